From an optimization exercise on the open Yosys and OpenROAD flow, aimed at a short achievable clock period and few clock cycles per item; shortcuts taken in it are not production practice.
RTL that was checked went through simulation tests only; none was proved equivalent to the original.
The runs stand in the order in which they began. Some may have run side by side, so a run need not build on the results above it, and the first need not be the original design.
Some runs may be left out. An edit can pass the tests and still lose a function that they never use.
Function not checked in runs 2 and 3: the RTL went through the layout flow alone.

[flow/design.v]
module lc3_core (
    input  wire        clk,
    input  wire        reset,         
    output wire        mem_req,
    output wire        mem_we,
    output wire [15:0] mem_addr,
    output wire [15:0] mem_wdata,
    input  wire [15:0] mem_rdata,
    input  wire        mem_ready,
    input  wire        kbd_avail,
    input  wire [7:0]  kbd_char,
    output wire        kbd_take,
    output wire        disp_emit,
    output wire [7:0]  disp_char,
    output wire        halted,
    output wire        double_fault
);
    localparam [15:0] RESET_PC  = 16'h3000;
    localparam [15:0] SSP_INIT  = 16'h3000;
    localparam [15:0] USP_INIT  = 16'h0000;
    localparam [15:0] IO_BASE   = 16'hFE00;
    localparam [15:0] KBSR      = 16'hFE00;
    localparam [15:0] KBDR      = 16'hFE02;
    localparam [15:0] DSR       = 16'hFE04;
    localparam [15:0] DDR       = 16'hFE06;
    localparam [15:0] IVT_BASE  = 16'h0100;
    localparam [7:0]  KBD_VEC   = 8'h80;
    localparam [2:0]  KBD_PRIO  = 3'd4;
    localparam [7:0]  HALT_VEC  = 8'h25;
    localparam [7:0]  EXC_PRIV  = 8'h00;
    localparam [7:0]  EXC_ILL   = 8'h01;
    localparam [4:0] S_FETCH  = 5'd0,
                     S_DECODE = 5'd1,
                     S_LD     = 5'd2,    
                     S_LDI1   = 5'd3,    
                     S_STI1   = 5'd4,    
                     S_ST     = 5'd5,    
                     S_RTI1   = 5'd6,    
                     S_RTI2   = 5'd7,    
                     S_ENTRY  = 5'd8,    
                     S_PUSH1  = 5'd9,    
                     S_PUSH2  = 5'd10,   
                     S_VEC    = 5'd11,   
                     S_INTCHK = 5'd12,   
                     S_STOP   = 5'd13;   
    reg [15:0] regs [0:7];
    reg [15:0] pc;
    reg        priv;          
    reg [2:0]  prio;          
    reg [2:0]  nzp;           
    reg [15:0] saved_ssp;
    reg [15:0] saved_usp;
    reg        halted_r;
    reg        df_r;
    reg        kbsr_ie;
    reg [4:0]  state;
    reg [15:0] ir;
    reg [15:0] mar;           
    reg [15:0] entry_psr;     
    reg [15:0] vec_addr;      
    reg        entry_int;     
    wire [3:0]  opcode = ir[15:12];
    wire [2:0]  f_dr   = ir[11:9];
    wire [2:0]  f_sr1  = ir[8:6];
    wire [2:0]  f_sr2  = ir[2:0];
    wire [15:0] imm5   = {{11{ir[4]}}, ir[4:0]};
    wire [15:0] off6   = {{10{ir[5]}}, ir[5:0]};
    wire [15:0] off9   = {{7{ir[8]}},  ir[8:0]};
    wire [15:0] off11  = {{5{ir[10]}}, ir[10:0]};
    wire [7:0]  trapv  = ir[7:0];
    wire [15:0] sr1_val = regs[f_sr1];
    wire [15:0] sr2_val = regs[f_sr2];
    wire [15:0] dr_val  = regs[f_dr];      
    wire [15:0] r6_val  = regs[6];
    wire [15:0] psr_word = {priv, 4'b0000, prio, 5'b00000, nzp};
    reg illegal;
    always @(*) begin
        case (opcode)
            4'b0001, 4'b0101: illegal = (ir[5] == 1'b0) && (ir[4:3] != 2'b00);
            4'b0100:          illegal = (ir[11] == 1'b0) && ((ir[10:9] != 2'b00) || (ir[5:0] != 6'd0));
            4'b1000:          illegal = (ir[11:0] != 12'd0);
            4'b1001:          illegal = (ir[5:0] != 6'b111111);
            4'b1100:          illegal = (ir[11:9] != 3'd0) || (ir[5:0] != 6'd0);
            4'b1101:          illegal = 1'b1;
            4'b1111:          illegal = (ir[11:8] != 4'd0);
            default:          illegal = 1'b0;
        endcase
    end
    reg [15:0] alu_out;
    always @(*) begin
        case (opcode)
            4'b0001: alu_out = sr1_val + (ir[5] ? imm5 : sr2_val);
            4'b0101: alu_out = sr1_val & (ir[5] ? imm5 : sr2_val);
            default: alu_out = ~sr1_val;
        endcase
    end
    reg [15:0] ea;
    always @(*) begin
        case (opcode)
            4'b0110, 4'b0111: ea = sr1_val + off6;    
            default:          ea = pc + off9;         
        endcase
    end
    function [2:0] cc;
        input [15:0] v;
        begin
            cc = v[15] ? 3'b100 : ((v == 16'd0) ? 3'b010 : 3'b001);
        end
    endfunction
    reg        acc_valid;
    reg        acc_we;
    reg [15:0] acc_addr;
    reg [15:0] acc_wdata;
    always @(*) begin
        acc_valid = 1'b0;
        acc_we    = 1'b0;
        acc_addr  = mar;
        acc_wdata = 16'd0;
        case (state)
            S_FETCH: begin acc_valid = 1'b1; acc_addr = pc; end
            S_LD, S_LDI1, S_STI1: begin acc_valid = 1'b1; acc_addr = mar; end
            S_ST:    begin acc_valid = 1'b1; acc_we = 1'b1; acc_addr = mar; acc_wdata = dr_val; end
            S_RTI1, S_RTI2: begin acc_valid = 1'b1; acc_addr = r6_val; end
            S_PUSH1: begin acc_valid = 1'b1; acc_we = 1'b1; acc_addr = r6_val; acc_wdata = entry_psr; end
            S_PUSH2: begin acc_valid = 1'b1; acc_we = 1'b1; acc_addr = r6_val; acc_wdata = pc; end
            S_VEC:   begin acc_valid = 1'b1; acc_addr = vec_addr; end
            default: ;
        endcase
    end
    wire acc_kbsr = (acc_addr == KBSR);
    wire acc_kbdr = (acc_addr == KBDR);
    wire acc_dsr  = (acc_addr == DSR);
    wire acc_ddr  = (acc_addr == DDR);
    wire acc_dev  = acc_kbsr | acc_kbdr | acc_dsr | acc_ddr;
    reg [15:0] dev_rdata;
    always @(*) begin
        if (acc_kbsr)
            dev_rdata = {kbd_avail, kbsr_ie, 14'd0};
        else if (acc_kbdr)
            dev_rdata = kbd_avail ? {8'd0, kbd_char} : 16'd0;
        else if (acc_dsr)
            dev_rdata = 16'h8000;
        else
            dev_rdata = 16'd0;
    end
    wire        acc_done  = acc_valid & (acc_dev | mem_ready);
    wire [15:0] acc_rdata = acc_dev ? dev_rdata : mem_rdata;
    assign mem_req   = acc_valid & ~acc_dev;
    assign mem_we    = acc_we;
    assign mem_addr  = acc_addr;
    assign mem_wdata = acc_wdata;
    assign kbd_take  = acc_valid & acc_kbdr & ~acc_we & kbd_avail;
    assign disp_emit = acc_valid & acc_ddr & acc_we;
    assign disp_char = acc_wdata[7:0];
    assign halted       = halted_r;
    assign double_fault = df_r;
    wire ea_priv_fault   = priv & (ea >= IO_BASE);
    wire rd_priv_fault   = priv & (acc_rdata >= IO_BASE);
    wire int_req = kbd_avail & kbsr_ie & (KBD_PRIO > prio);
    wire [15:0] entry_sp = priv ? saved_ssp : r6_val;
    integer i;
    always @(posedge clk) begin
        if (reset) begin
            for (i = 0; i < 8; i = i + 1)
                regs[i] <= 16'd0;
            pc        <= RESET_PC;
            priv      <= 1'b1;
            prio      <= 3'd0;
            nzp       <= 3'b010;
            saved_ssp <= SSP_INIT;
            saved_usp <= USP_INIT;
            halted_r  <= 1'b0;
            df_r      <= 1'b0;
            kbsr_ie   <= 1'b0;
            state     <= S_FETCH;
            ir        <= 16'd0;
            mar       <= 16'd0;
            entry_psr <= 16'd0;
            vec_addr  <= 16'd0;
            entry_int <= 1'b0;
        end else begin
            if (acc_done && acc_we && acc_kbsr)
                kbsr_ie <= acc_wdata[14];
            case (state)
                S_FETCH: begin
                    if (acc_done) begin
                        ir    <= acc_rdata;
                        pc    <= pc + 16'd1;
                        state <= S_DECODE;
                    end
                end
                S_DECODE: begin
                    entry_int <= 1'b0;
                    if (illegal) begin
                        vec_addr <= {8'd0, EXC_ILL};
                        state    <= S_ENTRY;
                    end else begin
                        case (opcode)
                            4'b0001, 4'b0101, 4'b1001: begin    
                                regs[f_dr] <= alu_out;
                                nzp        <= cc(alu_out);
                                state      <= S_INTCHK;
                            end
                            4'b1110: begin                      
                                regs[f_dr] <= ea;
                                nzp        <= cc(ea);
                                state      <= S_INTCHK;
                            end
                            4'b0000: begin                      
                                if ((ir[11] & nzp[2]) | (ir[10] & nzp[1]) | (ir[9] & nzp[0]))
                                    pc <= pc + off9;
                                state <= S_INTCHK;
                            end
                            4'b1100: begin                      
                                pc    <= sr1_val;
                                state <= S_INTCHK;
                            end
                            4'b0100: begin                      
                                regs[7] <= pc;
                                pc      <= ir[11] ? (pc + off11) : sr1_val;
                                state   <= S_INTCHK;
                            end
                            4'b0010, 4'b0110, 4'b1010,           
                            4'b0011, 4'b0111, 4'b1011: begin     
                                mar <= ea;
                                if (ea_priv_fault) begin
                                    vec_addr <= {8'd0, EXC_PRIV};
                                    state    <= S_ENTRY;
                                end else begin
                                    case (opcode)
                                        4'b1010: state <= S_LDI1;
                                        4'b1011: state <= S_STI1;
                                        4'b0011, 4'b0111: state <= S_ST;
                                        default: state <= S_LD;
                                    endcase
                                end
                            end
                            4'b1000: begin                      
                                if (priv) begin
                                    vec_addr <= {8'd0, EXC_PRIV};
                                    state    <= S_ENTRY;
                                end else begin
                                    state <= S_RTI1;
                                end
                            end
                            default: begin                      
                                if (trapv == HALT_VEC) begin
                                    halted_r <= 1'b1;
                                    state    <= S_STOP;
                                end else begin
                                    vec_addr <= {8'd0, trapv};
                                    state    <= S_ENTRY;
                                end
                            end
                        endcase
                    end
                end
                S_LD: begin
                    if (acc_done) begin
                        regs[f_dr] <= acc_rdata;
                        nzp        <= cc(acc_rdata);
                        state      <= S_INTCHK;
                    end
                end
                S_LDI1, S_STI1: begin
                    if (acc_done) begin
                        mar <= acc_rdata;
                        if (rd_priv_fault) begin
                            vec_addr <= {8'd0, EXC_PRIV};
                            state    <= S_ENTRY;
                        end else begin
                            state <= (state == S_LDI1) ? S_LD : S_ST;
                        end
                    end
                end
                S_ST: begin
                    if (acc_done)
                        state <= S_INTCHK;
                end
                S_RTI1: begin
                    if (acc_done) begin
                        pc      <= acc_rdata;
                        regs[6] <= r6_val + 16'd1;
                        state   <= S_RTI2;
                    end
                end
                S_RTI2: begin
                    if (acc_done) begin
                        priv <= acc_rdata[15];
                        prio <= acc_rdata[10:8];
                        nzp  <= acc_rdata[2:0];
                        if (acc_rdata[15]) begin
                            saved_ssp <= r6_val + 16'd1;
                            regs[6]   <= saved_usp;
                        end else begin
                            regs[6] <= r6_val + 16'd1;
                        end
                        state <= S_INTCHK;
                    end
                end
                S_ENTRY: begin
                    if (entry_sp < 16'd2) begin
                        df_r  <= 1'b1;
                        state <= S_STOP;
                    end else begin
                        entry_psr <= psr_word;
                        if (priv)
                            saved_usp <= r6_val;
                        regs[6] <= entry_sp - 16'd1;
                        priv    <= 1'b0;
                        state   <= S_PUSH1;
                    end
                end
                S_PUSH1: begin
                    if (acc_done) begin
                        regs[6] <= r6_val - 16'd1;
                        state   <= S_PUSH2;
                    end
                end
                S_PUSH2: begin
                    if (acc_done) begin
                        if (entry_int)
                            prio <= KBD_PRIO;
                        state <= S_VEC;
                    end
                end
                S_VEC: begin
                    if (acc_done) begin
                        pc <= acc_rdata;
                        state <= entry_int ? S_FETCH : S_INTCHK;
                    end
                end
                S_INTCHK: begin
                    if (int_req) begin
                        entry_int <= 1'b1;
                        vec_addr  <= IVT_BASE + {8'd0, KBD_VEC};
                        state     <= S_ENTRY;
                    end else begin
                        state <= S_FETCH;
                    end
                end
                S_STOP: ;
                default: state <= S_FETCH;
            endcase
        end
    end
endmodule
[flow/run.sh]
#!/bin/bash
# synth_recipe.tcl (not shown) runs the flow's synth.tcl, then flattens the netlist and writes it again
# the make line also repeats each setting of config.mk as NAME=value (left out here)
make -C /OpenROAD-flow-scripts/flow DESIGN_CONFIG=/design/flow/config.mk WORK_HOME=/design/flow/orfs CLKGATE_MAP_FILE= SYNTH_SCRIPT=/design/flow/synth_recipe.tcl finish
[flow/config.mk]
export PLATFORM = sky130hd
export DESIGN_NAME = lc3_core
export DESIGN_NICKNAME = lc3_core
export VERILOG_FILES = /design/flow/design.v
export SDC_FILE = /design/flow/constraint.sdc
export NUM_CORES = 4
export LEC_CHECK = 0
export CAP_MARGIN = 20
export CORE_MARGIN = 2
export CORE_UTILIZATION = 30
export SLEW_MARGIN = 20
[flow/constraint.sdc]
create_clock -name core_clock -period 8.0 [get_ports {clk}]
set_input_delay 1.6000 -clock core_clock [delete_from_list [all_inputs] [get_ports {clk}]]
set_output_delay 1.6000 -clock core_clock [all_outputs]
set_load 0.01 [all_outputs]
==> impl_summary.txt, run 1 <==
----------------------------------------------------
[Hold path]
  Worst hold path endpoint ... saved_usp[7]
  Hold crit path type ... flip-flop to flip-flop
  Hold path startpoint ... saved_usp[7]
  Hold path cells ... 2

[Setup path]
  Stage delay of the slowest cell on the critical path ... 1230 ps
  CP required ... 8200 ps
  Worst reg2reg path startpoint ... state[3]
  Crit-path most repeated cell ... sky130_fd_sc_hd__nand2_1
  Crit path capture type ... flip-flop
  Data arrival, critical path ... 7100 ps
  Critical Path, Cell by Cell ... buf_4 -> nor4_4 -> a211oi_2 -> a221o_1 -> nand2_1 -> nor4b_4 -> a21oi_2 -> nor3_4 -> or2_1 -> nand2_1 -> nand2_1
  Critical path peak fanout ... 29
  Critical path class ... flip-flop to flip-flop
  Bufs and invs on worst path ... 1
  CP max stage cell ... sky130_fd_sc_hd__nand2_1
  CP delay by family, top ... simple AND/OR/NAND/NOR gates
  Critical R2R Capture ... regs[0][10]
  Setup slack of the worst register-to-register path ... 1100 ps
  CP startpoint kind ... flip-flop
  Worst reg-to-reg path cell count ... 11

[GRT]
  Total track usage ... 24.9%
  Final global-route overflow total ... 0
  Wire length of the first global-routing pass ... 128 mm
  Largest net degree at the start of global routing ... 54
  Number of global-route vias before repair ... 18900
  Antenna violations before repair ... 3

[Clocking]
  H-tree levels ... 1
  Clock-pin slew on the worst setup and hold paths ... 60 ps
  Count of clock tree sinks ... 248
  CTS Root Buffer Type ... sky130_fd_sc_hd__clkbuf_16
  CTS tree ... built
  Post-cts repair resize count ... 0
  Quantity of hold-fixing buffers added after cts ... 0
  Number of buffers created by CTS ... 31
  Max Buffers Root-to-Sink ... 3
  Post-CTS setup buffers ... 0
  Worst skew pair latency ... 600 ps

[Synth]
  Part of the Yosys area used for sequential elements ... 31.2%
  Number of distinct library cells after synthesis ... 105
  Proportion of synthesized flip-flops having asynchronous set or reset ... 0%
  Syn Area/Cell ... 8.70 um^2
  Largest area contributor in the synthesized netlist ... sky130_fd_sc_hd__edfxtp_1
  Leading cell types by count after synthesis ... sky130_fd_sc_hd__nand2_1, sky130_fd_sc_hd__nor2_1, sky130_fd_sc_hd__a21oi_1, sky130_fd_sc_hd__o21ai_0, sky130_fd_sc_hd__edfxtp_1
  Flip-flop and latch count after synthesis ... 248
  Dominant cell by count in the synthesized netlist ... sky130_fd_sc_hd__nand2_1
  Synthesized netlist cell count ... 2303
  Top_reg_cell synth ... sky130_fd_sc_hd__edfxtp_1
  Post-synth design cell area ... 0.0200 mm^2
  Yosys top cell area share ... 19.2%
  EDFF count, synth ... 128
  Leading post-synthesis cells by cell area ... sky130_fd_sc_hd__edfxtp_1, sky130_fd_sc_hd__dfxtp_1, sky130_fd_sc_hd__mux4_2
  Synthesized netlist net count ... 2390
  Number of warnings reported in the yosys synthesis log ... 1

[Floorplanning]
  Placeable Area ... 0.0660 mm^2
  Die area ... 0.0688 mm^2
  Count of boundary I/O pins ... 74
  Site Rows ... 94
  Chip height ... 262 um
  Die Width ... 262 um
  Initial core utilization ... 30.4%

[Timing]
  Maximum clock skew at final layout ... 15.9 ps
  Count of endpoints failing setup in the final report ... 0
  Number of pins exceeding their max-slew limit in the final report ... 0
  Clock period minus worst slack ... 6900 ps
  Pin slew with the least headroom to its limit ... 1190 ps
  Accumulated negative setup slack ... 0 ps
  Final count of hold timing violations ... 0
  Tightest slew margin relative to the limit ... 20.7%
  Unrepaired setup endpoints after global routing ... false
  Ratio of final minimum period to clock period ... 86.3%
  Maximum clock frequency ... 0.145 GHz

[Detailed routing]
  Starting DRC count in detailed routing ... 2718
  Detailed-route wire length per cell ... 27.8 um
  ANT nets after route ... 0
  Mean number of vias per cell ... 6.20
  Total number of vias ... 19700
  DRT Pass-1 Iters ... 6
  Residual DRC ... 0
  Total detailed-routing wirelength ... 88.4 mm

[Placement]
  Number of input and output port buffers inserted ... 73
  HPWL after detailed placement ... 65.9 mm
  Final weighted congestion in routability-driven placement ... 0.992
  Number of cells in the design after placement ... 3132

[Job]
  MaxCap Viol Count ... 0

[Outcome]
  Run status ... complete, no violations

[Layout]
  Layout filler cell count ... 6719
  Antenna cell count ... 0
  Area occupied by multi-input gates ... 0.0129 mm^2
  Total area of sequential cells ... 0.00625 mm^2
  # nets final ... 2388
  Synth-to-layout area growth ... 13.0%
  Layout Cells excl Fill ... 3187
  Ratio of cells with drive above 1 in the final layout ... 12.4%

----------------------------------------------------
==> cell families (layout without fill, tap and decap cells) <==
kind of cell	after synthesis	in the layout	synth area share [%]
adder cells (fa/ha/maj)	59	59	3.80
AND/OR/NAND/NOR	895	895	21.1
buffers and inverters	227	247	4.83
flip-flops	248	248	31.2
XOR/XNOR	86	86	3.86
multiplexers	185	185	15.4
AO/OA/AOI/OAI	603	603	19.8
==> state kept, by name, summed over array words and instances, names as in the netlist, 3 cells and up, named ones only <==
name,count
vec_addr,9
ir,16
nzp,3
regs,128
saved_ssp,16
entry_psr,7
state,4
saved_usp,16
mar,16
prio,3
pc,16
==> layout make-up <==
class | count | area share, %
tap | 864 | 4.78
timing repair buffer | 146 | 5.65
multi-input combinational | 1828 | 56.8
inverter | 46 | 0.763
clock inverter | 15 | 0.658
sequential | 248 | 27.6
clock buffer | 40 | 3.72
==> metal layers <==
metal,global-route usage [%],wire length (um),up-vias
li1,-,-,8619
met1,32.4,34600,9620
met2,38.2,38500,1249
met3,5.90,10100,255
met4,13.1,5310,2
met5,0,13,-
==> per-stage QoR <==
stage / setup WS, ps / utilization (%) / hold WS (ps) / area (um^2)
after CTS: 1330 / 34.3 / 455 / 22600
after detailed placement: 1370 / 32.8 / 447 / 21600
final: 1100 / 34.3 / 456 / 22600
after floorplan: 3140 / - / 420 / 20000
after global routing: 910 / 34.3 / 469 / 22600
after global placement: 1310 / 32.8 / 439 / 21600
==> tightest hold or removal path: cells and delay by family (launching register included) <==
family	cells	cell delay (ps)
AND/OR/NAND/NOR	1	50
AO/OA/AOI/OAI	1	50
flip-flops	1	310
==> worst max-delay path by stage <==
stage,end,from,cells after the start,slack (ps)
after global routing,regs[0][10],state[3],11,910
after detailed placement,regs[0][9],state[3],11,1370
final,regs[0][10],state[3],11,1100
after CTS,regs[0][10],state[3],11,1330
after floorplan,regs[6][14],flip-flop,15,3140
after global placement,regs[0][10],state[3],11,1310
==> cells in the final DEF (no fill, tap or decap), types with 26 or more instances in the layout <==
cell	instances
sky130_fd_sc_hd__mux2i_1	74
sky130_fd_sc_hd__buf_4	73
sky130_fd_sc_hd__a21oi_1	141
sky130_fd_sc_hd__clkdlybuf4s50_1	72
sky130_fd_sc_hd__nand2_1	292
sky130_fd_sc_hd__o22ai_1	31
sky130_fd_sc_hd__xor2_1	35
sky130_fd_sc_hd__nor3_1	54
sky130_fd_sc_hd__nand3_1	58
sky130_fd_sc_hd__nor2b_1	30
sky130_fd_sc_hd__nor2_1	279
sky130_fd_sc_hd__mux4_2	96
sky130_fd_sc_hd__clkbuf_16	32
sky130_fd_sc_hd__a211oi_1	41
sky130_fd_sc_hd__edfxtp_1	128
sky130_fd_sc_hd__o21ai_0	135
sky130_fd_sc_hd__ha_1	56
sky130_fd_sc_hd__o211ai_1	26
sky130_fd_sc_hd__xnor2_1	50
sky130_fd_sc_hd__dfxtp_1	117
sky130_fd_sc_hd__inv_1	44
Power of run 1 is not shown: the default activity estimate is doubtful for this run.
==> run 2: changes to the inputs <==
==> flow/design.v (replaced) <==
module lc3_core (
    input  wire        clk,
    input  wire        reset,         
    output wire        mem_req,
    output wire        mem_we,
    output wire [15:0] mem_addr,
    output wire [15:0] mem_wdata,
    input  wire [15:0] mem_rdata,
    input  wire        mem_ready,
    input  wire        kbd_avail,
    input  wire [7:0]  kbd_char,
    output wire        kbd_take,
    output wire        disp_emit,
    output wire [7:0]  disp_char,
    output wire        halted,
    output wire        double_fault
);
    localparam [15:0] RESET_PC  = 16'h3000;
    localparam [15:0] SSP_INIT  = 16'h3000;
    localparam [15:0] USP_INIT  = 16'h0000;
    localparam [3:0] M_RUN   = 4'd0,    
                     M_LD    = 4'd1,    
                     M_PTRL  = 4'd2,    
                     M_PTRS  = 4'd3,    
                     M_ST    = 4'd4,    
                     M_POP1  = 4'd5,    
                     M_POP2  = 4'd6,    
                     M_PUSH1 = 4'd7,    
                     M_PUSH2 = 4'd8,    
                     M_VEC   = 4'd9,    
                     M_ENTRY = 4'd10,   
                     M_INTW  = 4'd11,   
                     M_STOP  = 4'd12;   
    reg [15:0] regs [0:7];
    reg        priv;
    reg [2:0]  prio;
    reg [2:0]  nzp_x;         
    reg        fl_lazy;       
    reg [15:0] fl_val;
    reg [15:0] saved_ssp;
    reg [15:0] saved_usp;
    reg        halted_r;
    reg        df_r;
    reg        ie;
    reg        avail_q;
    reg [3:0]  mode;
    reg        chk_pend;      
    reg        ev;            
    reg [15:0] ir;
    reg        ir_v;
    reg [15:0] ir_pc;
    reg [15:0] ir_npc;
    reg        ir_pt;         
    reg        ir_ev;         
    reg [15:0] fpc;           
    reg [2:0]  ld_dr;
    reg        ent_int;
    reg [8:0]  ent_vec;
    reg [15:0] ent_ret;
    reg        a_v;
    reg        a_req;
    reg        a_we;
    reg [15:0] a_addr;
    reg [15:0] a_wdata;
    reg        a_kbsr, a_kbdr, a_dsr, a_ddr, a_dev;
    reg        take_r;
    reg        emit_r;
    localparam NB = 4;
    reg        bt_v   [0:NB-1];
    reg [15:0] bt_tag [0:NB-1];
    reg [15:0] bt_tgt [0:NB-1];
    reg        bt_dev [0:NB-1];
    reg [1:0]  bt_rr;
    assign mem_req   = a_req;
    assign mem_we    = a_we;
    assign mem_addr  = a_addr;
    assign mem_wdata = a_wdata;
    assign kbd_take  = take_r;
    assign disp_emit = emit_r;
    assign disp_char = a_wdata[7:0];
    assign halted       = halted_r;
    assign double_fault = df_r;
    function isdev;
        input [15:0] a;
        begin
            isdev = (a[15:3] == 13'h1FC0) && (a[0] == 1'b0);
        end
    endfunction
    function [2:0] cc;
        input [15:0] v;
        begin
            cc = v[15] ? 3'b100 : ((v == 16'd0) ? 3'b010 : 3'b001);
        end
    endfunction
    wire stall = a_req & ~mem_ready;
    wire done  = a_v & ~stall;
    reg [15:0] dev_rdata;
    always @(*) begin
        if (a_kbsr)
            dev_rdata = {kbd_avail, ie, 14'd0};
        else if (a_kbdr)
            dev_rdata = kbd_avail ? {8'd0, kbd_char} : 16'd0;
        else if (a_dsr)
            dev_rdata = 16'h8000;
        else
            dev_rdata = 16'd0;
    end
    wire [15:0] rdata = a_dev ? dev_rdata : mem_rdata;
    wire        acc_ev = (a_we & a_kbsr) | take_r;
    wire [3:0]  op    = ir[15:12];
    wire [15:0] sr1v  = regs[ir[8:6]];
    wire [15:0] sr2v  = regs[ir[2:0]];
    wire [15:0] drv   = regs[ir[11:9]];
    wire [15:0] r6    = regs[6];
    wire [15:0] imm5  = {{11{ir[4]}}, ir[4:0]};
    wire [15:0] off6  = {{10{ir[5]}}, ir[5:0]};
    wire [15:0] off9  = {{7{ir[8]}},  ir[8:0]};
    wire [15:0] off11 = {{5{ir[10]}}, ir[10:0]};
    wire [15:0] alu_b   = ir[5] ? imm5 : sr2v;
    wire [15:0] add_out = sr1v + alu_b;
    wire [15:0] and_out = sr1v & alu_b;
    wire [15:0] pcoff   = ir_npc + ((op == 4'b0100) ? off11 : off9);
    wire [15:0] baseoff = sr1v + off6;
    wire [15:0] ea      = (op[2:0] == 3'b110 || op[2:0] == 3'b111) ? baseoff : pcoff;
    wire        ea_fault = priv & (ea[15:9] == 7'h7F);
    wire        fz = (fl_val == 16'd0);
    wire [2:0]  nzp = fl_lazy ? {fl_val[15], fz, ~fl_val[15] & ~fz} : nzp_x;
    wire        br_taken = (ir[11] & nzp[2]) | (ir[10] & nzp[1]) | (ir[9] & nzp[0]);
    wire [15:0] psr_word = {priv, 4'b0000, prio, 5'b00000, nzp};
    reg illegal;
    always @(*) begin
        case (op)
            4'b0001, 4'b0101: illegal = (ir[5] == 1'b0) && (ir[4:3] != 2'b00);
            4'b0100:          illegal = (ir[11] == 1'b0) && ((ir[10:9] != 2'b00) || (ir[5:0] != 6'd0));
            4'b1000:          illegal = (ir[11:0] != 12'd0);
            4'b1001:          illegal = (ir[5:0] != 6'b111111);
            4'b1100:          illegal = (ir[11:9] != 3'd0) || (ir[5:0] != 6'd0);
            4'b1101:          illegal = 1'b1;
            4'b1111:          illegal = (ir[11:8] != 4'd0);
            default:          illegal = 1'b0;
        endcase
    end
    wire int_now = ie & avail_q & ~prio[2];
    reg        bt_hit;
    reg [15:0] bt_out;
    reg        bt_odev;
    integer k;
    always @(*) begin
        bt_hit = 1'b0; bt_out = 16'd0; bt_odev = 1'b0;
        for (k = 0; k < NB; k = k + 1)
            if (bt_v[k] && bt_tag[k] == a_addr) begin
                bt_hit = 1'b1; bt_out = bt_tgt[k]; bt_odev = bt_dev[k];
            end
    end
    wire [15:0] a_inc     = a_addr + 16'd1;
    wire        a_inc_dev = (a_addr[15:3] == 13'h1FBF && a_addr[2:0] == 3'b111) ||
                            (a_addr[15:3] == 13'h1FC0 && a_addr[0] == 1'b1 && a_addr[2:1] != 2'b11);
    wire [15:0] pred      = bt_hit ? bt_out : a_inc;
    wire        pred_dev  = bt_hit ? bt_odev : a_inc_dev;
    reg        s_v, s_we, s_fetch;
    reg [15:0] s_addr, s_wdata;
    reg        s_dev;
    reg [3:0]  n_mode;
    reg        n_chk, n_ev;
    reg        n_ir_v, n_ir_load;
    reg [15:0] n_fpc;
    reg        rf_we;
    reg [2:0]  rf_wa;
    reg [15:0] rf_wd;
    reg        n_fl_set;
    reg [15:0] n_fl_val;
    reg        do_ent, ent_i;
    reg [8:0]  ent_v;
    reg [15:0] ent_r;
    reg        bt_ins;
    reg        do_halt;
    reg        ld_dr_set;
    always @(*) begin
        s_v = 1'b0; s_we = 1'b0; s_fetch = 1'b0; s_addr = a_addr; s_wdata = a_wdata; s_dev = 1'b0;
        n_mode = mode; n_chk = chk_pend; n_ev = ev;
        n_ir_v = ir_v; n_ir_load = 1'b0;
        n_fpc = fpc;
        rf_we = 1'b0; rf_wa = ir[11:9]; rf_wd = add_out;
        n_fl_set = 1'b0; n_fl_val = add_out;
        do_ent = 1'b0; ent_i = 1'b0; ent_v = 9'd0; ent_r = ir_npc;
        bt_ins = 1'b0; do_halt = 1'b0; ld_dr_set = 1'b0;
        case (mode)
            M_RUN: begin
                if (a_v) begin
                    n_ir_load = 1'b1;
                    n_fpc = pred;
                end
                if (chk_pend && int_now) begin
                    n_ir_load = 1'b0; n_ir_v = 1'b0; n_chk = 1'b0;
                    do_ent = 1'b1; ent_i = 1'b1; ent_v = 9'h180;
                    ent_r = ir_v ? ir_pc : fpc;
                end else begin
                    n_chk = 1'b0;
                    n_ir_v = a_v;
                    if (ir_v) begin
                        n_ev = ir_ev;
                        if (illegal) begin
                            n_ir_load = 1'b0; n_ir_v = 1'b0;
                            do_ent = 1'b1; ent_v = 9'h001; ent_r = ir_npc;
                        end else begin
                            case (op)
                                4'b0001, 4'b0101, 4'b1001, 4'b1110: begin    
                                    rf_we = 1'b1;
                                    rf_wd = (op == 4'b0001) ? add_out :
                                            (op == 4'b0101) ? and_out :
                                            (op == 4'b1001) ? ~sr1v : pcoff;
                                    n_fl_set = 1'b1; n_fl_val = rf_wd;
                                    n_chk = ir_ev;
                                end
                                4'b0000: begin                                 
                                    n_chk = ir_ev;
                                    if (br_taken != ir_pt) begin
                                        n_ir_load = 1'b0; n_ir_v = 1'b0;
                                        n_fpc = br_taken ? pcoff : ir_npc;
                                        bt_ins = br_taken;
                                    end
                                end
                                4'b0100: begin                                 
                                    rf_we = 1'b1; rf_wa = 3'd7; rf_wd = ir_npc;
                                    n_chk = ir_ev;
                                    if (ir[11]) begin
                                        if (!ir_pt) begin
                                            n_ir_load = 1'b0; n_ir_v = 1'b0;
                                            n_fpc = pcoff; bt_ins = 1'b1;
                                        end
                                    end else begin
                                        n_ir_load = 1'b0; n_ir_v = 1'b0;
                                        n_fpc = sr1v;
                                    end
                                end
                                4'b1100: begin                                 
                                    n_chk = ir_ev;
                                    n_ir_load = 1'b0; n_ir_v = 1'b0;
                                    n_fpc = sr1v;
                                end
                                4'b1000: begin                                 
                                    n_ir_load = 1'b0; n_ir_v = 1'b0;
                                    if (priv) begin
                                        do_ent = 1'b1; ent_v = 9'h000; ent_r = ir_npc;
                                    end else begin
                                        s_v = 1'b1; s_addr = r6; n_mode = M_POP1;
                                    end
                                end
                                4'b1111: begin                                 
                                    n_ir_load = 1'b0; n_ir_v = 1'b0;
                                    if (ir[7:0] == 8'h25) begin
                                        do_halt = 1'b1;
                                    end else begin
                                        do_ent = 1'b1; ent_v = {1'b0, ir[7:0]}; ent_r = ir_npc;
                                    end
                                end
                                default: begin                                 
                                    ld_dr_set = 1'b1;
                                    if (ea_fault) begin
                                        n_ir_load = 1'b0; n_ir_v = 1'b0;
                                        n_fpc = ir_npc;
                                        n_mode = M_ENTRY;
                                    end else begin
                                        s_v = 1'b1; s_addr = ea;
                                        case (op)
                                            4'b0010, 4'b0110: n_mode = M_LD;
                                            4'b1010: n_mode = M_PTRL;
                                            4'b1011: begin n_mode = M_PTRS; s_wdata = drv; end
                                            default: begin n_mode = M_ST; s_we = 1'b1; s_wdata = drv; end
                                        endcase
                                    end
                                end
                            endcase
                        end
                    end
                    if (n_mode == M_RUN && !do_ent && !do_halt)
                        s_fetch = 1'b1;
                end
            end
            M_LD: if (done) begin
                rf_we = 1'b1; rf_wa = ld_dr; rf_wd = rdata;
                n_fl_set = 1'b1; n_fl_val = rdata;
                n_mode = M_RUN;
                if (take_r) begin
                    n_mode = M_INTW;
                end else begin
                    n_chk = ev | acc_ev;
                    s_fetch = 1'b1;
                end
            end
            M_PTRL, M_PTRS: if (done) begin
                n_ev = ev | acc_ev;
                if (priv && rdata[15:9] == 7'h7F) begin
                    n_mode = M_ENTRY;
                end else begin
                    s_v = 1'b1; s_addr = rdata;
                    if (mode == M_PTRL) begin
                        n_mode = M_LD;
                    end else begin
                        n_mode = M_ST; s_we = 1'b1;
                    end
                end
            end
            M_ST: if (done) begin
                if (ir_v && a_addr == ir_pc) begin
                    n_ir_v = 1'b0; n_fpc = ir_pc;
                end
                n_mode = M_RUN;
                n_chk = ev | acc_ev;
                s_fetch = 1'b1;
            end
            M_POP1: if (done) begin
                n_ev = ev | acc_ev;
                n_fpc = rdata;
                rf_we = 1'b1; rf_wa = 3'd6; rf_wd = r6 + 16'd1;
                s_v = 1'b1; s_addr = r6 + 16'd1; n_mode = M_POP2;
            end
            M_POP2: if (done) begin
                rf_we = 1'b1; rf_wa = 3'd6;
                rf_wd = rdata[15] ? saved_usp : (r6 + 16'd1);
                n_mode = M_RUN;
                if (take_r) begin
                    n_mode = M_INTW;
                end else begin
                    n_chk = 1'b1;
                    s_fetch = 1'b1;
                end
            end
            M_PUSH1: if (done) begin
                n_ev = ev | acc_ev;
                rf_we = 1'b1; rf_wa = 3'd6; rf_wd = r6 - 16'd1;
                s_v = 1'b1; s_we = 1'b1; s_addr = r6 - 16'd1; s_wdata = ent_ret;
                n_mode = M_PUSH2;
            end
            M_PUSH2: if (done) begin
                n_ev = ev | acc_ev;
                s_v = 1'b1; s_addr = {7'd0, ent_vec}; n_mode = M_VEC;
            end
            M_VEC: if (done) begin
                n_fpc = rdata;
                n_mode = M_RUN;
                n_chk = ent_int ? 1'b0 : ev;
                s_fetch = 1'b1;
            end
            M_ENTRY: begin
                n_ir_v = 1'b0;
                do_ent = 1'b1; ent_v = 9'h000; ent_r = ir_v ? ir_pc : fpc;
            end
            M_INTW: begin
                n_mode = M_RUN;
                n_chk = 1'b1;
                s_fetch = 1'b1;
            end
            default: ;    
        endcase
        if (do_ent) begin
            if ((priv ? saved_ssp[15:1] : r6[15:1]) == 15'd0) begin
                n_mode = M_STOP;
                s_v = 1'b0;
            end else begin
                rf_we = 1'b1; rf_wa = 3'd6;
                rf_wd = (priv ? saved_ssp : r6) - 16'd1;
                s_v = 1'b1; s_we = 1'b1; s_addr = rf_wd; s_wdata = psr_word;
                n_mode = M_PUSH1;
            end
        end
        if (do_halt)
            n_mode = M_STOP;
        if (s_fetch) begin
            s_addr = n_fpc;
            s_dev = isdev(n_fpc);
            s_v = !s_dev || (!n_ir_v && !n_chk);
        end else begin
            s_dev = isdev(s_addr);
        end
    end
    integer i;
    always @(posedge clk) begin
        avail_q <= kbd_avail;
        if (reset) begin
            for (i = 0; i < 8; i = i + 1)
                regs[i] <= 16'd0;
            priv      <= 1'b1;
            prio      <= 3'd0;
            nzp_x     <= 3'b010;
            fl_lazy   <= 1'b0;
            saved_ssp <= SSP_INIT;
            saved_usp <= USP_INIT;
            halted_r  <= 1'b0;
            df_r      <= 1'b0;
            ie        <= 1'b0;
            mode      <= M_RUN;
            chk_pend  <= 1'b0;
            ev        <= 1'b0;
            ir_v      <= 1'b0;
            fpc       <= RESET_PC;
            a_v       <= 1'b1;
            a_req     <= 1'b1;
            a_we      <= 1'b0;
            a_addr    <= RESET_PC;
            a_kbsr    <= 1'b0;
            a_kbdr    <= 1'b0;
            a_dsr     <= 1'b0;
            a_ddr     <= 1'b0;
            a_dev     <= 1'b0;
            take_r    <= 1'b0;
            emit_r    <= 1'b0;
            for (i = 0; i < NB; i = i + 1)
                bt_v[i] <= 1'b0;
            bt_rr     <= 2'd0;
        end else if (!stall) begin
            mode     <= n_mode;
            chk_pend <= n_chk;
            ev       <= n_ev;
            fpc      <= n_fpc;
            ir_v     <= n_ir_v;
            if (n_ir_load) begin
                ir     <= rdata;
                ir_pc  <= a_addr;
                ir_npc <= a_inc;
                ir_pt  <= bt_hit;
                ir_ev  <= take_r;
            end
            if (rf_we)
                regs[rf_wa] <= rf_wd;
            if (n_fl_set) begin
                fl_val  <= n_fl_val;
                fl_lazy <= 1'b1;
            end
            if (ld_dr_set)
                ld_dr <= ir[11:9];
            if (done && a_we && a_kbsr)
                ie <= a_wdata[14];
            if (done && a_we)
                for (i = 0; i < NB; i = i + 1)
                    if (bt_tag[i] == a_addr)
                        bt_v[i] <= 1'b0;
            if (bt_ins) begin
                bt_v[bt_rr]   <= 1'b1;
                bt_tag[bt_rr] <= ir_pc;
                bt_tgt[bt_rr] <= pcoff;
                bt_dev[bt_rr] <= isdev(pcoff);
                bt_rr         <= bt_rr + 2'd1;
            end
            if (do_ent) begin
                ent_int <= ent_i;
                ent_vec <= ent_v;
                ent_ret <= ent_r;
                if ((priv ? saved_ssp[15:1] : r6[15:1]) == 15'd0) begin
                    df_r <= 1'b1;
                end else begin
                    if (priv)
                        saved_usp <= r6;
                    priv <= 1'b0;
                end
            end
            if (do_halt)
                halted_r <= 1'b1;
            if (mode == M_PUSH2 && done && ent_int)
                prio <= 3'd4;
            if (mode == M_POP2 && done) begin
                priv    <= rdata[15];
                prio    <= rdata[10:8];
                nzp_x   <= rdata[2:0];
                fl_lazy <= 1'b0;
                if (rdata[15])
                    saved_ssp <= r6 + 16'd1;
            end
            a_v     <= s_v;
            a_req   <= s_v & ~s_dev;
            a_we    <= s_we;
            a_addr  <= s_addr;
            a_wdata <= s_wdata;
            a_kbsr  <= s_v & s_dev & (s_addr[2:1] == 2'd0);
            a_kbdr  <= s_v & s_dev & (s_addr[2:1] == 2'd1);
            a_dsr   <= s_v & s_dev & (s_addr[2:1] == 2'd2);
            a_ddr   <= s_v & s_dev & (s_addr[2:1] == 2'd3);
            a_dev   <= s_v & s_dev;
            take_r  <= s_v & s_dev & (s_addr[2:1] == 2'd1) & ~s_we & kbd_avail & ~take_r;
            emit_r  <= s_v & s_dev & (s_addr[2:1] == 2'd3) & s_we;
        end
    end
endmodule
==> run 2 against run 1 <==
  * Still clean on timing, DRC and antenna
  * Area after synthesis up 61%
  * Critical path depth up 8
  * Routed wire length up 82%
  * Non-clock buffer count rose by 96
  * Clock-buffer cell count grew 25
  * Via count grew 57%
  * First-iteration DRC count increased by 63%
  * Die area increased by 60%
  * Worst hold slack improved by 4.4 ps
==> impl_summary.txt, run 2 <==
----------------------------------------------------
[Outcome]
  Run status ... complete, no violations

[Timing]
  Accumulated negative setup slack ... 0 ps (unchanged)
  Count of endpoints failing setup in the final report ... 0 (unchanged)
  Maximum clock skew at final layout ... 35.1 ps (+19.2 ps)
  Unrepaired setup endpoints after global routing ... false
  Clock period minus worst slack ... 7100 ps (+204 ps)
  Final count of hold timing violations ... 0 (unchanged)
  Maximum clock frequency ... 0.141 GHz (-2.9%)
  Pin slew with the least headroom to its limit ... 1250 ps (+62.0 ps)
  Ratio of final minimum period to clock period ... 88.8% (+2.5 points)
  Tightest slew margin relative to the limit ... 16.1% (-4.5 points)
  Number of pins exceeding their max-slew limit in the final report ... 0 (unchanged)

[Layout]
  Ratio of cells with drive above 1 in the final layout ... 12.7% (+0.27 points)
  Commonest non-fill, non-tap cell in the layout ... sky130_fd_sc_hd__nor2_1
  Highest-count cells in the layout ignoring fill and taps ... sky130_fd_sc_hd__nor2_1, sky130_fd_sc_hd__edfxtp_1, sky130_fd_sc_hd__nand2_1
  Biggest regs ... regs x128, bt_tag x64, bt_tgt x64
  # nets final ... 3599 (+51%)
  Flip-flop count of the largest register after layout ... 128 (unchanged)
  Layout filler cell count ... 11000 (+63%)
  Synth-to-layout area growth ... 14.3%
  Utilization after layout ... 34.5% (+0.21 points)
  Largest reg by FF count ... regs

[Setup path]
  Data arrival, critical path ... 7630 ps (+530 ps)
  Critical path peak fanout ... 20 (-31%)
  CP required ... 8530 ps (+330 ps)
  Stage delay of the slowest cell on the critical path ... 800 ps (-430 ps)
  Crit path capture type ... flip-flop
  CP startpoint kind ... flip-flop
  CP max stage cell ... sky130_fd_sc_hd__mux2i_1
  Bufs and invs on worst path ... 2 (+1)
  CP delay by family, top ... compound AO/OA/AOI/OAI gates
  Critical Path, Cell by Cell ... buf_12 -> mux4_2 -> mux2_2 -> ha_1 -> o21ai_0 -> nor2_1 -> o311ai_0 -> a31oi_1 -> a31o_2 -> xnor2_1 -> mux2i_1 -> nor2_1 -> buf_4 -> a2111oi_0 -> o31a_1 -> o311ai_0 -> nor3_1 -> a32oi_2 -> o31ai_1
  Critical path class ... flip-flop to flip-flop

[Synth]
  Largest area contributor in the synthesized netlist ... sky130_fd_sc_hd__edfxtp_1
  Leading cell types by count after synthesis ... sky130_fd_sc_hd__nor2_1, sky130_fd_sc_hd__edfxtp_1, sky130_fd_sc_hd__nand2_1, sky130_fd_sc_hd__o21ai_0, sky130_fd_sc_hd__a21oi_1
  Synthesized netlist net count ... 3564 (+49%)
  Part of the Yosys area used for sequential elements ... 40.8% (+9.6 points)
  Top_reg_cell synth ... sky130_fd_sc_hd__edfxtp_1
  Syn Area/Cell ... 9.26 um^2 (+6.5%)
  Yosys top cell area share ... 34.1% (+15 points)
  Synthesized netlist cell count ... 3478 (+51%)
  Leading post-synthesis cells by cell area ... sky130_fd_sc_hd__edfxtp_1, sky130_fd_sc_hd__mux4_2, sky130_fd_sc_hd__dfxtp_1
  Post-synth design cell area ... 0.0322 mm^2 (+61%)
  Number of distinct library cells after synthesis ... 99 (-5.7%)
  Number of warnings reported in the yosys synthesis log ... 1 (unchanged)
  Dominant cell by count in the synthesized netlist ... sky130_fd_sc_hd__nor2_1
  EDFF count, synth ... 366 (+190%)
  Flip-flop and latch count after synthesis ... 473 (+91%)
  Proportion of synthesized flip-flops having asynchronous set or reset ... 0% (unchanged)

[GRT]
  Final global-route overflow total ... 0 (unchanged)
  Number of global-route vias before repair ... 29000 (+54%)
  Met2 routing resource usage after global routing ... 42.4% (+4.2 points)
  GRT met1 Usage ... 36.5% (+4.1 points)
  Largest net degree at the start of global routing ... 95 (+76%)
  Antenna violations before repair ... 18 (+15)
  GR Layer Usage met3 ... 7.64% (+1.7 points)
  Peak-usage layer in the global routing report ... met2
  Wire length of the first global-routing pass ... 224 mm (+75%)
  Total track usage ... 28.2% (+3.3 points)

[Detailed routing]
  Starting DRC count in detailed routing ... 4418 (+63%)
  Residual DRC ... 0 (unchanged)
  ANT nets after route ... 0 (unchanged)
  Mean number of vias per cell ... 6.26 (+1.0%)
  DRT Pass-1 Iters ... 9 (+3)
  Total number of vias ... 31100 (+57%)
  Total detailed-routing wirelength ... 161 mm (+82%)
  Detailed-route wire length per cell ... 32.4 um (+17%)

[Hold path]
  Hold crit path type ... flip-flop to flip-flop

[Placement]
  Final weighted congestion in routability-driven placement ... 1.05 (+5.4%)
  Number of input and output port buffers inserted ... 73 (unchanged)
  HPWL after detailed placement ... 121 mm (+83%)

[Clocking]
  Number of buffers created by CTS ... 52 (+68%)
  Clock-pin slew on the worst setup and hold paths ... 60 ps (about the same)
  CTS Root Buffer Type ... sky130_fd_sc_hd__clkbuf_16
  Max Buffers Root-to-Sink ... 3 (unchanged)
  Quantity of hold-fixing buffers added after cts ... 0 (unchanged)
  Count of clock tree sinks ... 473 (+91%)
  CTS tree ... built
  Post-CTS setup buffers ... 0 (unchanged)
  Worst skew pair latency ... 650 ps (+50 ps)
  Post-cts repair resize count ... 0 (unchanged)
  H-tree levels ... 2 (+1)

[Floorplanning]
  Die Width ... 332 um (+26%)
  Die area ... 0.110 mm^2 (+60%)
  Initial core utilization ... 30.2% (-0.17 points)
  Count of boundary I/O pins ... 74 (unchanged)
  Chip height ... 332 um (+26%)
  Site Rows ... 120 (+28%)
  Placeable Area ... 0.107 mm^2 (+62%)

[Job]
  MaxCap Viol Count ... 0 (unchanged)

----------------------------------------------------
==> run 2: changes by cell type after synthesis, moves of 20 or more <==
cell,change
sky130_fd_sc_hd__nor3_1,+27
sky130_fd_sc_hd__nand2_1,+60
sky130_fd_sc_hd__inv_1,+33
sky130_fd_sc_hd__nor2_1,+202
sky130_fd_sc_hd__xnor2_1,+55
sky130_fd_sc_hd__edfxtp_1,+238
sky130_fd_sc_hd__a21oi_1,+88
sky130_fd_sc_hd__nand2b_1,+20
sky130_fd_sc_hd__clkbuf_1,+81
sky130_fd_sc_hd__o21ai_0,+101
sky130_fd_sc_hd__a221oi_1,+37
sky130_fd_sc_hd__o211ai_1,+21
sky130_fd_sc_hd__a211oi_1,+37
sky130_fd_sc_hd__xor2_1,+34
==> run 2: final timing paths <==
path / start / to / slack, ps / cells after the start
max: flip-flop / a_dsr / 900 / 19
max reg2reg: flip-flop / a_dsr / 900 / 19
min reg2reg: saved_usp[15] / saved_usp[15] / 460 / 2
min: saved_usp[15] / saved_usp[15] / 460 / 2
==> run 2: cell type report <==
type	instances	area, um^2	area share [%]
Multi-Input combinational cell	2665	17800	48.4
Sequential cell	473	13100	35.7
Timing Repair Buffer	242	2040	5.55
Tap cell	1403	1760	4.77
Clock buffer	65	1430	3.89
Clock inverter	31	317	0.859
Inverter	79	297	0.805
Antenna cell	4	10.0	0.0272
==> run 2: per-stage QoR <==
step	instance area, um^2	setup slack, ps	std cells	hold WS [ps]
after floorplan	32200	1130	3478	424
after global routing	36800	419	4958	479
after CTS	36800	1070	4958	458
after global placement	35000	1240	4862	444
final	36800	896	4962	461
after detailed placement	35100	1080	4862	449
==> run 2: cells by family (layout without fill, tap and decap cells) <==
group | after synthesis | in the layout | synth area share [%]
other | 0 | 4 | 0
muxes | 211 | 211 | 10.4
buffers and inverters | 340 | 417 | 4.26
and+or+nand+nor | 1242 | 1242 | 17.5
adders and majority gates | 58 | 58 | 2.32
xor gates and xnor gates | 174 | 174 | 4.73
DFF | 473 | 473 | 40.8
AOI/OAI and AO/OA | 980 | 980 | 20.0
==> run 2: worst min-delay path, cell delays in order, from the launching register on <==
cell and delay (ps):
sky130_fd_sc_hd__dfxtp_1 310, sky130_fd_sc_hd__nand2_1 50, sky130_fd_sc_hd__a21oi_1 50
==> run 2: layer usage <==
layer	part of all wire [%]	up-vias
met5	0.11	-
met4	6.6	30
met3	12	500
met2	43	2073
met1	39	15300
li1	-	13100
Power of run 2 is not shown: the default activity estimate is doubtful for this run.
==> run 3: changes to the inputs <==
--- a/flow/config.mk
+++ b/flow/config.mk
@@ -5,7 +5,9 @@
 export SDC_FILE = /design/flow/constraint.sdc
 export NUM_CORES = 4
 export LEC_CHECK = 0
+export ABC_CLOCK_PERIOD_IN_PS = 3000
 export CAP_MARGIN = 20
 export CORE_MARGIN = 2
 export CORE_UTILIZATION = 30
+export SETUP_SLACK_MARGIN = 4.5
 export SLEW_MARGIN = 20
==> run 3 against run 2 <==
  * Global-route usage grew 1.6 points
  * Design area grew 18%
  * Die area did not move
  * Critical path type unchanged
  * Highest routed layer unchanged
==> impl_summary.txt, run 3 <==
----------------------------------------------------
[Clocking]
  H-tree levels ... 2 (unchanged)
  Worst skew pair latency ... 660 ps (about the same)
  Count of clock tree sinks ... 473 (unchanged)
  Max Buffers Root-to-Sink ... 3 (unchanged)
  Clock-pin slew on the worst setup and hold paths ... 70 ps (about the same)
  CTS Root Buffer Type ... sky130_fd_sc_hd__clkbuf_16
  Number of buffers created by CTS ... 53 (+1.9%)
  Quantity of hold-fixing buffers added after cts ... 0 (unchanged)
  CTS tree ... built

[Floorplanning]
  Initial core utilization ... 30.2% (unchanged)
  Die Width ... 332 um (unchanged)
  Site Rows ... 120 (unchanged)
  Placeable Area ... 0.107 mm^2 (unchanged)
  Chip height ... 332 um (unchanged)
  Die area ... 0.110 mm^2 (unchanged)
  Count of boundary I/O pins ... 74 (unchanged)

[Setup path]
  Stage delay of the slowest cell on the critical path ... 630 ps (-170 ps)
  Critical path class ... flip-flop to flip-flop
  Data arrival, critical path ... 6240 ps (-1390 ps)
  CP endpoint ... a_v
  Worst reg-to-reg path cell count ... 21 (+2)
  CP required ... 8580 ps (+50 ps)
  CP max stage cell ... sky130_fd_sc_hd__or4b_4
  Critical R2R Capture ... a_v
  CP startpoint kind ... flip-flop
  Count of cell instances traversed by the critical path ... 21 (+2)
  Crit path capture type ... flip-flop
  Critical Path, Cell by Cell ... buf_4 -> inv_1 -> fa_1 -> nand2b_1 -> a211o_1 -> a211oi_4 -> a211o_1 -> mux2_4 -> o221a_4 -> or4b_4 -> buf_6 -> buf_6 -> o21ai_0 -> nand3_1 -> a221oi_4 -> nand3b_1 -> nor4_4 -> buf_4 -> buf_6 -> a211o_1 -> o211ai_1
  CP Launch Point ... ir[1]
  CP delay by family, top ... compound AO/OA/AOI/OAI gates
  Worst reg2reg path startpoint ... ir[1]
  Setup slack of the worst register-to-register path ... 2340 ps (+1440 ps)
  Bufs and invs on worst path ... 6 (+4)
  Critical path peak fanout ... 8 (-60%)

[Detailed routing]
  Total detailed-routing wirelength ... 172 mm (+6.8%)
  Total number of vias ... 33100 (+6.7%)
  Mean number of vias per cell ... 6.31 (+0.82%)
  ANT nets after route ... 0 (unchanged)
  DRT Pass-1 Iters ... 8 (-1)
  Residual DRC ... 0 (unchanged)
  Starting DRC count in detailed routing ... 4899 (+11%)
  Detailed-route wire length per cell ... 32.7 um (+0.95%)

[Synth]
  Yosys top cell area share ... 34.1% (unchanged)
  Flip-flop and latch count after synthesis ... 473 (unchanged)
  Number of warnings reported in the yosys synthesis log ... 1 (unchanged)
  Part of the Yosys area used for sequential elements ... 40.8% (unchanged)
  Leading cell types by count after synthesis ... sky130_fd_sc_hd__nor2_1, sky130_fd_sc_hd__edfxtp_1, sky130_fd_sc_hd__nand2_1, sky130_fd_sc_hd__o21ai_0, sky130_fd_sc_hd__a21oi_1
  Post-synth design cell area ... 0.0322 mm^2 (unchanged)
  Leading post-synthesis cells by cell area ... sky130_fd_sc_hd__edfxtp_1, sky130_fd_sc_hd__mux4_2, sky130_fd_sc_hd__dfxtp_1
  Synthesized netlist cell count ... 3478 (unchanged)
  Proportion of synthesized flip-flops having asynchronous set or reset ... 0% (unchanged)
  Syn Area/Cell ... 9.26 um^2 (unchanged)
  Dominant cell by count in the synthesized netlist ... sky130_fd_sc_hd__nor2_1
  Synthesized netlist net count ... 3564 (unchanged)
  Number of distinct library cells after synthesis ... 99 (unchanged)
  EDFF count, synth ... 366 (unchanged)
  Top_reg_cell synth ... sky130_fd_sc_hd__edfxtp_1
  Largest area contributor in the synthesized netlist ... sky130_fd_sc_hd__edfxtp_1

[GRT]
  Antenna violations before repair ... 6 (-12)
  Largest net degree at the start of global routing ... 56 (-41%)
  Total track usage ... 29.8% (+1.6 points)
  Final global-route overflow total ... 0 (unchanged)
  Number of global-route vias before repair ... 30900 (+6.5%)
  Wire length of the first global-routing pass ... 236 mm (+5.4%)

[Outcome]
  Run status ... complete, no violations

[Hold path]
  Hold crit path type ... flip-flop to flip-flop

[Layout]
  Commonest non-fill, non-tap cell in the layout ... sky130_fd_sc_hd__nor2_1
  Ratio of cells with drive above 1 in the final layout ... 29.8% (+17 points)
  # nets final ... 3886 (+8.0%)
  Flip-flop count of the largest register after layout ... 128 (unchanged)
  Synth-to-layout area growth ... 34.6%
  Biggest regs ... regs x128, bt_tag x64, bt_tgt x64
  Cell area after layout ... 0.0434 mm^2 (+18%)
  Highest-count cells in the layout ignoring fill and taps ... sky130_fd_sc_hd__nor2_1, sky130_fd_sc_hd__edfxtp_1, sky130_fd_sc_hd__nand2_1
  Largest reg by FF count ... regs

[Placement]
  DP Area ... 0.0354 mm^2 (+0.97%)
  Number of input and output port buffers inserted ... 73 (unchanged)
  Final weighted congestion in routability-driven placement ... 1.04 (-0.13%)
  HPWL after detailed placement ... 119 mm (-1.3%)

[Timing]
  Tightest slew margin relative to the limit ... 13.1% (-3.0 points)
  Clock period minus worst slack ... 5660 ps (-1440 ps)
  Maximum clock frequency ... 0.177 GHz (+25%)
  Hold slack ... 458 ps (-3.10 ps)
  Ratio of final minimum period to clock period ... 70.8% (-18 points)
  Unrepaired setup endpoints after global routing ... true
  Accumulated negative setup slack ... 0 ps (unchanged)
  Pin slew with the least headroom to its limit ... 1290 ps (+41.0 ps)
  Count of endpoints failing setup in the final report ... 0 (unchanged)
  Number of pins exceeding their max-slew limit in the final report ... 0 (unchanged)
  Final count of hold timing violations ... 0 (unchanged)
  Maximum clock skew at final layout ... 39.0 ps (+3.92 ps)

[Job]
  MaxCap Viol Count ... 0 (unchanged)

----------------------------------------------------
-- run 3: how the worst min path moves through the flow --
stage	endpoint	depth (start not counted)	start
floorplan	ld_dr[0]	0	ir[9]
global placement	saved_usp[6]	2	saved_usp[6]
detailed placement	saved_usp[1]	2	saved_usp[1]
CTS	saved_usp[1]	2	saved_usp[1]
global route	saved_usp[12]	2	saved_usp[12]
finish	saved_usp[15]	2	saved_usp[15]
-- run 3: routing by layer --
layer | part of all wire (%) | global-route usage (%)
met2 | 42 | 44.0
met4 | 8.6 | 20.0
met5 | 0.029 | 0
met3 | 13 | 8.13
met1 | 37 | 38.0
-- run 3: cell families (layout without fill, tap and decap cells) --
kind of cell | count (synthesis) | count (layout) | synth area share (%)
mux | 211 | 212 | 10.4
other cells | 0 | 2 | 0
simple gates | 1242 | 1261 | 17.5
flops | 473 | 473 | 40.8
compound gates | 980 | 980 | 20.0
buf+inv | 340 | 687 | 4.26
fa+ha+maj | 58 | 58 | 2.32
xor+xnor | 174 | 174 | 4.73
-- run 3: worst register-to-register path: stages, from the launching register on --
cell and delay [ps]:
sky130_fd_sc_hd__edfxtp_1 330, sky130_fd_sc_hd__buf_4 350, sky130_fd_sc_hd__inv_1 180, sky130_fd_sc_hd__fa_1 510, sky130_fd_sc_hd__nand2b_1 210, sky130_fd_sc_hd__a211o_1 340
sky130_fd_sc_hd__a211oi_4 310, sky130_fd_sc_hd__a211o_1 250, sky130_fd_sc_hd__mux2_4 320, sky130_fd_sc_hd__o221a_4 270, sky130_fd_sc_hd__or4b_4 630, sky130_fd_sc_hd__buf_6 160
sky130_fd_sc_hd__buf_6 120, sky130_fd_sc_hd__o21ai_0 200, sky130_fd_sc_hd__nand3_1 150, sky130_fd_sc_hd__a221oi_4 320, sky130_fd_sc_hd__nand3b_1 210, sky130_fd_sc_hd__nor4_4 60
sky130_fd_sc_hd__buf_4 160, sky130_fd_sc_hd__buf_6 120, sky130_fd_sc_hd__a211o_1 280, sky130_fd_sc_hd__o211ai_1 90
-- run 3: cell type report --
type | instances | area (um^2)
Timing Repair Buffer | 507 | 5160
Fill cell | 10400 | 63400
Multi-Input combinational cell | 2685 | 21100
Clock buffer | 67 | 1430
Inverter | 79 | 312
Antenna cell | 2 | 5.00
Clock inverter | 33 | 389
Timing Repair inverter | 1 | 7.51
Sequential cell | 473 | 13200
Tap cell | 1403 | 1760
-- run 3: stage by stage --
stage               instances  setup slack [ps]  util, %
floorplan                3478              2750        -
global placement         4824              1030     33.2
detailed placement       4824               941     33.2
CTS                      5170              2360     39.1
global route             5248              2250     40.6
finish                   5250              2340     40.6
-- run 3: timing repair --
| action | 4_1_cts | 5_1_grt |
|---|---|---|
| setup buffers | 225 | 72 |
| pin swaps | 146 | 120 |
| gates cloned | 21 | 6 |
| resized for setup | 456 | 214 |
| setup endpoints to repair | 620 | 589 |
Power of run 3 is not shown: the default activity estimate is doubtful for this run.
==> run 4: changes to the inputs <==
==> flow/design.v (replaced) <==
module lc3_core (
    input  wire        clk,
    input  wire        reset,         
    output wire        mem_req,
    output wire        mem_we,
    output wire [15:0] mem_addr,
    output wire [15:0] mem_wdata,
    input  wire [15:0] mem_rdata,
    input  wire        mem_ready,
    input  wire        kbd_avail,
    input  wire [7:0]  kbd_char,
    output wire        kbd_take,
    output wire        disp_emit,
    output wire [7:0]  disp_char,
    output wire        halted,
    output wire        double_fault
);
    localparam [15:0] RESET_PC  = 16'h3000;
    localparam [15:0] SSP_INIT  = 16'h3000;
    localparam [15:0] USP_INIT  = 16'h0000;
    localparam integer B_RUN   = 0;    
    localparam integer B_LD    = 1;    
    localparam integer B_PTRL  = 2;    
    localparam integer B_PTRS  = 3;    
    localparam integer B_ST    = 4;    
    localparam integer B_POP1  = 5;    
    localparam integer B_POP2  = 6;    
    localparam integer B_PUSH1 = 7;    
    localparam integer B_PUSH2 = 8;    
    localparam integer B_VEC   = 9;    
    localparam integer B_ENTRY = 10;    
    localparam integer B_INTW  = 11;    
    localparam integer B_STOP  = 12;    
    localparam NM = 13;
    localparam [NM-1:0] M_RUN   = 13'b1 << B_RUN;
    localparam [NM-1:0] M_LD    = 13'b1 << B_LD;
    localparam [NM-1:0] M_PTRL  = 13'b1 << B_PTRL;
    localparam [NM-1:0] M_PTRS  = 13'b1 << B_PTRS;
    localparam [NM-1:0] M_ST    = 13'b1 << B_ST;
    localparam [NM-1:0] M_POP1  = 13'b1 << B_POP1;
    localparam [NM-1:0] M_POP2  = 13'b1 << B_POP2;
    localparam [NM-1:0] M_PUSH1 = 13'b1 << B_PUSH1;
    localparam [NM-1:0] M_PUSH2 = 13'b1 << B_PUSH2;
    localparam [NM-1:0] M_VEC   = 13'b1 << B_VEC;
    localparam [NM-1:0] M_ENTRY = 13'b1 << B_ENTRY;
    localparam [NM-1:0] M_INTW  = 13'b1 << B_INTW;
    localparam [NM-1:0] M_STOP  = 13'b1 << B_STOP;
    reg [15:0] regs [0:7];
    reg        priv;
    reg [2:0]  prio;
    reg [2:0]  nzp_x;         
    reg        fl_lazy;       
    reg [15:0] fl_val;
    reg [15:0] saved_ssp;
    reg [15:0] saved_usp;
    reg        halted_r;
    reg        df_r;
    reg        ie;
    reg        avail_q;
    reg [NM-1:0] mode;
    reg        chk_pend;      
    reg        ev;            
    reg [15:0] ir;
    reg        ir_v;
    reg [15:0] ir_pc;
    reg [15:0] ir_npc;
    reg        ir_pt;         
    reg        ir_ev;         
    reg [7:0]  d_s1, d_s2, d_dr;    
    reg        d_ill, d_alu, d_add, d_and, d_not, d_lea, d_br, d_jsr, d_jsrr,
               d_jmp, d_rti, d_trap, d_halt, d_mem, d_st, d_pcrel_mem;
    reg [15:0] fpc;           
    reg [2:0]  ld_dr;
    reg        ent_int;
    reg [8:0]  ent_vec;
    reg [15:0] ent_ret;
    reg        a_v;
    reg        a_req;
    reg        a_we;
    reg [15:0] a_addr;
    reg [15:0] a_wdata;
    reg        a_kbsr, a_kbdr, a_dsr, a_ddr, a_dev;
    reg        take_r;
    reg        emit_r;
    localparam NB = 4;
    reg        bt_v   [0:NB-1];
    reg [15:0] bt_tag [0:NB-1];
    reg [15:0] bt_tgt [0:NB-1];
    reg        bt_dev [0:NB-1];
    reg [1:0]  bt_rr;
    reg        bi_pend;       
    reg [15:0] bi_tag;
    reg [15:0] bi_tgt;
    reg        bi_dev;
    assign mem_req   = a_req;
    assign mem_we    = a_we;
    assign mem_addr  = a_addr;
    assign mem_wdata = a_wdata;
    assign kbd_take  = take_r;
    assign disp_emit = emit_r;
    assign disp_char = a_wdata[7:0];
    assign halted       = halted_r;
    assign double_fault = df_r;
    function isdev;
        input [15:0] a;
        begin
            isdev = (a[15:3] == 13'h1FC0) && (a[0] == 1'b0);
        end
    endfunction
    function [15:0] kadd;
        input [15:0] a;
        input [15:0] b;
        input        cin;
        reg   [16:0] g, p, gn, pn;
        integer      x, d;
        begin
            g = {a & b, cin};
            p = {a ^ b, 1'b0};
            for (d = 1; d < 17; d = d * 2) begin
                gn = g; pn = p;
                for (x = d; x < 17; x = x + 1) begin
                    gn[x] = g[x] | (p[x] & g[x-d]);
                    pn[x] = p[x] & p[x-d];
                end
                g = gn; p = pn;
            end
            kadd = a ^ b ^ g[15:0];
        end
    endfunction
    wire stall = a_req & ~mem_ready;
    wire done  = a_v & ~stall;
    reg [15:0] dev_rdata;
    always @(*) begin
        if (a_kbsr)
            dev_rdata = {kbd_avail, ie, 14'd0};
        else if (a_kbdr)
            dev_rdata = kbd_avail ? {8'd0, kbd_char} : 16'd0;
        else if (a_dsr)
            dev_rdata = 16'h8000;
        else
            dev_rdata = 16'd0;
    end
    wire [15:0] rdata   = a_dev ? dev_rdata : mem_rdata;
    wire        acc_ev  = (a_we & a_kbsr) | take_r;
    wire        rd_dev  = isdev(rdata);
    wire        rd_priv = priv & (rdata[15:9] == 7'h7F);
    wire [3:0]  op    = ir[15:12];
    reg  [15:0] sr1v, sr2v, drv;
    integer j;
    always @(*) begin
        sr1v = 16'd0; sr2v = 16'd0; drv = 16'd0;
        for (j = 0; j < 8; j = j + 1) begin
            sr1v = sr1v | ({16{d_s1[j]}} & regs[j]);
            sr2v = sr2v | ({16{d_s2[j]}} & regs[j]);
            drv  = drv  | ({16{d_dr[j]}} & regs[j]);
        end
    end
    wire [15:0] r6    = regs[6];
    wire [15:0] r6_inc = kadd(r6, 16'd0, 1'b1);
    wire [15:0] r6_dec = kadd(r6, 16'hFFFF, 1'b0);
    wire [15:0] imm5  = {16{ir[5]}} & {{11{ir[4]}}, ir[4:0]};
    wire [15:0] off6  = {{10{ir[5]}}, ir[5:0]};
    wire [15:0] off9  = {{7{ir[8]}},  ir[8:0]};
    wire [15:0] off11 = {{5{ir[10]}}, ir[10:0]};
    wire [15:0] alu_b   = sr2v | imm5;
    wire [15:0] add_out = kadd(sr1v, alu_b, 1'b0);
    wire [15:0] and_out = sr1v & alu_b;
    wire [15:0] pcoff   = kadd(ir_npc, d_jsr ? off11 : off9, 1'b0);
    wire [15:0] baseoff = kadd(sr1v, off6, 1'b0);
    wire [15:0] ea      = d_pcrel_mem ? pcoff : baseoff;     
    wire        ea_fault = priv & (d_pcrel_mem ? (pcoff[15:9] == 7'h7F) : (baseoff[15:9] == 7'h7F));
    wire        ea_dev   = d_pcrel_mem ? isdev(pcoff) : isdev(baseoff);
    wire [15:0] alu_out = ({16{d_add}} & add_out) | ({16{d_and}} & and_out) |
                          ({16{d_not}} & ~sr1v)   | ({16{d_lea}} & pcoff);
    wire        fz = (fl_val == 16'd0);
    wire [2:0]  nzp = fl_lazy ? {fl_val[15], fz, ~fl_val[15] & ~fz} : nzp_x;
    wire        br_taken = (ir[11] & nzp[2]) | (ir[10] & nzp[1]) | (ir[9] & nzp[0]);
    wire [15:0] psr_word = {priv, 4'b0000, prio, 5'b00000, nzp};
    wire [3:0] p_op = rdata[15:12];
    reg p_ill;
    always @(*) begin
        case (p_op)
            4'b0001, 4'b0101: p_ill = (rdata[5] == 1'b0) && (rdata[4:3] != 2'b00);
            4'b0100:          p_ill = (rdata[11] == 1'b0) && ((rdata[10:9] != 2'b00) || (rdata[5:0] != 6'd0));
            4'b1000:          p_ill = (rdata[11:0] != 12'd0);
            4'b1001:          p_ill = (rdata[5:0] != 6'b111111);
            4'b1100:          p_ill = (rdata[11:9] != 3'd0) || (rdata[5:0] != 6'd0);
            4'b1101:          p_ill = 1'b1;
            4'b1111:          p_ill = (rdata[11:8] != 4'd0);
            default:          p_ill = 1'b0;
        endcase
    end
    wire p_trap = ~p_ill & (p_op == 4'b1111);
    wire run      = mode[B_RUN];
    wire int_now  = ie & avail_q & ~prio[2];
    wire int_take = run & chk_pend & int_now;
    wire e_go     = run & ir_v & ~int_take;
    wire illegal = d_ill;
    wire e_alu  = d_alu;
    wire e_br   = d_br;
    wire e_jsr  = d_jsr | d_jsrr;
    wire e_rti  = d_rti;
    wire e_halt = d_halt;
    wire e_mem  = d_mem;
    wire e_st   = d_st;
    wire e_exc  = d_ill | d_trap | (d_rti & priv);
    wire jmp_like = d_jmp | d_jsrr;
    wire redir_early = jmp_like | (d_jsr & ~ir_pt);
    wire redir    = e_go & (redir_early | (d_br & (br_taken ^ ir_pt)));
    wire [15:0] rt = jmp_like ? sr1v : ((d_br & ~br_taken) ? ir_npc : pcoff);
    wire [15:0] es_sp   = priv ? saved_ssp : r6;
    wire        es_df   = (es_sp[15:1] == 15'd0);
    wire [15:0] es_addr = kadd(es_sp, 16'hFFFF, 1'b0);
    wire        start_ent = int_take | (e_go & e_exc) | mode[B_ENTRY];
    reg        bt_hit;
    reg [15:0] bt_out;
    reg        bt_odev;
    integer k;
    always @(*) begin
        bt_hit = 1'b0; bt_out = 16'd0; bt_odev = 1'b0;
        for (k = 0; k < NB; k = k + 1)
            if (bt_v[k] && bt_tag[k] == a_addr) begin
                bt_hit = 1'b1; bt_out = bt_tgt[k]; bt_odev = bt_dev[k];
            end
    end
    wire [15:0] a_inc     = kadd(a_addr, 16'd0, 1'b1);
    wire        a_inc_dev = (a_addr[15:3] == 13'h1FBF && a_addr[2:0] == 3'b111) ||
                            (a_addr[15:3] == 13'h1FC0 && a_addr[0] == 1'b1 && a_addr[2:1] != 2'b11);
    wire        fpc_dev   = isdev(fpc);
    wire [15:0] fa     = a_v ? (bt_hit ? bt_out : a_inc) : fpc;
    wire        fa_dev = a_v ? (bt_hit ? bt_odev : a_inc_dev) : fpc_dev;
    reg        s_v, s_we, s_dev;
    reg [15:0] s_addr, s_wdata;
    reg [NM-1:0] n_mode;
    reg        n_chk, n_ev, n_ir_v;
    reg [15:0] n_fpc;
    reg        rf_we;
    reg [2:0]  rf_wa;
    reg [15:0] rf_wd;
    reg        n_fl_set;
    reg [15:0] n_fl_val;
    reg [8:0]  ent_v;
    reg [15:0] ent_r;
    always @(*) begin
        s_v = 1'b0; s_we = 1'b0; s_dev = 1'b0; s_addr = fpc; s_wdata = a_wdata;
        n_mode = mode; n_chk = chk_pend; n_ev = ev; n_ir_v = ir_v;
        n_fpc = fpc;
        rf_we = 1'b0; rf_wa = 3'd6; rf_wd = r6_inc;
        n_fl_set = 1'b0; n_fl_val = rdata;
        ent_v = 9'h000; ent_r = ir_npc;
        case (1'b1)
            mode[B_RUN]: begin
                n_chk = 1'b0;
                n_ir_v = a_v;
                if (e_go) n_ev = ir_ev;
                if (int_take) begin
                    ent_v = 9'h180;
                    ent_r = ir_v ? ir_pc : fpc;
                end else if (e_go && e_exc) begin
                    ent_v = d_ill ? 9'h001 : d_rti ? 9'h000 : {1'b0, ir[7:0]};
                end else if (e_go && e_halt) begin
                    n_mode = M_STOP;
                    n_ir_v = 1'b0;
                end else if (e_go && e_rti) begin
                    n_ir_v = 1'b0;
                    s_v = 1'b1; s_addr = r6; s_dev = isdev(r6);
                    n_mode = M_POP1;
                end else if (e_go && e_mem) begin
                    n_fpc = fa;
                    s_v = ~ea_fault; s_addr = ea; s_dev = ea_dev;
                    s_we = e_st; s_wdata = drv;
                    if (ea_fault)
                        n_mode = M_ENTRY;
                    else if (op[3])
                        n_mode = op[0] ? M_PTRS : M_PTRL;
                    else
                        n_mode = op[0] ? M_ST : M_LD;
                end else begin
                    if (e_go) begin
                        rf_we = e_alu | e_jsr;
                        rf_wa = e_jsr ? 3'd7 : ir[11:9];
                        rf_wd = e_jsr ? ir_npc : alu_out;
                        n_fl_set = e_alu; n_fl_val = alu_out;
                        n_chk = ir_ev;
                    end
                    if (redir) begin
                        n_ir_v = 1'b0;
                        n_fpc = rt;
                        s_addr = rt; s_dev = isdev(rt);
                        s_v = ~s_dev | ~ir_ev;
                    end else begin
                        n_fpc = fa;
                        s_addr = fa; s_dev = fa_dev;
                        s_v = ~fa_dev | (~a_v & ~(e_go & ir_ev));
                    end
                end
            end
            mode[B_LD]: if (done) begin
                rf_we = 1'b1; rf_wa = ld_dr; rf_wd = rdata;
                n_fl_set = 1'b1;
                if (take_r) begin
                    n_mode = M_INTW;
                end else begin
                    n_mode = M_RUN;
                    n_chk = ev | acc_ev;
                    s_dev = fpc_dev;
                    s_v = ~fpc_dev | (~ir_v & ~(ev | acc_ev));
                end
            end
            mode[B_PTRL], mode[B_PTRS]: if (done) begin
                n_ev = ev | acc_ev;
                if (rd_priv) begin
                    n_mode = M_ENTRY;
                end else begin
                    s_v = 1'b1; s_addr = rdata; s_dev = rd_dev;
                    s_we = mode[B_PTRS];
                    n_mode = mode[B_PTRS] ? M_ST : M_LD;
                end
            end
            mode[B_ST]: if (done) begin
                n_mode = M_RUN;
                n_chk = ev | acc_ev;
                if (ir_v && a_addr == ir_pc) begin
                    n_ir_v = 1'b0;
                    n_fpc = ir_pc;
                    s_addr = ir_pc;
                    s_dev = 1'b0;
                    s_v = 1'b1;
                end else begin
                    s_dev = fpc_dev;
                    s_v = ~fpc_dev | (~ir_v & ~(ev | acc_ev));
                end
            end
            mode[B_POP1]: if (done) begin
                n_ev = ev | acc_ev;
                n_fpc = rdata;
                rf_we = 1'b1;
                s_v = 1'b1; s_addr = r6_inc; s_dev = isdev(s_addr);
                n_mode = M_POP2;
            end
            mode[B_POP2]: if (done) begin
                rf_we = 1'b1;
                rf_wd = rdata[15] ? saved_usp : (r6_inc);
                if (take_r) begin
                    n_mode = M_INTW;
                end else begin
                    n_mode = M_RUN;
                    n_chk = 1'b1;
                    s_dev = fpc_dev;
                    s_v = ~fpc_dev;
                end
            end
            mode[B_PUSH1]: if (done) begin
                n_ev = ev | acc_ev;
                rf_we = 1'b1; rf_wd = r6_dec;
                s_v = 1'b1; s_we = 1'b1; s_addr = r6_dec; s_dev = isdev(s_addr);
                s_wdata = ent_ret;
                n_mode = M_PUSH2;
            end
            mode[B_PUSH2]: if (done) begin
                n_ev = ev | acc_ev;
                s_v = 1'b1; s_addr = {7'd0, ent_vec};
                n_mode = M_VEC;
            end
            mode[B_VEC]: if (done) begin
                n_fpc = rdata;
                n_mode = M_RUN;
                n_chk = ~ent_int & ev;
                s_addr = rdata; s_dev = rd_dev;
                s_v = ~rd_dev | ent_int | ~ev;
            end
            mode[B_ENTRY]: begin
                n_ir_v = 1'b0;
                ent_r = ir_v ? ir_pc : fpc;
            end
            mode[B_INTW]: begin
                n_mode = M_RUN;
                n_chk = 1'b1;
                s_dev = fpc_dev;
                s_v = ~fpc_dev;
            end
            default: ;    
        endcase
        if (start_ent) begin
            n_ir_v = 1'b0;
            if (es_df) begin
                n_mode = M_STOP;
                s_v = 1'b0;
            end else begin
                rf_we = 1'b1; rf_wa = 3'd6; rf_wd = es_addr;
                s_v = 1'b1; s_we = 1'b1; s_addr = es_addr; s_dev = isdev(es_addr);
                s_wdata = psr_word;
                n_mode = M_PUSH1;
            end
        end
    end
    integer i;
    always @(posedge clk) begin
        avail_q <= kbd_avail;
        if (reset) begin
            for (i = 0; i < 8; i = i + 1)
                regs[i] <= 16'd0;
            priv      <= 1'b1;
            prio      <= 3'd0;
            nzp_x     <= 3'b010;
            fl_lazy   <= 1'b0;
            saved_ssp <= SSP_INIT;
            saved_usp <= USP_INIT;
            halted_r  <= 1'b0;
            df_r      <= 1'b0;
            ie        <= 1'b0;
            mode      <= M_RUN;
            chk_pend  <= 1'b0;
            ev        <= 1'b0;
            ir_v      <= 1'b0;
            fpc       <= RESET_PC;
            a_v       <= 1'b1;
            a_req     <= 1'b1;
            a_we      <= 1'b0;
            a_addr    <= RESET_PC;
            a_kbsr    <= 1'b0;
            a_kbdr    <= 1'b0;
            a_dsr     <= 1'b0;
            a_ddr     <= 1'b0;
            a_dev     <= 1'b0;
            take_r    <= 1'b0;
            emit_r    <= 1'b0;
            for (i = 0; i < NB; i = i + 1)
                bt_v[i] <= 1'b0;
            bt_rr     <= 2'd0;
            bi_pend   <= 1'b0;
        end else if (!stall) begin
            mode     <= n_mode;
            chk_pend <= n_chk;
            ev       <= n_ev;
            fpc      <= n_fpc;
            ir_v     <= n_ir_v;
            if (run && a_v) begin
                ir     <= rdata;
                ir_pc  <= a_addr;
                ir_npc <= a_inc;
                ir_pt  <= bt_hit;
                ir_ev  <= take_r;
                d_s1   <= 8'd1 << rdata[8:6];
                d_s2   <= rdata[5] ? 8'd0 : (8'd1 << rdata[2:0]);
                d_dr   <= 8'd1 << rdata[11:9];
                d_ill  <= p_ill;
                d_add  <= ~p_ill & (p_op == 4'b0001);
                d_and  <= ~p_ill & (p_op == 4'b0101);
                d_not  <= ~p_ill & (p_op == 4'b1001);
                d_lea  <= (p_op == 4'b1110);
                d_alu  <= ~p_ill & (p_op == 4'b0001 || p_op == 4'b0101 || p_op == 4'b1001 || p_op == 4'b1110);
                d_br   <= (p_op == 4'b0000);
                d_jsr  <= (p_op == 4'b0100) & rdata[11];
                d_jsrr <= ~p_ill & (p_op == 4'b0100) & ~rdata[11];
                d_jmp  <= ~p_ill & (p_op == 4'b1100);
                d_rti  <= ~p_ill & (p_op == 4'b1000);
                d_trap <= p_trap & (rdata[7:0] != 8'h25);
                d_halt <= p_trap & (rdata[7:0] == 8'h25);
                d_mem  <= p_op[1] & ~(p_op[3] & p_op[2]);
                d_st   <= (p_op == 4'b0011) || (p_op == 4'b0111);
                d_pcrel_mem <= ~p_op[2];
            end
            if (run)
                ld_dr <= ir[11:9];
            if (rf_we)
                regs[rf_wa] <= rf_wd;
            if (n_fl_set) begin
                fl_val  <= n_fl_val;
                fl_lazy <= 1'b1;
            end
            if (done && a_we && a_kbsr)
                ie <= a_wdata[14];
            bi_pend <= e_go & ((d_br & br_taken & ~ir_pt) | (d_jsr & ~ir_pt));
            bi_tag  <= ir_pc;
            bi_tgt  <= pcoff;
            bi_dev  <= isdev(pcoff);
            if (bi_pend) begin
                bt_v[bt_rr]   <= 1'b1;
                bt_tag[bt_rr] <= bi_tag;
                bt_tgt[bt_rr] <= bi_tgt;
                bt_dev[bt_rr] <= bi_dev;
                bt_rr         <= bt_rr + 2'd1;
            end
            if (done && a_we)
                for (i = 0; i < NB; i = i + 1)
                    if (bt_tag[i] == a_addr)
                        bt_v[i] <= 1'b0;
            if (start_ent) begin
                ent_int <= int_take;
                ent_vec <= ent_v;
                ent_ret <= ent_r;
                if (es_df) begin
                    df_r <= 1'b1;
                end else begin
                    if (priv)
                        saved_usp <= r6;
                    priv <= 1'b0;
                end
            end
            if (e_go && e_halt)
                halted_r <= 1'b1;
            if (mode[B_PUSH2] && done && ent_int)
                prio <= 3'd4;
            if (mode[B_POP2] && done) begin
                priv    <= rdata[15];
                prio    <= rdata[10:8];
                nzp_x   <= rdata[2:0];
                fl_lazy <= 1'b0;
                if (rdata[15])
                    saved_ssp <= r6_inc;
            end
            a_v     <= s_v;
            a_req   <= s_v & ~s_dev;
            a_we    <= s_we;
            a_addr  <= s_addr;
            a_wdata <= s_wdata;
            a_kbsr  <= s_v & s_dev & (s_addr[2:1] == 2'd0);
            a_kbdr  <= s_v & s_dev & (s_addr[2:1] == 2'd1);
            a_dsr   <= s_v & s_dev & (s_addr[2:1] == 2'd2);
            a_ddr   <= s_v & s_dev & (s_addr[2:1] == 2'd3);
            a_dev   <= s_v & s_dev;
            take_r  <= s_v & s_dev & (s_addr[2:1] == 2'd1) & ~s_we & kbd_avail & ~take_r;
            emit_r  <= s_v & s_dev & (s_addr[2:1] == 2'd3) & s_we;
        end
    end
endmodule
==> flow/config.mk (replaced) <==
export PLATFORM = sky130hd
export DESIGN_NAME = lc3_core
export DESIGN_NICKNAME = lc3_core
export VERILOG_FILES = /design/flow/design.v
export SDC_FILE = /design/flow/constraint.sdc
export NUM_CORES = 4
export LEC_CHECK = 0
export ABC_CLOCK_PERIOD_IN_PS = 2000
export CAP_MARGIN = 20
export CORE_MARGIN = 2
export CORE_UTILIZATION = 40
export SETUP_SLACK_MARGIN = 4.0
export SLEW_MARGIN = 20
==> run 4 against run 3 <==
  * Synthesized cell count grew 4.3%
  * Cell count is 6.3% lower
  * Clock-buffer cell count rose by 14
  * Highest routed layer unchanged
  * Worst setup slack improved by 1200 ps
  * Clock skew decreased by 2.7 ps
  * Register-to-register slack gained 1200 ps
  * Routed wire length is 0.84% lower
  * Global-route usage up 8.4 points
  * Sequential cell count grew 76
  * Die area shrank 21%
  * Critical path depth fell by 9
  * Critical endpoint is now take_r
==> impl_summary.txt, run 4 <==
----------------------------------------------------
[Synth]
  Part of the Yosys area used for sequential elements ... 45.5% (+4.7 points)
  Synthesized netlist cell count ... 3626 (+4.3%)
  Top_reg_cell synth ... sky130_fd_sc_hd__edfxtp_1
  Number of warnings reported in the yosys synthesis log ... 1 (unchanged)
  Syn Area/Cell ... 9.35 um^2 (+0.92%)
  Proportion of synthesized flip-flops having asynchronous set or reset ... 0% (unchanged)
  Number of distinct library cells after synthesis ... 107 (+8.1%)
  Post-synth design cell area ... 0.0339 mm^2 (+5.2%)
  Largest area contributor in the synthesized netlist ... sky130_fd_sc_hd__edfxtp_1
  Flip-flop and latch count after synthesis ... 549 (+16%)
  EDFF count, synth ... 442 (+21%)
  Dominant cell by count in the synthesized netlist ... sky130_fd_sc_hd__nor2_1
  Synthesized netlist net count ... 3713 (+4.2%)
  Leading post-synthesis cells by cell area ... sky130_fd_sc_hd__edfxtp_1, sky130_fd_sc_hd__dfxtp_1, sky130_fd_sc_hd__nor2_1
  Leading cell types by count after synthesis ... sky130_fd_sc_hd__nor2_1, sky130_fd_sc_hd__edfxtp_1, sky130_fd_sc_hd__nand2_1, sky130_fd_sc_hd__clkbuf_1, sky130_fd_sc_hd__a21oi_1
  Yosys top cell area share ... 39.2% (+5.0 points)

[Timing]
  Clock period minus worst slack ... 4470 ps (-1190 ps)
  Maximum clock frequency ... 0.224 GHz (+27%)
  Tightest slew margin relative to the limit ... 20.8% (+7.7 points)
  Number of pins exceeding their max-slew limit in the final report ... 0 (unchanged)
  Count of endpoints failing setup in the final report ... 0 (unchanged)
  Worst Slack Setup Final ... 3530 ps (+1190 ps)
  Final count of hold timing violations ... 0 (unchanged)
  Unrepaired setup endpoints after global routing ... true
  Accumulated negative setup slack ... 0 ps (unchanged)
  Ratio of final minimum period to clock period ... 55.9% (-15 points)
  Pin slew with the least headroom to its limit ... 1180 ps (-111 ps)
  Maximum clock skew at final layout ... 36.3 ps (-2.67 ps)
  Hold slack ... 483 ps (+25.4 ps)

[Detailed routing]
  ANT nets after route ... 0 (unchanged)
  Detailed-route wire length per cell ... 34.6 um (+5.9%)
  Total number of vias ... 33500 (+1.2%)
  Residual DRC ... 0 (unchanged)
  Starting DRC count in detailed routing ... 5483 (+12%)
  Mean number of vias per cell ... 6.81 (+8.0%)
  DRT Pass-1 Iters ... 10 (+2)
  Total detailed-routing wirelength ... 170 mm (-0.84%)

[Layout]
  Layout filler cell count ... 7824 (-24%)
  Largest reg by FF count ... regs
  Ratio of cells with drive above 1 in the final layout ... 19.1% (-11 points)
  Synth-to-layout area growth ... 21.5%
  Layout Cells excl Fill ... 4918 (-6.3%)
  Highest-count cells in the layout ignoring fill and taps ... sky130_fd_sc_hd__edfxtp_1, sky130_fd_sc_hd__nor2_1, sky130_fd_sc_hd__nand2_1
  Commonest non-fill, non-tap cell in the layout ... sky130_fd_sc_hd__edfxtp_1
  Flip-flop count of the largest register after layout ... 128 (unchanged)
  # nets final ... 3816 (-1.8%)
  Biggest regs ... regs x128, bt_tag x64, bt_tgt x64

[GRT]
  Number of global-route vias before repair ... 30700 (-0.68%)
  Total track usage ... 38.2% (+8.4 points)
  Antenna violations before repair ... 9 (+3)
  Final global-route overflow total ... 0 (unchanged)
  Largest net degree at the start of global routing ... 60 (+7.1%)
  Wire length of the first global-routing pass ... 237 mm (about the same)

[Clocking]
  Quantity of hold-fixing buffers added after cts ... 0 (unchanged)
  Clock-pin slew on the worst setup and hold paths ... 60 ps (about the same)
  Max Buffers Root-to-Sink ... 3 (unchanged)
  Worst skew pair latency ... 680 ps (+20 ps)
  CTS tree ... built
  Number of buffers created by CTS ... 61 (+15%)
  H-tree levels ... 2 (unchanged)
  CTS Root Buffer Type ... sky130_fd_sc_hd__clkbuf_16
  Count of clock tree sinks ... 549 (+16%)

[Hold path]
  Hold crit path type ... flip-flop to flip-flop
  Hold path startpoint ... emit_r

[Setup path]
  Crit-path most repeated cell ... sky130_fd_sc_hd__o21ai_0
  Critical path peak fanout ... 6 (-2)
  Stage delay of the slowest cell on the critical path ... 620 ps (about the same)
  Critical Path, Cell by Cell ... clkdlybuf4s50_1 -> inv_1 -> nand3_1 -> o21ai_0 -> nand4_1 -> o21ai_0 -> a21oi_1 -> a311oi_2 -> o31ai_4 -> a2111oi_4 -> o21a_2 -> a22o_1
  Worst reg2reg path startpoint ... regs[2][1]
  Data arrival, critical path ... 5080 ps (-1160 ps)
  CP max stage cell ... sky130_fd_sc_hd__clkdlybuf4s50_1
  Critical path class ... primary input to flip-flop
  CP required ... 8610 ps (+30 ps)
  CP startpoint kind ... primary input
  CP Launch Point ... mem_rdata[6]
  Crit path capture type ... flip-flop

[Floorplanning]
  Chip height ... 295 um (-11%)
  Placeable Area ... 0.0838 mm^2 (-21%)
  Count of boundary I/O pins ... 74 (unchanged)
  Initial core utilization ... 40.4% (+10 points)
  Die area ... 0.0871 mm^2 (-21%)
  Die Width ... 295 um (-11%)
  Site Rows ... 106 (-12%)

[Placement]
  HPWL after detailed placement ... 121 mm (+1.7%)
  Pre-CTS setup slack ... 2130 ps (+1190 ps)
  Number of cells in the design after placement ... 4631 (-4.0%)
  Final weighted congestion in routability-driven placement ... 1.06 (+1.2%)
  Number of input and output port buffers inserted ... 73 (unchanged)

[Job]
  MaxCap Viol Count ... 0 (unchanged)

[Outcome]
  Run status ... complete, no violations

----------------------------------------------------
-- run 4: cell count changes after synthesis, sizes merged, moves of 18 or more --
cell / change
nand3: +18
edfxtp: +76
o21ai: -56
a31oi: +18
nand4: +32
a21oi: -35
mux4: -96
a22o: +39
xnor2: -30
a221oi: +34
nor2: -38
clkbuf: +42
a22oi: +134
xor2: +25
-- run 4: metal layers --
layer	track usage (%)	vias to the layer above	wire length [um]
met5	0	-	75
met1	51.5	16300	65700
met2	53.5	2652	68800
met3	12.3	614	23400
li1	-	14000	-
met4	21.9	12	12300
-- run 4: repair_timing --
| item | CTS | global route |
|---|---|---|
| endpoints found under the setup margin | 353 | 290 |
| setup buffers | 142 | 22 |
| pin swaps | 92 | 62 |
| cloned | 4 | 0 |
| hold endpoints to repair | 0 | 0 |
| resized for setup | 266 | 172 |
-- run 4: logic make-up (layout without fill, tap and decap cells) --
group / count (synthesis) / after routing / share of synthesized area (%)
buffers and inverters: 381 / 534 / 4.44
AOI/OAI and AO/OA: 1094 / 1094 / 22.5
muxes: 111 / 111 / 3.37
and+or+nand+nor: 1263 / 1265 / 17.6
xor gates and xnor gates: 169 / 169 / 4.41
adders and majority gates: 59 / 59 / 2.24
other: 0 / 3 / 0
DFF: 549 / 549 / 45.5
-- run 4: path summary, 6_finish.rpt --
kind / end / slack [ps] / cells after the start
worst max register to register: regs[4][9] / 3540 / 14
worst min-delay path: emit_r / 480 / 1
worst min register to register: emit_r / 480 / 1
worst max-delay path: take_r / 3530 / 12
-- run 4: layout make-up --
type	instances	area, um^2	area share [%]
Timing Repair Buffer	339	3100	7.53
Clock buffer	81	1610	3.91
Multi-Input combinational cell	2698	18900	45.9
Tap cell	1134	1420	3.44
Sequential cell	549	15400	37.5
Inverter	80	313	0.759
Clock inverter	34	420	1.02
Antenna cell	3	7.51	0.0182
-- run 4: critical path: cells and delay by family --
family | cells | cell delay, ps
buf+inv | 2 | 790
simple gates | 2 | 410
compound gates | 8 | 2250
-- run 4: stage by stage --
step	instance area [um^2]	util [%]
final	41200	49.1
after global routing	41200	49.1
after CTS	40200	48.0
after detailed placement	35800	42.7
after global placement	35800	42.7
after floorplan	34100	-
Testbench counts for the RTL of run 4, summed over its fixed seeds: cycles 132,179, programs 64.
Power of run 4 is not shown: the default activity estimate is doubtful for this run.
==> run 5: changes to the inputs <==
--- a/flow/design.v
+++ b/flow/design.v
@@ -31,20 +31,22 @@
     localparam integer B_ENTRY = 10;    
     localparam integer B_INTW  = 11;    
     localparam integer B_STOP  = 12;    
-    localparam NM = 13;
-    localparam [NM-1:0] M_RUN   = 13'b1 << B_RUN;
-    localparam [NM-1:0] M_LD    = 13'b1 << B_LD;
-    localparam [NM-1:0] M_PTRL  = 13'b1 << B_PTRL;
-    localparam [NM-1:0] M_PTRS  = 13'b1 << B_PTRS;
-    localparam [NM-1:0] M_ST    = 13'b1 << B_ST;
-    localparam [NM-1:0] M_POP1  = 13'b1 << B_POP1;
-    localparam [NM-1:0] M_POP2  = 13'b1 << B_POP2;
-    localparam [NM-1:0] M_PUSH1 = 13'b1 << B_PUSH1;
-    localparam [NM-1:0] M_PUSH2 = 13'b1 << B_PUSH2;
-    localparam [NM-1:0] M_VEC   = 13'b1 << B_VEC;
-    localparam [NM-1:0] M_ENTRY = 13'b1 << B_ENTRY;
-    localparam [NM-1:0] M_INTW  = 13'b1 << B_INTW;
-    localparam [NM-1:0] M_STOP  = 13'b1 << B_STOP;
+    localparam integer B_DEV   = 13;    
+    localparam NM = 14;
+    localparam [NM-1:0] M_RUN   = 14'b1 << B_RUN;
+    localparam [NM-1:0] M_LD    = 14'b1 << B_LD;
+    localparam [NM-1:0] M_PTRL  = 14'b1 << B_PTRL;
+    localparam [NM-1:0] M_PTRS  = 14'b1 << B_PTRS;
+    localparam [NM-1:0] M_ST    = 14'b1 << B_ST;
+    localparam [NM-1:0] M_POP1  = 14'b1 << B_POP1;
+    localparam [NM-1:0] M_POP2  = 14'b1 << B_POP2;
+    localparam [NM-1:0] M_PUSH1 = 14'b1 << B_PUSH1;
+    localparam [NM-1:0] M_PUSH2 = 14'b1 << B_PUSH2;
+    localparam [NM-1:0] M_VEC   = 14'b1 << B_VEC;
+    localparam [NM-1:0] M_ENTRY = 14'b1 << B_ENTRY;
+    localparam [NM-1:0] M_INTW  = 14'b1 << B_INTW;
+    localparam [NM-1:0] M_STOP  = 14'b1 << B_STOP;
+    localparam [NM-1:0] M_DEV   = 14'b1 << B_DEV;
     reg [15:0] regs [0:7];
     reg        priv;
     reg [2:0]  prio;
@@ -71,6 +73,12 @@
                d_jmp, d_rti, d_trap, d_halt, d_mem, d_st, d_pcrel_mem;
     reg [15:0] fpc;           
     reg [2:0]  ld_dr;
+    reg [NM-1:0] dv_mode;     
+    reg        dv_we;
+    reg [15:0] ssp_m1;        
+    reg        ssp_m1_dev;
+    reg        ssp_lt2;
+    reg [15:0] d_off;         
     reg        ent_int;
     reg [8:0]  ent_vec;
     reg [15:0] ent_ret;
@@ -110,21 +118,25 @@
     function [15:0] kadd;
         input [15:0] a;
         input [15:0] b;
-        input        cin;
-        reg   [16:0] g, p, gn, pn;
+        reg   [15:0] g, p, gn, pn, t;
         integer      x, d;
         begin
-            g = {a & b, cin};
-            p = {a ^ b, 1'b0};
-            for (d = 1; d < 17; d = d * 2) begin
+            t = a | b;
+            g[0] = a[0] & b[0];
+            p[0] = t[0];
+            for (x = 1; x < 16; x = x + 1) begin
+                g[x] = (a[x] & b[x]) | (a[x] & a[x-1] & b[x-1]) | (b[x] & a[x-1] & b[x-1]);
+                p[x] = t[x] & t[x-1];
+            end
+            for (d = 2; d < 16; d = d * 2) begin
                 gn = g; pn = p;
-                for (x = d; x < 17; x = x + 1) begin
+                for (x = d; x < 16; x = x + 1) begin
                     gn[x] = g[x] | (p[x] & g[x-d]);
                     pn[x] = p[x] & p[x-d];
                 end
                 g = gn; p = pn;
             end
-            kadd = a ^ b ^ g[15:0];
+            kadd = a ^ b ^ {g[14:0], 1'b0};
         end
     endfunction
     wire stall = a_req & ~mem_ready;
@@ -142,8 +154,8 @@
     end
     wire [15:0] rdata   = a_dev ? dev_rdata : mem_rdata;
     wire        acc_ev  = (a_we & a_kbsr) | take_r;
-    wire        rd_dev  = isdev(rdata);
-    wire        rd_priv = priv & (rdata[15:9] == 7'h7F);
+    wire        rd_dev  = ~a_dev & isdev(mem_rdata);
+    wire        rd_priv = ~a_dev & priv & (mem_rdata[15:9] == 7'h7F);
     wire [3:0]  op    = ir[15:12];
     reg  [15:0] sr1v, sr2v, drv;
     integer j;
@@ -156,17 +168,17 @@
         end
     end
     wire [15:0] r6    = regs[6];
-    wire [15:0] r6_inc = kadd(r6, 16'd0, 1'b1);
-    wire [15:0] r6_dec = kadd(r6, 16'hFFFF, 1'b0);
+    wire [15:0] r6_inc = kadd(r6, 16'd1);
+    wire [15:0] r6_dec = kadd(r6, 16'hFFFF);
     wire [15:0] imm5  = {16{ir[5]}} & {{11{ir[4]}}, ir[4:0]};
     wire [15:0] off6  = {{10{ir[5]}}, ir[5:0]};
     wire [15:0] off9  = {{7{ir[8]}},  ir[8:0]};
     wire [15:0] off11 = {{5{ir[10]}}, ir[10:0]};
     wire [15:0] alu_b   = sr2v | imm5;
-    wire [15:0] add_out = kadd(sr1v, alu_b, 1'b0);
+    wire [15:0] add_out = kadd(sr1v, alu_b);
     wire [15:0] and_out = sr1v & alu_b;
-    wire [15:0] pcoff   = kadd(ir_npc, d_jsr ? off11 : off9, 1'b0);
-    wire [15:0] baseoff = kadd(sr1v, off6, 1'b0);
+    wire [15:0] pcoff   = kadd(ir_npc, d_off);
+    wire [15:0] baseoff = kadd(sr1v, off6);
     wire [15:0] ea      = d_pcrel_mem ? pcoff : baseoff;     
     wire        ea_fault = priv & (d_pcrel_mem ? (pcoff[15:9] == 7'h7F) : (baseoff[15:9] == 7'h7F));
     wire        ea_dev   = d_pcrel_mem ? isdev(pcoff) : isdev(baseoff);
@@ -197,6 +209,7 @@
     wire e_go     = run & ir_v & ~int_take;
     wire illegal = d_ill;
     wire e_alu  = d_alu;
+    wire alu_we = e_go & d_alu;
     wire e_br   = d_br;
     wire e_jsr  = d_jsr | d_jsrr;
     wire e_rti  = d_rti;
@@ -208,9 +221,12 @@
     wire redir_early = jmp_like | (d_jsr & ~ir_pt);
     wire redir    = e_go & (redir_early | (d_br & (br_taken ^ ir_pt)));
     wire [15:0] rt = jmp_like ? sr1v : ((d_br & ~br_taken) ? ir_npc : pcoff);
-    wire [15:0] es_sp   = priv ? saved_ssp : r6;
-    wire        es_df   = (es_sp[15:1] == 15'd0);
-    wire [15:0] es_addr = kadd(es_sp, 16'hFFFF, 1'b0);
+    wire        r6_dec_dev = (r6[15:3] == 13'h1FC0) && r6[0];
+    wire        r6_inc_dev = (r6[15:3] == 13'h1FBF && r6[2:0] == 3'b111) ||
+                             (r6[15:3] == 13'h1FC0 && r6[0] && r6[2:1] != 2'b11);
+    wire        es_df   = priv ? ssp_lt2 : (r6[15:1] == 15'd0);
+    wire [15:0] es_addr = priv ? ssp_m1 : r6_dec;
+    wire        es_dev  = priv ? ssp_m1_dev : r6_dec_dev;
     wire        start_ent = int_take | (e_go & e_exc) | mode[B_ENTRY];
     reg        bt_hit;
     reg [15:0] bt_out;
@@ -223,12 +239,29 @@
                 bt_hit = 1'b1; bt_out = bt_tgt[k]; bt_odev = bt_dev[k];
             end
     end
-    wire [15:0] a_inc     = kadd(a_addr, 16'd0, 1'b1);
+    wire [15:0] a_inc     = kadd(a_addr, 16'd1);
     wire        a_inc_dev = (a_addr[15:3] == 13'h1FBF && a_addr[2:0] == 3'b111) ||
                             (a_addr[15:3] == 13'h1FC0 && a_addr[0] == 1'b1 && a_addr[2:1] != 2'b11);
     wire        fpc_dev   = isdev(fpc);
-    wire [15:0] fa     = a_v ? (bt_hit ? bt_out : a_inc) : fpc;
-    wire        fa_dev = a_v ? (bt_hit ? bt_odev : a_inc_dev) : fpc_dev;
+    wire        sp_ok  = a_v & ~a_dev & (a_addr[15:11] != 5'h00) & (a_addr[15:11] != 5'h1F);
+    wire        sp_br  = (mem_rdata[15:12] == 4'b0000) &&
+                         ((mem_rdata[11:9] == 3'b111) || (mem_rdata[8] && mem_rdata[11:9] != 3'b000));
+    wire        sp_jsr = (mem_rdata[15:12] == 4'b0100) && mem_rdata[11];
+    wire        sp_take = sp_ok & (sp_br | sp_jsr);
+    wire [15:0] sp_lo9  = kadd({7'd0, a_inc[8:0]},  {7'd0, mem_rdata[8:0]});
+    wire [15:0] sp_lo11 = kadd({5'd0, a_inc[10:0]}, {5'd0, mem_rdata[10:0]});
+    wire [15:0] sp_hi9p = kadd({9'd0, a_inc[15:9]}, 16'd1);
+    wire [15:0] sp_hi9m = kadd({9'd0, a_inc[15:9]}, 16'hFFFF);
+    wire [15:0] sp_hi11p = kadd({11'd0, a_inc[15:11]}, 16'd1);
+    wire [15:0] sp_hi11m = kadd({11'd0, a_inc[15:11]}, 16'hFFFF);
+    wire [6:0]  sp_hi9  = mem_rdata[8] ? (sp_lo9[9] ? a_inc[15:9] : sp_hi9m[6:0])
+                                       : (sp_lo9[9] ? sp_hi9p[6:0] : a_inc[15:9]);
+    wire [4:0]  sp_hi11 = mem_rdata[10] ? (sp_lo11[11] ? a_inc[15:11] : sp_hi11m[4:0])
+                                        : (sp_lo11[11] ? sp_hi11p[4:0] : a_inc[15:11]);
+    wire [15:0] sp_tgt  = sp_jsr ? {sp_hi11, sp_lo11[10:0]} : {sp_hi9, sp_lo9[8:0]};
+    wire        f_pt   = sp_take | bt_hit;
+    wire [15:0] fa     = a_v ? (sp_take ? sp_tgt : bt_hit ? bt_out : a_inc) : fpc;
+    wire        fa_dev = a_v ? (~sp_take & (bt_hit ? bt_odev : a_inc_dev)) : fpc_dev;
     reg        s_v, s_we, s_dev;
     reg [15:0] s_addr, s_wdata;
     reg [NM-1:0] n_mode;
@@ -267,27 +300,28 @@
                     n_mode = M_POP1;
                 end else if (e_go && e_mem) begin
                     n_fpc = fa;
-                    s_v = ~ea_fault; s_addr = ea; s_dev = ea_dev;
+                    s_v = ~ea_fault & ~ea_dev; s_addr = ea;
                     s_we = e_st; s_wdata = drv;
                     if (ea_fault)
                         n_mode = M_ENTRY;
+                    else if (ea_dev)
+                        n_mode = M_DEV;
                     else if (op[3])
                         n_mode = op[0] ? M_PTRS : M_PTRL;
                     else
                         n_mode = op[0] ? M_ST : M_LD;
                 end else begin
                     if (e_go) begin
-                        rf_we = e_alu | e_jsr;
-                        rf_wa = e_jsr ? 3'd7 : ir[11:9];
-                        rf_wd = e_jsr ? ir_npc : alu_out;
-                        n_fl_set = e_alu; n_fl_val = alu_out;
+                        rf_we = e_jsr;
+                        rf_wa = 3'd7;
+                        rf_wd = ir_npc;
                         n_chk = ir_ev;
                     end
                     if (redir) begin
                         n_ir_v = 1'b0;
                         n_fpc = rt;
-                        s_addr = rt; s_dev = isdev(rt);
-                        s_v = ~s_dev | ~ir_ev;
+                        s_addr = rt;
+                        s_v = ~isdev(rt);
                     end else begin
                         n_fpc = fa;
                         s_addr = fa; s_dev = fa_dev;
@@ -335,7 +369,7 @@
                 n_ev = ev | acc_ev;
                 n_fpc = rdata;
                 rf_we = 1'b1;
-                s_v = 1'b1; s_addr = r6_inc; s_dev = isdev(s_addr);
+                s_v = 1'b1; s_addr = r6_inc; s_dev = r6_inc_dev;
                 n_mode = M_POP2;
             end
             mode[B_POP2]: if (done) begin
@@ -353,7 +387,7 @@
             mode[B_PUSH1]: if (done) begin
                 n_ev = ev | acc_ev;
                 rf_we = 1'b1; rf_wd = r6_dec;
-                s_v = 1'b1; s_we = 1'b1; s_addr = r6_dec; s_dev = isdev(s_addr);
+                s_v = 1'b1; s_we = 1'b1; s_addr = r6_dec; s_dev = r6_dec_dev;
                 s_wdata = ent_ret;
                 n_mode = M_PUSH2;
             end
@@ -373,6 +407,11 @@
                 n_ir_v = 1'b0;
                 ent_r = ir_v ? ir_pc : fpc;
             end
+            mode[B_DEV]: begin
+                s_v = 1'b1; s_addr = a_addr; s_dev = 1'b1;
+                s_we = dv_we;
+                n_mode = dv_mode;
+            end
             mode[B_INTW]: begin
                 n_mode = M_RUN;
                 n_chk = 1'b1;
@@ -388,9 +427,9 @@
                 s_v = 1'b0;
             end else begin
                 rf_we = 1'b1; rf_wa = 3'd6; rf_wd = es_addr;
-                s_v = 1'b1; s_we = 1'b1; s_addr = es_addr; s_dev = isdev(es_addr);
+                s_v = ~es_dev; s_we = 1'b1; s_addr = es_addr; s_dev = 1'b0;
+                n_mode = es_dev ? M_DEV : M_PUSH1;
                 s_wdata = psr_word;
-                n_mode = M_PUSH1;
             end
         end
     end
@@ -405,6 +444,9 @@
             nzp_x     <= 3'b010;
             fl_lazy   <= 1'b0;
             saved_ssp <= SSP_INIT;
+            ssp_m1    <= SSP_INIT - 16'd1;
+            ssp_m1_dev <= 1'b0;
+            ssp_lt2   <= 1'b0;
             saved_usp <= USP_INIT;
             halted_r  <= 1'b0;
             df_r      <= 1'b0;
@@ -439,8 +481,9 @@
                 ir     <= rdata;
                 ir_pc  <= a_addr;
                 ir_npc <= a_inc;
-                ir_pt  <= bt_hit;
+                ir_pt  <= f_pt;
                 ir_ev  <= take_r;
+                d_off  <= (p_op == 4'b0100) ? {{5{rdata[10]}}, rdata[10:0]} : {{7{rdata[8]}}, rdata[8:0]};
                 d_s1   <= 8'd1 << rdata[8:6];
                 d_s2   <= rdata[5] ? 8'd0 : (8'd1 << rdata[2:0]);
                 d_dr   <= 8'd1 << rdata[11:9];
@@ -462,10 +505,23 @@
                 d_pcrel_mem <= ~p_op[2];
             end
             if (run)
-                ld_dr <= ir[11:9];
-            if (rf_we)
-                regs[rf_wa] <= rf_wd;
-            if (n_fl_set) begin
+                ld_dr   <= ir[11:9];
+            if (start_ent) begin
+                dv_mode <= M_PUSH1;
+                dv_we   <= 1'b1;
+            end else if (run) begin
+                dv_mode <= op[3] ? (op[0] ? M_PTRS : M_PTRL) : (op[0] ? M_ST : M_LD);
+                dv_we   <= d_st;
+            end
+            for (i = 0; i < 8; i = i + 1)
+                if (alu_we && d_dr[i])
+                    regs[i] <= alu_out;
+                else if (rf_we && rf_wa == i)
+                    regs[i] <= rf_wd;
+            if (alu_we) begin
+                fl_val  <= alu_out;
+                fl_lazy <= 1'b1;
+            end else if (n_fl_set) begin
                 fl_val  <= n_fl_val;
                 fl_lazy <= 1'b1;
             end
@@ -509,6 +565,9 @@
                 fl_lazy <= 1'b0;
                 if (rdata[15])
                     saved_ssp <= r6_inc;
+                    ssp_m1    <= r6;
+                    ssp_m1_dev <= isdev(r6);
+                    ssp_lt2   <= (r6 == 16'hFFFF) || (r6 == 16'h0000);
             end
             a_v     <= s_v;
             a_req   <= s_v & ~s_dev;
==> flow/flow/run.sh (new file) <==
#!/bin/bash
set -euo pipefail
export BUFFER_PORTS_ARGS="-buffer_cell sky130_fd_sc_hd__buf_4"
bash standard.sh MATCH_CELL_FOOTPRINT=0 finish > standard.log 2>&1
==> flow/standard.sh (new file) <==
#!/bin/bash
# synth_recipe.tcl (not shown) runs the flow's synth.tcl, then flattens the netlist and writes it again
# the make line also repeats each setting of config.mk as NAME=value (left out here)
make -C /OpenROAD-flow-scripts/flow DESIGN_CONFIG=/design/flow/config.mk WORK_HOME=/design/flow/orfs CLKGATE_MAP_FILE= SYNTH_SCRIPT=/design/flow/synth_recipe.tcl "${@:-finish}"
--- a/flow/config.mk
+++ b/flow/config.mk
@@ -9,5 +9,5 @@
 export CAP_MARGIN = 20
 export CORE_MARGIN = 2
 export CORE_UTILIZATION = 40
-export SETUP_SLACK_MARGIN = 4.0
+export SETUP_SLACK_MARGIN = 4.5
 export SLEW_MARGIN = 20
removed: flow/run.sh
==> run 5 against run 4 <==
  * Still clean on timing, DRC and antenna
  * Area after synthesis up 12%
  * Clock-buffer cell count increased by 2
  * Via count is 29% higher
  * Die area rose by 12%
  * Sequential share of layout area decreased by 8.6 points
  * Worst setup slack better by 230 ps
  * Clock skew up 7.7 ps
==> impl_summary.txt, run 5 <==
----------------------------------------------------
[Layout]
  Highest-count cells in the layout ignoring fill and taps ... sky130_fd_sc_hd__buf_4, sky130_fd_sc_hd__nor2_1, sky130_fd_sc_hd__nand2_1
  Layout Cells excl Fill ... 6152 (+25%)
  Layout filler cell count ... 8603 (+10%)
  Cell area after layout ... 0.0501 mm^2 (+22%)
  # nets final ... 5004 (+31%)
  Biggest regs ... regs x128, bt_tag x64, bt_tgt x64
  Flip-flop count of the largest register after layout ... 128 (unchanged)
  Largest reg by FF count ... regs
  Total area of sequential cells ... 0.0145 mm^2 (-6.2%)
  Ratio of cells with drive above 1 in the final layout ... 27.8% (+8.7 points)
  Synth-to-layout area growth ... 32.3%
  Commonest non-fill, non-tap cell in the layout ... sky130_fd_sc_hd__buf_4
  Area occupied by multi-input gates ... 0.0249 mm^2 (+32%)

[Placement]
  Number of cells in the design after placement ... 5608 (+21%)
  Number of input and output port buffers inserted ... 73 (unchanged)
  Final weighted congestion in routability-driven placement ... 1.13 (+7.3%)
  HPWL after detailed placement ... 141 mm (+16%)
  DP Area ... 0.0403 mm^2 (+13%)

[Setup path]
  Data arrival, critical path ... 4830 ps (-250 ps)
  CP delay by family, top ... compound AO/OA/AOI/OAI gates
  Crit-path most repeated cell ... sky130_fd_sc_hd__buf_6
  Critical path class ... flip-flop to flip-flop
  Setup slack of the worst register-to-register path ... 3750 ps (+210 ps)
  CP max stage cell ... sky130_fd_sc_hd__edfxtp_1
  CP Launch Point ... d_s1[1]
  Critical path peak fanout ... 4 (-2)
  Worst reg2reg path startpoint ... d_s1[1]
  Count of cell instances traversed by the critical path ... 19 (+7)
  Bufs and invs on worst path ... 5 (+3)
  CP startpoint kind ... flip-flop
  Worst reg-to-reg path cell count ... 19 (+5)
  Critical Path, Cell by Cell ... buf_6 -> buf_12 -> a22oi_2 -> and4_4 -> inv_4 -> ha_4 -> or2_4 -> a221o_1 -> a211oi_4 -> buf_4 -> nand2_1 -> or2_1 -> a31oi_2 -> a32o_1 -> o2111a_2 -> buf_6 -> a31oi_4 -> or3_1 -> a21oi_1
  CP required ... 8590 ps (-20 ps)
  Stage delay of the slowest cell on the critical path ... 420 ps (-200 ps)
  Crit path capture type ... flip-flop

[Timing]
  Tightest slew margin relative to the limit ... 8.49% (-12 points)
  Hold slack ... 456 ps (-26.9 ps)
  Clock period minus worst slack ... 4250 ps (-228 ps)
  Count of endpoints failing setup in the final report ... 0 (unchanged)
  Number of pins exceeding their max-slew limit in the final report ... 0 (unchanged)
  Unrepaired setup endpoints after global routing ... true
  Maximum clock frequency ... 0.236 GHz (+5.4%)
  Final count of hold timing violations ... 0 (unchanged)
  Accumulated negative setup slack ... 0 ps (unchanged)
  Pin slew with the least headroom to its limit ... 1370 ps (+190 ps)
  Maximum clock skew at final layout ... 44.1 ps (+7.71 ps)
  Ratio of final minimum period to clock period ... 53.1% (-2.8 points)

[Synth]
  Largest area contributor in the synthesized netlist ... sky130_fd_sc_hd__edfxtp_1
  Adder-cell area share of the yosys netlist ... 4.46% (+2.2 points)
  Compound-cell area share of the yosys netlist ... 27.5% (+5.0 points)
  Synthesized netlist cell count ... 4504 (+24%)
  EDFF count, synth ... 322 (-27%)
  Syn Area/Cell ... 8.41 um^2 (-10%)
  Leading post-synthesis cells by cell area ... sky130_fd_sc_hd__edfxtp_1, sky130_fd_sc_hd__dfxtp_1, sky130_fd_sc_hd__nor2_1
  Synthesized netlist net count ... 4667 (+26%)
  Flip-flop and latch count after synthesis ... 560 (+2.0%)
  Dominant cell by count in the synthesized netlist ... sky130_fd_sc_hd__nor2_1
  Yosys top cell area share ... 25.5% (-14 points)
  Post-synth design cell area ... 0.0379 mm^2 (+12%)
  Xor and xnor fraction of the mapped netlist area ... 3.69% (-0.72 points)
  Leading cell types by count after synthesis ... sky130_fd_sc_hd__nor2_1, sky130_fd_sc_hd__nand2_1, sky130_fd_sc_hd__a21oi_1, sky130_fd_sc_hd__edfxtp_1, sky130_fd_sc_hd__clkbuf_1
  Proportion of synthesized flip-flops having asynchronous set or reset ... 0% (unchanged)
  Multiplexer area fraction after synthesis ... 2.05% (-1.3 points)
  Simple-gate portion of the synthesized area ... 18.7% (+1.1 points)
  Number of distinct library cells after synthesis ... 105 (-1.9%)
  Number of warnings reported in the yosys synthesis log ... 2 (+1)
  Part of the Yosys area used for sequential elements ... 38.1% (-7.4 points)
  Dominant combinational cell family by area after synthesis ... compound AO/OA/AOI/OAI gates
  Top_reg_cell synth ... sky130_fd_sc_hd__edfxtp_1

[Detailed routing]
  Residual DRC ... 0 (unchanged)
  DRT Pass-1 Iters ... 9 (-1)
  Detailed-route wire length per cell ... 34.9 um (+0.73%)
  Starting DRC count in detailed routing ... 7648 (+39%)
  ANT nets after route ... 0 (unchanged)
  Total detailed-routing wirelength ... 215 mm (+26%)
  Mean number of vias per cell ... 7.03 (+3.1%)
  Total number of vias ... 43200 (+29%)

[Hold path]
  Hold path startpoint ... ir[9]
  Hold path cells ... 0 (-1)
  Hold crit path type ... flip-flop to flip-flop

[GRT]
  Number of global-route vias before repair ... 38600 (+26%)
  Largest net degree at the start of global routing ... 88 (+47%)
  Antenna violations before repair ... 13 (+4)
  Total track usage ... 41.6% (+3.5 points)
  Wire length of the first global-routing pass ... 293 mm (+24%)
  Final global-route overflow total ... 0 (unchanged)

[Floorplanning]
  Die Width ... 312 um (+5.6%)
  Count of boundary I/O pins ... 74 (unchanged)
  Chip height ... 312 um (+5.6%)
  Initial core utilization ... 40.5% (about the same)
  Die area ... 0.0972 mm^2 (+12%)
  Placeable Area ... 0.0936 mm^2 (+12%)
  Site Rows ... 112 (+5.7%)

[Clocking]
  Max Buffers Root-to-Sink ... 3 (unchanged)
  Number of buffers created by CTS ... 69 (+13%)
  H-tree levels ... 3 (+1)
  CTS tree ... built
  CTS Root Buffer Type ... sky130_fd_sc_hd__clkbuf_16
  Worst skew pair latency ... 670 ps (about the same)
  Clock-pin slew on the worst setup and hold paths ... 60 ps (about the same)
  Count of clock tree sinks ... 560 (+2.0%)

[Job]
  MaxCap Viol Count ... 0 (unchanged)

[Outcome]
  Run status ... complete, no violations

----------------------------------------------------
[run 5: cell count changes in the layout (fill, tap and decap cells not counted), sizes merged, moves of 30 or more]
cell	delta
edfxtp	-120
o21ai	+71
dfxtp	+131
a21oi	+135
nor2	+61
nor3	+77
buf	+357
o211ai	+30
ha	+79
clkdlybuf4s50	-68
nand2	+102
a211oi	+56
inv	+71
[run 5: cell families after synthesis]
kind of cell,count (synthesis)
simple gates,1532
flops,560
mux,75
buf+inv,535
fa+ha+maj,135
compound gates,1509
xor+xnor,158
[run 5: per-stage QoR]
| stage | util [%] | setup WS, ps |
|---|---|---|
| after global routing | 53.5 | 3740 |
| final | 53.5 | 3750 |
| after CTS | 50.5 | 3940 |
| after detailed placement | 43.0 | 2610 |
| after global placement | 43.0 | 2760 |
| after floorplan | - | 3460 |
[run 5: path summary, 6_finish.rpt]
| check | to |
|---|---|
| max reg2reg | mode[10] |
| min reg2reg | ld_dr[0] |
| max | mode[10] |
| min | ld_dr[0] |
[run 5: final cells by class]
cell class | instances | area share [%]
clock inverters | 40 | 0.959
well taps | 1254 | 3.13
flip-flops and latches | 560 | 28.9
multi-input cells | 3415 | 49.6
repair inverters | 1 | 0.0150
inverters | 157 | 1.30
clock buffers | 83 | 3.66
repair buffers | 637 | 12.4
diodes | 5 | 0.0250
[run 5: routing by layer]
| layer | GRT usage [%] | vias up | share of wire, % |
|---|---|---|---|
| met1 | 52.0 | 20600 | 36 |
| li1 | - | 17700 | - |
| met3 | 16.3 | 1094 | 15 |
| met4 | 30.7 | 10 | 10 |
| met2 | 57.7 | 3802 | 39 |
| met5 | 0.0494 | - | 0.028 |
[run 5: timing repair]
action,4_1_cts,5_1_grt
hold buffers,0,0
setup buffers,265,130
resized for setup,488,327
setup endpoints to repair,415,217
pin swaps,164,166
cloned,11,10
[run 5: worst reg2reg max path: stages, from the launching register on]
cell	delay [ps]
sky130_fd_sc_hd__edfxtp_1	420
sky130_fd_sc_hd__buf_6	170
sky130_fd_sc_hd__buf_12	120
sky130_fd_sc_hd__a22oi_2	140
sky130_fd_sc_hd__and4_4	340
sky130_fd_sc_hd__inv_4	70
sky130_fd_sc_hd__ha_4	150
sky130_fd_sc_hd__or2_4	240
sky130_fd_sc_hd__a221o_1	390
sky130_fd_sc_hd__a211oi_4	270
sky130_fd_sc_hd__buf_4	160
sky130_fd_sc_hd__nand2_1	50
sky130_fd_sc_hd__or2_1	210
sky130_fd_sc_hd__a31oi_2	230
sky130_fd_sc_hd__a32o_1	200
sky130_fd_sc_hd__o2111a_2	290
sky130_fd_sc_hd__buf_6	140
sky130_fd_sc_hd__a31oi_4	110
sky130_fd_sc_hd__or3_1	340
sky130_fd_sc_hd__a21oi_1	150
Testbench counts for the RTL of run 5, summed over its fixed seeds: cycles 127,560, programs 64.
Power of run 5 is not shown: the default activity estimate is doubtful for this run.
==> run 6: changes to the inputs <==
--- a/flow/design.v
+++ b/flow/design.v
@@ -94,12 +94,12 @@
     reg        bt_v   [0:NB-1];
     reg [15:0] bt_tag [0:NB-1];
     reg [15:0] bt_tgt [0:NB-1];
-    reg        bt_dev [0:NB-1];
+    reg [3:0]  bt_dk  [0:NB-1];
     reg [1:0]  bt_rr;
     reg        bi_pend;       
     reg [15:0] bi_tag;
     reg [15:0] bi_tgt;
-    reg        bi_dev;
+    reg [3:0]  bi_dk;
     assign mem_req   = a_req;
     assign mem_we    = a_we;
     assign mem_addr  = a_addr;
@@ -115,6 +115,37 @@
             isdev = (a[15:3] == 13'h1FC0) && (a[0] == 1'b0);
         end
     endfunction
+    function sum_hi;
+        input [15:0] a;
+        input [15:0] b;
+        reg   [15:0] s;
+        reg   [15:0] c;
+        begin
+            s = kadd({7'd0, a[8:0]}, {7'd0, b[8:0]});
+            c = a & b;                        
+            sum_hi = (~(a[15:10] ^ b[15:10]) == c[14:9]) && (~(a[9] ^ b[9]) == s[9]);
+        end
+    endfunction
+    function sum_dev;
+        input [15:0] a;
+        input [15:0] b;
+        reg   [15:0] s;
+        reg   [15:0] r;
+        reg   [15:0] co;
+        localparam [15:0] K = 16'hFE00;
+        begin
+            s  = kadd({13'd0, a[2:0]}, {13'd0, b[2:0]});
+            r  = a ^ b ^ K;                   
+            co = (a & b) | ((a ^ b) & ~K);    
+            sum_dev = (r[15:4] == co[14:3]) && (r[3] == s[3]) && (s[0] == 1'b0);
+        end
+    endfunction
+    function [3:0] dk;
+        input [15:0] a;
+        begin
+            dk = isdev(a) ? (4'b0001 << a[2:1]) : 4'b0000;
+        end
+    endfunction
     function [15:0] kadd;
         input [15:0] a;
         input [15:0] b;
@@ -154,7 +185,8 @@
     end
     wire [15:0] rdata   = a_dev ? dev_rdata : mem_rdata;
     wire        acc_ev  = (a_we & a_kbsr) | take_r;
-    wire        rd_dev  = ~a_dev & isdev(mem_rdata);
+    wire [3:0]  rd_dk   = {4{~a_dev}} & dk(mem_rdata);
+    wire        rd_dev  = |rd_dk;
     wire        rd_priv = ~a_dev & priv & (mem_rdata[15:9] == 7'h7F);
     wire [3:0]  op    = ir[15:12];
     reg  [15:0] sr1v, sr2v, drv;
@@ -180,8 +212,8 @@
     wire [15:0] pcoff   = kadd(ir_npc, d_off);
     wire [15:0] baseoff = kadd(sr1v, off6);
     wire [15:0] ea      = d_pcrel_mem ? pcoff : baseoff;     
-    wire        ea_fault = priv & (d_pcrel_mem ? (pcoff[15:9] == 7'h7F) : (baseoff[15:9] == 7'h7F));
-    wire        ea_dev   = d_pcrel_mem ? isdev(pcoff) : isdev(baseoff);
+    wire        ea_fault = priv & (d_pcrel_mem ? sum_hi(ir_npc, d_off) : sum_hi(sr1v, off6));
+    wire        ea_dev   = d_pcrel_mem ? sum_dev(ir_npc, d_off) : sum_dev(sr1v, off6);
     wire [15:0] alu_out = ({16{d_add}} & add_out) | ({16{d_and}} & and_out) |
                           ({16{d_not}} & ~sr1v)   | ({16{d_lea}} & pcoff);
     wire        fz = (fl_val == 16'd0);
@@ -230,19 +262,18 @@
     wire        start_ent = int_take | (e_go & e_exc) | mode[B_ENTRY];
     reg        bt_hit;
     reg [15:0] bt_out;
-    reg        bt_odev;
+    reg [3:0]  bt_odk;
     integer k;
     always @(*) begin
-        bt_hit = 1'b0; bt_out = 16'd0; bt_odev = 1'b0;
+        bt_hit = 1'b0; bt_out = 16'd0; bt_odk = 4'd0;
         for (k = 0; k < NB; k = k + 1)
             if (bt_v[k] && bt_tag[k] == a_addr) begin
-                bt_hit = 1'b1; bt_out = bt_tgt[k]; bt_odev = bt_dev[k];
+                bt_hit = 1'b1; bt_out = bt_tgt[k]; bt_odk = bt_dk[k];
             end
     end
     wire [15:0] a_inc     = kadd(a_addr, 16'd1);
     wire        a_inc_dev = (a_addr[15:3] == 13'h1FBF && a_addr[2:0] == 3'b111) ||
                             (a_addr[15:3] == 13'h1FC0 && a_addr[0] == 1'b1 && a_addr[2:1] != 2'b11);
-    wire        fpc_dev   = isdev(fpc);
     wire        sp_ok  = a_v & ~a_dev & (a_addr[15:11] != 5'h00) & (a_addr[15:11] != 5'h1F);
     wire        sp_br  = (mem_rdata[15:12] == 4'b0000) &&
                          ((mem_rdata[11:9] == 3'b111) || (mem_rdata[8] && mem_rdata[11:9] != 3'b000));
@@ -260,9 +291,12 @@
                                         : (sp_lo11[11] ? sp_hi11p[4:0] : a_inc[15:11]);
     wire [15:0] sp_tgt  = sp_jsr ? {sp_hi11, sp_lo11[10:0]} : {sp_hi9, sp_lo9[8:0]};
     wire        f_pt   = sp_take | bt_hit;
-    wire [15:0] fa     = a_v ? (sp_take ? sp_tgt : bt_hit ? bt_out : a_inc) : fpc;
-    wire        fa_dev = a_v ? (~sp_take & (bt_hit ? bt_odev : a_inc_dev)) : fpc_dev;
-    reg        s_v, s_we, s_dev;
+    wire [15:0] fa     = a_v ? (bt_hit ? bt_out : a_inc) : fpc;
+    wire [3:0]  fa_dk  = a_v ? (bt_hit ? bt_odk : dk(a_inc)) : dk(fpc);
+    wire        fa_dev = |fa_dk;
+    wire [3:0]  fpc_dk = dk(fpc);
+    reg        s_v, s_we, cont, memop;
+    reg [3:0]  s_dk;
     reg [15:0] s_addr, s_wdata;
     reg [NM-1:0] n_mode;
     reg        n_chk, n_ev, n_ir_v;
@@ -275,7 +309,7 @@
     reg [8:0]  ent_v;
     reg [15:0] ent_r;
     always @(*) begin
-        s_v = 1'b0; s_we = 1'b0; s_dev = 1'b0; s_addr = fpc; s_wdata = a_wdata;
+        s_v = 1'b0; s_we = 1'b0; s_dk = 4'd0; cont = 1'b0; memop = 1'b0; s_addr = fpc; s_wdata = a_wdata;
         n_mode = mode; n_chk = chk_pend; n_ev = ev; n_ir_v = ir_v;
         n_fpc = fpc;
         rf_we = 1'b0; rf_wa = 3'd6; rf_wd = r6_inc;
@@ -296,9 +330,10 @@
                     n_ir_v = 1'b0;
                 end else if (e_go && e_rti) begin
                     n_ir_v = 1'b0;
-                    s_v = 1'b1; s_addr = r6; s_dev = isdev(r6);
+                    s_v = 1'b1; s_addr = r6; s_dk = dk(r6);
                     n_mode = M_POP1;
                 end else if (e_go && e_mem) begin
+                    memop = 1'b1;
                     n_fpc = fa;
                     s_v = ~ea_fault & ~ea_dev; s_addr = ea;
                     s_we = e_st; s_wdata = drv;
@@ -321,10 +356,11 @@
                         n_ir_v = 1'b0;
                         n_fpc = rt;
                         s_addr = rt;
-                        s_v = ~isdev(rt);
+                        s_v = ~(jmp_like ? isdev(sr1v) : (d_br & ~br_taken) ? isdev(ir_npc) : sum_dev(ir_npc, d_off));
                     end else begin
+                        cont = 1'b1;
                         n_fpc = fa;
-                        s_addr = fa; s_dev = fa_dev;
+                        s_addr = fa; s_dk = fa_dk;
                         s_v = ~fa_dev | (~a_v & ~(e_go & ir_ev));
                     end
                 end
@@ -337,8 +373,8 @@
                 end else begin
                     n_mode = M_RUN;
                     n_chk = ev | acc_ev;
-                    s_dev = fpc_dev;
-                    s_v = ~fpc_dev | (~ir_v & ~(ev | acc_ev));
+                    s_dk = fpc_dk;
+                    s_v = ~(|fpc_dk) | (~ir_v & ~(ev | acc_ev));
                 end
             end
             mode[B_PTRL], mode[B_PTRS]: if (done) begin
@@ -346,7 +382,7 @@
                 if (rd_priv) begin
                     n_mode = M_ENTRY;
                 end else begin
-                    s_v = 1'b1; s_addr = rdata; s_dev = rd_dev;
+                    s_v = 1'b1; s_addr = rdata; s_dk = rd_dk;
                     s_we = mode[B_PTRS];
                     n_mode = mode[B_PTRS] ? M_ST : M_LD;
                 end
@@ -358,18 +394,18 @@
                     n_ir_v = 1'b0;
                     n_fpc = ir_pc;
                     s_addr = ir_pc;
-                    s_dev = 1'b0;
+                    s_dk = 4'd0;
                     s_v = 1'b1;
                 end else begin
-                    s_dev = fpc_dev;
-                    s_v = ~fpc_dev | (~ir_v & ~(ev | acc_ev));
+                    s_dk = fpc_dk;
+                    s_v = ~(|fpc_dk) | (~ir_v & ~(ev | acc_ev));
                 end
             end
             mode[B_POP1]: if (done) begin
                 n_ev = ev | acc_ev;
                 n_fpc = rdata;
                 rf_we = 1'b1;
-                s_v = 1'b1; s_addr = r6_inc; s_dev = r6_inc_dev;
+                s_v = 1'b1; s_addr = r6_inc; s_dk = dk(r6_inc);
                 n_mode = M_POP2;
             end
             mode[B_POP2]: if (done) begin
@@ -380,14 +416,14 @@
                 end else begin
                     n_mode = M_RUN;
                     n_chk = 1'b1;
-                    s_dev = fpc_dev;
-                    s_v = ~fpc_dev;
+                    s_dk = fpc_dk;
+                    s_v = ~(|fpc_dk);
                 end
             end
             mode[B_PUSH1]: if (done) begin
                 n_ev = ev | acc_ev;
                 rf_we = 1'b1; rf_wd = r6_dec;
-                s_v = 1'b1; s_we = 1'b1; s_addr = r6_dec; s_dev = r6_dec_dev;
+                s_v = 1'b1; s_we = 1'b1; s_addr = r6_dec; s_dk = dk(r6_dec);
                 s_wdata = ent_ret;
                 n_mode = M_PUSH2;
             end
@@ -400,7 +436,7 @@
                 n_fpc = rdata;
                 n_mode = M_RUN;
                 n_chk = ~ent_int & ev;
-                s_addr = rdata; s_dev = rd_dev;
+                s_addr = rdata; s_dk = rd_dk;
                 s_v = ~rd_dev | ent_int | ~ev;
             end
             mode[B_ENTRY]: begin
@@ -408,15 +444,15 @@
                 ent_r = ir_v ? ir_pc : fpc;
             end
             mode[B_DEV]: begin
-                s_v = 1'b1; s_addr = a_addr; s_dev = 1'b1;
+                s_v = 1'b1; s_addr = a_addr; s_dk = dk(a_addr);
                 s_we = dv_we;
                 n_mode = dv_mode;
             end
             mode[B_INTW]: begin
                 n_mode = M_RUN;
                 n_chk = 1'b1;
-                s_dev = fpc_dev;
-                s_v = ~fpc_dev;
+                s_dk = fpc_dk;
+                s_v = ~(|fpc_dk);
             end
             default: ;    
         endcase
@@ -427,12 +463,13 @@
                 s_v = 1'b0;
             end else begin
                 rf_we = 1'b1; rf_wa = 3'd6; rf_wd = es_addr;
-                s_v = ~es_dev; s_we = 1'b1; s_addr = es_addr; s_dev = 1'b0;
+                s_v = ~es_dev; s_we = 1'b1; s_addr = es_addr; s_dk = 4'd0;
                 n_mode = es_dev ? M_DEV : M_PUSH1;
                 s_wdata = psr_word;
             end
         end
     end
+    wire sp_sel = cont & sp_take;
     integer i;
     always @(posedge clk) begin
         avail_q <= kbd_avail;
@@ -475,7 +512,7 @@
             mode     <= n_mode;
             chk_pend <= n_chk;
             ev       <= n_ev;
-            fpc      <= n_fpc;
+            fpc      <= ((cont | memop) & sp_take) ? sp_tgt : n_fpc;
             ir_v     <= n_ir_v;
             if (run && a_v) begin
                 ir     <= rdata;
@@ -530,12 +567,12 @@
             bi_pend <= e_go & ((d_br & br_taken & ~ir_pt) | (d_jsr & ~ir_pt));
             bi_tag  <= ir_pc;
             bi_tgt  <= pcoff;
-            bi_dev  <= isdev(pcoff);
+            bi_dk   <= dk(pcoff);
             if (bi_pend) begin
                 bt_v[bt_rr]   <= 1'b1;
                 bt_tag[bt_rr] <= bi_tag;
                 bt_tgt[bt_rr] <= bi_tgt;
-                bt_dev[bt_rr] <= bi_dev;
+                bt_dk[bt_rr]  <= bi_dk;
                 bt_rr         <= bt_rr + 2'd1;
             end
             if (done && a_we)
@@ -569,18 +606,18 @@
                     ssp_m1_dev <= isdev(r6);
                     ssp_lt2   <= (r6 == 16'hFFFF) || (r6 == 16'h0000);
             end
-            a_v     <= s_v;
-            a_req   <= s_v & ~s_dev;
+            a_v     <= sp_sel | s_v;
+            a_req   <= sp_sel | (s_v & ~(|s_dk));
             a_we    <= s_we;
-            a_addr  <= s_addr;
+            a_addr  <= sp_sel ? sp_tgt : s_addr;
             a_wdata <= s_wdata;
-            a_kbsr  <= s_v & s_dev & (s_addr[2:1] == 2'd0);
-            a_kbdr  <= s_v & s_dev & (s_addr[2:1] == 2'd1);
-            a_dsr   <= s_v & s_dev & (s_addr[2:1] == 2'd2);
-            a_ddr   <= s_v & s_dev & (s_addr[2:1] == 2'd3);
-            a_dev   <= s_v & s_dev;
-            take_r  <= s_v & s_dev & (s_addr[2:1] == 2'd1) & ~s_we & kbd_avail & ~take_r;
-            emit_r  <= s_v & s_dev & (s_addr[2:1] == 2'd3) & s_we;
+            a_kbsr  <= ~sp_sel & s_v & s_dk[0];
+            a_kbdr  <= ~sp_sel & s_v & s_dk[1];
+            a_dsr   <= ~sp_sel & s_v & s_dk[2];
+            a_ddr   <= ~sp_sel & s_v & s_dk[3];
+            a_dev   <= ~sp_sel & s_v & (|s_dk);
+            take_r  <= ~sp_sel & s_v & s_dk[1] & ~s_we & kbd_avail & ~take_r;
+            emit_r  <= ~sp_sel & s_v & s_dk[3] & s_we;
         end
     end
 endmodule
--- a/flow/config.mk
+++ b/flow/config.mk
@@ -8,6 +8,6 @@
 export ABC_CLOCK_PERIOD_IN_PS = 2000
 export CAP_MARGIN = 20
 export CORE_MARGIN = 2
-export CORE_UTILIZATION = 40
-export SETUP_SLACK_MARGIN = 4.5
+export CORE_UTILIZATION = 45
+export SETUP_SLACK_MARGIN = 4.8
 export SLEW_MARGIN = 20
==> run 6 against run 5 <==
  * Via count is 10% higher
  * Sequential share of layout area decreased by 1.8 points
  * Largest cell class unchanged
  * Clock-buffer cell count rose by 5
  * Sequential cell count up 15
  * Non-clock buffer count increased by 177
  * Synthesized cell count increased by 2.7%
  * Design area is 10% higher
==> impl_summary.txt, run 6 <==
----------------------------------------------------
[Hold path]
  Hold crit path type ... flip-flop to flip-flop
  Hold path startpoint ... ssp_m1_dev
  Hold path cells ... 2 (+2)
  Worst hold path endpoint ... ssp_m1_dev

[GRT]
  Number of global-route vias before repair ... 42400 (+10%)
  Total track usage ... 51.1% (+9.4 points)
  Antenna violations before repair ... 18 (+5)
  Largest net degree at the start of global routing ... 90 (+2.3%)
  Wire length of the first global-routing pass ... 329 mm (+12%)
  Final global-route overflow total ... 0 (unchanged)

[Layout]
  Biggest regs ... regs x128, bt_tag x64, bt_tgt x64
  # nets final ... 5291 (+5.7%)
  Commonest non-fill, non-tap cell in the layout ... sky130_fd_sc_hd__buf_4
  Layout Cells excl Fill ... 6357 (+3.3%)
  Largest reg by FF count ... regs
  Flip-flop count of the largest register after layout ... 128 (unchanged)
  Synth-to-layout area growth ... 39.9%
  Highest-count cells in the layout ignoring fill and taps ... sky130_fd_sc_hd__buf_4, sky130_fd_sc_hd__nor2_1, sky130_fd_sc_hd__nand2_1
  Ratio of cells with drive above 1 in the final layout ... 35.2% (+7.4 points)

[Setup path]
  Worst reg2reg path startpoint ... d_s2[3]
  Critical R2R Capture ... regs[0][14]
  Crit path capture type ... flip-flop
  CP required ... 8570 ps (-20 ps)
  Data arrival, critical path ... 4480 ps (-350 ps)
  Setup slack of the worst register-to-register path ... 4090 ps (+330 ps)
  CP startpoint kind ... flip-flop
  Critical path class ... flip-flop to flip-flop
  Critical path peak fanout ... 5 (+1)
  Worst reg-to-reg path cell count ... 13 (-6)

[Floorplanning]
  Die area ... 0.0903 mm^2 (-7.1%)
  Placeable Area ... 0.0869 mm^2 (-7.2%)
  Initial core utilization ... 45.5% (+5.1 points)
  Count of boundary I/O pins ... 74 (unchanged)
  Die Width ... 300 um (-3.6%)
  Site Rows ... 108 (-3.6%)
  Chip height ... 300 um (-3.6%)

[Timing]
  Final count of hold timing violations ... 0 (unchanged)
  Clock period minus worst slack ... 3910 ps (-334 ps)
  Number of pins exceeding their max-slew limit in the final report ... 0 (unchanged)
  Ratio of final minimum period to clock period ... 48.9% (-4.2 points)
  Maximum clock frequency ... 0.256 GHz (+8.5%)
  Maximum clock skew at final layout ... 52.9 ps (+8.88 ps)
  Tightest slew margin relative to the limit ... 20.9% (+12 points)
  Pin slew with the least headroom to its limit ... 1180 ps (-185 ps)
  Unrepaired setup endpoints after global routing ... true
  Accumulated negative setup slack ... 0 ps (unchanged)
  Count of endpoints failing setup in the final report ... 0 (unchanged)

[Detailed routing]
  DRT Pass-1 Iters ... 13 (+4)
  Starting DRC count in detailed routing ... 9063 (+19%)
  Mean number of vias per cell ... 7.50 (+6.7%)
  Detailed-route wire length per cell ... 38.5 um (+10%)
  Total number of vias ... 47600 (+10%)
  ANT nets after route ... 0 (unchanged)
  Total detailed-routing wirelength ... 245 mm (+14%)
  Residual DRC ... 0 (unchanged)

[Clocking]
  Max Buffers Root-to-Sink ... 3 (unchanged)
  CTS tree ... built
  CTS Root Buffer Type ... sky130_fd_sc_hd__clkbuf_16
  Worst skew pair latency ... 690 ps (+20 ps)
  H-tree levels ... 3 (unchanged)
  Count of clock tree sinks ... 575 (+2.7%)
  Clock-pin slew on the worst setup and hold paths ... 60 ps (about the same)
  Number of buffers created by CTS ... 69 (unchanged)

[Synth]
  Top_reg_cell synth ... sky130_fd_sc_hd__edfxtp_1
  Syn Area/Cell ... 8.55 um^2 (+1.6%)
  Yosys top cell area share ... 25.6% (+0.057 points)
  Largest area contributor in the synthesized netlist ... sky130_fd_sc_hd__edfxtp_1
  Number of warnings reported in the yosys synthesis log ... 2 (unchanged)
  Number of distinct library cells after synthesis ... 103 (-1.9%)
  Post-synth design cell area ... 0.0396 mm^2 (+4.4%)
  Part of the Yosys area used for sequential elements ... 37.6% (-0.48 points)
  EDFF count, synth ... 337 (+4.7%)
  Synthesized netlist net count ... 4784 (+2.5%)
  Leading cell types by count after synthesis ... sky130_fd_sc_hd__nor2_1, sky130_fd_sc_hd__nand2_1, sky130_fd_sc_hd__edfxtp_1, sky130_fd_sc_hd__clkbuf_1, sky130_fd_sc_hd__a21oi_1
  Flip-flop and latch count after synthesis ... 575 (+2.7%)
  Synthesized netlist cell count ... 4627 (+2.7%)
  Dominant cell by count in the synthesized netlist ... sky130_fd_sc_hd__nor2_1
  Leading post-synthesis cells by cell area ... sky130_fd_sc_hd__edfxtp_1, sky130_fd_sc_hd__dfxtp_1, sky130_fd_sc_hd__nor2_1
  Proportion of synthesized flip-flops having asynchronous set or reset ... 0% (unchanged)

[Outcome]
  Run status ... complete, no violations

[Placement]
  Number of cells in the design after placement ... 5633 (+0.45%)
  Final weighted congestion in routability-driven placement ... 1.12 (-1.6%)
  Number of input and output port buffers inserted ... 73 (unchanged)
  HPWL after detailed placement ... 153 mm (+8.5%)

[Job]
  MaxCap Viol Count ... 0 (unchanged)

----------------------------------------------------
## run 6: metal layers
layer | up-vias | track usage [%] | part of all wire, %
li1 | 18700 | - | -
met2 | 4837 | 68.8 | 38
met4 | 22 | 36.8 | 10
met5 | - | 0.847 | 0.15
met3 | 1491 | 23.2 | 17
met1 | 22600 | 63.9 | 34
## run 6: cell families after synthesis
kind of cell / after synthesis / share of synthesized area [%]
compound gates: 1511 / 26.6
xor+xnor: 201 / 4.48
fa+ha+maj: 129 / 4.08
buf+inv: 546 / 5.45
flops: 575 / 37.6
mux: 111 / 2.95
simple gates: 1554 / 18.8
## run 6: timing repair
item                                    4_1_cts  5_1_grt
setup buffers                               378      173
gates cloned                                 18       15
pin swaps                                   301      267
hold buffers                                  0        0
endpoints found under the setup margin      532      250
gates resized for setup                     845      516
## run 6: layout make-up
type,instances,area (um^2)
fill,7127,31500
multi-input combinational,3520,27900
clock inverter,38,323
antenna,13,32.5
clock buffer,88,1890
sequential,575,15000
timing repair buffer,814,8070
tap,1155,1450
inverter,154,708
## run 6: per-stage QoR
step	instance area, um^2	hold WS (ps)	setup slack (ps)	util (%)
floorplan	40100	423	3390	-
global placement	41700	441	2960	48.0
detailed placement	41800	446	2870	48.1
CTS	51100	454	4210	58.8
global route	55300	471	4000	63.7
finish	55400	452	4090	63.7
## run 6: worst max-delay path, cell delays in order, from the launching register on
cell and delay (ps):
sky130_fd_sc_hd__edfxtp_1 460, sky130_fd_sc_hd__buf_12 190, sky130_fd_sc_hd__a222oi_1 470, sky130_fd_sc_hd__nand3_2 120
sky130_fd_sc_hd__buf_6 170, sky130_fd_sc_hd__o211ai_1 330, sky130_fd_sc_hd__o311ai_4 190, sky130_fd_sc_hd__a2111o_1 440
sky130_fd_sc_hd__a311o_1 360, sky130_fd_sc_hd__a211oi_4 250, sky130_fd_sc_hd__buf_4 150, sky130_fd_sc_hd__buf_6 110
sky130_fd_sc_hd__mux2_4 350, sky130_fd_sc_hd__a211oi_1 210
## run 6: worst max-delay path by stage
stage | depth (start not counted) | start | to
2_1_floorplan | 5 | mem_ready | d_add
3_3_place_gp | 10 | mem_ready | a_addr[9]
3_5_place_dp | 9 | mode[0] | regs[0][13]
4_1_cts | 9 | regs[6][9] | a_addr[15]
5_1_grt | 15 | d_s1[0] | regs[0][14]
6_report | 13 | d_s2[3] | regs[0][14]
Testbench counts for the RTL of run 6, summed over its fixed seeds: cycles 127,560, programs 64.
Power of run 6 is not shown: the default activity estimate is doubtful for this run.
==> run 7: changes to the inputs <==
--- a/flow/design.v
+++ b/flow/design.v
@@ -78,6 +78,15 @@
     reg [15:0] ssp_m1;        
     reg        ssp_m1_dev;
     reg        ssp_lt2;
+    reg [15:0] ssp_m2;        
+    reg [15:0] r6m1;          
+    reg        r6_wr_q;       
+    reg [15:0] pop2a;         
+    reg [3:0]  pop2a_dk;
+    reg [15:0] popr6;         
+    reg [15:0] pop_base;      
+    reg [15:0] push2a;        
+    reg [3:0]  push2a_dk;
     reg [15:0] d_off;         
     reg        ent_int;
     reg [8:0]  ent_vec;
@@ -257,9 +266,12 @@
     wire        r6_inc_dev = (r6[15:3] == 13'h1FBF && r6[2:0] == 3'b111) ||
                              (r6[15:3] == 13'h1FC0 && r6[0] && r6[2:1] != 2'b11);
     wire        es_df   = priv ? ssp_lt2 : (r6[15:1] == 15'd0);
-    wire [15:0] es_addr = priv ? ssp_m1 : r6_dec;
+    wire [15:0] es_addr = priv ? ssp_m1 : r6m1;
+    wire [15:0] es_addr2 = priv ? ssp_m2 : kadd(r6, 16'hFFFE);
     wire        es_dev  = priv ? ssp_m1_dev : r6_dec_dev;
-    wire        start_ent = int_take | (e_go & e_exc) | mode[B_ENTRY];
+    wire        ent_direct = int_take | (e_go & e_exc);
+    wire        ent_defer  = ent_direct & ~priv & r6_wr_q;
+    wire        start_ent  = (ent_direct & ~ent_defer) | mode[B_ENTRY];
     reg        bt_hit;
     reg [15:0] bt_out;
     reg [3:0]  bt_odk;
@@ -292,7 +304,8 @@
     wire [15:0] sp_tgt  = sp_jsr ? {sp_hi11, sp_lo11[10:0]} : {sp_hi9, sp_lo9[8:0]};
     wire        f_pt   = sp_take | bt_hit;
     wire [15:0] fa     = a_v ? (bt_hit ? bt_out : a_inc) : fpc;
-    wire [3:0]  fa_dk  = a_v ? (bt_hit ? bt_odk : dk(a_inc)) : dk(fpc);
+    wire [3:0]  ainc_dk = {a_addr == 16'hFE05, a_addr == 16'hFE03, a_addr == 16'hFE01, a_addr == 16'hFDFF};
+    wire [3:0]  fa_dk  = a_v ? (bt_hit ? bt_odk : ainc_dk) : dk(fpc);
     wire        fa_dev = |fa_dk;
     wire [3:0]  fpc_dk = dk(fpc);
     reg        s_v, s_we, cont, memop;
@@ -308,22 +321,25 @@
     reg [15:0] n_fl_val;
     reg [8:0]  ent_v;
     reg [15:0] ent_r;
+    reg        ent_cap, ent_i;
     always @(*) begin
         s_v = 1'b0; s_we = 1'b0; s_dk = 4'd0; cont = 1'b0; memop = 1'b0; s_addr = fpc; s_wdata = a_wdata;
         n_mode = mode; n_chk = chk_pend; n_ev = ev; n_ir_v = ir_v;
         n_fpc = fpc;
         rf_we = 1'b0; rf_wa = 3'd6; rf_wd = r6_inc;
         n_fl_set = 1'b0; n_fl_val = rdata;
-        ent_v = 9'h000; ent_r = ir_npc;
+        ent_v = 9'h000; ent_r = ir_npc; ent_cap = 1'b0; ent_i = 1'b0;
         case (1'b1)
             mode[B_RUN]: begin
                 n_chk = 1'b0;
                 n_ir_v = a_v;
                 if (e_go) n_ev = ir_ev;
                 if (int_take) begin
+                    ent_cap = 1'b1; ent_i = 1'b1;
                     ent_v = 9'h180;
                     ent_r = ir_v ? ir_pc : fpc;
                 end else if (e_go && e_exc) begin
+                    ent_cap = 1'b1;
                     ent_v = d_ill ? 9'h001 : d_rti ? 9'h000 : {1'b0, ir[7:0]};
                 end else if (e_go && e_halt) begin
                     n_mode = M_STOP;
@@ -337,6 +353,7 @@
                     n_fpc = fa;
                     s_v = ~ea_fault & ~ea_dev; s_addr = ea;
                     s_we = e_st; s_wdata = drv;
+                    ent_cap = 1'b1;       
                     if (ea_fault)
                         n_mode = M_ENTRY;
                     else if (ea_dev)
@@ -377,14 +394,18 @@
                     s_v = ~(|fpc_dk) | (~ir_v & ~(ev | acc_ev));
                 end
             end
-            mode[B_PTRL], mode[B_PTRS]: if (done) begin
-                n_ev = ev | acc_ev;
-                if (rd_priv) begin
-                    n_mode = M_ENTRY;
-                end else begin
-                    s_v = 1'b1; s_addr = rdata; s_dk = rd_dk;
-                    s_we = mode[B_PTRS];
-                    n_mode = mode[B_PTRS] ? M_ST : M_LD;
+            mode[B_PTRL], mode[B_PTRS]: begin
+                ent_cap = 1'b1;           
+                ent_r = ir_v ? ir_pc : fpc;
+                if (done) begin
+                    n_ev = ev | acc_ev;
+                    if (rd_priv) begin
+                        n_mode = M_ENTRY;
+                    end else begin
+                        s_v = 1'b1; s_addr = rdata; s_dk = rd_dk;
+                        s_we = mode[B_PTRS];
+                        n_mode = mode[B_PTRS] ? M_ST : M_LD;
+                    end
                 end
             end
             mode[B_ST]: if (done) begin
@@ -405,12 +426,13 @@
                 n_ev = ev | acc_ev;
                 n_fpc = rdata;
                 rf_we = 1'b1;
-                s_v = 1'b1; s_addr = r6_inc; s_dk = dk(r6_inc);
+                rf_wd = pop2a;
+                s_v = 1'b1; s_addr = pop2a; s_dk = pop2a_dk;
                 n_mode = M_POP2;
             end
             mode[B_POP2]: if (done) begin
                 rf_we = 1'b1;
-                rf_wd = rdata[15] ? saved_usp : (r6_inc);
+                rf_wd = rdata[15] ? saved_usp : popr6;
                 if (take_r) begin
                     n_mode = M_INTW;
                 end else begin
@@ -422,8 +444,8 @@
             end
             mode[B_PUSH1]: if (done) begin
                 n_ev = ev | acc_ev;
-                rf_we = 1'b1; rf_wd = r6_dec;
-                s_v = 1'b1; s_we = 1'b1; s_addr = r6_dec; s_dk = dk(r6_dec);
+                rf_we = 1'b1; rf_wd = push2a;
+                s_v = 1'b1; s_we = 1'b1; s_addr = push2a; s_dk = push2a_dk;
                 s_wdata = ent_ret;
                 n_mode = M_PUSH2;
             end
@@ -441,7 +463,6 @@
             end
             mode[B_ENTRY]: begin
                 n_ir_v = 1'b0;
-                ent_r = ir_v ? ir_pc : fpc;
             end
             mode[B_DEV]: begin
                 s_v = 1'b1; s_addr = a_addr; s_dk = dk(a_addr);
@@ -456,6 +477,11 @@
             end
             default: ;    
         endcase
+        if (ent_defer) begin
+            n_ir_v = 1'b0;
+            s_v = 1'b0;
+            n_mode = M_ENTRY;
+        end
         if (start_ent) begin
             n_ir_v = 1'b0;
             if (es_df) begin
@@ -469,6 +495,7 @@
             end
         end
     end
+    wire r6_we  = (alu_we & d_dr[6]) | (rf_we & (rf_wa == 3'd6));
     wire sp_sel = cont & sp_take;
     integer i;
     always @(posedge clk) begin
@@ -484,6 +511,9 @@
             ssp_m1    <= SSP_INIT - 16'd1;
             ssp_m1_dev <= 1'b0;
             ssp_lt2   <= 1'b0;
+            ssp_m2    <= SSP_INIT - 16'd2;
+            r6m1      <= 16'hFFFF;
+            r6_wr_q   <= 1'b0;
             saved_usp <= USP_INIT;
             halted_r  <= 1'b0;
             df_r      <= 1'b0;
@@ -579,10 +609,22 @@
                 for (i = 0; i < NB; i = i + 1)
                     if (bt_tag[i] == a_addr)
                         bt_v[i] <= 1'b0;
-            if (start_ent) begin
-                ent_int <= int_take;
+            if (ent_cap) begin
+                ent_int <= ent_i;
                 ent_vec <= ent_v;
                 ent_ret <= ent_r;
+            end
+            r6m1    <= r6_dec;
+            r6_wr_q <= r6_we;
+            if (run) begin
+                pop_base <= r6;
+                pop2a    <= r6_inc;
+                pop2a_dk <= dk(r6_inc);
+                popr6    <= kadd(r6, 16'd2);
+            end
+            if (start_ent) begin
+                push2a    <= es_addr2;
+                push2a_dk <= dk(es_addr2);
                 if (es_df) begin
                     df_r <= 1'b1;
                 end else begin
@@ -600,11 +642,13 @@
                 prio    <= rdata[10:8];
                 nzp_x   <= rdata[2:0];
                 fl_lazy <= 1'b0;
-                if (rdata[15])
-                    saved_ssp <= r6_inc;
-                    ssp_m1    <= r6;
-                    ssp_m1_dev <= isdev(r6);
-                    ssp_lt2   <= (r6 == 16'hFFFF) || (r6 == 16'h0000);
+                if (rdata[15]) begin
+                    saved_ssp  <= popr6;
+                    ssp_m1     <= pop2a;
+                    ssp_m2     <= pop_base;
+                    ssp_m1_dev <= |pop2a_dk;
+                    ssp_lt2    <= (popr6[15:1] == 15'd0);
+                end
             end
             a_v     <= sp_sel | s_v;
             a_req   <= sp_sel | (s_v & ~(|s_dk));
--- a/flow/config.mk
+++ b/flow/config.mk
@@ -5,9 +5,10 @@
 export SDC_FILE = /design/flow/constraint.sdc
 export NUM_CORES = 4
 export LEC_CHECK = 0
+export ABC_AREA = 1
 export ABC_CLOCK_PERIOD_IN_PS = 2000
 export CAP_MARGIN = 20
 export CORE_MARGIN = 2
-export CORE_UTILIZATION = 45
+export CORE_UTILIZATION = 40
 export SETUP_SLACK_MARGIN = 4.8
 export SLEW_MARGIN = 20
==> run 7 against run 6 <==
  * Critical path depth grew 11
  * Worst hold slack is essentially flat
  * Area after synthesis grew 14%
  * Non-clock buffer count shrank 28
  * First-iteration DRC count grew 3.2%
  * Clock skew shrank 14 ps
  * Largest cell class unchanged
==> impl_summary.txt, run 7 <==
----------------------------------------------------
[Outcome]
  Run status ... complete, no violations

[GRT]
  Wire length of the first global-routing pass ... 365 mm (+11%)
  Antenna violations before repair ... 11 (-7)
  Number of global-route vias before repair ... 47900 (+13%)
  Final global-route overflow total ... 0 (unchanged)
  Total track usage ... 44.2% (-6.8 points)
  Largest net degree at the start of global routing ... 83 (-7.8%)

[Hold path]
  Hold crit path type ... flip-flop to flip-flop

[Synth]
  Yosys top cell area share ... 27.1% (+1.5 points)
  Post-synth design cell area ... 0.0452 mm^2 (+14%)
  Dominant cell by count in the synthesized netlist ... sky130_fd_sc_hd__nand2_1
  Proportion of synthesized flip-flops having asynchronous set or reset ... 0% (unchanged)
  Synthesized netlist cell count ... 6366 (+38%)
  Leading post-synthesis cells by cell area ... sky130_fd_sc_hd__edfxtp_1, sky130_fd_sc_hd__nand2_1, sky130_fd_sc_hd__dfxtp_1
  Leading cell types by count after synthesis ... sky130_fd_sc_hd__nand2_1, sky130_fd_sc_hd__inv_1, sky130_fd_sc_hd__a21oi_1, sky130_fd_sc_hd__o21ai_0, sky130_fd_sc_hd__nor2_1
  Top_reg_cell synth ... sky130_fd_sc_hd__edfxtp_1
  Largest area contributor in the synthesized netlist ... sky130_fd_sc_hd__edfxtp_1
  Part of the Yosys area used for sequential elements ... 39.1% (+1.5 points)
  Syn Area/Cell ... 7.09 um^2 (-17%)
  Flip-flop and latch count after synthesis ... 678 (+18%)
  EDFF count, synth ... 407 (+21%)
  Synthesized netlist net count ... 6528 (+36%)
  Number of warnings reported in the yosys synthesis log ... 2 (unchanged)
  Number of distinct library cells after synthesis ... 74 (-28%)

[Setup path]
  CP startpoint kind ... flip-flop
  Critical path peak fanout ... 8 (+3)
  Data arrival, critical path ... 4260 ps (-220 ps)
  Crit path capture type ... flip-flop
  Setup slack of the worst register-to-register path ... 4330 ps (+250 ps)
  CP required ... 8590 ps (+20 ps)
  Critical path class ... flip-flop to flip-flop

[Layout]
  # nets final ... 7076 (+34%)
  Largest reg by FF count ... regs
  Synth-to-layout area growth ... 35.8%
  Ratio of cells with drive above 1 in the final layout ... 27.5% (-7.8 points)
  Commonest non-fill, non-tap cell in the layout ... sky130_fd_sc_hd__nand2_1
  Biggest regs ... regs x128, bt_tag x64, bt_tgt x64
  Flip-flop count of the largest register after layout ... 128 (unchanged)
  Layout filler cell count ... 10400 (+46%)
  Highest-count cells in the layout ignoring fill and taps ... sky130_fd_sc_hd__nand2_1, sky130_fd_sc_hd__buf_4, sky130_fd_sc_hd__inv_1

[Floorplanning]
  Site Rows ... 123 (+14%)
  Die area ... 0.116 mm^2 (+28%)
  Die Width ... 340 um (+13%)
  Count of boundary I/O pins ... 74 (unchanged)
  Initial core utilization ... 40.3% (-5.3 points)
  Placeable Area ... 0.112 mm^2 (+29%)
  Chip height ... 340 um (+13%)

[Timing]
  Accumulated negative setup slack ... 0 ps (unchanged)
  Tightest slew margin relative to the limit ... 12.3% (-8.6 points)
  Final count of hold timing violations ... 0 (unchanged)
  Number of pins exceeding their max-slew limit in the final report ... 0 (unchanged)
  Maximum clock frequency ... 0.273 GHz (+6.7%)
  Maximum clock skew at final layout ... 38.6 ps (-14.4 ps)
  Pin slew with the least headroom to its limit ... 1300 ps (+117 ps)
  Count of endpoints failing setup in the final report ... 0 (unchanged)
  Ratio of final minimum period to clock period ... 45.8% (-3.1 points)
  Clock period minus worst slack ... 3670 ps (-246 ps)
  Worst Slack Setup Final ... 4330 ps (+246 ps)
  Unrepaired setup endpoints after global routing ... true

[Clocking]
  CTS tree ... built
  Worst skew pair latency ... 730 ps (+40 ps)
  CTS Root Buffer Type ... sky130_fd_sc_hd__clkbuf_16
  Clock-pin slew on the worst setup and hold paths ... 70 ps (about the same)
  H-tree levels ... 3 (unchanged)
  Count of clock tree sinks ... 678 (+18%)
  Number of buffers created by CTS ... 83 (+20%)
  Max Buffers Root-to-Sink ... 3 (unchanged)

[Detailed routing]
  Total number of vias ... 54100 (+13%)
  Total detailed-routing wirelength ... 270 mm (+11%)
  ANT nets after route ... 0 (unchanged)
  DRT Pass-1 Iters ... 10 (-3)
  Residual DRC ... 0 (unchanged)
  Starting DRC count in detailed routing ... 9349 (+3.2%)
  Mean number of vias per cell ... 6.37 (-15%)
  Detailed-route wire length per cell ... 31.9 um (-17%)

[Job]
  MaxCap Viol Count ... 0 (unchanged)

[Placement]
  Pre-CTS setup slack ... 2690 ps (-180 ps)
  Number of input and output port buffers inserted ... 73 (unchanged)
  Final weighted congestion in routability-driven placement ... 1.08 (-3.4%)
  HPWL after detailed placement ... 180 mm (+18%)

----------------------------------------------------
[run 7: cell types whose count changed after synthesis, sizes merged, moves of 72 or more]
cell / previous run / this run
inv: 148 / 642
a31oi: 114 / 36
a22oi: 151 / 25
nor2: 451 / 572
nand2: 427 / 1753
clkbuf: 319 / 234
a211oi: 148 / 15
a21oi: 291 / 606
xnor2: 100 / 28
nand3: 123 / 303
o21ai: 274 / 593
[run 7: worst paths after layout]
kind | endpoint | cells after the start | from
max | a_req | 24 | d_s1[3]
min | ssp_m2[13] | 2 | pop_base[13]
max reg2reg | a_req | 24 | d_s1[3]
min reg2reg | ssp_m2[13] | 2 | pop_base[13]
[run 7: what timing repair did]
| item | CTS | global route |
|---|---|---|
| resized for setup | 950 | 682 |
| hold buffers | 0 | 0 |
| cloned | 25 | 12 |
| setup endpoints to repair | 644 | 291 |
| setup buffers | 383 | 160 |
| pin swaps | 223 | 308 |
[run 7: logic make-up after synthesis]
kind of cell	synth area share, %
flip-flops	39.1
XOR/XNOR	2.21
AO/OA/AOI/OAI	20.2
buffers and inverters	8.78
multiplexers	0.0249
AND/OR/NAND/NOR	26.0
adder cells (fa/ha/maj)	3.71
[run 7: critical path, stage by stage (launching register included)]
cell and delay, ps:
sky130_fd_sc_hd__edfxtp_1 450, sky130_fd_sc_hd__buf_6 170, sky130_fd_sc_hd__clkbuf_16 160, sky130_fd_sc_hd__nand2_2 60, sky130_fd_sc_hd__nand4_1 80, sky130_fd_sc_hd__nor3b_2 200
sky130_fd_sc_hd__nand3_2 190, sky130_fd_sc_hd__inv_2 140, sky130_fd_sc_hd__ha_4 230, sky130_fd_sc_hd__nand2_2 60, sky130_fd_sc_hd__nand4_1 140, sky130_fd_sc_hd__a2111oi_4 370
sky130_fd_sc_hd__nand3_1 190, sky130_fd_sc_hd__nor2_2 160, sky130_fd_sc_hd__nand2_2 70, sky130_fd_sc_hd__nand2_4 150, sky130_fd_sc_hd__nor2_4 70, sky130_fd_sc_hd__nand2_4 80
sky130_fd_sc_hd__nand3_2 50, sky130_fd_sc_hd__nand2_1 60, sky130_fd_sc_hd__nand2_1 60, sky130_fd_sc_hd__nand2_2 80, sky130_fd_sc_hd__nand2_4 90, sky130_fd_sc_hd__a21oi_4 160
sky130_fd_sc_hd__inv_1 60
[run 7: area by class of cell]
class / count / area (um^2) / area share [%]
clock buffers: 107 / 2250 / 3.66
repair inverters: 10 / 83.8 / 0.137
diodes: 8 / 20.0 / 0.0326
inverters: 664 / 2910 / 4.75
repair buffers: 786 / 7670 / 12.5
flip-flops and latches: 678 / 17700 / 28.9
clock inverters: 46 / 447 / 0.728
multi-input cells: 4691 / 28300 / 46.2
well taps: 1500 / 1880 / 3.06
[run 7: stage by stage]
stage / area (um^2) / util, % / std cells / hold slack (ps)
detailed placement: 47400 / 42.3 / 7749 / 443
CTS: 57300 / 51.1 / 8310 / 456
finish: 61300 / 54.7 / 8490 / 453
global placement: 47400 / 42.2 / 7747 / 435
global route: 61300 / 54.6 / 8482 / 476
floorplan: 45200 / - / 6366 / 403
[run 7: per-layer routing]
layer / track usage, % / part of all wire (%) / up-vias
met5: 0.654 / 0.061 / -
met4: 29.0 / 9.0 / 13
met3: 15.2 / 15 / 1186
met2: 63.1 / 40 / 4680
met1: 56.5 / 36 / 25500
li1: - / - / 22700
Testbench counts for the RTL of run 7, summed over its fixed seeds: cycles 127,627, programs 64.
Power of run 7 is not shown: the default activity estimate is doubtful for this run.
==> run 8: changes to the inputs <==
--- a/flow/design.v
+++ b/flow/design.v
@@ -291,16 +291,18 @@
                          ((mem_rdata[11:9] == 3'b111) || (mem_rdata[8] && mem_rdata[11:9] != 3'b000));
     wire        sp_jsr = (mem_rdata[15:12] == 4'b0100) && mem_rdata[11];
     wire        sp_take = sp_ok & (sp_br | sp_jsr);
-    wire [15:0] sp_lo9  = kadd({7'd0, a_inc[8:0]},  {7'd0, mem_rdata[8:0]});
-    wire [15:0] sp_lo11 = kadd({5'd0, a_inc[10:0]}, {5'd0, mem_rdata[10:0]});
-    wire [15:0] sp_hi9p = kadd({9'd0, a_inc[15:9]}, 16'd1);
-    wire [15:0] sp_hi9m = kadd({9'd0, a_inc[15:9]}, 16'hFFFF);
-    wire [15:0] sp_hi11p = kadd({11'd0, a_inc[15:11]}, 16'd1);
-    wire [15:0] sp_hi11m = kadd({11'd0, a_inc[15:11]}, 16'hFFFF);
-    wire [6:0]  sp_hi9  = mem_rdata[8] ? (sp_lo9[9] ? a_inc[15:9] : sp_hi9m[6:0])
-                                       : (sp_lo9[9] ? sp_hi9p[6:0] : a_inc[15:9]);
-    wire [4:0]  sp_hi11 = mem_rdata[10] ? (sp_lo11[11] ? a_inc[15:11] : sp_hi11m[4:0])
-                                        : (sp_lo11[11] ? sp_hi11p[4:0] : a_inc[15:11]);
+    wire [15:0] sp_c9   = kadd({6'd0, a_addr[8:0], 1'b1},  {6'd0, mem_rdata[8:0], 1'b1});
+    wire [15:0] sp_c11  = kadd({4'd0, a_addr[10:0], 1'b1}, {4'd0, mem_rdata[10:0], 1'b1});
+    wire [9:0]  sp_lo9  = sp_c9[10:1];
+    wire [11:0] sp_lo11 = sp_c11[12:1];
+    wire [15:0] sp_hi9p = kadd({9'd0, a_addr[15:9]}, 16'd1);
+    wire [15:0] sp_hi9m = kadd({9'd0, a_addr[15:9]}, 16'hFFFF);
+    wire [15:0] sp_hi11p = kadd({11'd0, a_addr[15:11]}, 16'd1);
+    wire [15:0] sp_hi11m = kadd({11'd0, a_addr[15:11]}, 16'hFFFF);
+    wire [6:0]  sp_hi9  = mem_rdata[8] ? (sp_lo9[9] ? a_addr[15:9] : sp_hi9m[6:0])
+                                       : (sp_lo9[9] ? sp_hi9p[6:0] : a_addr[15:9]);
+    wire [4:0]  sp_hi11 = mem_rdata[10] ? (sp_lo11[11] ? a_addr[15:11] : sp_hi11m[4:0])
+                                        : (sp_lo11[11] ? sp_hi11p[4:0] : a_addr[15:11]);
     wire [15:0] sp_tgt  = sp_jsr ? {sp_hi11, sp_lo11[10:0]} : {sp_hi9, sp_lo9[8:0]};
     wire        f_pt   = sp_take | bt_hit;
     wire [15:0] fa     = a_v ? (bt_hit ? bt_out : a_inc) : fpc;
--- a/flow/config.mk
+++ b/flow/config.mk
@@ -9,6 +9,6 @@
 export ABC_CLOCK_PERIOD_IN_PS = 2000
 export CAP_MARGIN = 20
 export CORE_MARGIN = 2
-export CORE_UTILIZATION = 40
+export CORE_UTILIZATION = 45
 export SETUP_SLACK_MARGIN = 4.8
 export SLEW_MARGIN = 20
==> run 8 against run 7 <==
  * Sequential share of layout area grew 0.33 points
  * Clock skew shrank 7.5 ps
  * Critical path type unchanged
  * Largest cell class unchanged
  * Worst hold slack got worse by 1.6 ps
  * Fmax shrank 1.4%
  * Clock-buffer cell count fell by 10
  * Critical path depth fell by 2
==> impl_summary.txt, run 8 <==
----------------------------------------------------
[Outcome]
  Run status ... complete, no violations

[Detailed routing]
  ANT nets after route ... 0 (unchanged)
  Starting DRC count in detailed routing ... 9825 (+5.1%)
  Total number of vias ... 53600 (-0.95%)
  Mean number of vias per cell ... 6.52 (+2.4%)
  Residual DRC ... 0 (unchanged)
  DRT Pass-1 Iters ... 9 (-1)
  Detailed-route wire length per cell ... 32.7 um (+2.8%)
  Total detailed-routing wirelength ... 269 mm (-0.63%)

[Placement]
  Number of input and output port buffers inserted ... 73 (unchanged)
  HPWL after detailed placement ... 179 mm (-0.25%)
  Final weighted congestion in routability-driven placement ... 1.09 (+1.2%)

[GRT]
  Number of global-route vias before repair ... 47300 (-1.1%)
  Largest net degree at the start of global routing ... 90 (+8.4%)
  Antenna violations before repair ... 15 (+4)
  Peak-usage layer in the global routing report ... met2
  Wire length of the first global-routing pass ... 360 mm (-1.6%)
  Final global-route overflow total ... 0 (unchanged)
  GR Layer Usage met3 ... 18.0% (+2.8 points)
  Total track usage ... 49.4% (+5.2 points)
  GRT met1 Usage ... 61.7% (+5.2 points)
  Met2 routing resource usage after global routing ... 70.3% (+7.2 points)

[Floorplanning]
  Site Rows ... 115 (-6.5%)
  Count of boundary I/O pins ... 74 (unchanged)
  Chip height ... 320 um (-5.8%)
  Initial core utilization ... 45.6% (+5.3 points)
  Placeable Area ... 0.0987 mm^2 (-12%)
  Die Width ... 320 um (-5.8%)
  Die area ... 0.102 mm^2 (-11%)

[Synth]
  Yosys top cell area share ... 27.2% (+0.11 points)
  EDFF count, synth ... 407 (unchanged)
  Multiplexer area fraction after synthesis ... 0% (-0.025 points)
  Syn Area/Cell ... 7.10 um^2 (about the same)
  Synthesized netlist net count ... 6498 (-0.46%)
  Compound-cell area share of the yosys netlist ... 19.7% (-0.50 points)
  Proportion of synthesized flip-flops having asynchronous set or reset ... 0% (unchanged)
  Largest area contributor in the synthesized netlist ... sky130_fd_sc_hd__edfxtp_1
  Dominant combinational cell family by area after synthesis ... simple AND/OR/NAND/NOR gates
  Simple-gate portion of the synthesized area ... 26.2% (+0.29 points)
  Synthesized netlist cell count ... 6335 (-0.49%)
  Adder-cell area share of the yosys netlist ... 3.76% (+0.043 points)
  Xor and xnor fraction of the mapped netlist area ... 2.08% (-0.13 points)
  Dominant cell by count in the synthesized netlist ... sky130_fd_sc_hd__nand2_1
  Post-synth design cell area ... 0.0450 mm^2 (-0.40%)
  Number of warnings reported in the yosys synthesis log ... 2 (unchanged)
  Flip-flop and latch count after synthesis ... 678 (unchanged)
  Top_reg_cell synth ... sky130_fd_sc_hd__edfxtp_1
  Leading post-synthesis cells by cell area ... sky130_fd_sc_hd__edfxtp_1, sky130_fd_sc_hd__nand2_1, sky130_fd_sc_hd__dfxtp_1
  Number of distinct library cells after synthesis ... 71 (-4.1%)
  Leading cell types by count after synthesis ... sky130_fd_sc_hd__nand2_1, sky130_fd_sc_hd__inv_1, sky130_fd_sc_hd__nor2_1, sky130_fd_sc_hd__a21oi_1, sky130_fd_sc_hd__o21ai_0
  Part of the Yosys area used for sequential elements ... 39.2% (+0.16 points)

[Clocking]
  CTS Root Buffer Type ... sky130_fd_sc_hd__clkbuf_16
  Count of clock tree sinks ... 678 (unchanged)
  Max Buffers Root-to-Sink ... 3 (unchanged)
  Clock-pin slew on the worst setup and hold paths ... 60 ps (about the same)
  Number of buffers created by CTS ... 79 (-4.8%)
  CTS tree ... built
  Quantity of hold-fixing buffers added after cts ... 0 (unchanged)
  H-tree levels ... 3 (unchanged)
  Worst skew pair latency ... 700 ps (-30 ps)

[Setup path]
  Data arrival, critical path ... 4290 ps (+30 ps)
  CP startpoint kind ... flip-flop
  Crit path capture type ... flip-flop
  Critical path peak fanout ... 8 (unchanged)
  Critical path class ... flip-flop to flip-flop
  CP required ... 8570 ps (-20 ps)

[Timing]
  Maximum clock skew at final layout ... 31.1 ps (-7.50 ps)
  Number of pins exceeding their max-slew limit in the final report ... 0 (unchanged)
  Count of endpoints failing setup in the final report ... 0 (unchanged)
  Tightest slew margin relative to the limit ... 11.9% (-0.38 points)
  Unrepaired setup endpoints after global routing ... true
  Maximum clock frequency ... 0.269 GHz (-1.4%)
  Final count of hold timing violations ... 0 (unchanged)
  Pin slew with the least headroom to its limit ... 1320 ps (+19.4 ps)
  Clock period minus worst slack ... 3720 ps (+52.7 ps)
  Accumulated negative setup slack ... 0 ps (unchanged)
  Ratio of final minimum period to clock period ... 46.5% (+0.66 points)

[Hold path]
  Hold crit path type ... flip-flop to flip-flop

[Layout]
  Flip-flop count of the largest register after layout ... 128 (unchanged)
  Highest-count cells in the layout ignoring fill and taps ... sky130_fd_sc_hd__nand2_1, sky130_fd_sc_hd__inv_1, sky130_fd_sc_hd__buf_4
  Synth-to-layout area growth ... 34.6%
  Biggest regs ... regs x128, bt_tag x64, bt_tgt x64
  Largest reg by FF count ... regs
  # nets final ... 7014 (-0.88%)
  Layout filler cell count ... 8954 (-14%)
  Ratio of cells with drive above 1 in the final layout ... 26.6% (-0.90 points)
  Commonest non-fill, non-tap cell in the layout ... sky130_fd_sc_hd__nand2_1

[Job]
  MaxCap Viol Count ... 0 (unchanged)

----------------------------------------------------
[run 8: cell count changes after synthesis, sizes merged, moves of 15 or more]
cell / previous run / this run
nand2: 1753 / 1686
nor2: 572 / 626
a21oi: 606 / 566
clkbuf: 234 / 200
inv: 642 / 667
o21ai: 593 / 572
o22ai: 46 / 64
o221ai: 37 / 20
nand4: 69 / 84
[run 8: layer usage]
metal	wire length [um]	part of all wire, %
met5	55	0.020
met3	40500	15
met1	94700	35
met4	25700	9.6
met2	108000	40
[run 8: cell type report]
class,count,area (um^2),share of cell area (%)
Timing Repair inverter,12,138,0.227
Sequential cell,678,17700,29.2
Clock buffer,97,2120,3.50
Inverter,702,3110,5.14
Antenna cell,8,20.0,0.0331
Timing Repair Buffer,730,7280,12.0
Tap cell,1287,1610,2.66
Multi-Input combinational cell,4648,28000,46.3
Clock inverter,46,564,0.932
[run 8: critical path, stage by stage (launching register included)]
cell,delay (ps)
sky130_fd_sc_hd__edfxtp_1,500
sky130_fd_sc_hd__clkinvlp_4,120
sky130_fd_sc_hd__buf_6,150
sky130_fd_sc_hd__buf_4,140
sky130_fd_sc_hd__o22ai_1,60
sky130_fd_sc_hd__nor2_1,180
sky130_fd_sc_hd__nand2_4,170
sky130_fd_sc_hd__ha_4,260
sky130_fd_sc_hd__nor2_4,130
sky130_fd_sc_hd__nand2_2,90
sky130_fd_sc_hd__a2111oi_4,320
sky130_fd_sc_hd__nand2_1,140
sky130_fd_sc_hd__nand3b_1,280
sky130_fd_sc_hd__nand2_4,270
sky130_fd_sc_hd__nor2_4,60
sky130_fd_sc_hd__a21oi_2,120
sky130_fd_sc_hd__nand2_1,70
sky130_fd_sc_hd__nand2_1,60
sky130_fd_sc_hd__nand2_1,70
sky130_fd_sc_hd__nand2_2,90
sky130_fd_sc_hd__nand2_4,100
sky130_fd_sc_hd__a21oi_2,130
sky130_fd_sc_hd__inv_1,50
[run 8: cells by family after synthesis]
logic type      count (synthesis)
buf+inv                      1015
fa+ha+maj                     135
simple gates                 2852
flops                         678
compound gates               1548
xor+xnor                      107
[run 8: final timing paths]
| check | start | to | slack [ps] | cells past startpoint |
|---|---|---|---|---|
| worst max-delay path | d_s1[7] | a_req | 4280 | 22 |
| worst min-delay path | r6m1[2] | r6m1[2] | 450 | 2 |
| worst max register to register | d_s1[7] | a_req | 4280 | 22 |
| worst min register to register | r6m1[2] | r6m1[2] | 450 | 2 |
[run 8: stage by stage]
stage / setup slack [ps] / hold WS, ps / instance area [um^2] / cells / utilization, %
after CTS: 4490 / 449 / 56200 / 8036 / 57.0
after global routing: 4160 / 481 / 60500 / 8200 / 61.3
after global placement: 2540 / 438 / 47300 / 7538 / 47.9
after detailed placement: 2420 / 440 / 47300 / 7541 / 47.9
after floorplan: 3360 / 403 / 45400 / 6335 / -
final: 4280 / 451 / 60500 / 8208 / 61.3
[run 8: repair_timing]
| item | 4_1_cts | 5_1_grt |
|---|---|---|
| pin swaps | 196 | 259 |
| gates cloned | 22 | 18 |
| setup buffers | 330 | 146 |
| gates resized for setup | 802 | 731 |
| setup endpoints to repair | 431 | 340 |
Testbench counts for the RTL of run 8, summed over its fixed seeds: cycles 127,627, programs 64.
Power of run 8 is not shown: the default activity estimate is doubtful for this run.
==> run 9: changes to the inputs <==
--- a/flow/config.mk
+++ b/flow/config.mk
@@ -9,6 +9,6 @@
 export ABC_CLOCK_PERIOD_IN_PS = 2000
 export CAP_MARGIN = 20
 export CORE_MARGIN = 2
-export CORE_UTILIZATION = 45
+export CORE_UTILIZATION = 40
 export SETUP_SLACK_MARGIN = 4.8
 export SLEW_MARGIN = 20
==> run 9 against run 8 <==
  * Die area up 12%
  * Cell count increased by 2.7%
  * Critical path depth increased by 2
  * Register-to-register slack improved by 60 ps
  * Routed wire length is 0.78% higher
  * Sequential cell count stayed put
  * Design area rose by 1.0%
  * Fmax rose by 1.6%
  * Non-clock buffer count is 6 higher
  * First-iteration DRC count fell by 14%
  * Clock skew grew 13 ps
  * Sequential share of layout area is 0.30 points lower
  * Largest cell class unchanged
==> impl_summary.txt, run 9 <==
----------------------------------------------------
[GRT]
  Total track usage ... 44.6% (-4.8 points)
  Final global-route overflow total ... 0 (unchanged)
  Antenna violations before repair ... 14 (-1)
  Number of global-route vias before repair ... 47600 (+0.58%)
  Wire length of the first global-routing pass ... 367 mm (+1.9%)
  Largest net degree at the start of global routing ... 94 (+4.4%)

[Layout]
  Layout filler cell count ... 10700 (+19%)
  Flip-flop count of the largest register after layout ... 128 (unchanged)
  Biggest regs ... regs x128, bt_tag x64, bt_tgt x64
  Synth-to-layout area growth ... 36.0%
  # nets final ... 7017 (+0.043%)
  Highest-count cells in the layout ignoring fill and taps ... sky130_fd_sc_hd__nand2_1, sky130_fd_sc_hd__inv_1, sky130_fd_sc_hd__buf_4
  Cell area after layout ... 0.0612 mm^2 (+1.0%)
  Commonest non-fill, non-tap cell in the layout ... sky130_fd_sc_hd__nand2_1
  Largest reg by FF count ... regs
  Ratio of cells with drive above 1 in the final layout ... 28.4% (+1.9 points)

[Synth]
  Yosys top cell area share ... 27.2% (unchanged)
  Synthesized netlist net count ... 6498 (unchanged)
  Synthesized netlist cell count ... 6335 (unchanged)
  Largest area contributor in the synthesized netlist ... sky130_fd_sc_hd__edfxtp_1
  Dominant cell by count in the synthesized netlist ... sky130_fd_sc_hd__nand2_1
  Number of warnings reported in the yosys synthesis log ... 2 (unchanged)
  Leading post-synthesis cells by cell area ... sky130_fd_sc_hd__edfxtp_1, sky130_fd_sc_hd__nand2_1, sky130_fd_sc_hd__dfxtp_1
  Part of the Yosys area used for sequential elements ... 39.2% (unchanged)
  Leading cell types by count after synthesis ... sky130_fd_sc_hd__nand2_1, sky130_fd_sc_hd__inv_1, sky130_fd_sc_hd__nor2_1, sky130_fd_sc_hd__a21oi_1, sky130_fd_sc_hd__o21ai_0
  Post-synth design cell area ... 0.0450 mm^2 (unchanged)
  Proportion of synthesized flip-flops having asynchronous set or reset ... 0% (unchanged)
  Syn Area/Cell ... 7.10 um^2 (unchanged)
  Number of distinct library cells after synthesis ... 71 (unchanged)
  Flip-flop and latch count after synthesis ... 678 (unchanged)
  EDFF count, synth ... 407 (unchanged)
  Top_reg_cell synth ... sky130_fd_sc_hd__edfxtp_1

[Clocking]
  Count of clock tree sinks ... 678 (unchanged)
  CTS tree ... built
  Worst skew pair latency ... 690 ps (about the same)
  Clock-pin slew on the worst setup and hold paths ... 70 ps (about the same)
  Max Buffers Root-to-Sink ... 3 (unchanged)
  H-tree levels ... 3 (unchanged)
  Number of buffers created by CTS ... 80 (+1.3%)
  CTS Root Buffer Type ... sky130_fd_sc_hd__clkbuf_16
  Quantity of hold-fixing buffers added after cts ... 0 (unchanged)

[Timing]
  Clock period minus worst slack ... 3660 ps (-57.7 ps)
  Ratio of final minimum period to clock period ... 45.8% (-0.72 points)
  Count of endpoints failing setup in the final report ... 0 (unchanged)
  Pin slew with the least headroom to its limit ... 1130 ps (-194 ps)
  Number of pins exceeding their max-slew limit in the final report ... 0 (unchanged)
  Maximum clock frequency ... 0.273 GHz (+1.6%)
  Maximum clock skew at final layout ... 44.2 ps (+13.1 ps)
  Accumulated negative setup slack ... 0 ps (unchanged)
  Final count of hold timing violations ... 0 (unchanged)
  Worst Slack Setup Final ... 4340 ps (+57.7 ps)
  Tightest slew margin relative to the limit ... 24.8% (+13 points)
  Unrepaired setup endpoints after global routing ... true
  Hold slack ... 454 ps (+3.04 ps)

[Floorplanning]
  Die Width ... 339 um (+6.0%)
  Chip height ... 339 um (+6.0%)
  Count of boundary I/O pins ... 74 (unchanged)
  Site Rows ... 123 (+7.0%)
  Initial core utilization ... 40.1% (-5.4 points)
  Die area ... 0.115 mm^2 (+12%)
  Placeable Area ... 0.112 mm^2 (+14%)

[Detailed routing]
  Total detailed-routing wirelength ... 271 mm (+0.78%)
  ANT nets after route ... 0 (unchanged)
  Detailed-route wire length per cell ... 32.1 um (-1.9%)
  DRT Pass-1 Iters ... 9 (unchanged)
  Starting DRC count in detailed routing ... 8404 (-14%)
  Total number of vias ... 53300 (-0.56%)
  Mean number of vias per cell ... 6.32 (-3.2%)
  Residual DRC ... 0 (unchanged)

[Placement]
  Final weighted congestion in routability-driven placement ... 1.07 (-1.6%)
  Pre-CTS setup slack ... 2690 ps (+264 ps)
  DP Area ... 0.0475 mm^2 (+0.40%)
  HPWL after detailed placement ... 181 mm (+1.0%)
  Number of input and output port buffers inserted ... 73 (unchanged)

[Setup path]
  CP max stage cell ... sky130_fd_sc_hd__edfxtp_1
  Critical path class ... flip-flop to flip-flop
  Critical Path, Cell by Cell ... buf_12 -> buf_6 -> nand2_1 -> nand2_1 -> a221oi_2 -> nand2_2 -> buf_6 -> ha_1 -> nor2_1 -> inv_1 -> a21oi_2 -> o221ai_1 -> a21oi_2 -> nand2_1 -> nand3_1 -> nand3_2 -> nand3_2 -> nand3_4 -> nand2_4 -> nand2_1 -> nand2_1 -> nand2_2 -> nand2_1 -> nand2_1
  Data arrival, critical path ... 4230 ps (-60 ps)
  Stage delay of the slowest cell on the critical path ... 450 ps (-50 ps)
  Crit path capture type ... flip-flop
  CP startpoint kind ... flip-flop
  Critical path peak fanout ... 5 (-3)
  CP required ... 8570 ps (about the same)
  Crit-path most repeated cell ... sky130_fd_sc_hd__nand2_1

[Outcome]
  Run status ... complete, no violations

[Hold path]
  Hold crit path type ... flip-flop to flip-flop

[Job]
  MaxCap Viol Count ... 0 (unchanged)

----------------------------------------------------
==> run 9: cell counts after synthesis <==
Identical to the previous run, type by type.
==> run 9: metal layers <==
layer	share of wire, %	wire length (um)	GRT usage [%]
met5	0.042	113	0
met4	9.5	25700	32.8
met3	13	36500	14.3
met2	40	109000	63.9
met1	37	99200	56.1
==> run 9: final timing paths <==
path	from	endpoint	slack [ps]	cells past startpoint
max	d_s1[4]	a_addr[15]	4340	24
max reg2reg	d_s1[4]	a_addr[15]	4340	24
min	ssp_m1[4]	ssp_m1[4]	450	2
min reg2reg	ssp_m1[4]	ssp_m1[4]	450	2
==> run 9: layout make-up <==
class | count | area, um^2 | share of cell area [%]
antenna | 12 | 30.0 | 0.0491
clock buffer | 103 | 2230 | 3.65
clock inverter | 45 | 412 | 0.673
inverter | 702 | 3100 | 5.08
multi-input combinational | 4645 | 28200 | 46.2
sequential | 678 | 17700 | 28.9
tap | 1500 | 1880 | 3.07
timing repair buffer | 736 | 7460 | 12.2
timing repair inverter | 11 | 110 | 0.180
==> run 9: critical path, delay by kind of cell (launching register included) <==
family          cells  cell delay [ps]
compound gates      4              710
fa+ha+maj           1              170
buf+inv             4              620
flops               1              450
simple gates       15             1600
==> run 9: what timing repair did <==
item | CTS | global route
setup buffers | 367 | 123
cloned | 28 | 8
endpoints found under the hold margin | 0 | 0
resized for setup | 886 | 772
endpoints found under the setup margin | 690 | 470
pin swaps | 184 | 349
==> run 9: kinds of logic after synthesis <==
group,synth area share [%]
fa+ha+maj,3.76
flops,39.2
compound gates,19.7
buf+inv,8.95
xor+xnor,2.08
simple gates,26.2
==> run 9: through the flow <==
step,util [%],cells
finish,54.6,8432
global route,54.6,8422
CTS,50.9,8288
detailed placement,42.4,7745
global placement,42.4,7743
floorplan,-,6335
Power of run 9 is not shown: the default activity estimate is doubtful for this run.

-- port drivers added, routing unchanged --
No port has a modelled driver above. Below, the same layouts with a new extraction and two added sets of constraints. Step 1 (the two cells are an assumption about what drives the block):
set clk [get_ports {clk}]
set_driving_cell -lib_cell sky130_fd_sc_hd__clkbuf_16 $clk
set_driving_cell -lib_cell sky130_fd_sc_hd__buf_2 [delete_from_list [all_inputs] $clk]
Step 2 adds t to the input delays and takes it off the output delays; t is the mean of the earliest and latest rising clock arrival at the registers after step 1. Input paths then give back, and output paths get back, about the clock's delay inside the block. a / b / c = no drivers / after step 1 / after step 2; a / b = the first two.
run	t (ns)	setup slack, ns	worst setup path after step 2	worst data-port slew with drivers (ns)	pins driven straight from the clock port
run 1	0.657	1.100 / 1.100 / 1.100	register to register	0.04	1
run 2	0.703	0.896 / 0.896 / 0.896	register to register	0.03	1
run 3	0.712	2.336 / 2.336 / 1.765	input to register	0.04	1
run 4	0.728	3.527 / 3.537 / 2.844	input to register	0.04	1
run 5	0.716	3.755 / 3.755 / 3.196	input to register	0.21	1
run 6	0.745	4.089 / 4.089 / 3.578	input to register	0.09	1
run 7	0.779	4.334 / 4.334 / 3.736	input to register	0.06	1
run 8	0.758	4.282 / 4.282 / 3.792	input to register	0.08	1
run 9	0.750	4.339 / 4.339 / 3.769	input to register	0.06	1
After both steps setup and hold are still met in every run listed. For run 4, which loses most, drivers alone change the setup slack by +0.010 ns; drivers and shift together by -0.683 ns.
